This design comes from an exercise in tuning for small area, a short achievable clock period and few clock cycles on the open sky130 flow, not from production work. The RTL was checked by simulation tests, not by an equivalence proof against the original design. Order is by start time. A run may have started before the one above it ended, and the first run may already hold edits. The series may have gaps, and a smaller design here may also do less where the tests do not look. No activity file was given, so power comes from the tool's default toggle rates.

==> flow/config.mk <==
export PLATFORM = sky130hd
export DESIGN_NAME = miniature_sc
export DESIGN_NICKNAME = miniature_sc
export VERILOG_FILES = /design/flow/design.v
export SDC_FILE = /design/flow/constraint.sdc
export NUM_CORES = 4
export LEC_CHECK = 0
export CAP_MARGIN = 20
export CORE_MARGIN = 2
export CORE_UTILIZATION = 40
export PLACE_DENSITY = 0.6
export SETUP_SLACK_MARGIN = 4.5
export SLEW_MARGIN = 20
==> flow/constraint.sdc <==
create_clock -name core_clock -period 10.0 [get_ports {clk}]
set_input_delay 2.0000 -clock core_clock [delete_from_list [all_inputs] [get_ports {clk}]]
set_output_delay 2.0000 -clock core_clock [all_outputs]
set_load 0.01 [all_outputs]
==> flow/design.v <==
module miniature_sc (
    input  wire        clk,
    input  wire        rst,
    input  wire        host_we,
    input  wire [3:0]  host_addr,
    input  wire [15:0] host_wdata,
    output wire [15:0] host_rdata,
    output wire        ready,
    output wire        mem_en,
    output wire        mem_we,
    output wire [1:0]  mem_be,
    output wire [15:0] mem_addr,
    output wire [15:0] mem_wdata,
    input  wire [15:0] mem_rdata
);
    localparam [15:0] FB_W    = 16'hAD00;   
    localparam [15:0] BMP_W   = 16'hEE00;   
    localparam [7:0]  PAL_HI  = 8'hED;      
    localparam [6:0]  DESC_HI = 7'h7F;      
    localparam [7:0] OP_NOP = 8'h00, OP_CLEAR = 8'h01, OP_RD8 = 8'h02, OP_WR8 = 8'h03,
                     OP_RD16 = 8'h04, OP_WR16 = 8'h05, OP_ENCODE = 8'h10, OP_DECODE = 8'h11,
                     OP_SPR_SET = 8'h20, OP_SPR_GET = 8'h21, OP_SPR_SETROW = 8'h22,
                     OP_PAL_SET = 8'h28, OP_PAL_GET = 8'h29, OP_PSET = 8'h30,
                     OP_FILL = 8'h31, OP_RECT = 8'h32, OP_LINE = 8'h33, OP_FBGET = 8'h34,
                     OP_RASTER = 8'h40;
    localparam [4:0] S_IDLE = 5'd0,  S_EXEC = 5'd1,
                     S_RDW  = 5'd2,  S_RD2  = 5'd3,  S_WR2 = 5'd4, S_SPRW = 5'd5,
                     S_CLR  = 5'd6,  S_FILL = 5'd7,
                     S_RECT = 5'd8,  S_LNX = 5'd9,   S_LNY = 5'd21, S_LINE0 = 5'd22, S_LINE = 5'd10,
                     S_RF   = 5'd11, S_RFW  = 5'd12, S_RX = 5'd13, S_RY = 5'd14, S_RI = 5'd15,
                     S_RB   = 5'd16, S_RP1  = 5'd17, S_RP = 5'd18, S_RW = 5'd19,
                     S_RS   = 5'd20, S_SPRR = 5'd23;
    reg [4:0]  state;
    reg [15:0] cmd;
    reg [15:0] arg0, arg1, arg2, arg3, arg4;
    reg [15:0] res0;
    reg [4:0]  res1, res2;      
    reg [1:0]  scode;           
    reg [15:0] q0, q1, q2, q3;
    reg [17:0] q4;
    reg [1:0]  qf;
    reg [6:0]  rn;              
    reg [15:0] ba;              
    reg [15:0] wa;              
    reg        ngrp;            
    reg        nend;            
    wire [15:0] rd = mem_rdata;
    assign ready = (state == S_IDLE);
    msc_hread hread (
        .host_addr(host_addr), .cmd(cmd), .arg0(arg0), .arg1(arg1), .arg2(arg2),
        .arg3(arg3), .arg4(arg4), .res0(res0), .res1(res1), .res2(res2), .scode(scode),
        .host_rdata(host_rdata)
    );
    wire [7:0] opc  = cmd[7:0];
    wire [15:0] ncmd = host_wdata;
    wire a0_8  = |arg0[15:8];
    wire a1_8  = |arg1[15:8];
    wire a2_8  = |arg2[15:8];
    wire addr1_bad = |arg1[15:1];
    wire addr2_bad = addr1_bad || (arg1[0] && arg0 == 16'hFFFF);
    reg       legal;
    reg [1:0] ecode;
    always @(*) begin
        legal = (ncmd[15:8] == 8'h00);
        case (ncmd[7:0])
            OP_NOP, OP_CLEAR, OP_RD8, OP_WR8, OP_RD16, OP_WR16, OP_ENCODE, OP_DECODE,
            OP_SPR_SET, OP_SPR_GET, OP_SPR_SETROW, OP_PAL_SET, OP_PAL_GET, OP_PSET,
            OP_FILL, OP_RECT, OP_LINE, OP_FBGET, OP_RASTER: ;
            default: legal = 1'b0;
        endcase
        ecode = 2'd0;
        if (!legal) ecode = 2'd1;
        else case (ncmd[7:0])
            OP_RD8:        if (addr1_bad) ecode = 2'd3;
            OP_WR8:        if (addr1_bad) ecode = 2'd3; else if (a2_8) ecode = 2'd2;
            OP_RD16,
            OP_WR16:       if (addr2_bad) ecode = 2'd3;
            OP_ENCODE:     if (a0_8 || a1_8 || a2_8) ecode = 2'd2;
            OP_SPR_SET:    if (a0_8 || |arg1[15:3] || |arg2[15:3] || |arg3[15:4]) ecode = 2'd2;
            OP_SPR_GET:    if (a0_8 || |arg1[15:3] || |arg2[15:3]) ecode = 2'd2;
            OP_SPR_SETROW: if (a0_8 || |arg1[15:3]) ecode = 2'd2;
            OP_PAL_SET,
            OP_PAL_GET:    if (|arg0[15:4] || |arg1[15:4]) ecode = 2'd2;
            OP_FBGET:      if (|arg0[15:14]) ecode = 2'd2;
            default: ;
        endcase
    end
    wire ok = (scode == 2'd0);
    reg  f_line, f_rd16, f_wr16, f_clr, f_pset;
    wire is_line = f_line;
    wire is_rd16 = f_rd16;
    wire is_wr16 = f_wr16;
    wire is_clr  = f_clr;
    wire pset_on = (arg0[15:7] == 9'd0) && (arg1[15:7] == 9'd0);
    wire [7:0] sbyte = arg1[1] ? rd[15:8] : rd[7:0];
    wire [7:0] q0b   = arg1[1] ? q0[15:8] : q0[7:0];
    wire [16:0] e0 = {arg0[15], arg0};
    wire [16:0] e1 = {arg1[15], arg1};
    wire [16:0] dxs = {arg2[15], arg2} + (is_line ? ~e0 : e0) + {16'd0, is_line};
    wire [16:0] dys = {arg3[15], arg3} + (is_line ? ~e1 : e1) + {16'd0, is_line};
    wire [15:0] q0s = q0 + (qf[0] ? 16'h0001 : 16'hFFFF);
    wire [15:0] q1s = q1 + (qf[1] ? 16'h0001 : 16'hFFFF);
    wire rect_empty = arg2[15] || arg2 == 16'd0 || arg3[15] || arg3 == 16'd0 ||
                      (!arg0[15] && |arg0[14:7]) || (!arg1[15] && |arg1[14:7]) ||
                      dxs[16] || dxs == 17'd0 || dys[16] || dys == 17'd0;
    wire [6:0] rxl = arg0[15] ? 7'd0 : arg0[6:0];
    wire [6:0] ryl = arg1[15] ? 7'd0 : arg1[6:0];
    wire [7:0] rxe = |dxs[15:7] ? 8'd128 : dxs[7:0];
    wire [7:0] rye = |dys[15:7] ? 8'd128 : dys[7:0];
    wire [6:0] cx = q0[6:0], cy = q1[6:0], xlo = q2[6:0];
    wire [7:0] xend = q3[7:0], yend = q4[7:0];
    wire [15:0] lx = q0, ly = q1, ldx = q2, ldy = q3;
    wire signed [17:0] lerr = q4;
    wire signed [19:0] le2  = {lerr[17], lerr, 1'b0};
    wire signed [19:0] ldx20 = {4'b0000, ldx}, ldy20 = {4'b0000, ldy};
    wire signed [17:0] ldx18 = {2'b00, ldx},   ldy18 = {2'b00, ldy};
    wire l_xs = (le2 + ldy20) >= 20'sd0;    
    wire l_ys = (ldx20 - le2) >= 20'sd0;    
    wire [17:0] dma  = ldx18 - ldy18;
    wire [17:0] lop  = l_ys ? (l_xs ? dma : ldx18) : (l_xs ? ~ldy18 : 18'd0);
    wire [17:0] lerr_n = lerr + lop + {17'd0, l_xs && !l_ys};
    wire line_on   = (lx[15:7] == 9'd0) && (ly[15:7] == 9'd0);
    wire line_last = (lx == arg2) && (ly == arg3);
    wire [15:0] q2neg = 16'd0 - q2;
    wire [15:0] q3neg = 16'd0 - q3;
    wire [15:0] bword = q0;
    wire [6:0]  X7 = q1[6:0], Y7 = q1[13:7];
    wire [7:0]  didx = q2[7:0];
    wire [3:0]  dpal = q2[11:8];
    wire        xvis = q2[12], yvis = q2[13];
    wire [5:0]  c0 = q3[5:0], c1 = q3[11:6];
    wire        fx = q3[12], fy = q3[13];
    wire [1:0]  sz = q3[15:14];
    wire [5:0]  npc = q4[5:0], npr = q4[11:6], r1 = q4[17:12];    
    wire [2:0] nm1 = {sz == 2'd3, sz[1], |sz};
    wire [5:0] sm1 = {nm1, 3'b111};           
    function [13:0] clip;                     
        input [15:0] v;
        input [5:0]  s1;
        reg signed [16:0] sv, ss;
        reg vis;
        reg [5:0] lo, hi;
        begin
            sv  = {v[15], v};
            ss  = {11'd0, s1};
            vis = (sv <= 17'sd127) && (sv + ss >= 17'sd0);
            lo  = v[15] ? (6'd0 - v[5:0]) : 6'd0;
            hi  = (sv + ss > 17'sd127) ? ~v[5:0] : s1;
            clip = {vis, lo, hi, 1'b0};
        end
    endfunction
    wire [13:0] rclip = clip(rd, sm1);
    wire       at_c1   = (npc == c1);
    wire [5:0] npc_a   = at_c1 ? c0 : npc + 6'd1;
    wire [5:0] npr_a   = at_c1 ? npr + 6'd1 : npr;
    wire       end_a   = at_c1 && (npr == r1);
    wire       grp_a   = at_c1 || (npc[1:0] == 2'b11);
    wire       last_n  = (rn == 7'd127);
    wire [6:0] rn1     = rn + 7'd1;
    wire [5:0] ac   = (state == S_RS) ? npc : npc_a;
    wire [5:0] ar   = (state == S_RS) ? npr : npr_a;
    wire [2:0] stx  = (ac[5:3] ^ {3{fx}}) & nm1;
    wire [2:0] sty  = (ar[5:3] ^ {3{fy}}) & nm1;
    wire [7:0] bidx = didx + {1'b0, sty, 1'b0, stx};
    wire [1:0]  nk    = npc[1:0] ^ {2{fx}};
    reg  [3:0]  nib;
    always @(*) begin
        case (nk)
            2'd0: nib = bword[3:0];
            2'd1: nib = bword[7:4];
            2'd2: nib = bword[11:8];
            default: nib = bword[15:12];
        endcase
    end
    wire [15:0] p_pal = {PAL_HI, dpal, nib};
    wire [6:0]  wx = X7 + {1'b0, npc};
    wire [6:0]  wy = Y7 + {1'b0, npr};
    wire [11:0] bhi_r  = 12'hEE0 + {4'd0, bidx};
    wire [15:0] b_addr = {bhi_r, ar[2:0] ^ {3{fy}}, ac[2] ^ fx};
    wire [11:0] bhi_c  = 12'hEE0 + {4'd0, arg0[7:0]};
    wire [15:0] spr_wa = {bhi_c, arg2[2:0], arg1[2]};
    wire [15:0] row_wa = {bhi_c, arg1[2:0], 1'b0};
    wire [15:0] w_addr = FB_W + {2'b00, wy, wx};
    wire [15:0] fb_q = FB_W + {2'b00, q1[6:0], q0[6:0]};
    wire [15:0] fb_a = FB_W + {2'b00, f_pset ? {arg1[6:0], arg0[6:0]} : arg0[13:0]};
    reg        p_en, p_we;
    reg [1:0]  p_be;
    reg [15:0] p_addr, p_wdata;
    reg [15:0] pa_addr;         
    always @(*) begin
        p_en    = 1'b0;
        p_we    = 1'b0;
        p_be    = 2'b11;
        p_wdata = arg2;
        p_addr  = fb_a;
        pa_addr = wa;
        case (state)
            S_EXEC: begin
                case (opc)
                    OP_RD8, OP_RD16: begin
                        p_en = ok; p_addr = {arg1[0], arg0[15:1]};
                    end
                    OP_WR8: begin
                        p_en = ok; p_we = 1'b1; p_addr = {arg1[0], arg0[15:1]};
                        p_be = arg0[0] ? 2'b10 : 2'b01;
                        p_wdata = {arg2[7:0], arg2[7:0]};
                    end
                    OP_WR16: begin
                        p_en = ok; p_we = 1'b1; p_addr = {arg1[0], arg0[15:1]};
                        p_be = arg0[0] ? 2'b10 : 2'b11;
                        p_wdata = arg0[0] ? {arg2[7:0], arg2[15:8]} : arg2;
                    end
                    OP_SPR_SET, OP_SPR_GET: begin
                        p_en = ok; p_addr = spr_wa;
                    end
                    OP_SPR_SETROW: begin
                        p_en = ok; p_we = 1'b1; p_addr = row_wa;
                    end
                    OP_PAL_SET: begin
                        p_en = ok; p_we = 1'b1; p_addr = {PAL_HI, arg0[3:0], arg1[3:0]};
                    end
                    OP_PAL_GET: begin
                        p_en = ok; p_addr = {PAL_HI, arg0[3:0], arg1[3:0]};
                    end
                    OP_PSET: begin
                        p_en = ok && pset_on; p_we = 1'b1;
                    end
                    OP_FBGET: begin
                        p_en = ok;
                    end
                    OP_RASTER: begin
                        p_en = ok; p_addr = {DESC_HI, 7'd0, 2'd3};
                    end
                    default: ;
                endcase
            end
            S_RDW: begin       
                p_en = is_rd16 && arg0[0]; p_addr = q0s;
            end
            S_WR2: begin
                p_en = 1'b1; p_we = 1'b1;
                if (is_wr16) begin
                    p_addr = q0s; p_be = 2'b01; p_wdata = {arg2[7:0], arg2[15:8]};
                end else begin
                    p_addr = row_wa | 16'd1; p_wdata = arg3;
                end
            end
            S_SPRW: begin      
                p_en = 1'b1; p_we = 1'b1; p_addr = spr_wa;
                p_be = arg1[1] ? 2'b10 : 2'b01;
                if (arg1[0]) p_wdata = {2{arg3[3:0], q0b[3:0]}};
                else         p_wdata = {2{q0b[7:4], arg3[3:0]}};
            end
            S_CLR, S_FILL: begin
                p_en = 1'b1; p_we = 1'b1; p_addr = q0;
                p_wdata = is_clr ? 16'h0000 : arg0;
            end
            S_RECT: begin
                p_en = 1'b1; p_we = 1'b1; p_wdata = arg4; p_addr = fb_q;
            end
            S_LINE: begin
                p_en = line_on; p_we = 1'b1; p_wdata = arg4; p_addr = fb_q;
            end
            S_RF: begin
                p_en = 1'b1; p_addr = {DESC_HI, rn, 2'd3};
            end
            S_RFW: begin
                p_en = !last_n; p_addr = {DESC_HI, rn1, 2'd3};
                pa_addr = {DESC_HI, rn, 2'd0};
            end
            S_RX: begin
                p_en = 1'b1; p_addr = {DESC_HI, rn, 2'd1};
            end
            S_RY: begin
                p_en = 1'b1; p_addr = {DESC_HI, rn, 2'd2};
            end
            S_RI: begin
                p_en = !(xvis && yvis) && !last_n; p_addr = {DESC_HI, rn1, 2'd3};
            end
            S_RB: begin
                p_en = 1'b1; p_addr = ba;
            end
            S_RP1, S_RP: begin
                p_en = 1'b1; p_addr = p_pal;
            end
            S_RW: begin
                if (nend) begin
                    p_en = !last_n; p_addr = {DESC_HI, rn1, 2'd3};
                end else begin
                    p_en = 1'b1; p_addr = ngrp ? ba : p_pal;
                end
            end
            default: ;
        endcase
    end
    msc_port port (
        .is_rw(state == S_RW), .is_rfw(state == S_RFW), .is_rp1(state == S_RP1), .nk(nk),
        .p_en(p_en), .p_we(p_we), .p_be(p_be), .p_addr(p_addr), .p_wdata(p_wdata),
        .pa_addr(pa_addr), .rd(rd),
        .mem_en(mem_en), .mem_we(mem_we), .mem_be(mem_be), .mem_addr(mem_addr),
        .mem_wdata(mem_wdata)
    );
    always @(posedge clk) begin
        if (rst) begin
            state  <= S_IDLE;
            cmd    <= 16'h0000;
            arg0   <= 16'h0000;
            arg1   <= 16'h0000;
            arg2   <= 16'h0000;
            arg3   <= 16'h0000;
            arg4   <= 16'h0000;
            res0   <= 16'h0000;
            res1   <= 5'd0;
            res2   <= 5'd0;
            scode  <= 2'd0;
        end else begin
            case (state)
                S_IDLE: begin
                    if (host_we) begin
                        case (host_addr)
                            4'h0: begin
                                cmd    <= host_wdata;
                                scode  <= ecode;
                                f_line <= (ncmd[7:0] == OP_LINE);
                                f_rd16 <= (ncmd[7:0] == OP_RD16);
                                f_wr16 <= (ncmd[7:0] == OP_WR16);
                                f_clr  <= (ncmd[7:0] == OP_CLEAR);
                                f_pset <= (ncmd[7:0] == OP_PSET);
                                qf     <= 2'b11;
                                state  <= S_EXEC;
                            end
                            4'h1: arg0 <= host_wdata;
                            4'h2: arg1 <= host_wdata;
                            4'h3: arg2 <= host_wdata;
                            4'h4: arg3 <= host_wdata;
                            4'h5: arg4 <= host_wdata;
                            default: ;
                        endcase
                    end
                end
                S_EXEC: begin
                    state <= S_IDLE;
                    if (ok) begin
                        case (opc)
                            OP_CLEAR: begin q0 <= 16'd0; state <= S_CLR; end
                            OP_RD8, OP_SPR_GET, OP_PAL_GET, OP_FBGET: state <= S_RDW;
                            OP_RD16: begin q0 <= {arg1[0], arg0[15:1]}; state <= S_RDW; end
                            OP_WR16: begin
                                q0 <= {arg1[0], arg0[15:1]};
                                if (arg0[0]) state <= S_WR2;
                            end
                            OP_SPR_SETROW: state <= S_WR2;
                            OP_SPR_SET: state <= S_SPRR;
                            OP_ENCODE: res0 <= {1'b1, arg0[7:3], arg1[7:3], arg2[7:3]};
                            OP_DECODE: begin
                                res0 <= {8'h00, arg0[14:10], 3'b000};
                                res1 <= arg0[9:5];
                                res2 <= arg0[4:0];
                            end
                            OP_FILL: begin q0 <= FB_W; state <= S_FILL; end
                            OP_RECT: if (!rect_empty) begin
                                q0 <= {9'd0, rxl}; q1 <= {9'd0, ryl};
                                q2[6:0] <= rxl; q3[7:0] <= rxe; q4[7:0] <= rye;
                                state <= S_RECT;
                            end
                            OP_LINE: begin
                                q0 <= arg0; q1 <= arg1; q2 <= dxs[15:0]; q3 <= dys[15:0];
                                qf <= {!dys[16] && dys != 17'd0, !dxs[16] && dxs != 17'd0};
                                q4[1:0] <= {dys[16], dxs[16]};
                                state <= S_LNX;
                            end
                            OP_RASTER: begin rn <= 7'd0; state <= S_RFW; end
                            default: ;
                        endcase
                    end
                end
                S_RDW: begin
                    state <= S_IDLE;
                    case (opc)
                        OP_RD8:  res0 <= {8'h00, arg0[0] ? rd[15:8] : rd[7:0]};
                        OP_RD16: begin
                            if (arg0[0]) begin
                                res0[7:0] <= rd[15:8];
                                state <= S_RD2;
                            end else begin
                                res0 <= rd;
                            end
                        end
                        OP_SPR_GET: res0 <= {12'h000, arg1[0] ? sbyte[7:4] : sbyte[3:0]};
                        default: res0 <= rd;    
                    endcase
                end
                S_RD2: begin res0[15:8] <= rd[7:0]; state <= S_IDLE; end
                S_WR2:  state <= S_IDLE;
                S_SPRR: begin q0 <= rd; state <= S_SPRW; end
                S_SPRW: state <= S_IDLE;
                S_CLR: begin
                    q0 <= q0s;
                    if (q0 == 16'hFFFF) state <= S_IDLE;
                end
                S_FILL: begin
                    q0 <= q0s;
                    if (q0 == FB_W + 16'h3FFF) state <= S_IDLE;
                end
                S_RECT: begin
                    if (q0s[7:0] == xend) begin
                        q0[6:0] <= xlo;
                        q1[6:0] <= q1s[6:0];
                        if (q1s[7:0] == yend) state <= S_IDLE;
                    end else begin
                        q0[6:0] <= q0s[6:0];
                    end
                end
                S_LNX: begin
                    if (q4[0]) q2 <= q2neg;
                    state <= S_LNY;
                end
                S_LNY: begin
                    if (q4[1]) q3 <= q3neg;
                    state <= S_LINE0;
                end
                S_LINE0: begin
                    q4 <= dma;
                    state <= S_LINE;
                end
                S_LINE: begin
                    if (line_last) begin
                        state <= S_IDLE;
                    end else begin
                        q4 <= lerr_n;
                        if (l_xs) q0 <= q0s;
                        if (l_ys) q1 <= q1s;
                    end
                end
                S_RF: state <= S_RFW;
                S_RFW: begin
                    q3[15:12] <= {rd[4:3], rd[2], rd[1]};
                    if (rd[0]) begin
                        state <= S_RX;
                    end else if (last_n) begin
                        state <= S_IDLE;
                    end else begin
                        rn <= rn1;
                    end
                end
                S_RX: begin
                    q1[6:0]  <= rd[6:0];
                    q2[12]   <= rclip[13];
                    q3[11:0] <= {rclip[6:1], rclip[12:7]};    
                    q4[5:0]  <= rclip[12:7];                  
                    state    <= S_RY;
                end
                S_RY: begin
                    q1[13:7] <= rd[6:0];
                    q2[13]   <= rclip[13];
                    q4[11:6] <= rclip[12:7];                  
                    q4[17:12] <= rclip[6:1];                  
                    state    <= S_RI;
                end
                S_RI: begin
                    q2[11:0] <= rd[11:0];
                    nend <= 1'b0;
                    if (xvis && yvis)  state <= S_RS;
                    else if (last_n)   state <= S_IDLE;
                    else begin rn <= rn1; state <= S_RFW; end
                end
                S_RS: begin ba <= b_addr; state <= S_RB; end
                S_RB: state <= S_RP1;
                S_RP1, S_RP: begin
                    if (state == S_RP1) q0 <= rd;
                    wa <= w_addr;
                    q4[11:0] <= {npr_a, npc_a};
                    ba <= b_addr;
                    ngrp <= grp_a;
                    nend <= end_a;
                    state <= S_RW;
                end
                S_RW: begin
                    if (rd[15]) begin
                        if (nend) begin
                            if (last_n) state <= S_IDLE;
                            else begin rn <= rn1; state <= S_RF; end
                        end else begin
                            state <= ngrp ? S_RB : S_RP;
                        end
                    end else if (nend) begin
                        if (last_n) state <= S_IDLE;
                        else begin rn <= rn1; state <= S_RFW; end
                    end else if (ngrp) begin
                        state <= S_RP1;
                    end else begin
                        wa <= w_addr;
                        q4[11:0] <= {npr_a, npc_a};
                        ba <= b_addr;
                        ngrp <= grp_a;
                        nend <= end_a;
                    end
                end
                default: state <= S_IDLE;
            endcase
        end
    end
endmodule
module msc_port (
    input  wire        is_rw, is_rfw, is_rp1,
    input  wire [1:0]  nk,
    input  wire        p_en, p_we,
    input  wire [1:0]  p_be,
    input  wire [15:0] p_addr, p_wdata, pa_addr,
    input  wire [15:0] rd,
    output wire        mem_en, mem_we,
    output wire [1:0]  mem_be,
    output wire [15:0] mem_addr, mem_wdata
);
    wire lsel = (is_rw && rd[15]) || (is_rfw && rd[0]);
    reg [3:0] nib;
    always @(*) begin
        case (nk)
            2'd0: nib = rd[3:0];
            2'd1: nib = rd[7:4];
            2'd2: nib = rd[11:8];
            default: nib = rd[15:12];
        endcase
    end
    assign mem_en    = lsel || p_en;
    assign mem_we    = lsel ? is_rw : p_we;
    assign mem_be    = p_be;
    assign mem_addr  = lsel ? pa_addr : {p_addr[15:4], is_rp1 ? nib : p_addr[3:0]};
    assign mem_wdata = is_rw ? rd : p_wdata;
endmodule
module msc_hread (
    input  wire [3:0]  host_addr,
    input  wire [15:0] cmd, arg0, arg1, arg2, arg3, arg4, res0,
    input  wire [4:0]  res1, res2,
    input  wire [1:0]  scode,
    output reg  [15:0] host_rdata
);
    always @(*) begin
        case (host_addr)
            4'h0: host_rdata = cmd;
            4'h1: host_rdata = arg0;
            4'h2: host_rdata = arg1;
            4'h3: host_rdata = arg2;
            4'h4: host_rdata = arg3;
            4'h5: host_rdata = arg4;
            4'h6: host_rdata = res0;
            4'h7: host_rdata = {8'h00, res1, 3'b000};
            4'h8: host_rdata = {8'h00, res2, 3'b000};
            4'h9: host_rdata = {10'd0, scode, 3'b000, |scode};
            4'hA: host_rdata = 16'h0080;
            4'hB: host_rdata = 16'h0080;
            default: host_rdata = 16'h0000;
        endcase
    end
endmodule
==> flow/run.sh <==
#!/bin/bash
# synth_recipe.tcl (not shown) runs the flow's synth.tcl, then flattens the netlist and writes it again
# the make line also repeats each setting of config.mk as NAME=value (left out here)
make -C /OpenROAD-flow-scripts/flow DESIGN_CONFIG=/design/flow/config.mk WORK_HOME=/design/flow/orfs CLKGATE_MAP_FILE= SYNTH_SCRIPT=/design/flow/synth_recipe.tcl finish
==> flow_metrics.env, run 1 <==
export IMPL_multiInputGateArea_um2=19200
export IMPL_drcViolationCount=0
export IMPL_grt_pass1_vias=27267
export IMPL_place_congestion=1.06
export IMPL_grt_usage=0.406
export IMPL_crit_chain="clkinvlp_4 -> buf_6 -> ha_4 -> o21ai_4 -> a21oi_4 -> o21ai_2 -> a21boi_2 -> o2111ai_2 -> a31oi_2 -> buf_4 -> xnor2_1 -> o2111ai_1 -> o311a_1 -> clkdlybuf4s15_2"
export IMPL_seq_area_um2=6390
export IMPL_wirelength_um=141000
export IMPL_clkTransAtPathRegs_ns=0.06
export IMPL_antenna_found_initial=12
export IMPL_hold_buffers=0
export IMPL_cts_tree="done"
export IMPL_ys_flop_type="dfxtp_1"
export IMPL_drv_cap=0
export IMPL_ys_top_cells_by_area="edfxtp_1 (15%), dfxtp_1 (10%), ha_1 (7.3%), a21oi_1 (6.6%), nand2_1 (6.5%)"
export IMPL_route_antenna_remaining_nets=0
export IMPL_p_per_area_nw_per_um2=123
export IMPL_firstDrtPassIters=9
export IMPL_relSlewSlack=0.201
export IMPL_dp_hpwl_um=99800
export IMPL_vdd_ir_drop_max_uv=108
export IMPL_syn_inst=3405
export IMPL_cts_buffer_depth=3
export IMPL_syn_nets=3607
export IMPL_die_x_um=258
export IMPL_finalMaxSlewViolations=0
export IMPL_die_h_um=258
export IMPL_hold_path_class="flop to flop"
export IMPL_cp_top_family="compound AO/OA/AOI/OAI gates"
export IMPL_cts_root_buf="clkbuf_16"
export IMPL_synth_top_area_frac=0.146
export IMPL_netlist_area_um2=25800
export IMPL_worst_pin_slew_ns=1.20
export IMPL_final_hold_viol_count=0
export IMPL_layoutNonFillerInstCount=4386
export IMPL_nFillCells=6317
export IMPL_io_pins=92
export IMPL_grt_max_degree=86
export IMPL_cts_inserted_buffers=35
export IMPL_path_class="flop to output pin"
export IMPL_rsz0062_at_grt="true"
export IMPL_dpl_cell_count=4195
export IMPL_cpMaxStageDelayCell="edfxtp_1"
export IMPL_p_leak_nw=11.8
export IMPL_grt_remaining_overflow=0
export IMPL_io_buffers=91
export IMPL_status="finished clean"
export IMPL_fin_nets=3697
export IMPL_synth_edff_count=126
export IMPL_cp_buffers_inverters=4
export IMPL_coreArea_um2=64100
export IMPL_ctsHtreeMaxLevel=2
export IMPL_finClkSkew_ns=0.0259
export IMPL_ys_seq_area_frac=0.246
export IMPL_clkLatencyLatePin_ns=0.59
export IMPL_async_reset_ff_frac=0
export IMPL_avgRoutedWirePerCell_um=32.1
export IMPL_dieArea_um2=66600
export IMPL_worst_setup_path_start_kind="flop"
export IMPL_ys_warn_count=3
export IMPL_vias_per_cell=6.88
export IMPL_clkSinkCount=255
export IMPL_ys_seq_elements=255
export IMPL_yosysMostFrequentCell="nand2_1"
export IMPL_synth_area_per_cell_um2=7.59
export IMPL_cp_end_kind="output pin"
export IMPL_yosysTopAreaCell="edfxtp_1"
export IMPL_utilization=0.482
export IMPL_start_util=0.403
export IMPL_critical_path_max_stage_delay_ns=0.56
export IMPL_dr_total_vias=30176
export IMPL_setup_tns_ns=0
export IMPL_fmax_mhz=173
export IMPL_cp_data_required_time_ns=8.00
export IMPL_worst_ep_arrival_time_ns=3.78
export IMPL_period_minus_slack_ns=5.78
export IMPL_worstPathMaxFanout=5
export IMPL_first_iter_violations=5566
export IMPL_synth_common_cells="nand2_1 (447), a21oi_1 (343), nor2_1 (294), clkbuf_1 (220), o21ai_0 (181)"
export IMPL_drive_gt1_frac=0.149
export IMPL_synth_distinct_cells=90
export IMPL_setup_viol=0
export IMPL_finalCritPeriodShare=0.578
export IMPL_grt_pass1_wl_um=197000
export IMPL_syn2layout_area_growth_pct=19.8
export IMPL_placement_rows=93
## placed cells by master, fill, tap and decap left out, types with 18 or more instances in the layout
master	netlist	final
a21o_1	41	41
a31oi_1	37	31
inv_1	108	106
nor4_1	43	42
nor3_1	81	70
or2_2	18	18
xor2_1	96	95
buf_12	0	19
dlygate4sd2_1	0	34
dfxtp_1	129	118
ha_1	151	141
nand2_1	447	432
nand2b_1	34	27
clkbuf_16	0	36
o221ai_1	22	21
edfxtp_1	126	126
nand3_1	103	100
nor2_1	294	270
a221oi_1	51	42
and2_1	26	25
nand4_1	30	30
buf_4	0	165
mux2i_1	65	64
a22oi_1	57	57
o21ai_0	181	164
a211oi_1	68	57
o211ai_1	29	29
nor2b_1	34	31
buf_6	1	21
xnor2_1	163	154
a21oi_1	343	327
a222oi_1	35	35
clkdlybuf4s50_1	0	26
and3_1	42	40
or3_1	27	25
## flip-flops by register name (all words and copies together), names as in the netlist, 7 cells and up
name,count
arg2,16
rn,7
q0,16
res0,16
arg3,16
arg1,16
q1,16
arg0,16
arg4,16
q2,16
q4,18
ba,13
cmd,16
q3,16
wa,15
## layout make-up
type,instances,area share
multi-input cells,2794,0.619
well taps,855,0.0346
diodes,11,0.000890
inverters,110,0.0136
flip-flops and latches,255,0.207
clock inverters,16,0.00441
repair buffers,299,0.0898
clock buffers,46,0.0310
## through the flow
stage	setup WS [ns]	total power [mW]	cell area [um2]	hold slack, ns
2_1_floorplan	4.53	1.87	25800	0.434
3_3_place_gp	2.92	2.32	27600	0.446
3_5_place_dp	3.01	2.31	27600	0.449
4_1_cts	4.30	3.68	30400	0.457
5_1_grt	4.19	3.88	30900	0.472
6_report	4.22	3.79	30900	0.457
## cells by family (layout without fill, tap and decap cells)
kind of cell               count (synthesis)  count (layout)  synth area share
xor gates and xnor gates                 260             260            0.0887
adders and majority gates                163             163            0.0825
and+or+nand+nor                         1232            1234             0.223
buffers and inverters                    358             471            0.0526
muxes                                     86              86            0.0380
AOI/OAI and AO/OA                       1051            1051             0.268
other                                      0              11                 0
DFF                                      255             255             0.246
## power by group
group	internal (mW)	total (mW)	switching, mW	leakage, nW
combinational	0.484	1.29	0.810	9.08
clock	0.707	1.26	0.552	0.536
sequential	1.14	1.24	0.0938	2.22
total	2.33	3.79	1.46	11.8
## repair_timing
action                                  4_1_cts  5_1_grt
gates resized for setup                     374       88
endpoints found under the setup margin       63       65
pin swaps                                    61       42
setup buffers                                81       30
cloned                                        6        0
## worst register-to-register path, stage by stage (launching register included)
cell,delay (ns)
dfxtp_1,0.80
buf_4,0.35
xor2_1,0.22
inv_1,0.08
fa_1,0.40
nor2b_1,0.18
o211ai_1,0.13
a31oi_1,0.30
a21o_1,0.20
o31ai_1,0.10
nand2b_1,0.16
a22oi_1,0.41
nor4b_4,0.52
nand2_1,0.36
a21oi_1,0.84
## routing by layer
metal  GRT usage  wire length, um  up-vias
met3       0.130            19900      676
met4       0.277            12500       14
met5     0.00855              110        -
met2       0.574            55900     2498
li1            -                -    12780
met1       0.523            52400    14208
## final timing paths
path | startpoint | endpoint | slack [ns] | cells past startpoint
max reg2reg | arg0[1] | q1[4] | 4.56 | 14
min reg2reg | res2[2] | res2[2] | 0.46 | 2
min | res2[2] | res2[2] | 0.46 | 2
max | qf[0] | mem_addr[12] | 4.22 | 14
Testbench counts, summed over its fixed seeds: cycles 666,412.
==> run 2, diff against run 1 <==
--- a/flow/design.v
+++ b/flow/design.v
@@ -26,10 +26,10 @@
     localparam [4:0] S_IDLE = 5'd0,  S_EXEC = 5'd1,
                      S_RDW  = 5'd2,  S_RD2  = 5'd3,  S_WR2 = 5'd4, S_SPRW = 5'd5,
                      S_CLR  = 5'd6,  S_FILL = 5'd7,
-                     S_RECT = 5'd8,  S_LNX = 5'd9,   S_LNY = 5'd21, S_LINE0 = 5'd22, S_LINE = 5'd10,
+                     S_RECT = 5'd8,  S_LNX = 5'd9,   S_LINE0 = 5'd22, S_LINE = 5'd10,
                      S_RF   = 5'd11, S_RFW  = 5'd12, S_RX = 5'd13, S_RY = 5'd14, S_RI = 5'd15,
                      S_RB   = 5'd16, S_RP1  = 5'd17, S_RP = 5'd18, S_RW = 5'd19,
-                     S_RS   = 5'd20, S_SPRR = 5'd23;
+                     S_SPRR = 5'd23, S_RDN = 5'd24, S_WRN = 5'd25;
     reg [4:0]  state;
     reg [15:0] cmd;
     reg [15:0] arg0, arg1, arg2, arg3, arg4;
@@ -40,7 +40,7 @@
     reg [17:0] q4;
     reg [1:0]  qf;
     reg [6:0]  rn;              
-    reg [15:0] ba;              
+    reg [6:0]  rn1;             
     reg [15:0] wa;              
     reg        ngrp;            
     reg        nend;            
@@ -121,11 +121,9 @@
     wire [17:0] lerr_n = lerr + lop + {17'd0, l_xs && !l_ys};
     wire line_on   = (lx[15:7] == 9'd0) && (ly[15:7] == 9'd0);
     wire line_last = (lx == arg2) && (ly == arg3);
-    wire [15:0] q2neg = 16'd0 - q2;
-    wire [15:0] q3neg = 16'd0 - q3;
     wire [15:0] bword = q0;
     wire [6:0]  X7 = q1[6:0], Y7 = q1[13:7];
-    wire [7:0]  didx = q2[7:0];
+    wire [7:0]  didx = q2[7:0];           
     wire [3:0]  dpal = q2[11:8];
     wire        xvis = q2[12], yvis = q2[13];
     wire [5:0]  c0 = q3[5:0], c1 = q3[11:6];
@@ -156,9 +154,8 @@
     wire       end_a   = at_c1 && (npr == r1);
     wire       grp_a   = at_c1 || (npc[1:0] == 2'b11);
     wire       last_n  = (rn == 7'd127);
-    wire [6:0] rn1     = rn + 7'd1;
-    wire [5:0] ac   = (state == S_RS) ? npc : npc_a;
-    wire [5:0] ar   = (state == S_RS) ? npr : npr_a;
+    wire [5:0] ac   = npc;
+    wire [5:0] ar   = npr;
     wire [2:0] stx  = (ac[5:3] ^ {3{fx}}) & nm1;
     wire [2:0] sty  = (ar[5:3] ^ {3{fy}}) & nm1;
     wire [7:0] bidx = didx + {1'b0, sty, 1'b0, stx};
@@ -175,8 +172,7 @@
     wire [15:0] p_pal = {PAL_HI, dpal, nib};
     wire [6:0]  wx = X7 + {1'b0, npc};
     wire [6:0]  wy = Y7 + {1'b0, npr};
-    wire [11:0] bhi_r  = 12'hEE0 + {4'd0, bidx};
-    wire [15:0] b_addr = {bhi_r, ar[2:0] ^ {3{fy}}, ac[2] ^ fx};
+    wire [15:0] b_addr = {3'b111, ~&bidx[7:5], bidx, ar[2:0] ^ {3{fy}}, ac[2] ^ fx};
     wire [11:0] bhi_c  = 12'hEE0 + {4'd0, arg0[7:0]};
     wire [15:0] spr_wa = {bhi_c, arg2[2:0], arg1[2]};
     wire [15:0] row_wa = {bhi_c, arg1[2:0], 1'b0};
@@ -234,13 +230,13 @@
                     default: ;
                 endcase
             end
-            S_RDW: begin       
-                p_en = is_rd16 && arg0[0]; p_addr = q0s;
+            S_RDN: begin       
+                p_en = 1'b1; p_addr = q0;
             end
             S_WR2: begin
                 p_en = 1'b1; p_we = 1'b1;
                 if (is_wr16) begin
-                    p_addr = q0s; p_be = 2'b01; p_wdata = {arg2[7:0], arg2[15:8]};
+                    p_addr = q0; p_be = 2'b01; p_wdata = {arg2[7:0], arg2[15:8]};
                 end else begin
                     p_addr = row_wa | 16'd1; p_wdata = arg3;
                 end
@@ -278,7 +274,7 @@
                 p_en = !(xvis && yvis) && !last_n; p_addr = {DESC_HI, rn1, 2'd3};
             end
             S_RB: begin
-                p_en = 1'b1; p_addr = ba;
+                p_en = 1'b1; p_addr = b_addr;
             end
             S_RP1, S_RP: begin
                 p_en = 1'b1; p_addr = p_pal;
@@ -287,7 +283,7 @@
                 if (nend) begin
                     p_en = !last_n; p_addr = {DESC_HI, rn1, 2'd3};
                 end else begin
-                    p_en = 1'b1; p_addr = ngrp ? ba : p_pal;
+                    p_en = 1'b1; p_addr = ngrp ? b_addr : p_pal;
                 end
             end
             default: ;
@@ -347,7 +343,7 @@
                             OP_RD16: begin q0 <= {arg1[0], arg0[15:1]}; state <= S_RDW; end
                             OP_WR16: begin
                                 q0 <= {arg1[0], arg0[15:1]};
-                                if (arg0[0]) state <= S_WR2;
+                                if (arg0[0]) state <= S_WRN;
                             end
                             OP_SPR_SETROW: state <= S_WR2;
                             OP_SPR_SET: state <= S_SPRR;
@@ -364,12 +360,13 @@
                                 state <= S_RECT;
                             end
                             OP_LINE: begin
-                                q0 <= arg0; q1 <= arg1; q2 <= dxs[15:0]; q3 <= dys[15:0];
-                                qf <= {!dys[16] && dys != 17'd0, !dxs[16] && dxs != 17'd0};
-                                q4[1:0] <= {dys[16], dxs[16]};
+                                q0 <= dxs[16] ? ~dxs[15:0] : dxs[15:0];
+                                q1 <= dys[16] ? ~dys[15:0] : dys[15:0];
+                                q4[3:0] <= {!dys[16] && dys != 17'd0, !dxs[16] && dxs != 17'd0,
+                                            dys[16], dxs[16]};
                                 state <= S_LNX;
                             end
-                            OP_RASTER: begin rn <= 7'd0; state <= S_RFW; end
+                            OP_RASTER: begin rn <= 7'd0; rn1 <= 7'd1; state <= S_RFW; end
                             default: ;
                         endcase
                     end
@@ -381,7 +378,8 @@
                         OP_RD16: begin
                             if (arg0[0]) begin
                                 res0[7:0] <= rd[15:8];
-                                state <= S_RD2;
+                                q0 <= q0s;
+                                state <= S_RDN;
                             end else begin
                                 res0 <= rd;
                             end
@@ -390,7 +388,9 @@
                         default: res0 <= rd;    
                     endcase
                 end
+                S_RDN: state <= S_RD2;
                 S_RD2: begin res0[15:8] <= rd[7:0]; state <= S_IDLE; end
+                S_WRN: begin q0 <= q0s; state <= S_WR2; end
                 S_WR2:  state <= S_IDLE;
                 S_SPRR: begin q0 <= rd; state <= S_SPRW; end
                 S_SPRW: state <= S_IDLE;
@@ -412,11 +412,11 @@
                     end
                 end
                 S_LNX: begin
-                    if (q4[0]) q2 <= q2neg;
-                    state <= S_LNY;
-                end
-                S_LNY: begin
-                    if (q4[1]) q3 <= q3neg;
+                    q2 <= q4[0] ? q0s : q0;
+                    q3 <= q4[1] ? q1s : q1;
+                    q0 <= arg0;
+                    q1 <= arg1;
+                    qf <= q4[3:2];
                     state <= S_LINE0;
                 end
                 S_LINE0: begin
@@ -440,7 +440,7 @@
                     end else if (last_n) begin
                         state <= S_IDLE;
                     end else begin
-                        rn <= rn1;
+                        rn <= rn1; rn1 <= rn1 + 7'd1;
                     end
                 end
                 S_RX: begin
@@ -458,19 +458,17 @@
                     state    <= S_RI;
                 end
                 S_RI: begin
-                    q2[11:0] <= rd[11:0];
+                    q2[11:0] <= {rd[11:8], rd[7:0] + 8'hE0};
                     nend <= 1'b0;
-                    if (xvis && yvis)  state <= S_RS;
+                    if (xvis && yvis)  state <= S_RB;
                     else if (last_n)   state <= S_IDLE;
-                    else begin rn <= rn1; state <= S_RFW; end
+                    else begin rn <= rn1; rn1 <= rn1 + 7'd1; state <= S_RFW; end
                 end
-                S_RS: begin ba <= b_addr; state <= S_RB; end
                 S_RB: state <= S_RP1;
                 S_RP1, S_RP: begin
                     if (state == S_RP1) q0 <= rd;
                     wa <= w_addr;
                     q4[11:0] <= {npr_a, npc_a};
-                    ba <= b_addr;
                     ngrp <= grp_a;
                     nend <= end_a;
                     state <= S_RW;
@@ -479,20 +477,19 @@
                     if (rd[15]) begin
                         if (nend) begin
                             if (last_n) state <= S_IDLE;
-                            else begin rn <= rn1; state <= S_RF; end
+                            else begin rn <= rn1; rn1 <= rn1 + 7'd1; state <= S_RF; end
                         end else begin
                             state <= ngrp ? S_RB : S_RP;
                         end
                     end else if (nend) begin
                         if (last_n) state <= S_IDLE;
-                        else begin rn <= rn1; state <= S_RFW; end
+                        else begin rn <= rn1; rn1 <= rn1 + 7'd1; state <= S_RFW; end
                     end else if (ngrp) begin
                         state <= S_RP1;
                     end else begin
                         wa <= w_addr;
                         q4[11:0] <= {npr_a, npc_a};
-                        ba <= b_addr;
-                        ngrp <= grp_a;
+                            ngrp <= grp_a;
                         nend <= end_a;
                     end
                 end
==> flow_metrics.env, run 2 <==
export IMPL_status="finished clean"
export IMPL_final_area_um2=30100
export IMPL_relSlewSlack=0.215
export IMPL_grt_use_met2=0.559
export IMPL_yosysMostFrequentCell="nand2_1"
export IMPL_synth_common_cells="nand2_1 (468), a21oi_1 (300), nor2_1 (265), clkbuf_1 (207), o21ai_0 (176)"
export IMPL_dieArea_um2=66100
export IMPL_ctsHtreeMaxLevel=2
export IMPL_syn_inst=3354
export IMPL_clkTransAtPathRegs_ns=0.06
export IMPL_ys_flop_type="dfxtp_1"
export IMPL_finalMaxSlewViolations=0
export IMPL_dpl_cell_count=4136
export IMPL_critPathLaunch="state[0]"
export IMPL_ys_warn_count=3
export IMPL_start_util=0.406
export IMPL_synth_area_per_cell_um2=7.64
export IMPL_fmax_mhz=176
export IMPL_clkLatencyLatePin_ns=0.60
export IMPL_min_from="arg2[1]"
export IMPL_die_x_um=257
export IMPL_firstDrtPassIters=17
export IMPL_crit_reg2reg_launch="arg1[0]"
export IMPL_grt_pass1_wl_um=194000
export IMPL_ys_seq_area_frac=0.240
export IMPL_io_buffers=91
export IMPL_ys_seq_elements=248
export IMPL_worst_setup_path_start_kind="flop"
export IMPL_reg2reg_to="q0[11]"
export IMPL_cts_inserted_buffers=34
export IMPL_synth_edff_count=119
export IMPL_die_h_um=257
export IMPL_finClkSkew_ns=0.0324
export IMPL_setup_tns_ns=0
export IMPL_cp_data_required_time_ns=8.00
export IMPL_io_pins=92
export IMPL_placement_rows=92
export IMPL_grt_util_met1=0.510
export IMPL_final_common_cell="nand2_1"
export IMPL_path_class="flop to output pin"
export IMPL_wirelength_um=138000
export IMPL_r2r_cells=13
export IMPL_drv_cap=0
export IMPL_setup_viol=0
export IMPL_endpoint="mem_addr[2]"
export IMPL_hold_path_class="flop to flop"
export IMPL_rsz0062_at_grt="true"
export IMPL_cts_root_buf="clkbuf_16"
export IMPL_holdWs_ns=0.468
export IMPL_ys_top_cells_by_area="edfxtp_1 (14%), dfxtp_1 (10%), ha_1 (7.3%), nand2_1 (6.9%), a21oi_1 (5.9%)"
export IMPL_place_congestion=1.06
export IMPL_route_antenna_remaining_nets=0
export IMPL_netlist_area_um2=25600
export IMPL_async_reset_ff_frac=0
export IMPL_gr_usage_met3=0.140
export IMPL_syn_nets=3554
export IMPL_synth_distinct_cells=87
export IMPL_fin_nets=3649
export IMPL_finalCritPeriodShare=0.567
export IMPL_grt_max_degree=90
export IMPL_coreArea_um2=63200
export IMPL_grt_usage=0.401
export IMPL_dr_total_vias=29869
export IMPL_avgRoutedWirePerCell_um=31.9
export IMPL_syn2layout_area_growth_pct=17.6
export IMPL_grt_most_used_layer="met2"
export IMPL_final_hold_viol_count=0
export IMPL_drcViolationCount=0
export IMPL_hold_buffers=0
export IMPL_worst_pin_slew_ns=1.17
export IMPL_vias_per_cell=6.91
export IMPL_place_area_um2=27400
export IMPL_yosysTopAreaCell="edfxtp_1"
export IMPL_cts_buffer_depth=3
export IMPL_antenna_found_initial=5
export IMPL_first_iter_violations=5551
export IMPL_nFillCells=6372
export IMPL_worstPathMaxFanout=12
export IMPL_grt_remaining_overflow=0
export IMPL_clkSinkCount=248
export IMPL_grt_pass1_vias=26921
export IMPL_reg2reg_slack_ns=4.71
export IMPL_final_cell_mix="nand2_1 (458), a21oi_1 (287), nor2_1 (250)"
export IMPL_utilization=0.477
export IMPL_vdd_ir_drop_max_uv=136
export IMPL_worst_ep_arrival_time_ns=3.67
export IMPL_p_per_area_nw_per_um2=105
export IMPL_synth_top_area_frac=0.139
export IMPL_layoutNonFillerInstCount=4321
export IMPL_drive_gt1_frac=0.128
export IMPL_dp_hpwl_um=98400
export IMPL_period_minus_slack_ns=5.67
export IMPL_cp_end_kind="output pin"
export IMPL_largest_reg_flops=18
export IMPL_cts_tree="done"
export IMPL_largest_register="q4"
export IMPL_p_leak_nw=11.8
## run 2: changes by cell type in the layout (fill, tap and decap cells not counted), sizes merged, moves of 11 or more
| cell | before | now |
|---|---|---|
| xnor2 | 163 | 124 |
| nand3 | 103 | 87 |
| nand2 | 448 | 468 |
| a222oi | 35 | 50 |
| a21oi | 343 | 303 |
| nor2 | 294 | 266 |
| mux2i | 65 | 103 |
| xor2 | 96 | 126 |
| nor3b | 7 | 18 |
| inv | 111 | 91 |
| a211oi | 69 | 48 |
## run 2: stage by stage
step,setup WS [ns],power [mW]
2_1_floorplan,4.53,1.57
3_3_place_gp,2.98,1.84
3_5_place_dp,3.06,1.84
4_1_cts,4.46,3.09
5_1_grt,4.33,3.22
6_report,4.33,3.16
## run 2: metal layers
layer  vias up  part of all wire  wire (um)
met5         -           0.00035         48
met4         4             0.093      12800
met3       765              0.15      20400
met2      2481              0.39      54100
met1     13928              0.37      50700
li1      12691                 -          -
## run 2: worst min path at each step
stage                   end  slack, ns  cells after the start
floorplan           cmd[14]       0.44                      2
global route        cmd[12]       0.48                      2
CTS                 arg2[1]       0.47                      2
detailed placement  arg2[1]       0.46                      2
global placement    arg2[1]       0.44                      2
finish              arg2[1]       0.47                      2
## run 2: repair_timing
action                                  CTS  global route
setup buffers                            72            44
pin swaps                                32            32
endpoints found under the setup margin   60            41
gates resized for setup                 266            74
cloned                                    3             2
## run 2: report_power, final
group          internal [mW]  switching (mW)  total (mW)
logic                  0.280           0.498       0.778
clock network          0.711           0.535        1.25
registers               1.08          0.0580        1.14
## run 2: layout make-up
type | count | area, um2 | area share
inverters | 95 | 373 | 0.0124
clock buffers | 43 | 925 | 0.0307
repair buffers | 303 | 2640 | 0.0876
multi-input cells | 2767 | 18800 | 0.624
well taps | 846 | 1060 | 0.0351
clock inverters | 16 | 161 | 0.00535
flip-flops and latches | 248 | 6170 | 0.205
diodes | 3 | 7.51 | 0.000249
## run 2: logic make-up after synthesis
kind of cell | synth area share
AO/OA/AOI/OAI | 0.270
XOR/XNOR | 0.0863
adder cells (fa/ha/maj) | 0.0821
buffers and inverters | 0.0505
flip-flops | 0.240
multiplexers | 0.0534
AND/OR/NAND/NOR | 0.217
## run 2: critical path, cell delays in order, from the launching register on
cell and delay [ns]:
dfxtp_1 0.37, inv_1 0.21, nor2_1 0.26, nand3_1 0.67, o21ai_4 0.60, nand2_1 0.11
a31oi_1 0.32, nor2_1 0.09, a31oi_1 0.24, buf_2 0.18
Testbench counts for the RTL of run 2, summed over its fixed seeds: cycles 665,952.
==> run 3, diff against run 2 <==
--- a/flow/design.v
+++ b/flow/design.v
@@ -41,6 +41,7 @@
     reg [1:0]  qf;
     reg [6:0]  rn;              
     reg [6:0]  rn1;             
+    wire [19:0] rn2;            
     reg [15:0] wa;              
     reg        ngrp;            
     reg        nend;            
@@ -96,10 +97,39 @@
     wire [7:0] q0b   = arg1[1] ? q0[15:8] : q0[7:0];
     wire [16:0] e0 = {arg0[15], arg0};
     wire [16:0] e1 = {arg1[15], arg1};
+    function [19:0] rca;
+        input [19:0] a, b;
+        input        ci;
+        integer i;
+        reg c;
+        begin
+            c = ci;
+            for (i = 0; i < 20; i = i + 1) begin
+                rca[i] = a[i] ^ b[i] ^ c;
+                c = (a[i] & b[i]) | (c & (a[i] ^ b[i]));
+            end
+        end
+    endfunction
+    function [15:0] incdec;
+        input [15:0] a;
+        input        dec;
+        integer i;
+        reg [15:0] t;
+        reg c;
+        begin
+            t = dec ? ~a : a;
+            c = 1'b1;
+            for (i = 0; i < 16; i = i + 1) begin
+                incdec[i] = a[i] ^ c;
+                c = c & t[i];
+            end
+        end
+    endfunction
+    assign rn2 = {4'd0, incdec({9'd0, rn1}, 1'b0)};
     wire [16:0] dxs = {arg2[15], arg2} + (is_line ? ~e0 : e0) + {16'd0, is_line};
     wire [16:0] dys = {arg3[15], arg3} + (is_line ? ~e1 : e1) + {16'd0, is_line};
-    wire [15:0] q0s = q0 + (qf[0] ? 16'h0001 : 16'hFFFF);
-    wire [15:0] q1s = q1 + (qf[1] ? 16'h0001 : 16'hFFFF);
+    wire [15:0] q0s = incdec(q0, !qf[0]);
+    wire [15:0] q1s = incdec(q1, !qf[1]);
     wire rect_empty = arg2[15] || arg2 == 16'd0 || arg3[15] || arg3 == 16'd0 ||
                       (!arg0[15] && |arg0[14:7]) || (!arg1[15] && |arg1[14:7]) ||
                       dxs[16] || dxs == 17'd0 || dys[16] || dys == 17'd0;
@@ -114,8 +144,10 @@
     wire signed [19:0] le2  = {lerr[17], lerr, 1'b0};
     wire signed [19:0] ldx20 = {4'b0000, ldx}, ldy20 = {4'b0000, ldy};
     wire signed [17:0] ldx18 = {2'b00, ldx},   ldy18 = {2'b00, ldy};
-    wire l_xs = (le2 + ldy20) >= 20'sd0;    
-    wire l_ys = (ldx20 - le2) >= 20'sd0;    
+    wire [19:0] l_t1 = le2 + ldy20;
+    wire [19:0] l_t2 = ldx20 - le2;
+    wire l_xs = !l_t1[19];                  
+    wire l_ys = !l_t2[19];                  
     wire [17:0] dma  = ldx18 - ldy18;
     wire [17:0] lop  = l_ys ? (l_xs ? dma : ldx18) : (l_xs ? ~ldy18 : 18'd0);
     wire [17:0] lerr_n = lerr + lop + {17'd0, l_xs && !l_ys};
@@ -135,22 +167,23 @@
     function [13:0] clip;                     
         input [15:0] v;
         input [5:0]  s1;
-        reg signed [16:0] sv, ss;
+        reg [19:0] t;                         
         reg vis;
         reg [5:0] lo, hi;
         begin
-            sv  = {v[15], v};
-            ss  = {11'd0, s1};
-            vis = (sv <= 17'sd127) && (sv + ss >= 17'sd0);
+            t   = rca({13'd0, v[6:0]}, {14'd0, s1}, 1'b0);
+            vis = v[15] ? (&v[15:6] && t[7]) : ~|v[15:7];
             lo  = v[15] ? (6'd0 - v[5:0]) : 6'd0;
-            hi  = (sv + ss > 17'sd127) ? ~v[5:0] : s1;
+            hi  = (!v[15] && t[7]) ? ~v[5:0] : s1;
             clip = {vis, lo, hi, 1'b0};
         end
     endfunction
     wire [13:0] rclip = clip(rd, sm1);
     wire       at_c1   = (npc == c1);
-    wire [5:0] npc_a   = at_c1 ? c0 : npc + 6'd1;
-    wire [5:0] npr_a   = at_c1 ? npr + 6'd1 : npr;
+    wire [15:0] npc1   = incdec({10'd0, npc}, 1'b0);
+    wire [15:0] npr1   = incdec({10'd0, npr}, 1'b0);
+    wire [5:0] npc_a   = at_c1 ? c0 : npc1[5:0];
+    wire [5:0] npr_a   = at_c1 ? npr1[5:0] : npr;
     wire       end_a   = at_c1 && (npr == r1);
     wire       grp_a   = at_c1 || (npc[1:0] == 2'b11);
     wire       last_n  = (rn == 7'd127);
@@ -170,8 +203,10 @@
         endcase
     end
     wire [15:0] p_pal = {PAL_HI, dpal, nib};
-    wire [6:0]  wx = X7 + {1'b0, npc};
-    wire [6:0]  wy = Y7 + {1'b0, npr};
+    wire [19:0] wx20 = rca({13'd0, X7}, {14'd0, npc}, 1'b0);
+    wire [19:0] wy20 = rca({13'd0, Y7}, {14'd0, npr}, 1'b0);
+    wire [6:0]  wx = wx20[6:0];
+    wire [6:0]  wy = wy20[6:0];
     wire [15:0] b_addr = {3'b111, ~&bidx[7:5], bidx, ar[2:0] ^ {3{fy}}, ac[2] ^ fx};
     wire [11:0] bhi_c  = 12'hEE0 + {4'd0, arg0[7:0]};
     wire [15:0] spr_wa = {bhi_c, arg2[2:0], arg1[2]};
@@ -440,7 +475,7 @@
                     end else if (last_n) begin
                         state <= S_IDLE;
                     end else begin
-                        rn <= rn1; rn1 <= rn1 + 7'd1;
+                        rn <= rn1; rn1 <= rn2[6:0];
                     end
                 end
                 S_RX: begin
@@ -462,7 +497,7 @@
                     nend <= 1'b0;
                     if (xvis && yvis)  state <= S_RB;
                     else if (last_n)   state <= S_IDLE;
-                    else begin rn <= rn1; rn1 <= rn1 + 7'd1; state <= S_RFW; end
+                    else begin rn <= rn1; rn1 <= rn2[6:0]; state <= S_RFW; end
                 end
                 S_RB: state <= S_RP1;
                 S_RP1, S_RP: begin
@@ -477,13 +512,13 @@
                     if (rd[15]) begin
                         if (nend) begin
                             if (last_n) state <= S_IDLE;
-                            else begin rn <= rn1; rn1 <= rn1 + 7'd1; state <= S_RF; end
+                            else begin rn <= rn1; rn1 <= rn2[6:0]; state <= S_RF; end
                         end else begin
                             state <= ngrp ? S_RB : S_RP;
                         end
                     end else if (nend) begin
                         if (last_n) state <= S_IDLE;
-                        else begin rn <= rn1; rn1 <= rn1 + 7'd1; state <= S_RFW; end
+                        else begin rn <= rn1; rn1 <= rn2[6:0]; state <= S_RFW; end
                     end else if (ngrp) begin
                         state <= S_RP1;
                     end else begin
==> flow_metrics.env, run 3 <==
export IMPL_cp_data_required_time_ns=8.00
export IMPL_fin_nets=3495
export IMPL_synth_common_cells="nand2_1 (442), a21oi_1 (296), nor2_1 (271), clkbuf_1 (224), xnor2_1 (168)"
export IMPL_rsz0062_at_grt="true"
export IMPL_dr_total_vias=28659
export IMPL_p_switching_mw=1.08
export IMPL_syn_inst=3200
export IMPL_io_pins=92
export IMPL_diodes=0
export IMPL_final_hold_viol_count=0
export IMPL_grt_max_degree=70
export IMPL_p_comb_frac=0.237
export IMPL_layoutNonFillerInstCount=4123
export IMPL_firstDrtPassIters=15
export IMPL_vias_per_cell=6.95
export IMPL_synth_edff_count=119
export IMPL_ys_seq_elements=248
export IMPL_avgRoutedWirePerCell_um=33.6
export IMPL_pwr_share_seq=0.357
export IMPL_setup_viol=0
export IMPL_netlist_area_um2=24600
export IMPL_ys_seq_area_frac=0.250
export IMPL_critical_path_max_stage_delay_ns=0.49
export IMPL_synth_distinct_cells=100
export IMPL_antenna_found_initial=3
export IMPL_route_antenna_remaining_nets=0
export IMPL_synth_area_per_cell_um2=7.68
export IMPL_die_h_um=252
export IMPL_placement_rows=90
export IMPL_dieArea_um2=63500
export IMPL_syn2layout_area_growth_pct=20.8
export IMPL_worst_pin_slew_ns=1.13
export IMPL_cpMaxStageDelayCell="edfxtp_1"
export IMPL_start_util=0.406
export IMPL_grt_usage=0.425
export IMPL_p_leak_nw=11.1
export IMPL_final_common_cell="nand2_1"
export IMPL_place_area_um2=26400
export IMPL_grt_remaining_overflow=0
export IMPL_largest_register="q4"
export IMPL_async_reset_ff_frac=0
export IMPL_largest_reg_flops=18
export IMPL_drv_cap=0
export IMPL_status="finished clean"
export IMPL_cts_buffer_depth=3
export IMPL_fmax_mhz=182
export IMPL_cts_inserted_buffers=34
export IMPL_finClkSkew_ns=0.0191
export IMPL_syn_nets=3379
export IMPL_dpl_worst_slack_ns=2.61
export IMPL_cpMostUsedCell="a21o_1"
export IMPL_utilization=0.490
export IMPL_hold_path_class="flop to flop"
export IMPL_yosysMostFrequentCell="nand2_1"
export IMPL_cp_top_family="compound AO/OA/AOI/OAI gates"
export IMPL_grt_pass1_wl_um=195000
export IMPL_drcViolationCount=0
export IMPL_cts_root_buf="clkbuf_16"
export IMPL_worstPathMaxFanout=2
export IMPL_ys_flop_type="dfxtp_1"
export IMPL_worst_ep_arrival_time_ns=3.51
export IMPL_synth_top_area_frac=0.145
export IMPL_cp_end_kind="output pin"
export IMPL_period_minus_slack_ns=5.51
export IMPL_dp_hpwl_um=98300
export IMPL_hold_buffers=0
export IMPL_clkPwrFrac=0.405
export IMPL_die_x_um=252
export IMPL_intPower_mw=2.07
export IMPL_cp_buffers_inverters=1
export IMPL_wirelength_um=139000
export IMPL_ctsHtreeMaxLevel=2
export IMPL_setup_tns_ns=0
export IMPL_final_cell_mix="nand2_1 (428), a21oi_1 (285), nor2_1 (243)"
export IMPL_final_area_um2=29700
export IMPL_first_iter_violations=5045
export IMPL_crit_chain="xnor2_1 -> nor2_1 -> ha_1 -> a21o_1 -> a21o_1 -> a31o_4 -> a21o_1 -> a21oi_2 -> xnor2_2 -> a211oi_2 -> a21oi_1 -> o32a_1 -> buf_2"
export IMPL_clkSinkCount=248
export IMPL_clkLatencyLatePin_ns=0.59
export IMPL_dpl_cell_count=3920
export IMPL_ys_warn_count=3
export IMPL_grt_pass1_vias=26482
export IMPL_clkTransAtPathRegs_ns=0.06
export IMPL_cts_tree="done"
export IMPL_vdd_ir_drop_max_uv=113
export IMPL_layout_setup_ws_ns=4.49
export IMPL_ys_top_cells_by_area="edfxtp_1 (15%), dfxtp_1 (11%), nand2_1 (6.7%), ha_1 (6.3%), a21oi_1 (6.0%)"
export IMPL_drive_gt1_frac=0.169
export IMPL_relSlewSlack=0.247
export IMPL_p_per_area_nw_per_um2=106
export IMPL_io_buffers=91
export IMPL_yosysTopAreaCell="edfxtp_1"
export IMPL_place_congestion=1.05
export IMPL_coreArea_um2=60600
export IMPL_finalMaxSlewViolations=0
export IMPL_p_sw_frac=0.342
export IMPL_worst_setup_path_start_kind="flop"
export IMPL_nFillCells=5972
export IMPL_finalCritPeriodShare=0.551
export IMPL_path_class="flop to output pin"
run 3: repair_timing:
| item | 4_1_cts | 5_1_grt |
|---|---|---|
| gates resized for setup | 347 | 95 |
| endpoints found under the setup margin | 56 | 72 |
| pin swaps | 45 | 47 |
| cloned | 9 | 1 |
| setup buffers | 89 | 43 |
run 3: worst paths after layout:
path / startpoint / endpoint / slack, ns / cells after the start
min reg2reg: arg0[10] / arg0[10] / 0.46 / 2
max reg2reg: q4[1] / q4[16] / 4.60 / 27
max: q4[4] / mem_addr[11] / 4.49 / 13
min: arg0[10] / arg0[10] / 0.46 / 2
run 3: logic make-up after synthesis:
kind of cell / share of synthesized area
and+or+nand+nor: 0.213
AOI/OAI and AO/OA: 0.261
buffers and inverters: 0.0543
xor gates and xnor gates: 0.102
DFF: 0.250
adders and majority gates: 0.0761
muxes: 0.0426
run 3: final cells by class:
class	count	area [um2]	area share
clock inverter	20	194	0.00653
timing repair buffer	339	3070	0.103
inverter	85	347	0.0117
tap	782	978	0.0329
multi-input combinational	2608	18000	0.607
clock buffer	41	928	0.0313
sequential	248	6170	0.208
run 3: metrics by stage:
step / hold WS [ns] / power, mW
after global placement: 0.443 / 1.79
final: 0.461 / 3.15
after global routing: 0.495 / 3.20
after floorplan: 0.436 / 1.51
after CTS: 0.458 / 3.09
after detailed placement: 0.450 / 1.79
run 3: power groups by stage:
| stage | clock network [mW] | registers, mW | logic [mW] |
|---|---|---|---|
| 6_report | 1.28 | 1.12 | 0.747 |
| 5_1_grt | 1.31 | 1.12 | 0.766 |
| 4_1_cts | 1.27 | 1.12 | 0.697 |
| 3_5_place_dp | 0 | 1.14 | 0.646 |
| 3_3_place_gp | 0 | 1.14 | 0.642 |
| 2_1_floorplan | 0 | 1.11 | 0.402 |
run 3: worst min-delay path, cell delays in order (launching register included):
cell and delay (ns):
dfxtp_1 0.31, nand2_1 0.05, a21oi_1 0.05
run 3: layer usage:
layer / part of all wire / track usage / vias up
met3: 0.13 / 0.122 / 641
met1: 0.37 / 0.538 / 13611
met2: 0.41 / 0.612 / 2362
met4: 0.091 / 0.312 / 2
li1: - / - / 12043
met5: 0.00012 / 0 / -
Testbench counts for the RTL of run 3, summed over its fixed seeds: cycles 665,952.
==> run 4, diff against run 3 <==
--- a/flow/design.v
+++ b/flow/design.v
@@ -41,6 +41,7 @@
     reg [1:0]  qf;
     reg [6:0]  rn;              
     reg [6:0]  rn1;             
+    reg [7:0]  tb;              
     wire [19:0] rn2;            
     reg [15:0] wa;              
     reg        ngrp;            
@@ -187,11 +188,13 @@
     wire       end_a   = at_c1 && (npr == r1);
     wire       grp_a   = at_c1 || (npc[1:0] == 2'b11);
     wire       last_n  = (rn == 7'd127);
-    wire [5:0] ac   = npc;
-    wire [5:0] ar   = npr;
+    wire       at_ri  = (state == S_RI);
+    wire [7:0] ribase = rd[7:0] + 8'hE0;
+    wire [5:0] ac   = at_ri ? npc : npc_a;
+    wire [5:0] ar   = at_ri ? npr : npr_a;
     wire [2:0] stx  = (ac[5:3] ^ {3{fx}}) & nm1;
     wire [2:0] sty  = (ar[5:3] ^ {3{fy}}) & nm1;
-    wire [7:0] bidx = didx + {1'b0, sty, 1'b0, stx};
+    wire [7:0] tb_n = (at_ri ? ribase : didx) + {1'b0, sty, 1'b0, stx};
     wire [1:0]  nk    = npc[1:0] ^ {2{fx}};
     reg  [3:0]  nib;
     always @(*) begin
@@ -207,7 +210,7 @@
     wire [19:0] wy20 = rca({13'd0, Y7}, {14'd0, npr}, 1'b0);
     wire [6:0]  wx = wx20[6:0];
     wire [6:0]  wy = wy20[6:0];
-    wire [15:0] b_addr = {3'b111, ~&bidx[7:5], bidx, ar[2:0] ^ {3{fy}}, ac[2] ^ fx};
+    wire [15:0] b_addr = {3'b111, ~&tb[7:5], tb, npr[2:0] ^ {3{fy}}, npc[2] ^ fx};
     wire [11:0] bhi_c  = 12'hEE0 + {4'd0, arg0[7:0]};
     wire [15:0] spr_wa = {bhi_c, arg2[2:0], arg1[2]};
     wire [15:0] row_wa = {bhi_c, arg1[2:0], 1'b0};
@@ -493,7 +496,8 @@
                     state    <= S_RI;
                 end
                 S_RI: begin
-                    q2[11:0] <= {rd[11:8], rd[7:0] + 8'hE0};
+                    q2[11:0] <= {rd[11:8], ribase};
+                    tb <= tb_n;
                     nend <= 1'b0;
                     if (xvis && yvis)  state <= S_RB;
                     else if (last_n)   state <= S_IDLE;
@@ -504,6 +508,7 @@
                     if (state == S_RP1) q0 <= rd;
                     wa <= w_addr;
                     q4[11:0] <= {npr_a, npc_a};
+                    tb <= tb_n;
                     ngrp <= grp_a;
                     nend <= end_a;
                     state <= S_RW;
@@ -524,7 +529,8 @@
                     end else begin
                         wa <= w_addr;
                         q4[11:0] <= {npr_a, npc_a};
-                            ngrp <= grp_a;
+                        tb <= tb_n;
+                        ngrp <= grp_a;
                         nend <= end_a;
                     end
                 end
--- a/flow/config.mk
+++ b/flow/config.mk
@@ -9,5 +9,5 @@
 export CORE_MARGIN = 2
 export CORE_UTILIZATION = 40
 export PLACE_DENSITY = 0.6
-export SETUP_SLACK_MARGIN = 4.5
+export SETUP_SLACK_MARGIN = 4.7
 export SLEW_MARGIN = 20
==> flow_metrics.env, run 4 <==
export IMPL_grt_pass1_vias=26827
export IMPL_avgRoutedWirePerCell_um=31.9
export IMPL_yosysMostFrequentCell="nand2_1"
export IMPL_fin_nets=3665
export IMPL_period_minus_slack_ns=5.59
export IMPL_firstDrtPassIters=17
export IMPL_vias_per_cell=6.88
export IMPL_first_iter_violations=5890
export IMPL_final_common_cell="nand2_1"
export IMPL_crit_chain="buf_12 -> nor2_4 -> nand2_2 -> buf_6 -> nor3_4 -> buf_6 -> buf_12 -> a222oi_1 -> nand3_2 -> a221oi_2 -> nand4_1 -> o211ai_1 -> o21ai_1 -> buf_2"
export IMPL_route_antenna_remaining_nets=0
export IMPL_ys_warn_count=3
export IMPL_start_util=0.404
export IMPL_yosysTopAreaCell="edfxtp_1"
export IMPL_fmax_mhz=179
export IMPL_drcViolationCount=0
export IMPL_syn_inst=3350
export IMPL_p_leak_nw=11.9
export IMPL_setup_tns_ns=0
export IMPL_setup_viol=0
export IMPL_rsz0062_at_grt="true"
export IMPL_synth_common_cells="nand2_1 (500), a21oi_1 (323), clkbuf_1 (247), nor2_1 (241), o21ai_0 (186)"
export IMPL_io_pins=92
export IMPL_coreArea_um2=63000
export IMPL_antenna_found_initial=13
export IMPL_layoutNonFillerInstCount=4364
export IMPL_worst_ep_arrival_time_ns=3.59
export IMPL_netlist_area_um2=25400
export IMPL_cts_tree="done"
export IMPL_clkLatencyLatePin_ns=0.63
export IMPL_clkTransAtPathRegs_ns=0.06
export IMPL_final_hold_viol_count=0
export IMPL_cp_buffers_inverters=5
export IMPL_ys_top_cells_by_area="edfxtp_1 (15%), dfxtp_1 (10%), nand2_1 (7.4%), a21oi_1 (6.4%), ha_1 (6.0%)"
export IMPL_syn2layout_area_growth_pct=23.1
export IMPL_grt_max_degree=70
export IMPL_largest_register="q4"
export IMPL_hold_path_class="flop to flop"
export IMPL_status="finished clean"
export IMPL_syn_nets=3528
export IMPL_holdWs_ns=0.457
export IMPL_synth_distinct_cells=89
export IMPL_cts_root_buf="clkbuf_16"
export IMPL_placement_rows=92
export IMPL_ctsHtreeMaxLevel=1
export IMPL_synth_top_area_frac=0.150
export IMPL_cpMaxStageDelayCell="a222oi_1"
export IMPL_die_x_um=256
export IMPL_clkSinkCount=256
export IMPL_p_per_area_nw_per_um2=103
export IMPL_cts_buffer_depth=3
export IMPL_wirelength_um=139000
export IMPL_synth_area_per_cell_um2=7.59
export IMPL_ys_flop_type="dfxtp_1"
export IMPL_grt_pass1_wl_um=194000
export IMPL_dpl_worst_slack_ns=2.76
export IMPL_path_class="flop to output pin"
export IMPL_cts_inserted_buffers=31
export IMPL_grt_remaining_overflow=0
export IMPL_die_h_um=256
export IMPL_finalMaxSlewViolations=0
export IMPL_async_reset_ff_frac=0
export IMPL_cp_data_required_time_ns=8.00
export IMPL_layout_setup_ws_ns=4.41
export IMPL_worstPathMaxFanout=5
export IMPL_utilization=0.497
export IMPL_grt_usage=0.401
export IMPL_io_buffers=91
export IMPL_dieArea_um2=65600
export IMPL_largest_reg_flops=18
export IMPL_cp_top_family="compound AO/OA/AOI/OAI gates"
export IMPL_ys_seq_elements=256
export IMPL_relSlewSlack=0.199
export IMPL_worst_setup_path_start_kind="flop"
export IMPL_dp_hpwl_um=92100
export IMPL_critical_path_max_stage_delay_ns=0.58
export IMPL_ys_seq_area_frac=0.251
export IMPL_cp_end_kind="output pin"
export IMPL_place_congestion=1.09
export IMPL_dpl_cell_count=4102
export IMPL_final_cell_mix="nand2_1 (489), a21oi_1 (299), buf_4 (245)"
export IMPL_drive_gt1_frac=0.173
export IMPL_finClkSkew_ns=0.0169
export IMPL_worst_pin_slew_ns=1.20
export IMPL_finalCritPeriodShare=0.559
export IMPL_drv_cap=0
export IMPL_synth_edff_count=127
export IMPL_vdd_ir_drop_max_uv=141
export IMPL_dr_total_vias=30043
==> run 4: cell count changes in the layout (fill, tap and decap cells not counted), sizes merged, moves of 11 or more <==
cell	before	now
clkdlybuf4s50	34	22
or3	32	21
nor3	67	81
a221oi	44	29
nand2	443	500
a21oi	296	323
buf	271	313
nand2b	23	37
nor2	273	241
dlymetal6s2s	2	16
o21ai	162	192
==> run 4: kinds of logic (layout without fill, tap and decap cells) <==
kind of cell	count (synthesis)	count (layout)	share of synthesized area
buffers and inverters	372	531	0.0554
xor gates and xnor gates	286	286	0.101
AOI/OAI and AO/OA	1008	1008	0.262
other	0	8	0
and+or+nand+nor	1209	1210	0.221
DFF	256	256	0.251
adders and majority gates	139	139	0.0731
muxes	80	80	0.0364
==> run 4: worst min-delay path: stages, from the launching register on <==
cell,delay (ns)
dfxtp_1,0.31
nand2_1,0.05
a21oi_1,0.05
==> run 4: layout make-up <==
type | instances | area (um2)
clock buffers | 41 | 863
flip-flops and latches | 256 | 6430
inverters | 88 | 345
clock inverters | 15 | 145
well taps | 846 | 1060
multi-input cells | 2723 | 18700
diodes | 8 | 20.0
repair buffers | 387 | 3740
fillers | 6184 | 31700
==> run 4: path summary, 6_finish.rpt <==
kind,from,to,slack (ns),cells past startpoint
max,state[3],mem_addr[2],4.41,14
min,arg0[1],arg0[1],0.46,2
max reg2reg,q4[1],q4[16],4.84,26
min reg2reg,arg0[1],arg0[1],0.46,2
==> run 4: repair_timing <==
action                     CTS  global route
pin swaps                   41            44
setup buffers              121            63
hold buffers                 0             0
gates resized for setup    406           113
setup endpoints to repair  122           106
gates cloned                10             4
==> run 4: metal layers <==
| metal | up-vias | share of wire | track usage |
|---|---|---|---|
| li1 | 12640 | - | - |
| met1 | 13945 | 0.36 | 0.499 |
| met2 | 2638 | 0.39 | 0.567 |
| met3 | 814 | 0.15 | 0.147 |
| met4 | 6 | 0.098 | 0.287 |
| met5 | - | 0.00060 | 0 |
==> run 4: report_power, final <==
| group | switching [mW] | internal [mW] | leakage, nW |
|---|---|---|---|
| registers | 0.0660 | 1.12 | 2.23 |
| clock network | 0.508 | 0.656 | 0.493 |
| logic | 0.540 | 0.332 | 9.22 |
==> run 4: stage by stage <==
stage          cell area (um2)  power [mW]
4_1_cts                  30300        3.13
5_1_grt                  31300        3.29
6_report                 31300        3.23
2_1_floorplan            25400        1.64
3_3_place_gp             27100        1.91
3_5_place_dp             27200        1.91
Testbench counts for the RTL of run 4, summed over its fixed seeds: cycles 665,952.
==> run 5, diff against run 4 <==
==> flow/design.v: back to that of run 3 <==
--- a/flow/config.mk
+++ b/flow/config.mk
@@ -8,6 +8,8 @@
 export CAP_MARGIN = 20
 export CORE_MARGIN = 2
 export CORE_UTILIZATION = 40
+export CTS_BUF_LIST = sky130_fd_sc_hd__clkbuf_8
+export CTS_CLUSTER_SIZE = 24
 export PLACE_DENSITY = 0.6
-export SETUP_SLACK_MARGIN = 4.7
+export SETUP_SLACK_MARGIN = 4.5
 export SLEW_MARGIN = 20
==> flow_metrics.env, run 5 <==
export IMPL_status="finished clean"
export IMPL_async_reset_ff_frac=0
export IMPL_cts_tree="done"
export IMPL_antenna_found_initial=7
export IMPL_largest_reg_flops=18
export IMPL_worstPathMaxFanout=3
export IMPL_finClkSkew_ns=0.0264
export IMPL_clkPwrFrac=0.401
export IMPL_vias_per_cell=7.00
export IMPL_finalCritPeriodShare=0.567
export IMPL_cts_inserted_buffers=48
export IMPL_netlist_area_um2=24600
export IMPL_relSlewSlack=0.244
export IMPL_syn_nets=3379
export IMPL_route_antenna_remaining_nets=0
export IMPL_drive_gt1_frac=0.180
export IMPL_min_from="arg0[10]"
export IMPL_design_power_total_mw=3.14
export IMPL_worst_ep_arrival_time_ns=3.67
export IMPL_pwr_share_seq=0.358
export IMPL_yosysTopAreaCell="edfxtp_1"
export IMPL_vdd_ir_drop_max_uv=131
export IMPL_start_util=0.406
export IMPL_dr_total_vias=29148
export IMPL_grt_pass1_vias=26687
export IMPL_synth_top_area_frac=0.145
export IMPL_ys_top_cells_by_area="edfxtp_1 (15%), dfxtp_1 (11%), nand2_1 (6.7%), ha_1 (6.3%), a21oi_1 (6.0%)"
export IMPL_finalMaxSlewViolations=0
export IMPL_rsz0062_at_grt="true"
export IMPL_largest_register="q4"
export IMPL_syn_inst=3200
export IMPL_ys_seq_area_frac=0.250
export IMPL_p_sw_frac=0.343
export IMPL_worst_setup_path_start_kind="flop"
export IMPL_final_area_um2=29900
export IMPL_final_common_cell="nand2_1"
export IMPL_ys_flop_type="dfxtp_1"
export IMPL_p_leak_nw=11.2
export IMPL_grt_pass1_wl_um=195000
export IMPL_hold_buffers=0
export IMPL_r2r_cells=27
export IMPL_final_cell_mix="nand2_1 (427), a21oi_1 (283), nor2_1 (243)"
export IMPL_dieArea_um2=63500
export IMPL_grt_max_degree=70
export IMPL_place_area_um2=26400
export IMPL_fin_nets=3513
export IMPL_critPathLaunch="q3[12]"
export IMPL_crit_reg2reg_launch="q4[1]"
export IMPL_final_hold_viol_count=0
export IMPL_intPower_mw=2.07
export IMPL_period_minus_slack_ns=5.67
export IMPL_firstDrtPassIters=13
export IMPL_dp_hpwl_um=98300
export IMPL_fmax_mhz=176
export IMPL_ys_seq_elements=248
export IMPL_grt_usage=0.425
export IMPL_grt_remaining_overflow=0
export IMPL_placement_rows=90
export IMPL_drv_cap=0
export IMPL_die_x_um=252
export IMPL_place_congestion=1.05
export IMPL_synth_distinct_cells=100
export IMPL_hold_path_class="flop to flop"
export IMPL_cp_data_required_time_ns=8.00
export IMPL_min_to="arg0[10]"
export IMPL_clkSinkCount=248
export IMPL_reg2reg_to="q4[16]"
export IMPL_reg2reg_slack_ns=4.61
export IMPL_avgRoutedWirePerCell_um=33.7
export IMPL_first_iter_violations=5101
export IMPL_synth_edff_count=119
export IMPL_coreArea_um2=60600
export IMPL_ys_warn_count=3
export IMPL_setup_viol=0
export IMPL_wirelength_um=140000
export IMPL_cts_root_buf="clkbuf_8"
export IMPL_setup_tns_ns=0
export IMPL_io_pins=92
export IMPL_die_h_um=252
export IMPL_yosysMostFrequentCell="nand2_1"
export IMPL_path_class="flop to output pin"
export IMPL_cp_end_kind="output pin"
export IMPL_ctsHtreeMaxLevel=2
export IMPL_syn2layout_area_growth_pct=21.8
export IMPL_cts_buffer_depth=3
export IMPL_io_buffers=91
export IMPL_p_switching_mw=1.08
export IMPL_synth_area_per_cell_um2=7.68
export IMPL_clkLatencyLatePin_ns=0.69
export IMPL_synth_common_cells="nand2_1 (442), a21oi_1 (296), nor2_1 (271), clkbuf_1 (224), xnor2_1 (168)"
export IMPL_p_comb_frac=0.242
export IMPL_p_per_area_nw_per_um2=105
export IMPL_hold_path_cell_count=2
export IMPL_clkTransAtPathRegs_ns=0.07
export IMPL_drcViolationCount=0
export IMPL_worst_pin_slew_ns=1.13
run 5: logic make-up (layout without fill, tap and decap cells):
| logic type | Yosys count | after routing | synth area share |
|---|---|---|---|
| XOR/XNOR | 286 | 286 | 0.102 |
| adder cells (fa/ha/maj) | 140 | 140 | 0.0761 |
| AND/OR/NAND/NOR | 1137 | 1139 | 0.213 |
| other | 0 | 7 | 0 |
| buffers and inverters | 347 | 518 | 0.0543 |
| multiplexers | 91 | 91 | 0.0426 |
| AO/OA/AOI/OAI | 951 | 951 | 0.261 |
| flip-flops | 248 | 248 | 0.250 |
run 5: metrics by stage:
stage           util  setup slack [ns]  hold slack (ns)  std cells
2_1_floorplan      -              4.53            0.436       3200
3_3_place_gp   0.435              2.79            0.443       3920
3_5_place_dp   0.435              2.61            0.450       3920
4_1_cts        0.482              4.35            0.459       4111
5_1_grt        0.494              4.27            0.495       4155
6_report       0.494              4.33            0.458       4162
run 5: worst max-delay path by stage:
stage | to | slack (ns) | depth (start not counted)
after floorplan | host_rdata[9] | 4.53 | 7
after global placement | mem_addr[8] | 2.79 | 9
after detailed placement | mem_addr[8] | 2.61 | 9
after CTS | mem_addr[11] | 4.35 | 14
after global routing | mem_addr[11] | 4.27 | 14
final | mem_addr[11] | 4.33 | 14
run 5: layout make-up:
cell class              instances  area, um2
clock inverters                35        394
well taps                     782        978
clock buffers                  54        743
diodes                          7       17.5
fillers                      5977      30600
flip-flops and latches        248       6170
repair buffers                344       3210
inverters                      85        347
multi-input cells            2607      18100
run 5: power by group through the flow:
stage	logic [mW]	clock network (mW)	registers [mW]
floorplan	0.402	0	1.11
global placement	0.642	0	1.14
detailed placement	0.646	0	1.14
CTS	0.708	1.26	1.12
global route	0.778	1.30	1.12
finish	0.760	1.26	1.12
run 5: routing by layer:
layer | GRT usage | vias to the layer above | share of wire
li1 | - | 12098 | -
met1 | 0.535 | 13884 | 0.37
met2 | 0.607 | 2443 | 0.41
met3 | 0.123 | 717 | 0.13
met4 | 0.333 | 6 | 0.093
met5 | 0 | - | 0.00026
run 5: critical path, stage by stage (launching register included):
cell and delay [ns]:
edfxtp_1 0.41, buf_6 0.15, buf_4 0.14, xnor2_2 0.14
nor2_1 0.07, ha_1 0.36, a21o_1 0.21, a31o_4 0.25
a21o_1 0.20, a21oi_2 0.18, xnor2_2 0.14, a211oi_2 0.26
a21oi_1 0.07, o32a_1 0.29, buf_2 0.14
run 5: timing repair:
item | in CTS | in global routing
pin swaps | 46 | 49
setup endpoints to repair | 57 | 74
resized for setup | 358 | 108
setup buffers | 93 | 41
endpoints found under the hold margin | 0 | 0
gates cloned | 9 | 3
Testbench counts for the RTL of run 5, summed over its fixed seeds: cycles 665,952.
==> run 6, diff against run 5 <==
--- a/flow/design.v
+++ b/flow/design.v
@@ -31,6 +31,8 @@
                      S_RB   = 5'd16, S_RP1  = 5'd17, S_RP = 5'd18, S_RW = 5'd19,
                      S_SPRR = 5'd23, S_RDN = 5'd24, S_WRN = 5'd25;
     reg [4:0]  state;
+    reg [4:0]  ns;              
+    reg [25:0] sh;              
     reg [15:0] cmd;
     reg [15:0] arg0, arg1, arg2, arg3, arg4;
     reg [15:0] res0;
@@ -41,12 +43,13 @@
     reg [1:0]  qf;
     reg [6:0]  rn;              
     reg [6:0]  rn1;             
+    reg [7:0]  tb;              
     wire [19:0] rn2;            
     reg [15:0] wa;              
     reg        ngrp;            
     reg        nend;            
     wire [15:0] rd = mem_rdata;
-    assign ready = (state == S_IDLE);
+    assign ready = sh[S_IDLE];
     msc_hread hread (
         .host_addr(host_addr), .cmd(cmd), .arg0(arg0), .arg1(arg1), .arg2(arg2),
         .arg3(arg3), .arg4(arg4), .res0(res0), .res1(res1), .res2(res2), .scode(scode),
@@ -187,11 +190,13 @@
     wire       end_a   = at_c1 && (npr == r1);
     wire       grp_a   = at_c1 || (npc[1:0] == 2'b11);
     wire       last_n  = (rn == 7'd127);
-    wire [5:0] ac   = npc;
-    wire [5:0] ar   = npr;
+    wire       at_ri  = sh[S_RI];
+    wire [7:0] ribase = rd[7:0] + 8'hE0;
+    wire [5:0] ac   = at_ri ? npc : npc_a;
+    wire [5:0] ar   = at_ri ? npr : npr_a;
     wire [2:0] stx  = (ac[5:3] ^ {3{fx}}) & nm1;
     wire [2:0] sty  = (ar[5:3] ^ {3{fy}}) & nm1;
-    wire [7:0] bidx = didx + {1'b0, sty, 1'b0, stx};
+    wire [7:0] tb_n = (at_ri ? ribase : didx) + {1'b0, sty, 1'b0, stx};
     wire [1:0]  nk    = npc[1:0] ^ {2{fx}};
     reg  [3:0]  nib;
     always @(*) begin
@@ -207,125 +212,97 @@
     wire [19:0] wy20 = rca({13'd0, Y7}, {14'd0, npr}, 1'b0);
     wire [6:0]  wx = wx20[6:0];
     wire [6:0]  wy = wy20[6:0];
-    wire [15:0] b_addr = {3'b111, ~&bidx[7:5], bidx, ar[2:0] ^ {3{fy}}, ac[2] ^ fx};
+    wire [15:0] b_addr = {3'b111, ~&tb[7:5], tb, npr[2:0] ^ {3{fy}}, npc[2] ^ fx};
     wire [11:0] bhi_c  = 12'hEE0 + {4'd0, arg0[7:0]};
     wire [15:0] spr_wa = {bhi_c, arg2[2:0], arg1[2]};
     wire [15:0] row_wa = {bhi_c, arg1[2:0], 1'b0};
     wire [15:0] w_addr = FB_W + {2'b00, wy, wx};
     wire [15:0] fb_q = FB_W + {2'b00, q1[6:0], q0[6:0]};
     wire [15:0] fb_a = FB_W + {2'b00, f_pset ? {arg1[6:0], arg0[6:0]} : arg0[13:0]};
-    reg        p_en, p_we;
-    reg [1:0]  p_be;
-    reg [15:0] p_addr, p_wdata;
-    reg [15:0] pa_addr;         
+    reg        x_en, x_we;
+    reg [1:0]  x_be;
+    reg [15:0] x_addr, x_wdata;
     always @(*) begin
-        p_en    = 1'b0;
-        p_we    = 1'b0;
-        p_be    = 2'b11;
-        p_wdata = arg2;
-        p_addr  = fb_a;
-        pa_addr = wa;
-        case (state)
-            S_EXEC: begin
-                case (opc)
-                    OP_RD8, OP_RD16: begin
-                        p_en = ok; p_addr = {arg1[0], arg0[15:1]};
-                    end
-                    OP_WR8: begin
-                        p_en = ok; p_we = 1'b1; p_addr = {arg1[0], arg0[15:1]};
-                        p_be = arg0[0] ? 2'b10 : 2'b01;
-                        p_wdata = {arg2[7:0], arg2[7:0]};
-                    end
-                    OP_WR16: begin
-                        p_en = ok; p_we = 1'b1; p_addr = {arg1[0], arg0[15:1]};
-                        p_be = arg0[0] ? 2'b10 : 2'b11;
-                        p_wdata = arg0[0] ? {arg2[7:0], arg2[15:8]} : arg2;
-                    end
-                    OP_SPR_SET, OP_SPR_GET: begin
-                        p_en = ok; p_addr = spr_wa;
-                    end
-                    OP_SPR_SETROW: begin
-                        p_en = ok; p_we = 1'b1; p_addr = row_wa;
-                    end
-                    OP_PAL_SET: begin
-                        p_en = ok; p_we = 1'b1; p_addr = {PAL_HI, arg0[3:0], arg1[3:0]};
-                    end
-                    OP_PAL_GET: begin
-                        p_en = ok; p_addr = {PAL_HI, arg0[3:0], arg1[3:0]};
-                    end
-                    OP_PSET: begin
-                        p_en = ok && pset_on; p_we = 1'b1;
-                    end
-                    OP_FBGET: begin
-                        p_en = ok;
-                    end
-                    OP_RASTER: begin
-                        p_en = ok; p_addr = {DESC_HI, 7'd0, 2'd3};
-                    end
-                    default: ;
-                endcase
-            end
-            S_RDN: begin       
-                p_en = 1'b1; p_addr = q0;
+        x_en    = 1'b0;
+        x_we    = 1'b0;
+        x_be    = 2'b11;
+        x_wdata = arg2;
+        x_addr  = fb_a;
+        case (opc)
+            OP_RD8, OP_RD16: begin
+                x_en = ok; x_addr = {arg1[0], arg0[15:1]};
+            end
+            OP_WR8: begin
+                x_en = ok; x_we = 1'b1; x_addr = {arg1[0], arg0[15:1]};
+                x_be = arg0[0] ? 2'b10 : 2'b01;
+                x_wdata = {arg2[7:0], arg2[7:0]};
+            end
+            OP_WR16: begin
+                x_en = ok; x_we = 1'b1; x_addr = {arg1[0], arg0[15:1]};
+                x_be = arg0[0] ? 2'b10 : 2'b11;
+                x_wdata = arg0[0] ? {arg2[7:0], arg2[15:8]} : arg2;
+            end
+            OP_SPR_SET, OP_SPR_GET: begin
+                x_en = ok; x_addr = spr_wa;
+            end
+            OP_SPR_SETROW: begin
+                x_en = ok; x_we = 1'b1; x_addr = row_wa;
+            end
+            OP_PAL_SET: begin
+                x_en = ok; x_we = 1'b1; x_addr = {PAL_HI, arg0[3:0], arg1[3:0]};
+            end
+            OP_PAL_GET: begin
+                x_en = ok; x_addr = {PAL_HI, arg0[3:0], arg1[3:0]};
             end
-            S_WR2: begin
-                p_en = 1'b1; p_we = 1'b1;
-                if (is_wr16) begin
-                    p_addr = q0; p_be = 2'b01; p_wdata = {arg2[7:0], arg2[15:8]};
-                end else begin
-                    p_addr = row_wa | 16'd1; p_wdata = arg3;
-                end
+            OP_PSET: begin
+                x_en = ok && pset_on; x_we = 1'b1;
             end
-            S_SPRW: begin      
-                p_en = 1'b1; p_we = 1'b1; p_addr = spr_wa;
-                p_be = arg1[1] ? 2'b10 : 2'b01;
-                if (arg1[0]) p_wdata = {2{arg3[3:0], q0b[3:0]}};
-                else         p_wdata = {2{q0b[7:4], arg3[3:0]}};
+            OP_FBGET: begin
+                x_en = ok;
             end
-            S_CLR, S_FILL: begin
-                p_en = 1'b1; p_we = 1'b1; p_addr = q0;
-                p_wdata = is_clr ? 16'h0000 : arg0;
-            end
-            S_RECT: begin
-                p_en = 1'b1; p_we = 1'b1; p_wdata = arg4; p_addr = fb_q;
-            end
-            S_LINE: begin
-                p_en = line_on; p_we = 1'b1; p_wdata = arg4; p_addr = fb_q;
-            end
-            S_RF: begin
-                p_en = 1'b1; p_addr = {DESC_HI, rn, 2'd3};
-            end
-            S_RFW: begin
-                p_en = !last_n; p_addr = {DESC_HI, rn1, 2'd3};
-                pa_addr = {DESC_HI, rn, 2'd0};
-            end
-            S_RX: begin
-                p_en = 1'b1; p_addr = {DESC_HI, rn, 2'd1};
-            end
-            S_RY: begin
-                p_en = 1'b1; p_addr = {DESC_HI, rn, 2'd2};
-            end
-            S_RI: begin
-                p_en = !(xvis && yvis) && !last_n; p_addr = {DESC_HI, rn1, 2'd3};
-            end
-            S_RB: begin
-                p_en = 1'b1; p_addr = b_addr;
-            end
-            S_RP1, S_RP: begin
-                p_en = 1'b1; p_addr = p_pal;
-            end
-            S_RW: begin
-                if (nend) begin
-                    p_en = !last_n; p_addr = {DESC_HI, rn1, 2'd3};
-                end else begin
-                    p_en = 1'b1; p_addr = ngrp ? b_addr : p_pal;
-                end
+            OP_RASTER: begin
+                x_en = ok; x_addr = {DESC_HI, 7'd0, 2'd3};
             end
             default: ;
         endcase
     end
+    wire        s_ex = sh[S_EXEC];
+    wire        s_wr16b = sh[S_WR2] && is_wr16;         
+    wire        s_row2  = sh[S_WR2] && !is_wr16;        
+    wire        s_cf = sh[S_CLR] || sh[S_FILL];
+    wire        s_rl = sh[S_RECT] || sh[S_LINE];
+    wire        s_rp = sh[S_RP1] || sh[S_RP];
+    wire        s_rwn = sh[S_RW] && nend;                
+    wire        s_rwb = sh[S_RW] && !nend && ngrp;       
+    wire        s_rwp = sh[S_RW] && !nend && !ngrp;      
+    wire        p_en = (s_ex && x_en) || sh[S_RDN] || sh[S_WR2] || sh[S_SPRW] || s_cf ||
+                       sh[S_RECT] || (sh[S_LINE] && line_on) || sh[S_RF] || sh[S_RX] ||
+                       sh[S_RY] || sh[S_RB] || s_rp || s_rwb || s_rwp ||
+                       ((sh[S_RFW] || s_rwn || (sh[S_RI] && !(xvis && yvis))) && !last_n);
+    wire        p_we = (s_ex && x_we) || sh[S_WR2] || sh[S_SPRW] || s_cf || s_rl;
+    wire [1:0]  p_be = s_ex ? x_be : s_wr16b ? 2'b01 :
+                       sh[S_SPRW] ? (arg1[1] ? 2'b10 : 2'b01) : 2'b11;
+    wire [15:0] p_addr = ({16{s_ex}} & x_addr) |
+                         ({16{sh[S_RDN] || s_wr16b || s_cf}} & q0) |
+                         ({16{s_row2}} & (row_wa | 16'd1)) |
+                         ({16{sh[S_SPRW]}} & spr_wa) |
+                         ({16{s_rl}} & fb_q) |
+                         ({16{sh[S_RF]}} & {DESC_HI, rn, 2'd3}) |
+                         ({16{sh[S_RFW] || sh[S_RI] || s_rwn}} & {DESC_HI, rn1, 2'd3}) |
+                         ({16{sh[S_RX]}} & {DESC_HI, rn, 2'd1}) |
+                         ({16{sh[S_RY]}} & {DESC_HI, rn, 2'd2}) |
+                         ({16{sh[S_RB] || s_rwb}} & b_addr) |
+                         ({16{s_rp || s_rwp}} & p_pal);
+    wire [15:0] p_wdata = ({16{s_ex}} & x_wdata) |
+                          ({16{s_wr16b}} & {arg2[7:0], arg2[15:8]}) |
+                          ({16{s_row2}} & arg3) |
+                          ({16{sh[S_SPRW]}} & (arg1[0] ? {2{arg3[3:0], q0b[3:0]}}
+                                                        : {2{q0b[7:4], arg3[3:0]}})) |
+                          ({16{sh[S_FILL]}} & arg0) |
+                          ({16{s_rl}} & arg4);
+    wire [15:0] pa_addr = sh[S_RFW] ? {DESC_HI, rn, 2'd0} : wa;    
     msc_port port (
-        .is_rw(state == S_RW), .is_rfw(state == S_RFW), .is_rp1(state == S_RP1), .nk(nk),
+        .is_rw(sh[S_RW]), .is_rfw(sh[S_RFW]), .is_rp1(sh[S_RP1]), .nk(nk),
         .p_en(p_en), .p_we(p_we), .p_be(p_be), .p_addr(p_addr), .p_wdata(p_wdata),
         .pa_addr(pa_addr), .rd(rd),
         .mem_en(mem_en), .mem_we(mem_we), .mem_be(mem_be), .mem_addr(mem_addr),
@@ -344,7 +321,9 @@
             res1   <= 5'd0;
             res2   <= 5'd0;
             scode  <= 2'd0;
+            sh     <= 26'd1;
         end else begin
+            ns = state;
             case (state)
                 S_IDLE: begin
                     if (host_we) begin
@@ -358,7 +337,7 @@
                                 f_clr  <= (ncmd[7:0] == OP_CLEAR);
                                 f_pset <= (ncmd[7:0] == OP_PSET);
                                 qf     <= 2'b11;
-                                state  <= S_EXEC;
+                                ns  = S_EXEC;
                             end
                             4'h1: arg0 <= host_wdata;
                             4'h2: arg1 <= host_wdata;
@@ -370,51 +349,51 @@
                     end
                 end
                 S_EXEC: begin
-                    state <= S_IDLE;
+                    ns = S_IDLE;
                     if (ok) begin
                         case (opc)
-                            OP_CLEAR: begin q0 <= 16'd0; state <= S_CLR; end
-                            OP_RD8, OP_SPR_GET, OP_PAL_GET, OP_FBGET: state <= S_RDW;
-                            OP_RD16: begin q0 <= {arg1[0], arg0[15:1]}; state <= S_RDW; end
+                            OP_CLEAR: begin q0 <= 16'd0; ns = S_CLR; end
+                            OP_RD8, OP_SPR_GET, OP_PAL_GET, OP_FBGET: ns = S_RDW;
+                            OP_RD16: begin q0 <= {arg1[0], arg0[15:1]}; ns = S_RDW; end
                             OP_WR16: begin
                                 q0 <= {arg1[0], arg0[15:1]};
-                                if (arg0[0]) state <= S_WRN;
+                                if (arg0[0]) ns = S_WRN;
                             end
-                            OP_SPR_SETROW: state <= S_WR2;
-                            OP_SPR_SET: state <= S_SPRR;
+                            OP_SPR_SETROW: ns = S_WR2;
+                            OP_SPR_SET: ns = S_SPRR;
                             OP_ENCODE: res0 <= {1'b1, arg0[7:3], arg1[7:3], arg2[7:3]};
                             OP_DECODE: begin
                                 res0 <= {8'h00, arg0[14:10], 3'b000};
                                 res1 <= arg0[9:5];
                                 res2 <= arg0[4:0];
                             end
-                            OP_FILL: begin q0 <= FB_W; state <= S_FILL; end
+                            OP_FILL: begin q0 <= FB_W; ns = S_FILL; end
                             OP_RECT: if (!rect_empty) begin
                                 q0 <= {9'd0, rxl}; q1 <= {9'd0, ryl};
                                 q2[6:0] <= rxl; q3[7:0] <= rxe; q4[7:0] <= rye;
-                                state <= S_RECT;
+                                ns = S_RECT;
                             end
                             OP_LINE: begin
                                 q0 <= dxs[16] ? ~dxs[15:0] : dxs[15:0];
                                 q1 <= dys[16] ? ~dys[15:0] : dys[15:0];
                                 q4[3:0] <= {!dys[16] && dys != 17'd0, !dxs[16] && dxs != 17'd0,
                                             dys[16], dxs[16]};
-                                state <= S_LNX;
+                                ns = S_LNX;
                             end
-                            OP_RASTER: begin rn <= 7'd0; rn1 <= 7'd1; state <= S_RFW; end
+                            OP_RASTER: begin rn <= 7'd0; rn1 <= 7'd1; ns = S_RFW; end
                             default: ;
                         endcase
                     end
                 end
                 S_RDW: begin
-                    state <= S_IDLE;
+                    ns = S_IDLE;
                     case (opc)
                         OP_RD8:  res0 <= {8'h00, arg0[0] ? rd[15:8] : rd[7:0]};
                         OP_RD16: begin
                             if (arg0[0]) begin
                                 res0[7:0] <= rd[15:8];
                                 q0 <= q0s;
-                                state <= S_RDN;
+                                ns = S_RDN;
                             end else begin
                                 res0 <= rd;
                             end
@@ -423,25 +402,25 @@
                         default: res0 <= rd;    
                     endcase
                 end
-                S_RDN: state <= S_RD2;
-                S_RD2: begin res0[15:8] <= rd[7:0]; state <= S_IDLE; end
-                S_WRN: begin q0 <= q0s; state <= S_WR2; end
-                S_WR2:  state <= S_IDLE;
-                S_SPRR: begin q0 <= rd; state <= S_SPRW; end
-                S_SPRW: state <= S_IDLE;
+                S_RDN: ns = S_RD2;
+                S_RD2: begin res0[15:8] <= rd[7:0]; ns = S_IDLE; end
+                S_WRN: begin q0 <= q0s; ns = S_WR2; end
+                S_WR2:  ns = S_IDLE;
+                S_SPRR: begin q0 <= rd; ns = S_SPRW; end
+                S_SPRW: ns = S_IDLE;
                 S_CLR: begin
                     q0 <= q0s;
-                    if (q0 == 16'hFFFF) state <= S_IDLE;
+                    if (q0 == 16'hFFFF) ns = S_IDLE;
                 end
                 S_FILL: begin
                     q0 <= q0s;
-                    if (q0 == FB_W + 16'h3FFF) state <= S_IDLE;
+                    if (q0 == FB_W + 16'h3FFF) ns = S_IDLE;
                 end
                 S_RECT: begin
                     if (q0s[7:0] == xend) begin
                         q0[6:0] <= xlo;
                         q1[6:0] <= q1s[6:0];
-                        if (q1s[7:0] == yend) state <= S_IDLE;
+                        if (q1s[7:0] == yend) ns = S_IDLE;
                     end else begin
                         q0[6:0] <= q0s[6:0];
                     end
@@ -452,28 +431,28 @@
                     q0 <= arg0;
                     q1 <= arg1;
                     qf <= q4[3:2];
-                    state <= S_LINE0;
+                    ns = S_LINE0;
                 end
                 S_LINE0: begin
                     q4 <= dma;
-                    state <= S_LINE;
+                    ns = S_LINE;
                 end
                 S_LINE: begin
                     if (line_last) begin
-                        state <= S_IDLE;
+                        ns = S_IDLE;
                     end else begin
                         q4 <= lerr_n;
                         if (l_xs) q0 <= q0s;
                         if (l_ys) q1 <= q1s;
                     end
                 end
-                S_RF: state <= S_RFW;
+                S_RF: ns = S_RFW;
                 S_RFW: begin
                     q3[15:12] <= {rd[4:3], rd[2], rd[1]};
                     if (rd[0]) begin
-                        state <= S_RX;
+                        ns = S_RX;
                     end else if (last_n) begin
-                        state <= S_IDLE;
+                        ns = S_IDLE;
                     end else begin
                         rn <= rn1; rn1 <= rn2[6:0];
                     end
@@ -483,53 +462,58 @@
                     q2[12]   <= rclip[13];
                     q3[11:0] <= {rclip[6:1], rclip[12:7]};    
                     q4[5:0]  <= rclip[12:7];                  
-                    state    <= S_RY;
+                    ns    = S_RY;
                 end
                 S_RY: begin
                     q1[13:7] <= rd[6:0];
                     q2[13]   <= rclip[13];
                     q4[11:6] <= rclip[12:7];                  
                     q4[17:12] <= rclip[6:1];                  
-                    state    <= S_RI;
+                    ns    = S_RI;
                 end
                 S_RI: begin
-                    q2[11:0] <= {rd[11:8], rd[7:0] + 8'hE0};
+                    q2[11:0] <= {rd[11:8], ribase};
+                    tb <= tb_n;
                     nend <= 1'b0;
-                    if (xvis && yvis)  state <= S_RB;
-                    else if (last_n)   state <= S_IDLE;
-                    else begin rn <= rn1; rn1 <= rn2[6:0]; state <= S_RFW; end
+                    if (xvis && yvis)  ns = S_RB;
+                    else if (last_n)   ns = S_IDLE;
+                    else begin rn <= rn1; rn1 <= rn2[6:0]; ns = S_RFW; end
                 end
-                S_RB: state <= S_RP1;
+                S_RB: ns = S_RP1;
                 S_RP1, S_RP: begin
                     if (state == S_RP1) q0 <= rd;
                     wa <= w_addr;
                     q4[11:0] <= {npr_a, npc_a};
+                    tb <= tb_n;
                     ngrp <= grp_a;
                     nend <= end_a;
-                    state <= S_RW;
+                    ns = S_RW;
                 end
                 S_RW: begin
                     if (rd[15]) begin
                         if (nend) begin
-                            if (last_n) state <= S_IDLE;
-                            else begin rn <= rn1; rn1 <= rn2[6:0]; state <= S_RF; end
+                            if (last_n) ns = S_IDLE;
+                            else begin rn <= rn1; rn1 <= rn2[6:0]; ns = S_RF; end
                         end else begin
-                            state <= ngrp ? S_RB : S_RP;
+                            ns = ngrp ? S_RB : S_RP;
                         end
                     end else if (nend) begin
-                        if (last_n) state <= S_IDLE;
-                        else begin rn <= rn1; rn1 <= rn2[6:0]; state <= S_RFW; end
+                        if (last_n) ns = S_IDLE;
+                        else begin rn <= rn1; rn1 <= rn2[6:0]; ns = S_RFW; end
                     end else if (ngrp) begin
-                        state <= S_RP1;
+                        ns = S_RP1;
                     end else begin
                         wa <= w_addr;
                         q4[11:0] <= {npr_a, npc_a};
-                            ngrp <= grp_a;
+                        tb <= tb_n;
+                        ngrp <= grp_a;
                         nend <= end_a;
                     end
                 end
-                default: state <= S_IDLE;
+                default: ns = S_IDLE;
             endcase
+            state <= ns;
+            sh    <= 26'd1 << ns;
         end
     end
 endmodule
--- a/flow/config.mk
+++ b/flow/config.mk
@@ -8,8 +8,6 @@
 export CAP_MARGIN = 20
 export CORE_MARGIN = 2
 export CORE_UTILIZATION = 40
-export CTS_BUF_LIST = sky130_fd_sc_hd__clkbuf_8
-export CTS_CLUSTER_SIZE = 24
 export PLACE_DENSITY = 0.6
 export SETUP_SLACK_MARGIN = 4.5
 export SLEW_MARGIN = 20
==> flow_metrics.env, run 6 <==
export IMPL_status="finished clean"
export IMPL_ys_seq_area_frac=0.267
export IMPL_ys_top_cells_by_area="edfxtp_1 (15%), dfxtp_1 (12%), nand2_1 (6.8%), a21oi_1 (6.1%), ha_1 (6.0%)"
export IMPL_p_comb_frac=0.132
export IMPL_ys_seq_elements=273
export IMPL_syn_nets=3436
export IMPL_nFillCells=6183
export IMPL_gr_usage_met3=0.0981
export IMPL_clkLatencyLatePin_ns=0.58
export IMPL_async_reset_ff_frac=0
export IMPL_first_iter_violations=4016
export IMPL_yosysMostFrequentCell="nand2_1"
export IMPL_clkPwrFrac=0.470
export IMPL_placement_rows=91
export IMPL_wirelength_um=144000
export IMPL_grt_remaining_overflow=0
export IMPL_utilization=0.475
export IMPL_p_sw_frac=0.286
export IMPL_final_hold_viol_count=0
export IMPL_relSlewSlack=0.225
export IMPL_dp_hpwl_um=105000
export IMPL_synth_distinct_cells=88
export IMPL_grt_pass1_wl_um=198000
export IMPL_ys_flop_type="dfxtp_1"
export IMPL_cp_buffers_inverters=3
export IMPL_vias_per_cell=6.70
export IMPL_firstDrtPassIters=9
export IMPL_ctsHtreeMaxLevel=2
export IMPL_holdWs_ns=0.464
export IMPL_coreArea_um2=61900
export IMPL_intPower_mw=2.12
export IMPL_drcViolationCount=0
export IMPL_place_area_um2=26900
export IMPL_hold_path_class="flop to flop"
export IMPL_yosysTopAreaCell="edfxtp_1"
export IMPL_reg2reg_slack_ns=4.54
export IMPL_rsz0062_at_grt="true"
export IMPL_period_minus_slack_ns=5.56
export IMPL_syn2layout_area_growth_pct=16.9
export IMPL_pwr_share_seq=0.398
export IMPL_synth_edff_count=126
export IMPL_finalMaxSlewViolations=0
export IMPL_dieArea_um2=65000
export IMPL_worstPathMaxFanout=7
export IMPL_clkSinkCount=273
export IMPL_grt_max_degree=76
export IMPL_grt_pass1_vias=26267
export IMPL_setup_tns_ns=0
export IMPL_path_class="primary input to output pin"
export IMPL_clkTransAtPathRegs_ns=0.06
export IMPL_finClkSkew_ns=0.0158
export IMPL_synth_top_area_frac=0.150
export IMPL_cp_data_required_time_ns=8.00
export IMPL_start_util=0.407
export IMPL_grt_use_met2=0.657
export IMPL_drive_gt1_frac=0.128
export IMPL_cp_end_kind="output pin"
export IMPL_final_area_um2=29400
export IMPL_largest_registers="q4 (18), sh (18)"
export IMPL_syn_inst=3260
export IMPL_avgRoutedWirePerCell_um=34.3
export IMPL_drv_cap=0
export IMPL_min_to="res1[2]"
export IMPL_grt_most_used_layer="met2"
export IMPL_final_common_cell="nand2_1"
export IMPL_critical_path_max_stage_delay_ns=0.61
export IMPL_r2r_cells=16
export IMPL_cp_top_family="buffers and inverters"
export IMPL_grt_usage=0.433
export IMPL_vdd_ir_drop_max_uv=130
export IMPL_cts_tree="done"
export IMPL_p_leak_nw=11.3
export IMPL_die_h_um=255
export IMPL_netlist_area_um2=25200
export IMPL_synth_common_cells="nand2_1 (454), a21oi_1 (307), nor2_1 (255), clkbuf_1 (233), xor2_1 (149)"
export IMPL_setup_viol=0
export IMPL_io_pins=92
export IMPL_reg2reg_to="q1[1]"
export IMPL_p_switching_mw=0.850
export IMPL_worst_ep_arrival_time_ns=3.56
export IMPL_min_from="res1[2]"
export IMPL_route_antenna_remaining_nets=0
export IMPL_cts_buffer_depth=3
export IMPL_dr_total_vias=28018
export IMPL_fin_nets=3491
export IMPL_final_cell_mix="nand2_1 (450), a21oi_1 (296), nor2_1 (247)"
export IMPL_crit_chain="clkdlybuf4s18_2 -> inv_1 -> a21oi_1 -> clkdlybuf4s50_1"
export IMPL_crit_reg2reg_launch="arg1[1]"
export IMPL_hold_path_cell_count=2
export IMPL_worst_setup_path_start_kind="primary input"
export IMPL_die_x_um=255
export IMPL_p_per_area_nw_per_um2=101
export IMPL_antenna_found_initial=6
export IMPL_cts_inserted_buffers=36
export IMPL_grt_util_met1=0.545
export IMPL_cts_root_buf="clkbuf_16"
export IMPL_io_buffers=91
export IMPL_synth_area_per_cell_um2=7.73
export IMPL_cpMaxStageDelayCell="clkdlybuf4s50_1"
export IMPL_finalCritPeriodShare=0.556
export IMPL_worst_pin_slew_ns=1.16
export IMPL_ys_warn_count=3
export IMPL_fmax_mhz=180
export IMPL_place_congestion=1.07
==> run 6: cell types whose count changed in the layout (fill, tap and decap cells not counted), sizes merged, moves of 17 or more <==
cell    change
xnor2      -38
nor2       -17
dfxtp      +18
buf        -66
nand2b     +20
inv        +25
xor2       +32
==> run 6: final cells by class <==
| class | instances | area (um2) | share of cell area |
|---|---|---|---|
| Antenna cell | 2 | 5.00 | 0.000170 |
| Clock buffer | 46 | 1020 | 0.0348 |
| Clock inverter | 19 | 214 | 0.00727 |
| Inverter | 113 | 439 | 0.0149 |
| Multi-Input combinational cell | 2611 | 17500 | 0.594 |
| Sequential cell | 273 | 6730 | 0.229 |
| Tap cell | 837 | 1050 | 0.0356 |
| Timing Repair Buffer | 280 | 2480 | 0.0843 |
==> run 6: worst reg2reg max path: stages, from the launching register on <==
cell and delay [ns]:
dfxtp_1 0.67, buf_4 0.47, xor2_1 0.28, inv_1 0.08
fa_1 0.40, nand2b_1 0.19, a21o_1 0.20, a31oi_2 0.33
a31oi_1 0.16, nand2b_1 0.16, xor2_1 0.31, nor4b_4 0.09
buf_4 0.17, a21oi_2 0.37, a21oi_1 0.11, o21ai_0 0.53
and4_1 0.57
==> run 6: metrics by stage <==
step / total power [mW] / std cells / setup slack, ns
detailed placement: 1.55 / 4026 / 2.99
CTS: 2.95 / 4159 / 4.41
finish: 2.97 / 4181 / 4.44
global route: 3.02 / 4180 / 4.39
floorplan: 1.41 / 3260 / 4.66
global placement: 1.55 / 4026 / 2.54
==> run 6: what timing repair did <==
action	4_1_cts	5_1_grt
setup buffers	62	19
cloned	6	0
setup endpoints to repair	58	67
hold buffers	0	0
pin swaps	22	17
gates resized for setup	220	53
==> run 6: layer usage <==
layer / up-vias / part of all wire
met4: 2 / 0.081
met2: 1953 / 0.43
met5: - / 0.00012
met1: 13564 / 0.38
li1: 12018 / -
met3: 481 / 0.11
==> run 6: worst max-delay path by stage <==
| stage | from | depth (start not counted) | slack (ns) | endpoint |
|---|---|---|---|---|
| finish | mem_rdata[8] | 4 | 4.44 | mem_wdata[8] |
| global route | q4[1] | 26 | 4.39 | q4[17] |
| CTS | host_addr[0] | 7 | 4.41 | host_rdata[7] |
| detailed placement | host_addr[1] | 6 | 2.99 | host_rdata[7] |
| global placement | host_addr[1] | 6 | 2.54 | host_rdata[7] |
| floorplan | mem_rdata[0] | 6 | 4.66 | mem_addr[14] |
==> run 6: kinds of logic after synthesis <==
kind of cell	count (synthesis)	synth area share
AOI/OAI and AO/OA	928	0.246
xor gates and xnor gates	279	0.0970
adders and majority gates	137	0.0728
buffers and inverters	377	0.0567
DFF	273	0.267
muxes	99	0.0456
and+or+nand+nor	1167	0.215
==> run 6: power by group through the flow <==
stage,logic [mW],clock network [mW],registers [mW]
after floorplan,0.214,0,1.19
after global placement,0.345,0,1.20
after detailed placement,0.347,0,1.20
after CTS,0.377,1.39,1.18
after global routing,0.406,1.43,1.18
final,0.393,1.39,1.18
Testbench counts for the RTL of run 6, summed over its fixed seeds: cycles 665,952.
==> run 7, diff against run 6 <==
--- a/flow/config.mk
+++ b/flow/config.mk
@@ -7,7 +7,7 @@
 export LEC_CHECK = 0
 export CAP_MARGIN = 20
 export CORE_MARGIN = 2
-export CORE_UTILIZATION = 40
-export PLACE_DENSITY = 0.6
+export CORE_UTILIZATION = 50
+export PLACE_DENSITY = 0.7
 export SETUP_SLACK_MARGIN = 4.5
 export SLEW_MARGIN = 20
==> flow_metrics.env, run 7 <==
export IMPL_ys_top_cells_by_area="edfxtp_1 (15%), dfxtp_1 (12%), nand2_1 (6.8%), a21oi_1 (6.1%), ha_1 (6.0%)"
export IMPL_route_antenna_remaining_nets=0
export IMPL_largest_registers="q4 (18), sh (18)"
export IMPL_layout_setup_ws_ns=4.40
export IMPL_dpl_worst_slack_ns=2.51
export IMPL_final_cell_mix="nand2_1 (450), a21oi_1 (296), nor2_1 (248)"
export IMPL_design_power_total_mw=2.95
export IMPL_setup_viol=0
export IMPL_syn_nets=3436
export IMPL_cts_tree="done"
export IMPL_worst_ep_arrival_time_ns=3.60
export IMPL_wl_met1_um=46200
export IMPL_synth_top_area_frac=0.150
export IMPL_final_hold_viol_count=0
export IMPL_cp_end_kind="output pin"
export IMPL_die_h_um=228
export IMPL_grt_pass1_vias=26733
export IMPL_p_per_area_nw_per_um2=101
export IMPL_cts_root_buf="clkbuf_16"
export IMPL_min_from="cmd[13]"
export IMPL_hold_path_class="flop to flop"
export IMPL_avgRoutedWirePerCell_um=32.7
export IMPL_path_class="primary input to output pin"
export IMPL_coreArea_um2=50000
export IMPL_firstDrtPassIters=13
export IMPL_seq_area_um2=6730
export IMPL_yosysTopAreaCell="edfxtp_1"
export IMPL_clkSinkCount=273
export IMPL_rsz0062_at_grt="true"
export IMPL_cts_buffer_depth=3
export IMPL_fmax_mhz=178
export IMPL_worstPathMaxFanout=13
export IMPL_multiInputGateArea_um2=17500
export IMPL_async_reset_ff_frac=0
export IMPL_start_util=0.504
export IMPL_synth_edff_count=126
export IMPL_die_x_um=228
export IMPL_wirelength_um=131000
export IMPL_worst_pin_slew_ns=1.19
export IMPL_met2_length_um=52900
export IMPL_synth_common_cells="nand2_1 (454), a21oi_1 (307), nor2_1 (255), clkbuf_1 (233), xor2_1 (149)"
export IMPL_critPathLaunch="mem_rdata[3]"
export IMPL_finClkSkew_ns=0.0353
export IMPL_first_iter_violations=5332
export IMPL_cp_data_required_time_ns=8.00
export IMPL_grt_pass1_wl_um=185000
export IMPL_grt_remaining_overflow=0
export IMPL_layoutNonFillerInstCount=4002
export IMPL_ctsHtreeMaxLevel=2
export IMPL_dieArea_um2=52200
export IMPL_dpl_cell_count=3843
export IMPL_hold_buffers=0
export IMPL_final_area_um2=29000
export IMPL_clkTransAtPathRegs_ns=0.06
export IMPL_vdd_ir_drop_max_uv=151
export IMPL_p_leak_nw=11.2
export IMPL_finalMaxSlewViolations=0
export IMPL_setup_tns_ns=0
export IMPL_dr_total_vias=28701
export IMPL_ys_seq_elements=273
export IMPL_syn_inst=3260
export IMPL_ys_seq_area_frac=0.267
export IMPL_syn2layout_area_growth_pct=15.3
export IMPL_place_congestion=1.09
export IMPL_clkLatencyLatePin_ns=0.61
export IMPL_fin_nets=3474
export IMPL_io_pins=92
export IMPL_finalCritPeriodShare=0.560
export IMPL_routed_top_layer="met5"
export IMPL_final_common_cell="nand2_1"
export IMPL_drive_gt1_frac=0.124
export IMPL_ys_flop_type="dfxtp_1"
export IMPL_antenna_found_initial=15
export IMPL_place_area_um2=26600
export IMPL_grt_usage=0.481
export IMPL_netlist_area_um2=25200
export IMPL_synth_area_per_cell_um2=7.73
export IMPL_yosysMostFrequentCell="nand2_1"
export IMPL_grt_max_degree=69
export IMPL_io_buffers=91
export IMPL_drv_cap=0
export IMPL_crit_reg2reg_launch="arg0[0]"
export IMPL_status="finished clean"
export IMPL_ys_warn_count=3
export IMPL_wl_met3_um=19300
export IMPL_dp_hpwl_um=94900
export IMPL_nFillCells=4701
export IMPL_relSlewSlack=0.207
export IMPL_placement_rows=82
export IMPL_cts_inserted_buffers=36
export IMPL_worst_setup_path_start_kind="primary input"
export IMPL_synth_distinct_cells=88
export IMPL_period_minus_slack_ns=5.60
export IMPL_vias_per_cell=7.17
export IMPL_drcViolationCount=0
==> run 7: cell type report <==
| class | count | area share |
|---|---|---|
| tap | 672 | 0.0290 |
| clock buffer | 46 | 0.0356 |
| inverter | 113 | 0.0151 |
| timing repair buffer | 263 | 0.0803 |
| multi-input combinational | 2611 | 0.602 |
| sequential | 273 | 0.232 |
| clock inverter | 20 | 0.00590 |
| antenna | 4 | 0.000345 |
==> run 7: layer usage <==
metal  track usage  vias up
met3         0.174      733
met4         0.364       16
met1         0.582    13386
met5       0.00276        -
li1              -    11974
met2         0.697     2592
==> run 7: path summary, 6_finish.rpt <==
| kind | slack (ns) | end | depth (start not counted) |
|---|---|---|---|
| min reg2reg | 0.46 | cmd[13] | 2 |
| min | 0.46 | cmd[13] | 2 |
| max reg2reg | 4.41 | q1[10] | 14 |
| max | 4.40 | mem_wdata[3] | 4 |
==> run 7: kinds of logic (layout without fill, tap and decap cells) <==
| group | after synthesis | in the layout | synth area share |
|---|---|---|---|
| AO/OA/AOI/OAI | 928 | 928 | 0.246 |
| XOR/XNOR | 279 | 279 | 0.0970 |
| adder cells (fa/ha/maj) | 137 | 137 | 0.0728 |
| buffers and inverters | 377 | 442 | 0.0567 |
| flip-flops | 273 | 273 | 0.267 |
| multiplexers | 99 | 99 | 0.0456 |
| other | 0 | 4 | 0 |
| AND/OR/NAND/NOR | 1167 | 1168 | 0.215 |
==> run 7: power breakdown <==
part / switching, mW / internal (mW) / total [mW]
Clock: 0.581 / 0.786 / 1.37
Combinational: 0.269 / 0.129 / 0.398
Sequential: 0.0173 / 1.16 / 1.18
Total: 0.867 / 2.08 / 2.95
==> run 7: worst max-delay path, stage by stage <==
cell and delay [ns]:
buf_4 0.30, inv_1 0.32, a21oi_2 0.36, clkdlybuf4s50_1 0.61
==> run 7: per-stage QoR <==
stage,hold WS (ns),utilization
6_report,0.462,0.581
5_1_grt,0.480,0.581
4_1_cts,0.460,0.571
3_5_place_dp,0.452,0.532
3_3_place_gp,0.442,0.532
2_1_floorplan,0.433,-
==> run 7: timing repair <==
item / 4_1_cts / 5_1_grt
pin swaps: 22 / 22
setup endpoints to repair: 61 / 41
setup buffers: 39 / 44
cloned: 4 / 2
gates resized for setup: 232 / 50
==> run 8, diff against run 7 <==
--- a/flow/config.mk
+++ b/flow/config.mk
@@ -7,7 +7,7 @@
 export LEC_CHECK = 0
 export CAP_MARGIN = 20
 export CORE_MARGIN = 2
-export CORE_UTILIZATION = 50
-export PLACE_DENSITY = 0.7
+export CORE_UTILIZATION = 40
+export PLACE_DENSITY = 0.5
 export SETUP_SLACK_MARGIN = 4.5
 export SLEW_MARGIN = 20
==> flow_metrics.env, run 8 <==
export IMPL_setup_viol=0
export IMPL_netlist_area_um2=25200
export IMPL_die_x_um=255
export IMPL_clkTransAtPathRegs_ns=0.06
export IMPL_hold_buffers=0
export IMPL_placement_rows=91
export IMPL_cts_buffer_depth=3
export IMPL_worst_ep_arrival_time_ns=3.52
export IMPL_cp_top_family="buffers and inverters"
export IMPL_ys_seq_elements=273
export IMPL_cts_tree="done"
export IMPL_finClkSkew_ns=0.0233
export IMPL_ys_flop_type="dfxtp_1"
export IMPL_synth_area_per_cell_um2=7.73
export IMPL_wirelength_um=139000
export IMPL_final_cell_mix="nand2_1 (450), a21oi_1 (291), nor2_1 (245)"
export IMPL_dr_total_vias=28026
export IMPL_grt_pass1_vias=25828
export IMPL_grt_pass1_wl_um=192000
export IMPL_min_to="arg0[11]"
export IMPL_syn_nets=3436
export IMPL_p_per_area_nw_per_um2=97.5
export IMPL_fin_nets=3485
export IMPL_drv_cap=0
export IMPL_status="finished clean"
export IMPL_route_antenna_remaining_nets=0
export IMPL_largest_registers="q4 (18), sh (18)"
export IMPL_die_h_um=255
export IMPL_worstPathMaxFanout=13
export IMPL_utilization=0.473
export IMPL_ys_seq_area_frac=0.267
export IMPL_finalMaxSlewViolations=0
export IMPL_async_reset_ff_frac=0
export IMPL_hold_path_class="flop to flop"
export IMPL_first_iter_violations=3754
export IMPL_io_pins=92
export IMPL_grt_max_degree=101
export IMPL_r2r_cells=14
export IMPL_worst_pin_slew_ns=1.14
export IMPL_setup_tns_ns=0
export IMPL_io_buffers=91
export IMPL_grt_usage=0.416
export IMPL_grt_remaining_overflow=0
export IMPL_antenna_found_initial=7
export IMPL_synth_distinct_cells=88
export IMPL_start_util=0.407
export IMPL_cp_data_required_time_ns=8.00
export IMPL_critical_path_max_stage_delay_ns=0.49
export IMPL_syn_inst=3260
export IMPL_fmax_mhz=181
export IMPL_dp_hpwl_um=101000
export IMPL_finalCritPeriodShare=0.552
export IMPL_worst_setup_path_start_kind="primary input"
export IMPL_cts_root_buf="clkbuf_16"
export IMPL_yosysTopAreaCell="edfxtp_1"
export IMPL_yosysMostFrequentCell="nand2_1"
export IMPL_rsz0062_at_grt="true"
export IMPL_clkLatencyLatePin_ns=0.59
export IMPL_synth_top_area_frac=0.150
export IMPL_period_minus_slack_ns=5.52
export IMPL_final_hold_viol_count=0
export IMPL_drcViolationCount=0
export IMPL_place_area_um2=26900
export IMPL_drive_gt1_frac=0.130
export IMPL_cp_end_kind="output pin"
export IMPL_coreArea_um2=61900
export IMPL_min_from="arg0[11]"
export IMPL_ys_warn_count=3
export IMPL_ys_top_cells_by_area="edfxtp_1 (15%), dfxtp_1 (12%), nand2_1 (6.8%), a21oi_1 (6.1%), ha_1 (6.0%)"
export IMPL_reg2reg_slack_ns=4.62
export IMPL_cpMaxStageDelayCell="clkdlybuf4s50_1"
export IMPL_final_common_cell="nand2_1"
export IMPL_path_class="primary input to output pin"
export IMPL_vias_per_cell=6.70
export IMPL_firstDrtPassIters=9
export IMPL_p_leak_nw=11.2
export IMPL_hold_path_cell_count=2
export IMPL_reg2reg_to="q1[0]"
export IMPL_synth_common_cells="nand2_1 (454), a21oi_1 (307), nor2_1 (255), clkbuf_1 (233), xor2_1 (149)"
export IMPL_ctsHtreeMaxLevel=2
export IMPL_avgRoutedWirePerCell_um=33.2
export IMPL_syn2layout_area_growth_pct=16.4
export IMPL_vdd_ir_drop_max_uv=130
export IMPL_crit_reg2reg_launch="arg0[0]"
export IMPL_clkSinkCount=273
export IMPL_relSlewSlack=0.232
export IMPL_final_area_um2=29300
export IMPL_cp_buffers_inverters=3
export IMPL_dieArea_um2=65000
export IMPL_crit_chain="buf_4 -> buf_12 -> nand2_2 -> or2_4 -> nor2_2 -> a31oi_1 -> clkdlybuf4s50_1"
export IMPL_place_congestion=1.04
export IMPL_crit_cells=7
export IMPL_synth_edff_count=126
export IMPL_cts_inserted_buffers=38
==> run 8: changes by cell type in the layout (fill, tap and decap cells not counted), moves of 5 or more <==
cell | previous run | this run
a21oi_1 | 296 | 291
buf_4 | 156 | 164
buf_6 | 3 | 9
clkbuf_1 | 4 | 12
clkdlybuf4s15_2 | 3 | 9
dlygate4sd2_1 | 27 | 17
==> run 8: layer usage <==
layer,wire length (um),part of all wire,vias up,track usage
met5,27,0.00019,-,0
met4,12500,0.090,4,0.313
met3,14200,0.10,553,0.0994
met2,59300,0.43,1937,0.632
met1,52700,0.38,13509,0.512
li1,-,-,12023,-
==> run 8: layout make-up <==
class	count	area, um2
fill	6278	32600
inverter	113	443
tap	837	1050
clock buffer	52	1030
timing repair buffer	273	2380
antenna	8	20.0
sequential	273	6730
clock inverter	14	85.1
multi-input combinational	2610	17600
==> run 8: cells by family (layout without fill, tap and decap cells) <==
group	after synthesis	count (layout)	share of synthesized area
simple gates	1167	1167	0.215
compound gates	928	928	0.246
buf+inv	377	452	0.0567
xor+xnor	279	279	0.0970
flops	273	273	0.267
fa+ha+maj	137	137	0.0728
mux	99	99	0.0456
other cells	0	8	0
==> run 8: worst max path at each step <==
| stage | slack [ns] | start | endpoint |
|---|---|---|---|
| global route | 4.46 | q4[1] | q4[16] |
| CTS | 4.48 | host_addr[0] | host_rdata[3] |
| floorplan | 4.66 | mem_rdata[0] | mem_addr[14] |
| finish | 4.48 | mem_rdata[15] | mem_addr[9] |
| global placement | 2.70 | host_addr[1] | host_rdata[4] |
| detailed placement | 2.78 | host_addr[1] | host_rdata[3] |
==> run 8: metrics by stage <==
step | hold slack (ns) | std cells | total power, mW | setup slack (ns)
after floorplan | 0.433 | 3260 | 1.41 | 4.66
after global placement | 0.445 | 4020 | 1.55 | 2.70
after detailed placement | 0.452 | 4021 | 1.55 | 2.78
after CTS | 0.459 | 4146 | 2.84 | 4.48
after global routing | 0.472 | 4172 | 2.91 | 4.46
final | 0.462 | 4180 | 2.86 | 4.48
==> run 8: report_power, final <==
part           leakage, nW  internal [mW]  switching [mW]
combinational         8.27          0.132           0.256
clock                0.548          0.725           0.565
sequential            2.36           1.16          0.0151
total                 11.2           2.02           0.837
==> run 8: timing repair <==
| item | 4_1_cts | 5_1_grt |
|---|---|---|
| setup endpoints to repair | 62 | 39 |
| setup buffers | 54 | 25 |
| pin swaps | 21 | 31 |
| resized for setup | 253 | 63 |
| gates cloned | 5 | 0 |
==> run 8: worst register-to-register path, cell delays in order, from the launching register on <==
cell,delay [ns]
dfxtp_1,0.39
buf_4,0.45
mux2_2,0.45
fa_1,0.46
a211o_1,0.30
a21o_1,0.20
a21oi_1,0.31
mux2i_1,0.24
o221ai_1,0.16
a2111oi_2,0.68
nand2_1,0.25
o21a_1,0.36
a21oi_1,0.18
o21ai_0,0.20
and4_1,0.44
==> run 9, diff against run 8 <==
--- a/flow/config.mk
+++ b/flow/config.mk
@@ -8,6 +8,6 @@
 export CAP_MARGIN = 20
 export CORE_MARGIN = 2
 export CORE_UTILIZATION = 40
-export PLACE_DENSITY = 0.5
+export PLACE_DENSITY = 0.4
 export SETUP_SLACK_MARGIN = 4.5
 export SLEW_MARGIN = 20
==> flow_metrics.env, run 9 <==
export IMPL_dr_total_vias=27635
export IMPL_syn_inst=3260
export IMPL_synth_area_per_cell_um2=7.73
export IMPL_drv_cap=0
export IMPL_grt_max_degree=91
export IMPL_crit_reg2reg_launch="q3[5]"
export IMPL_place_area_um2=26900
export IMPL_grt_remaining_overflow=0
export IMPL_cp_data_required_time_ns=8.00
export IMPL_hold_path_class="flop to flop"
export IMPL_dpl_cell_count=4019
export IMPL_syn2layout_area_growth_pct=16.2
export IMPL_clkLatencyLatePin_ns=0.60
export IMPL_ys_top_cells_by_area="edfxtp_1 (15%), dfxtp_1 (12%), nand2_1 (6.8%), a21oi_1 (6.1%), ha_1 (6.0%)"
export IMPL_relSlewSlack=0.171
export IMPL_worst_pin_slew_ns=1.24
export IMPL_cts_tree="done"
export IMPL_grt_usage=0.411
export IMPL_layoutNonFillerInstCount=4155
export IMPL_vdd_ir_drop_max_uv=107
export IMPL_final_area_um2=29300
export IMPL_ys_warn_count=3
export IMPL_ctsHtreeMaxLevel=2
export IMPL_fmax_mhz=182
export IMPL_rsz0062_at_grt="true"
export IMPL_synth_common_cells="nand2_1 (454), a21oi_1 (307), nor2_1 (255), clkbuf_1 (233), xor2_1 (149)"
export IMPL_worstPathMaxFanout=9
export IMPL_die_h_um=255
export IMPL_die_x_um=255
export IMPL_synth_distinct_cells=88
export IMPL_min_to="res2[1]"
export IMPL_status="finished clean"
export IMPL_avgRoutedWirePerCell_um=32.6
export IMPL_ys_flop_type="dfxtp_1"
export IMPL_r2r_cells=23
export IMPL_first_iter_violations=3608
export IMPL_grt_pass1_wl_um=191000
export IMPL_p_per_area_nw_per_um2=102
export IMPL_period_minus_slack_ns=5.51
export IMPL_reg2reg_slack_ns=4.62
export IMPL_async_reset_ff_frac=0
export IMPL_io_buffers=91
export IMPL_reg2reg_to="q4[16]"
export IMPL_dpl_worst_slack_ns=2.87
export IMPL_layout_setup_ws_ns=4.49
export IMPL_cpMaxStageDelayCell="mux4_2"
export IMPL_syn_nets=3436
export IMPL_design_power_total_mw=3.00
export IMPL_hold_path_cell_count=2
export IMPL_cp_buffers_inverters=2
export IMPL_crit_chain="clkdlybuf4s15_2 -> mux4_2 -> mux2i_2 -> o21ai_2 -> dlygate4sd2_1"
export IMPL_coreArea_um2=61900
export IMPL_drive_gt1_frac=0.124
export IMPL_route_antenna_remaining_nets=0
export IMPL_cp_end_kind="output pin"
export IMPL_grt_pass1_vias=25998
export IMPL_synth_top_area_frac=0.150
export IMPL_yosysTopAreaCell="edfxtp_1"
export IMPL_start_util=0.407
export IMPL_synth_edff_count=126
export IMPL_holdWs_ns=0.454
export IMPL_ys_seq_elements=273
export IMPL_setup_tns_ns=0
export IMPL_firstDrtPassIters=9
export IMPL_worst_setup_path_start_kind="primary input"
export IMPL_path_class="primary input to output pin"
export IMPL_finalMaxSlewViolations=0
export IMPL_final_cell_mix="nand2_1 (450), a21oi_1 (293), nor2_1 (243)"
export IMPL_fin_nets=3463
export IMPL_cp_top_family="multiplexers"
export IMPL_yosysMostFrequentCell="nand2_1"
export IMPL_setup_viol=0
export IMPL_drcViolationCount=0
export IMPL_final_common_cell="nand2_1"
export IMPL_p_leak_nw=11.2
export IMPL_clkTransAtPathRegs_ns=0.05
export IMPL_ys_seq_area_frac=0.267
export IMPL_vias_per_cell=6.65
export IMPL_min_from="res2[1]"
export IMPL_final_hold_viol_count=0
export IMPL_dieArea_um2=65000
export IMPL_finClkSkew_ns=0.0306
export IMPL_place_congestion=1.04
export IMPL_utilization=0.472
export IMPL_placement_rows=91
export IMPL_clkSinkCount=273
export IMPL_cts_buffer_depth=3
export IMPL_wirelength_um=136000
export IMPL_dp_hpwl_um=100000
export IMPL_io_pins=92
export IMPL_critical_path_max_stage_delay_ns=0.54
export IMPL_cts_inserted_buffers=39
export IMPL_netlist_area_um2=25200
export IMPL_finalCritPeriodShare=0.551
export IMPL_largest_registers="q4 (18), sh (18)"
export IMPL_worst_ep_arrival_time_ns=3.51
export IMPL_cts_root_buf="clkbuf_16"
export IMPL_antenna_found_initial=1
## run 9: metal layers
| metal | global-route usage | vias to the layer above | wire length [um] |
|---|---|---|---|
| met5 | 0 | - | 0 |
| met4 | 0.293 | 0 | 11500 |
| met3 | 0.0802 | 511 | 13700 |
| met2 | 0.630 | 1875 | 58700 |
| met1 | 0.517 | 13262 | 51800 |
| li1 | - | 11987 | - |
## run 9: worst reg2reg max path: cells and delay by family (launching register included)
kind	cells	cell delay, ns
and+or+nand+nor	3	0.50
muxes	1	0.07
AOI/OAI and AO/OA	14	2.80
DFF	1	0.60
adders and majority gates	3	0.99
buffers and inverters	2	0.26
## run 9: kinds of logic (layout without fill, tap and decap cells)
family | count (synthesis) | count (layout) | share of synthesized area
buf+inv | 377 | 433 | 0.0567
mux | 99 | 99 | 0.0456
xor+xnor | 279 | 279 | 0.0970
compound gates | 928 | 928 | 0.246
flops | 273 | 273 | 0.267
other cells | 0 | 2 | 0
simple gates | 1167 | 1167 | 0.215
fa+ha+maj | 137 | 137 | 0.0728
## run 9: repair_timing
item                       4_1_cts  5_1_grt
resized for setup              240       58
setup buffers                   49       12
gates cloned                     3        0
hold endpoints to repair         0        0
pin swaps                       26       25
setup endpoints to repair       62       54
hold buffers                     0        0
## run 9: area by class of cell
type	instances	area [um2]
Fill cell	6316	32700
Clock buffer	55	1140
Sequential cell	273	6730
Clock inverter	15	151
Inverter	113	435
Tap cell	837	1050
Multi-Input combinational cell	2610	17500
Timing Repair Buffer	250	2260
Antenna cell	2	5.00
## run 9: worst max path at each step
stage | start | end | cells past startpoint
2_1_floorplan | mem_rdata[0] | mem_addr[14] | 6
3_3_place_gp | host_addr[1] | host_rdata[5] | 6
3_5_place_dp | host_addr[1] | host_rdata[7] | 6
4_1_cts | host_addr[0] | host_rdata[0] | 9
5_1_grt | q4[2] | q4[16] | 26
6_report | mem_rdata[11] | mem_addr[3] | 5
## run 9: report_power, final
group / leakage, nW / total [mW] / switching [mW] / internal (mW)
clock network: 0.641 / 1.43 / 0.567 / 0.867
registers: 2.36 / 1.18 / 0.0152 / 1.17
logic: 8.24 / 0.380 / 0.249 / 0.132
total: 11.2 / 3.00 / 0.831 / 2.16
==> run 10, diff against run 9 <==
--- a/flow/config.mk
+++ b/flow/config.mk
@@ -8,6 +8,6 @@
 export CAP_MARGIN = 20
 export CORE_MARGIN = 2
 export CORE_UTILIZATION = 40
-export PLACE_DENSITY = 0.4
+export PLACE_DENSITY = 0.3
 export SETUP_SLACK_MARGIN = 4.5
 export SLEW_MARGIN = 20
==> flow_metrics.env, run 10 <==
export IMPL_final_hold_viol_count=0
export IMPL_fin_nets=3463
export IMPL_place_congestion=1.04
export IMPL_ys_flop_type="dfxtp_1"
export IMPL_layoutNonFillerInstCount=4155
export IMPL_ys_top_cells_by_area="edfxtp_1 (15%), dfxtp_1 (12%), nand2_1 (6.8%), a21oi_1 (6.1%), ha_1 (6.0%)"
export IMPL_cp_top_family="multiplexers"
export IMPL_clkLatencyLatePin_ns=0.60
export IMPL_cts_root_buf="clkbuf_16"
export IMPL_route_antenna_remaining_nets=0
export IMPL_cpMaxStageDelayCell="mux4_2"
export IMPL_design_power_total_mw=3.00
export IMPL_hold_buffers=0
export IMPL_first_iter_violations=3608
export IMPL_seq_area_um2=6730
export IMPL_dpl_cell_count=4019
export IMPL_drv_cap=0
export IMPL_status="finished clean"
export IMPL_syn_nets=3436
export IMPL_cp_data_required_time_ns=8.00
export IMPL_worstPathMaxFanout=9
export IMPL_synth_top_area_frac=0.150
export IMPL_critical_path_max_stage_delay_ns=0.54
export IMPL_firstDrtPassIters=9
export IMPL_vdd_ir_drop_max_uv=107
export IMPL_syn2layout_area_growth_pct=16.2
export IMPL_cts_buffer_depth=3
export IMPL_drive_gt1_frac=0.124
export IMPL_synth_distinct_cells=88
export IMPL_fmax_mhz=182
export IMPL_crit_chain="clkdlybuf4s15_2 -> mux4_2 -> mux2i_2 -> o21ai_2 -> dlygate4sd2_1"
export IMPL_synth_area_per_cell_um2=7.73
export IMPL_finalCritPeriodShare=0.551
export IMPL_clkTransAtPathRegs_ns=0.05
export IMPL_die_x_um=255
export IMPL_synth_edff_count=126
export IMPL_ys_seq_elements=273
export IMPL_antenna_found_initial=1
export IMPL_worst_setup_path_start_kind="primary input"
export IMPL_finClkSkew_ns=0.0306
export IMPL_worst_ep_arrival_time_ns=3.51
export IMPL_final_area_um2=29300
export IMPL_wirelength_um=136000
export IMPL_p_leak_nw=11.2
export IMPL_dp_hpwl_um=100000
export IMPL_nFillCells=6316
export IMPL_setup_viol=0
export IMPL_setup_tns_ns=0
export IMPL_grt_remaining_overflow=0
export IMPL_utilization=0.472
export IMPL_cp_buffers_inverters=2
export IMPL_synth_common_cells="nand2_1 (454), a21oi_1 (307), nor2_1 (255), clkbuf_1 (233), xor2_1 (149)"
export IMPL_cp_end_kind="output pin"
export IMPL_ys_seq_area_frac=0.267
export IMPL_largest_registers="q4 (18), sh (18)"
export IMPL_rsz0062_at_grt="true"
export IMPL_period_minus_slack_ns=5.51
export IMPL_dr_total_vias=27635
export IMPL_cts_inserted_buffers=39
export IMPL_yosysTopAreaCell="edfxtp_1"
export IMPL_place_area_um2=26900
export IMPL_placement_rows=91
export IMPL_worst_pin_slew_ns=1.24
export IMPL_grt_pass1_vias=25998
export IMPL_start_util=0.407
export IMPL_p_per_area_nw_per_um2=102
export IMPL_ys_warn_count=3
export IMPL_path_class="primary input to output pin"
export IMPL_async_reset_ff_frac=0
export IMPL_cts_tree="done"
export IMPL_coreArea_um2=61900
export IMPL_grt_max_degree=91
export IMPL_hold_path_class="flop to flop"
export IMPL_grt_usage=0.411
export IMPL_relSlewSlack=0.171
export IMPL_avgRoutedWirePerCell_um=32.6
export IMPL_syn_inst=3260
export IMPL_clkSinkCount=273
export IMPL_multiInputGateArea_um2=17500
export IMPL_netlist_area_um2=25200
export IMPL_drcViolationCount=0
export IMPL_final_cell_mix="nand2_1 (450), a21oi_1 (293), nor2_1 (243)"
export IMPL_finalMaxSlewViolations=0
export IMPL_final_common_cell="nand2_1"
export IMPL_die_h_um=255
export IMPL_vias_per_cell=6.65
export IMPL_io_pins=92
export IMPL_grt_pass1_wl_um=191000
export IMPL_dieArea_um2=65000
export IMPL_io_buffers=91
export IMPL_ctsHtreeMaxLevel=2
export IMPL_yosysMostFrequentCell="nand2_1"
run 10: cell counts in the layout (fill, tap and decap cells not counted):
No cell type changed its count.
run 10: path summary, 6_finish.rpt:
check | from | end | slack, ns | cells past startpoint
worst max-delay path | mem_rdata[11] | mem_addr[3] | 4.49 | 5
worst min-delay path | res2[1] | res2[1] | 0.45 | 2
worst max register to register | q3[5] | q4[16] | 4.62 | 23
worst min register to register | res2[1] | res2[1] | 0.45 | 2
run 10: logic make-up after synthesis:
| family | share of synthesized area |
|---|---|
| AOI/OAI and AO/OA | 0.246 |
| muxes | 0.0456 |
| buffers and inverters | 0.0567 |
| DFF | 0.267 |
| adders and majority gates | 0.0728 |
| xor gates and xnor gates | 0.0970 |
| and+or+nand+nor | 0.215 |
run 10: power breakdown:
group / internal, mW / leakage [nW] / total, mW / switching [mW]
Combinational: 0.132 / 8.24 / 0.380 / 0.249
Sequential: 1.17 / 2.36 / 1.18 / 0.0152
Clock: 0.867 / 0.641 / 1.43 / 0.567
run 10: per-stage QoR:
stage | hold WS [ns] | setup slack (ns)
finish | 0.454 | 4.49
global route | 0.487 | 4.46
CTS | 0.458 | 4.43
detailed placement | 0.451 | 2.87
global placement | 0.452 | 2.74
floorplan | 0.433 | 4.66
run 10: what timing repair did:
item | 4_1_cts | 5_1_grt
gates cloned | 3 | 0
gates resized for setup | 240 | 58
setup buffers | 49 | 12
pin swaps | 26 | 25
endpoints found under the setup margin | 62 | 54
run 10: layer usage:
| layer | track usage | vias up | routed length (um) |
|---|---|---|---|
| li1 | - | 11987 | - |
| met1 | 0.517 | 13262 | 51800 |
| met2 | 0.630 | 1875 | 58700 |
| met3 | 0.0802 | 511 | 13700 |
| met4 | 0.293 | 0 | 11500 |
| met5 | 0 | - | 0 |
run 10: layout make-up:
type,count,share of cell area
Multi-Input combinational cell,2610,0.598
Sequential cell,273,0.230
Timing Repair Buffer,250,0.0773
Clock buffer,55,0.0389
Tap cell,837,0.0358
Inverter,113,0.0149
Clock inverter,15,0.00517
Antenna cell,2,0.000171
run 10: worst min-delay path: stages, from the launching register on:
cell	delay [ns]
dfxtp_1	0.30
nand2_1	0.05
a21oi_1	0.05
==> run 11, diff against run 10 <==
==> flow/design.v: back to that of run 3 <==
--- a/flow/config.mk
+++ b/flow/config.mk
@@ -8,6 +8,6 @@
 export CAP_MARGIN = 20
 export CORE_MARGIN = 2
 export CORE_UTILIZATION = 40
-export PLACE_DENSITY = 0.3
+export PLACE_DENSITY = 0.4
 export SETUP_SLACK_MARGIN = 4.5
 export SLEW_MARGIN = 20
==> flow_metrics.env, run 11 <==
export IMPL_synth_adder_area_share=0.0761
export IMPL_critPathLaunch="state[4]"
export IMPL_synth_top_area_frac=0.145
export IMPL_relSlewSlack=0.183
export IMPL_netlist_area_um2=24600
export IMPL_drv_cap=0
export IMPL_crit_chain="buf_6 -> nor2_2 -> and3_4 -> nor2b_1 -> buf_6 -> a222oi_1 -> nand2_1 -> a221oi_4 -> a21oi_1 -> clkdlybuf4s50_1"
export IMPL_wirelength_um=142000
export IMPL_syn_inst=3200
export IMPL_clkLatencyLatePin_ns=0.59
export IMPL_p_per_area_nw_per_um2=106
export IMPL_syn_nets=3379
export IMPL_ys_seq_elements=248
export IMPL_design_power_total_mw=3.16
export IMPL_final_hold_viol_count=0
export IMPL_ctsHtreeMaxLevel=2
export IMPL_worstPathMaxFanout=22
export IMPL_cts_root_buf="clkbuf_16"
export IMPL_grt_remaining_overflow=0
export IMPL_coreArea_um2=60600
export IMPL_io_pins=92
export IMPL_largest_register="q4"
export IMPL_antenna_found_initial=7
export IMPL_drcViolationCount=0
export IMPL_cpMaxStageDelayCell="a222oi_1"
export IMPL_route_antenna_remaining_nets=0
export IMPL_dpl_worst_slack_ns=2.59
export IMPL_syn2layout_area_growth_pct=21.3
export IMPL_cp_end_kind="output pin"
export IMPL_period_minus_slack_ns=5.56
export IMPL_synth_xor_area_share=0.102
export IMPL_placement_rows=90
export IMPL_setup_tns_ns=0
export IMPL_grt_util_met1=0.542
export IMPL_largest_reg_flops=18
export IMPL_first_iter_violations=4915
export IMPL_grt_most_used_layer="met2"
export IMPL_cts_buffer_depth=3
export IMPL_cts_tree="done"
export IMPL_gr_usage_met3=0.120
export IMPL_ys_top_cells_by_area="edfxtp_1 (15%), dfxtp_1 (11%), nand2_1 (6.7%), ha_1 (6.3%), a21oi_1 (6.0%)"
export IMPL_grt_pass1_vias=26650
export IMPL_place_congestion=1.01
export IMPL_min_from="arg0[14]"
export IMPL_finalMaxSlewViolations=0
export IMPL_layout_setup_ws_ns=4.44
export IMPL_synthMuxAreaShare=0.0426
export IMPL_synth_edff_count=119
export IMPL_firstDrtPassIters=12
export IMPL_critical_path_max_stage_delay_ns=0.51
export IMPL_status="finished clean"
export IMPL_dieArea_um2=63500
export IMPL_holdWs_ns=0.455
export IMPL_finalCritPeriodShare=0.556
export IMPL_synth_simple_area_share=0.213
export IMPL_final_common_cell="nand2_1"
export IMPL_worst_setup_path_start_kind="flop"
export IMPL_cp_data_required_time_ns=8.00
export IMPL_path_class="flop to output pin"
export IMPL_ys_seq_area_frac=0.250
export IMPL_grt_usage=0.435
export IMPL_hold_path_class="flop to flop"
export IMPL_yosysMostFrequentCell="nand2_1"
export IMPL_avgRoutedWirePerCell_um=34.5
export IMPL_io_buffers=91
export IMPL_clkSinkCount=248
export IMPL_p_leak_nw=11.2
export IMPL_yosysTopAreaCell="edfxtp_1"
export IMPL_fmax_mhz=180
export IMPL_grt_max_degree=95
export IMPL_ys_warn_count=3
export IMPL_clkTransAtPathRegs_ns=0.07
export IMPL_setup_viol=0
export IMPL_fin_nets=3490
export IMPL_ys_flop_type="dfxtp_1"
export IMPL_rsz0062_at_grt="true"
export IMPL_dr_total_vias=28414
export IMPL_cpMostUsedCell="buf_6"
export IMPL_final_cell_mix="nand2_1 (427), a21oi_1 (283), nor2_1 (244)"
export IMPL_crit_reg2reg_launch="q4[4]"
export IMPL_die_h_um=252
export IMPL_synth_area_per_cell_um2=7.68
export IMPL_synth_compound_area_frac=0.261
export IMPL_die_x_um=252
export IMPL_drive_gt1_frac=0.168
export IMPL_nFillCells=6076
export IMPL_synth_common_cells="nand2_1 (442), a21oi_1 (296), nor2_1 (271), clkbuf_1 (224), xnor2_1 (168)"
export IMPL_grt_use_met2=0.652
export IMPL_async_reset_ff_frac=0
export IMPL_vias_per_cell=6.89
export IMPL_synth_comb_area_leader="compound AO/OA/AOI/OAI gates"
export IMPL_finClkSkew_ns=0.0341
export IMPL_synth_distinct_cells=100
export IMPL_grt_pass1_wl_um=199000
export IMPL_start_util=0.406
export IMPL_vdd_ir_drop_max_uv=126
export IMPL_worst_pin_slew_ns=1.23
export IMPL_cts_inserted_buffers=34
export IMPL_worst_ep_arrival_time_ns=3.56
export IMPL_dp_hpwl_um=101000
[run 11: cell families (layout without fill, tap and decap cells)]
kind of cell	count (synthesis)	after routing
adders and majority gates	140	140
buffers and inverters	347	483
xor gates and xnor gates	286	286
other	0	3
DFF	248	248
muxes	91	91
AOI/OAI and AO/OA	951	951
and+or+nand+nor	1137	1137
[run 11: through the flow]
| stage | cell area, um2 | util | cells |
|---|---|---|---|
| after floorplan | 24600 | - | 3200 |
| after detailed placement | 26400 | 0.435 | 3920 |
| after global routing | 29800 | 0.492 | 4118 |
| after global placement | 26400 | 0.435 | 3920 |
| after CTS | 29300 | 0.483 | 4084 |
| final | 29800 | 0.492 | 4121 |
[run 11: repair_timing]
| action | in CTS | in global routing |
|---|---|---|
| hold buffers | 0 | 0 |
| cloned | 6 | 2 |
| setup buffers | 97 | 31 |
| gates resized for setup | 333 | 79 |
| pin swaps | 47 | 47 |
| setup endpoints to repair | 83 | 66 |
[run 11: layout make-up]
class | instances | area, um2 | area share
Multi-Input combinational cell | 2605 | 18000 | 0.604
Sequential cell | 248 | 6190 | 0.207
Antenna cell | 3 | 7.51 | 0.000252
Clock inverter | 17 | 200 | 0.00671
Tap cell | 782 | 978 | 0.0328
Inverter | 85 | 347 | 0.0116
Clock buffer | 44 | 928 | 0.0311
Timing Repair Buffer | 337 | 3160 | 0.106
[run 11: critical path: cells and delay by family (launching register included)]
family	cells	cell delay, ns
buffers and inverters	3	0.95
and+or+nand+nor	4	0.70
AOI/OAI and AO/OA	3	0.98
DFF	1	0.32
[run 11: power breakdown]
part | switching (mW) | leakage (nW) | internal [mW]
logic | 0.480 | 8.52 | 0.273
registers | 0.0478 | 2.13 | 1.08
clock network | 0.557 | 0.545 | 0.722
[run 11: path summary, 6_finish.rpt]
kind / endpoint / slack, ns / depth (start not counted)
setup / recovery: mem_wdata[1] / 4.44 / 10
hold / removal: arg0[14] / 0.46 / 2
setup reg to reg: q4[16] / 4.66 / 26
hold reg to reg: arg0[14] / 0.46 / 2
[run 11: routing by layer]
metal | vias up | wire length, um
li1 | 12041 | -
met1 | 13548 | 52800
met2 | 2218 | 59500
met3 | 603 | 17800
met4 | 4 | 12000
met5 | - | 33
Testbench counts for the RTL of run 11, summed over its fixed seeds: cycles 665,952.
==> run 12, diff against run 11 <==
==> flow/design.v: back to that of run 6 <==
--- a/flow/config.mk
+++ b/flow/config.mk
@@ -9,5 +9,5 @@
 export CORE_MARGIN = 2
 export CORE_UTILIZATION = 40
 export PLACE_DENSITY = 0.4
-export SETUP_SLACK_MARGIN = 4.5
+export SETUP_SLACK_MARGIN = 4.6
 export SLEW_MARGIN = 20
==> flow_metrics.env, run 12 <==
export IMPL_p_comb_frac=0.128
export IMPL_cp_data_required_time_ns=8.00
export IMPL_cts_buffer_depth=3
export IMPL_synth_common_cells="nand2_1 (454), a21oi_1 (307), nor2_1 (255), clkbuf_1 (233), xor2_1 (149)"
export IMPL_synth_area_per_cell_um2=7.73
export IMPL_io_buffers=91
export IMPL_p_switching_mw=0.839
export IMPL_vias_per_cell=6.61
export IMPL_hold_path_class="flop to flop"
export IMPL_grt_max_degree=91
export IMPL_design_power_total_mw=3.01
export IMPL_final_cell_mix="nand2_1 (450), a21oi_1 (294), nor2_1 (243)"
export IMPL_final_hold_viol_count=0
export IMPL_hold_buffers=0
export IMPL_worst_pin_slew_ns=1.18
export IMPL_grt_usage=0.412
export IMPL_drcViolationCount=0
export IMPL_first_iter_violations=3457
export IMPL_wirelength_um=136000
export IMPL_setup_viol=0
export IMPL_clkTransAtPathRegs_ns=0.05
export IMPL_setup_tns_ns=0
export IMPL_die_x_um=255
export IMPL_period_minus_slack_ns=5.43
export IMPL_p_leak_nw=11.3
export IMPL_antenna_found_initial=1
export IMPL_cts_root_buf="clkbuf_16"
export IMPL_vdd_ir_drop_max_uv=107
export IMPL_ctsHtreeMaxLevel=2
export IMPL_ys_seq_elements=273
export IMPL_path_class="primary input to output pin"
export IMPL_syn2layout_area_growth_pct=16.5
export IMPL_placement_rows=91
export IMPL_syn_nets=3436
export IMPL_cts_inserted_buffers=39
export IMPL_layoutNonFillerInstCount=4168
export IMPL_clkLatencyLatePin_ns=0.59
export IMPL_io_pins=92
export IMPL_yosysMostFrequentCell="nand2_1"
export IMPL_ys_top_cells_by_area="edfxtp_1 (15%), dfxtp_1 (12%), nand2_1 (6.8%), a21oi_1 (6.1%), ha_1 (6.0%)"
export IMPL_dr_total_vias=27534
export IMPL_rsz0062_at_grt="true"
export IMPL_ys_warn_count=3
export IMPL_async_reset_ff_frac=0
export IMPL_die_h_um=255
export IMPL_yosysTopAreaCell="edfxtp_1"
export IMPL_critical_path_max_stage_delay_ns=0.60
export IMPL_p_sw_frac=0.279
export IMPL_syn_inst=3260
export IMPL_start_util=0.407
export IMPL_p_per_area_nw_per_um2=102
export IMPL_final_common_cell="nand2_1"
export IMPL_cp_top_family="buffers and inverters"
export IMPL_cts_tree="done"
export IMPL_place_congestion=1.04
export IMPL_worstPathMaxFanout=9
export IMPL_status="finished clean"
export IMPL_coreArea_um2=61900
export IMPL_finClkSkew_ns=0.0306
export IMPL_dieArea_um2=65000
export IMPL_synth_distinct_cells=88
export IMPL_drv_cap=0
export IMPL_finalMaxSlewViolations=0
export IMPL_cpMaxStageDelayCell="clkdlybuf4s50_1"
export IMPL_clkSinkCount=273
export IMPL_netlist_area_um2=25200
export IMPL_avgRoutedWirePerCell_um=32.6
export IMPL_intPower_mw=2.17
export IMPL_clkPwrFrac=0.479
export IMPL_dp_hpwl_um=100000
export IMPL_layout_setup_ws_ns=4.57
export IMPL_finalCritPeriodShare=0.543
export IMPL_dpl_worst_slack_ns=2.87
export IMPL_dpl_cell_count=4019
export IMPL_grt_pass1_wl_um=191000
export IMPL_synth_top_area_frac=0.150
export IMPL_grt_remaining_overflow=0
export IMPL_ys_seq_area_frac=0.267
export IMPL_largest_registers="q4 (18), sh (18)"
export IMPL_drive_gt1_frac=0.132
export IMPL_ys_flop_type="dfxtp_1"
export IMPL_fin_nets=3475
export IMPL_cp_buffers_inverters=3
export IMPL_route_antenna_remaining_nets=0
export IMPL_relSlewSlack=0.215
export IMPL_fmax_mhz=184
export IMPL_worst_ep_arrival_time_ns=3.43
export IMPL_firstDrtPassIters=12
export IMPL_worst_setup_path_start_kind="primary input"
export IMPL_grt_pass1_vias=26086
export IMPL_crit_chain="buf_4 -> inv_1 -> a21oi_1 -> clkdlybuf4s50_1"
export IMPL_synth_edff_count=126
export IMPL_pwr_share_seq=0.393
export IMPL_cp_end_kind="output pin"
run 12: cell types whose count changed after synthesis, moves of 12 or more:
| cell | before | now |
|---|---|---|
| dfxtp_1 | 129 | 147 |
| xnor2_1 | 168 | 130 |
| xor2_1 | 117 | 149 |
| inv_1 | 84 | 112 |
| nand2_1 | 442 | 454 |
| nor2_1 | 271 | 255 |
| o21ai_0 | 158 | 146 |
| nand2b_1 | 23 | 43 |
| or3_1 | 31 | 19 |
| a22oi_1 | 75 | 87 |
| nand3_1 | 94 | 106 |
| nor4_1 | 32 | 47 |
run 12: path summary, 6_finish.rpt:
| path | slack, ns | depth (start not counted) | startpoint | to |
|---|---|---|---|---|
| max | 4.57 | 4 | mem_rdata[6] | mem_wdata[6] |
| min | 0.46 | 2 | res2[1] | res2[1] |
| max reg2reg | 4.72 | 24 | q2[0] | q4[16] |
| min reg2reg | 0.46 | 2 | res2[1] | res2[1] |
run 12: logic make-up after synthesis:
group | synth area share
AO/OA/AOI/OAI | 0.246
XOR/XNOR | 0.0970
buffers and inverters | 0.0567
flip-flops | 0.267
multiplexers | 0.0456
AND/OR/NAND/NOR | 0.215
adder cells (fa/ha/maj) | 0.0728
run 12: area by class of cell:
type | count | area [um2]
clock buffers | 55 | 1140
fillers | 6314 | 32600
clock inverters | 15 | 151
well taps | 837 | 1050
repair buffers | 262 | 2290
multi-input cells | 2610 | 17500
diodes | 3 | 7.51
inverters | 113 | 439
flip-flops and latches | 273 | 6730
run 12: power by group through the flow:
stage	Combinational [mW]	Sequential, mW	Clock [mW]
6_report	0.385	1.18	1.44
3_3_place_gp	0.341	1.20	0
5_1_grt	0.400	1.18	1.48
2_1_floorplan	0.214	1.19	0
4_1_cts	0.367	1.18	1.45
3_5_place_dp	0.344	1.20	0
run 12: layer usage:
layer	part of all wire	track usage	up-vias
met5	0	0	-
met4	0.085	0.299	0
met3	0.11	0.0841	490
met2	0.43	0.632	1869
met1	0.38	0.515	13181
li1	-	-	11994
run 12: stage by stage:
step,utilization,area [um2],hold slack (ns)
after global placement,0.434,26900,0.452
after global routing,0.473,29300,0.487
final,0.474,29300,0.456
after detailed placement,0.434,26900,0.451
after floorplan,-,25200,0.433
after CTS,0.469,29100,0.458
run 12: worst min-delay path, cell delays in order (launching register included):
cell and delay (ns):
dfxtp_1 0.30, nand2_1 0.05, a21oi_1 0.05
run 12: repair_timing:
action                                  in CTS  in global routing
gates cloned                                 4                  0
resized for setup                          317                 45
setup buffers                               58                 14
endpoints found under the setup margin      62                 67
pin swaps                                   36                 24
Testbench counts for the RTL of run 12, summed over its fixed seeds: cycles 665,952.
==> run 13, diff against run 12 <==
--- a/flow/config.mk
+++ b/flow/config.mk
@@ -7,7 +7,7 @@
 export LEC_CHECK = 0
 export CAP_MARGIN = 20
 export CORE_MARGIN = 2
-export CORE_UTILIZATION = 40
+export CORE_UTILIZATION = 35
 export PLACE_DENSITY = 0.4
-export SETUP_SLACK_MARGIN = 4.6
+export SETUP_SLACK_MARGIN = 4.5
 export SLEW_MARGIN = 20
==> flow_metrics.env, run 13 <==
export IMPL_fin_nets=3530
export IMPL_drcViolationCount=0
export IMPL_ys_seq_elements=273
export IMPL_finalMaxSlewViolations=0
export IMPL_period_minus_slack_ns=5.50
export IMPL_cts_buffer_depth=3
export IMPL_finalCritPeriodShare=0.550
export IMPL_io_buffers=91
export IMPL_crit_chain="clkdlybuf4s15_2 -> inv_1 -> a21oi_2 -> clkdlybuf4s50_1"
export IMPL_hold_path_class="flop to flop"
export IMPL_p_per_area_nw_per_um2=104
export IMPL_placement_rows=98
export IMPL_grt_pass1_vias=26287
export IMPL_die_h_um=272
export IMPL_p_leak_nw=11.6
export IMPL_synth_common_cells="nand2_1 (454), a21oi_1 (307), nor2_1 (255), clkbuf_1 (233), xor2_1 (149)"
export IMPL_synth_distinct_cells=88
export IMPL_route_antenna_remaining_nets=0
export IMPL_hold_path_cell_count=2
export IMPL_synth_area_per_cell_um2=7.73
export IMPL_final_cell_mix="nand2_1 (450), a21oi_1 (286), nor2_1 (245)"
export IMPL_drv_cap=0
export IMPL_vias_per_cell=6.46
export IMPL_cts_inserted_buffers=38
export IMPL_dp_hpwl_um=108000
export IMPL_r2r_cells=25
export IMPL_vdd_ir_drop_max_uv=140
export IMPL_relSlewSlack=0.225
export IMPL_async_reset_ff_frac=0
export IMPL_io_pins=92
export IMPL_holdWs_ns=0.456
export IMPL_ctsHtreeMaxLevel=2
export IMPL_nFillCells=7401
export IMPL_clkSinkCount=273
export IMPL_avgRoutedWirePerCell_um=34.1
export IMPL_final_common_cell="nand2_1"
export IMPL_ys_seq_area_frac=0.267
export IMPL_synth_top_area_frac=0.150
export IMPL_seq_area_um2=6730
export IMPL_cts_tree="done"
export IMPL_multiInputGateArea_um2=17700
export IMPL_worst_ep_arrival_time_ns=3.50
export IMPL_cp_data_required_time_ns=8.00
export IMPL_first_iter_violations=3564
export IMPL_clkLatencyLatePin_ns=0.59
export IMPL_yosysMostFrequentCell="nand2_1"
export IMPL_worst_pin_slew_ns=1.15
export IMPL_antenna_found_initial=4
export IMPL_hold_buffers=0
export IMPL_grt_max_degree=72
export IMPL_finClkSkew_ns=0.0349
export IMPL_start_util=0.353
export IMPL_fmax_mhz=182
export IMPL_ys_flop_type="dfxtp_1"
export IMPL_crit_cells=4
export IMPL_firstDrtPassIters=10
export IMPL_drive_gt1_frac=0.145
export IMPL_grt_usage=0.386
export IMPL_cts_root_buf="clkbuf_16"
export IMPL_syn_inst=3260
export IMPL_cp_top_family="buffers and inverters"
export IMPL_synth_edff_count=126
export IMPL_critical_path_max_stage_delay_ns=0.59
export IMPL_coreArea_um2=71400
export IMPL_dieArea_um2=74100
export IMPL_setup_viol=0
export IMPL_wirelength_um=148000
export IMPL_grt_remaining_overflow=0
export IMPL_worst_setup_path_start_kind="primary input"
export IMPL_dr_total_vias=28005
export IMPL_place_congestion=1.01
export IMPL_cp_end_kind="output pin"
export IMPL_netlist_area_um2=25200
export IMPL_worstPathMaxFanout=7
export IMPL_status="finished clean"
export IMPL_ys_top_cells_by_area="edfxtp_1 (15%), dfxtp_1 (12%), nand2_1 (6.8%), a21oi_1 (6.1%), ha_1 (6.0%)"
export IMPL_final_hold_viol_count=0
export IMPL_cp_buffers_inverters=3
export IMPL_yosysTopAreaCell="edfxtp_1"
export IMPL_ys_warn_count=3
export IMPL_largest_registers="q4 (18), sh (18)"
export IMPL_clkTransAtPathRegs_ns=0.06
export IMPL_setup_tns_ns=0
export IMPL_grt_pass1_wl_um=204000
export IMPL_path_class="primary input to output pin"
export IMPL_rsz0062_at_grt="true"
export IMPL_syn2layout_area_growth_pct=20.1
export IMPL_die_x_um=272
export IMPL_syn_nets=3436
export IMPL_cpMaxStageDelayCell="clkdlybuf4s50_1"
-- run 13: cell counts after synthesis --
No cell type changed its count.
-- run 13: cell families (layout without fill, tap and decap cells) --
logic type	Yosys count	in the layout	synth area share
muxes	99	99	0.0456
adders and majority gates	137	137	0.0728
xor gates and xnor gates	279	279	0.0970
other	0	3	0
and+or+nand+nor	1167	1170	0.215
AOI/OAI and AO/OA	928	928	0.246
buffers and inverters	377	496	0.0567
DFF	273	273	0.267
-- run 13: final timing paths --
check	startpoint	endpoint	slack, ns
hold reg to reg	res1[3]	res1[3]	0.46
setup / recovery	mem_rdata[8]	mem_wdata[8]	4.50
setup reg to reg	q4[1]	q4[16]	4.64
hold / removal	res1[3]	res1[3]	0.46
-- run 13: layer usage --
layer,track usage,up-vias,part of all wire
met5,0,-,0.000095
met4,0.258,2,0.078
met3,0.0741,430,0.092
met2,0.597,1751,0.44
met1,0.487,13711,0.39
li1,-,12111,-
-- run 13: report_power, final --
group	switching [mW]	total [mW]	leakage (nW)	internal (mW)
Clock	0.600	1.55	0.678	0.951
Combinational	0.271	0.409	8.55	0.138
Sequential	0.0118	1.18	2.36	1.16
Total	0.883	3.14	11.6	2.25
-- run 13: tightest hold or removal path, cell delays in order (launching register included) --
cell and delay [ns]:
dfxtp_1 0.31, nand2_1 0.05, a21oi_1 0.05
-- run 13: through the flow --
| stage | utilization | setup WS [ns] | total power, mW | cells | cell area, um2 |
|---|---|---|---|---|---|
| after floorplan | - | 4.66 | 1.41 | 3260 | 25200 |
| after global placement | 0.381 | 2.77 | 1.56 | 4158 | 27200 |
| after detailed placement | 0.382 | 2.69 | 1.56 | 4158 | 27200 |
| after CTS | 0.417 | 4.49 | 3.12 | 4299 | 29700 |
| after global routing | 0.424 | 4.39 | 3.19 | 4332 | 30300 |
| final | 0.424 | 4.50 | 3.14 | 4335 | 30300 |
-- run 13: cell type report --
cell class              instances  area share
clock inverters                17     0.00802
repair buffers                315      0.0935
inverters                     113      0.0146
clock buffers                  51      0.0375
well taps                     950      0.0393
multi-input cells            2613       0.584
diodes                          3    0.000248
flip-flops and latches        273       0.223
-- run 13: repair_timing --
item | in CTS | in global routing
resized for setup | 257 | 68
endpoints found under the setup margin | 58 | 50
setup buffers | 66 | 31
gates cloned | 7 | 2
pin swaps | 24 | 21
==> run 14, diff against run 13 <==
--- a/flow/config.mk
+++ b/flow/config.mk
@@ -7,7 +7,7 @@
 export LEC_CHECK = 0
 export CAP_MARGIN = 20
 export CORE_MARGIN = 2
-export CORE_UTILIZATION = 35
+export CORE_UTILIZATION = 40
 export PLACE_DENSITY = 0.4
-export SETUP_SLACK_MARGIN = 4.5
+export SETUP_SLACK_MARGIN = 4.7
 export SLEW_MARGIN = 20
==> flow_metrics.env, run 14 <==
export IMPL_status="finished clean"
export IMPL_clkSinkCount=273
export IMPL_grt_pass1_wl_um=195000
export IMPL_finalMaxSlewViolations=0
export IMPL_drive_gt1_frac=0.148
export IMPL_fin_nets=3505
export IMPL_cts_buffer_depth=3
export IMPL_cp_end_kind="output pin"
export IMPL_dieArea_um2=65000
export IMPL_p_leak_nw=11.5
export IMPL_antenna_found_initial=3
export IMPL_dp_hpwl_um=102000
export IMPL_syn_inst=3260
export IMPL_largest_registers="q4 (18), sh (18)"
export IMPL_clkLatencyLatePin_ns=0.60
export IMPL_final_common_cell="nand2_1"
export IMPL_io_buffers=91
export IMPL_grt_remaining_overflow=0
export IMPL_yosysMostFrequentCell="nand2_1"
export IMPL_finalCritPeriodShare=0.539
export IMPL_worstPathMaxFanout=6
export IMPL_setup_viol=0
export IMPL_avgRoutedWirePerCell_um=33.4
export IMPL_cts_root_buf="clkbuf_16"
export IMPL_dpl_cell_count=4016
export IMPL_ys_seq_elements=273
export IMPL_grt_usage=0.422
export IMPL_synth_top_area_frac=0.150
export IMPL_synth_distinct_cells=88
export IMPL_ys_warn_count=3
export IMPL_syn2layout_area_growth_pct=18.3
export IMPL_final_cell_mix="nand2_1 (450), a21oi_1 (292), nor2_1 (243)"
export IMPL_ys_top_cells_by_area="edfxtp_1 (15%), dfxtp_1 (12%), nand2_1 (6.8%), a21oi_1 (6.1%), ha_1 (6.0%)"
export IMPL_die_h_um=255
export IMPL_design_power_total_mw=2.95
export IMPL_ys_flop_type="dfxtp_1"
export IMPL_final_hold_viol_count=0
export IMPL_firstDrtPassIters=9
export IMPL_async_reset_ff_frac=0
export IMPL_drcViolationCount=0
export IMPL_worst_setup_path_start_kind="primary input"
export IMPL_rsz0062_at_grt="true"
export IMPL_synth_common_cells="nand2_1 (454), a21oi_1 (307), nor2_1 (255), clkbuf_1 (233), xor2_1 (149)"
export IMPL_finClkSkew_ns=0.0373
export IMPL_holdWs_ns=0.461
export IMPL_io_pins=92
export IMPL_path_class="primary input to output pin"
export IMPL_vias_per_cell=6.70
export IMPL_grt_max_degree=92
export IMPL_dr_total_vias=28121
export IMPL_die_x_um=255
export IMPL_fmax_mhz=185
export IMPL_p_per_area_nw_per_um2=99.1
export IMPL_clkTransAtPathRegs_ns=0.05
export IMPL_worst_ep_arrival_time_ns=3.39
export IMPL_start_util=0.407
export IMPL_synth_edff_count=126
export IMPL_relSlewSlack=0.148
export IMPL_cp_data_required_time_ns=8.00
export IMPL_cts_inserted_buffers=37
export IMPL_hold_path_class="flop to flop"
export IMPL_ys_seq_area_frac=0.267
export IMPL_netlist_area_um2=25200
export IMPL_setup_tns_ns=0
export IMPL_first_iter_violations=3770
export IMPL_worst_pin_slew_ns=1.27
export IMPL_yosysTopAreaCell="edfxtp_1"
export IMPL_wirelength_um=140000
export IMPL_placement_rows=91
export IMPL_layoutNonFillerInstCount=4197
export IMPL_vdd_ir_drop_max_uv=112
export IMPL_cts_tree="done"
export IMPL_period_minus_slack_ns=5.39
export IMPL_coreArea_um2=61900
export IMPL_syn_nets=3436
export IMPL_synth_area_per_cell_um2=7.73
export IMPL_route_antenna_remaining_nets=0
export IMPL_nFillCells=6275
export IMPL_drv_cap=0
export IMPL_ctsHtreeMaxLevel=2
export IMPL_grt_pass1_vias=26373
export IMPL_place_congestion=1.04
-- run 14: cell counts after synthesis --
No cell type changed its count.
-- run 14: final cells by class --
cell class,instances,area [um2],share of cell area
multi-input cells,2612,17700,0.595
flip-flops and latches,273,6740,0.226
repair buffers,292,2650,0.0890
well taps,837,1050,0.0351
clock buffers,49,991,0.0332
inverters,113,435,0.0146
clock inverters,17,205,0.00688
diodes,4,10.0,0.000336
-- run 14: through the flow --
step	setup slack, ns	utilization	area, um2
3_3_place_gp	3.06	0.434	26900
3_5_place_dp	3.05	0.434	26900
6_report	4.61	0.481	29800
5_1_grt	4.57	0.481	29800
2_1_floorplan	4.73	-	25200
4_1_cts	4.59	0.474	29400
-- run 14: power breakdown --
part           total, mW  internal (mW)  switching, mW
Combinational      0.396          0.142          0.254
Sequential          1.18           1.16         0.0160
Clock               1.38          0.805          0.572
-- run 14: worst max-delay path, cell delays in order --
cell	delay, ns
buf_4	0.16
inv_1	0.13
mux4_2	0.56
a21oi_2	0.17
o21ai_2	0.09
o21ai_1	0.11
buf_2	0.15
-- run 14: what timing repair did --
item / CTS / global route
hold buffers: 0 / 0
gates cloned: 9 / 1
gates resized for setup: 341 / 79
pin swaps: 45 / 43
endpoints found under the setup margin: 62 / 103
setup buffers: 78 / 22
-- run 14: final timing paths --
check	cells after the start	slack, ns	end	startpoint
worst max register to register	14	4.67	sh[12]	arg0[0]
worst max-delay path	7	4.61	mem_addr[1]	mem_rdata[9]
worst min register to register	2	0.46	res2[2]	res2[2]
worst min-delay path	2	0.46	res2[2]	res2[2]
-- run 14: logic make-up (layout without fill, tap and decap cells) --
family	count (synthesis)	after routing	synth area share
AOI/OAI and AO/OA	928	928	0.246
adders and majority gates	137	137	0.0728
DFF	273	273	0.267
and+or+nand+nor	1167	1169	0.215
muxes	99	99	0.0456
buffers and inverters	377	471	0.0567
xor gates and xnor gates	279	279	0.0970
other	0	4	0
-- run 14: per-layer routing --
metal / wire [um] / share of wire / vias up / GRT usage
met5: 70 / 0.00050 / - / 0.00602
met4: 14100 / 0.10 / 6 / 0.345
met3: 15100 / 0.11 / 572 / 0.0977
met1: 52300 / 0.37 / 13499 / 0.515
li1: - / - / 12061 / -
met2: 58500 / 0.42 / 1983 / 0.634

-- separate check: timing with driven ports --
How much do the figures lean on ideal ports? The routed layouts below were timed once more, with nothing changed but the port constraints.
Step 1 sets driving cells, clkbuf_16 on the clock port and buf_2 on the other inputs (assumed; they add their load-dependent delay and slew).
Step 2 adds t to the input delays and takes it off the output delays; t is the mean of the earliest and latest rising clock arrival at the registers after step 1. Input paths then give back, and output paths get back, about the clock's delay inside the block.
Three values: no drivers, after step 1, after step 2; two values: the first two.
run	t, ns	setup WS [ns]	hold WS [ns]	clock arrival spread, ns
run 1	0.645	4.223 / 4.155 / 4.296	0.457 / 0.457 / 0.457	0.027 / 0.027
run 2	0.656	4.327 / 4.259 / 4.071	0.468 / 0.468 / 0.468	0.033 / 0.034
run 3	0.639	4.492 / 4.432 / 4.477	0.461 / 0.461 / 0.461	0.019 / 0.019
run 4	0.696	4.413 / 4.342 / 4.483	0.457 / 0.457 / 0.457	0.017 / 0.017
run 5	0.726	4.326 / 4.274 / 4.423	0.458 / 0.458 / 0.458	0.030 / 0.031
run 6	0.636	4.437 / 4.410 / 4.410	0.464 / 0.464 / 0.464	0.016 / 0.016
run 7	0.654	4.395 / 4.343 / 4.343	0.462 / 0.462 / 0.462	0.035 / 0.036
run 8	0.643	4.481 / 4.452 / 4.444	0.462 / 0.462 / 0.462	0.024 / 0.023
run 9	0.645	4.492 / 4.457 / 4.457	0.454 / 0.454 / 0.454	0.031 / 0.031
run 10	0.645	4.492 / 4.457 / 4.457	0.454 / 0.454 / 0.454	0.031 / 0.031
run 11	0.641	4.443 / 4.378 / 4.021	0.455 / 0.455 / 0.455	0.034 / 0.035
run 12	0.645	4.572 / 4.525 / 4.544	0.456 / 0.456 / 0.456	0.031 / 0.031
run 13	0.637	4.496 / 4.456 / 4.466	0.456 / 0.456 / 0.456	0.036 / 0.036
run 14	0.643	4.606 / 4.570 / 4.570	0.461 / 0.461 / 0.461	0.039 / 0.039
After both steps every run listed still meets setup and hold. The setup slack of run 11, which loses most, moves by -0.065 ns with the drivers and by -0.422 ns with both steps.
